Context: an optimization exercise on an open-source flow, tuned for small area and few clock cycles. The choices shown serve that exercise and are no tape-out recipe. The RTL was checked by simulation tests, not by an equivalence proof against the original design. The runs stand in the order in which they began. Some may have run side by side, so a run need not build on the results above it, and the first need not be the original design. Not every run is shown, and edits may drop behaviour that the tests do not exercise. The clock cells of runs 14 to 22 come from the design's own scripts or RTL, not from TritonCTS. The flow treats the clock pin as an ideal source. Dropping or thinning the clock tree relies on that and would not hold on a real chip. Power is estimated from default activity; no workload was simulated.

[flow/constraint.sdc]
create_clock -name core_clock -period 6.0 [get_ports {clk}]
set_input_delay 1.2000 -clock core_clock [delete_from_list [all_inputs] [get_ports {clk}]]
set_output_delay 1.2000 -clock core_clock [all_outputs]
set_load 0.01 [all_outputs]
[flow/design.v]
module osc2midi_decoder (
    input  wire        clk,
    input  wire        rst,
    input  wire        strobe,      
    input  wire [7:0]  in_byte,
    output reg         emit,        
    output reg  [31:0] pkt
);
    reg [7:0] rs;                   
    reg [7:0] buf0, buf1;           
    reg [1:0] n;                    
    reg [1:0] exp_cnt;              
    reg       sx;                   
    function [1:0] exp_of(input [7:0] s);
        begin
            case (s[7:4])
                4'h8, 4'h9, 4'hA, 4'hB, 4'hE: exp_of = 2'd2;
                4'hC, 4'hD:                   exp_of = 2'd1;
                4'hF: begin
                    case (s[3:0])
                        4'h1, 4'h3: exp_of = 2'd1;
                        4'h2:       exp_of = 2'd2;
                        default:    exp_of = 2'd0;
                    endcase
                end
                default: exp_of = 2'd0;
            endcase
        end
    endfunction
    function [3:0] cin_of(input [7:0] s);
        begin
            if (s[7:4] != 4'hF)
                cin_of = s[7:4];
            else begin
                case (s[3:0])
                    4'h1, 4'h3: cin_of = 4'h2;
                    4'h2:       cin_of = 4'h3;
                    default:    cin_of = 4'h5;
                endcase
            end
        end
    endfunction
    reg [7:0] rs_d, buf0_d, buf1_d;
    reg [1:0] n_d, exp_d;
    reg       sx_d;
    always @(*) begin
        rs_d   = rs;
        buf0_d = buf0;
        buf1_d = buf1;
        n_d    = n;
        exp_d  = exp_cnt;
        sx_d   = sx;
        emit   = 1'b0;
        pkt    = 32'h0;
        if (in_byte >= 8'hF8) begin
            emit = 1'b1;
            pkt  = {4'h0, 4'hF, in_byte, 8'h00, 8'h00};
        end else if (in_byte == 8'hF7) begin
            if (sx) begin
                emit = 1'b1;
                case (n)
                    2'd0:    pkt = {4'h0, 4'h5, 8'hF7, 8'h00, 8'h00};
                    2'd1:    pkt = {4'h0, 4'h6, buf0, 8'hF7, 8'h00};
                    default: pkt = {4'h0, 4'h7, buf0, buf1, 8'hF7};
                endcase
            end
            sx_d   = 1'b0;
            rs_d   = 8'h00;
            exp_d  = 2'd0;
            n_d    = 2'd0;
            buf0_d = 8'h00;
            buf1_d = 8'h00;
        end else if (in_byte == 8'hF0) begin
            sx_d   = 1'b1;
            rs_d   = 8'hF0;
            exp_d  = 2'd0;
            buf0_d = 8'hF0;
            buf1_d = 8'h00;
            n_d    = 2'd1;
        end else if (in_byte[7]) begin
            sx_d   = 1'b0;
            rs_d   = in_byte;
            exp_d  = exp_of(in_byte);
            n_d    = 2'd0;
            buf0_d = 8'h00;
            buf1_d = 8'h00;
            if (exp_of(in_byte) == 2'd0) begin
                emit = 1'b1;
                pkt  = {4'h0, cin_of(in_byte), in_byte, 8'h00, 8'h00};
            end
        end else begin
            if (sx) begin
                if (n < 2'd2) begin
                    if (n == 2'd0) buf0_d = in_byte;
                    else           buf1_d = in_byte;
                    n_d = n + 2'd1;
                end else begin
                    emit   = 1'b1;
                    pkt    = {4'h0, 4'h4, buf0, buf1, in_byte};
                    buf0_d = 8'h00;
                    buf1_d = 8'h00;
                    n_d    = 2'd0;
                end
            end else if (rs == 8'h00) begin
            end else if (exp_cnt == 2'd0) begin
            end else if (n + 2'd1 == exp_cnt) begin
                emit = 1'b1;
                if (exp_cnt == 2'd1)
                    pkt = {4'h0, cin_of(rs), rs, in_byte, 8'h00};
                else
                    pkt = {4'h0, cin_of(rs), rs, buf0, in_byte};
                buf0_d = 8'h00;
                buf1_d = 8'h00;
                n_d    = 2'd0;
            end else begin
                if (n == 2'd0) buf0_d = in_byte;
                else           buf1_d = in_byte;
                n_d = n + 2'd1;
            end
        end
    end
    always @(posedge clk) begin
        if (rst) begin
            rs      <= 8'h00;
            buf0    <= 8'h00;
            buf1    <= 8'h00;
            n       <= 2'd0;
            exp_cnt <= 2'd0;
            sx      <= 1'b0;
        end else if (strobe) begin
            rs      <= rs_d;
            buf0    <= buf0_d;
            buf1    <= buf1_d;
            n       <= n_d;
            exp_cnt <= exp_d;
            sx      <= sx_d;
        end
    end
endmodule
module osc2midi_tx (
    input  wire       clk,
    input  wire       rst,
    input  wire       in_valid,
    output wire       in_ready,
    input  wire [7:0] in_byte,
    input  wire       in_bye,
    output wire       out_valid,
    input  wire       out_ready,
    output reg  [7:0] out_data,
    output wire       out_last
);
    localparam EVENT_LEN = 5'd31;   
    localparam BYE_LEN   = 5'd16;   
    reg        busy;                
    reg        is_bye;              
    reg [4:0]  idx;                 
    reg [31:0] pkt_q;               
    wire        accept = in_valid && in_ready;
    wire        dec_emit;
    wire [31:0] dec_pkt;
    osc2midi_decoder u_dec (
        .clk     (clk),
        .rst     (rst),
        .strobe  (accept && !in_bye),
        .in_byte (in_byte),
        .emit    (dec_emit),
        .pkt     (dec_pkt)
    );
    assign in_ready  = !busy;
    assign out_valid = busy;
    assign out_last  = is_bye ? (idx == BYE_LEN - 5'd1) : (idx == EVENT_LEN - 5'd1);
    function [7:0] hex_char(input [3:0] v);
        begin
            if (v < 4'd10) hex_char = 8'h30 + {4'h0, v};
            else           hex_char = 8'h57 + {4'h0, v};
        end
    endfunction
    function [7:0] head_byte(input [4:0] i);
        begin
            case (i)
                5'd0:  head_byte = 8'h2F;
                5'd1:  head_byte = 8'h6F;
                5'd2:  head_byte = 8'h73;
                5'd3:  head_byte = 8'h63;
                5'd4:  head_byte = 8'h32;
                5'd5:  head_byte = 8'h6D;
                5'd6:  head_byte = 8'h69;
                5'd7:  head_byte = 8'h64;
                5'd8:  head_byte = 8'h69;
                5'd9:  head_byte = 8'h2F;
                default: head_byte = 8'h00;
            endcase
        end
    endfunction
    wire [4:0] hex_pos = idx - 5'd20;   
    reg  [3:0] nib;
    always @(*) begin
        case (hex_pos[2:0])
            3'd0: nib = pkt_q[31:28];
            3'd1: nib = pkt_q[27:24];
            3'd2: nib = pkt_q[23:20];
            3'd3: nib = pkt_q[19:16];
            3'd4: nib = pkt_q[15:12];
            3'd5: nib = pkt_q[11:8];
            3'd6: nib = pkt_q[7:4];
            default: nib = pkt_q[3:0];
        endcase
    end
    always @(*) begin
        if (idx < 5'd10)
            out_data = head_byte(idx);
        else if (is_bye) begin
            case (idx)
                5'd10: out_data = 8'h62;    
                5'd11: out_data = 8'h79;    
                5'd12: out_data = 8'h65;    
                default: out_data = 8'h00;
            endcase
        end else begin
            case (idx)
                5'd10: out_data = 8'h65;    
                5'd11: out_data = 8'h76;    
                5'd12: out_data = 8'h65;    
                5'd13: out_data = 8'h6E;    
                5'd14: out_data = 8'h74;    
                5'd15: out_data = 8'h00;
                5'd16: out_data = 8'h2C;    
                5'd17: out_data = 8'h73;    
                5'd18: out_data = 8'h00;
                5'd19: out_data = 8'h00;
                5'd20, 5'd21, 5'd22, 5'd23,
                5'd24, 5'd25, 5'd26, 5'd27: out_data = hex_char(nib);
                default: out_data = 8'h00;
            endcase
        end
    end
    always @(posedge clk) begin
        if (rst) begin
            busy   <= 1'b0;
            is_bye <= 1'b0;
            idx    <= 5'd0;
            pkt_q  <= 32'h0;
        end else if (busy) begin
            if (out_ready) begin
                if (out_last) begin
                    busy <= 1'b0;
                    idx  <= 5'd0;
                end else begin
                    idx <= idx + 5'd1;
                end
            end
        end else if (accept) begin
            if (in_bye) begin
                busy   <= 1'b1;
                is_bye <= 1'b1;
                idx    <= 5'd0;
            end else if (dec_emit) begin
                busy   <= 1'b1;
                is_bye <= 1'b0;
                idx    <= 5'd0;
                pkt_q  <= dec_pkt;
            end
        end
    end
endmodule
module osc2midi_rx (
    input  wire       clk,
    input  wire       rst,
    input  wire       rx_valid,
    output wire       rx_ready,
    input  wire [7:0] rx_data,
    input  wire       rx_last,
    output wire       mo_valid,
    input  wire       mo_ready,
    output wire [7:0] mo_data,
    output wire       mo_bye
);
    localparam S_PARSE  = 2'd0;     
    localparam S_DECIDE = 2'd1;     
    localparam S_OUT    = 2'd2;     
    reg [1:0]  state;
    reg [4:0]  cnt;                 
    reg        ev_ok;               
    reg        bye_ok;              
    reg        hex_ok;              
    reg [31:0] val;                 
    reg        out_bye;             
    reg [1:0]  out_cnt;             
    reg [23:0] out_bytes;           
    wire accept = rx_valid && rx_ready;
    assign rx_ready = (state == S_PARSE);
    assign mo_valid = (state == S_OUT);
    assign mo_bye   = out_bye;
    assign mo_data  = out_bye ? 8'h00 : out_bytes[23:16];
    function [7:0] event_prefix(input [4:0] i);
        begin
            case (i)
                5'd0:  event_prefix = 8'h2F;
                5'd1:  event_prefix = 8'h6F;
                5'd2:  event_prefix = 8'h73;
                5'd3:  event_prefix = 8'h63;
                5'd4:  event_prefix = 8'h32;
                5'd5:  event_prefix = 8'h6D;
                5'd6:  event_prefix = 8'h69;
                5'd7:  event_prefix = 8'h64;
                5'd8:  event_prefix = 8'h69;
                5'd9:  event_prefix = 8'h2F;
                5'd10: event_prefix = 8'h65;
                5'd11: event_prefix = 8'h76;
                5'd12: event_prefix = 8'h65;
                5'd13: event_prefix = 8'h6E;
                5'd14: event_prefix = 8'h74;
                5'd15: event_prefix = 8'h00;
                5'd16: event_prefix = 8'h2C;
                5'd17: event_prefix = 8'h73;
                default: event_prefix = 8'h00;
            endcase
        end
    endfunction
    function [7:0] bye_prefix(input [4:0] i);
        begin
            case (i)
                5'd10: bye_prefix = 8'h62;
                5'd11: bye_prefix = 8'h79;
                5'd12: bye_prefix = 8'h65;
                5'd13, 5'd14, 5'd15: bye_prefix = 8'h00;
                default: bye_prefix = event_prefix(i);
            endcase
        end
    endfunction
    reg       ch_ok;
    reg [3:0] ch_val;
    always @(*) begin
        ch_ok  = 1'b1;
        ch_val = 4'h0;
        if (rx_data >= 8'h30 && rx_data <= 8'h39)
            ch_val = rx_data[3:0];
        else if (rx_data >= 8'h61 && rx_data <= 8'h66)
            ch_val = rx_data[3:0] + 4'd9;
        else if (rx_data >= 8'h41 && rx_data <= 8'h46)
            ch_val = rx_data[3:0] + 4'd9;
        else
            ch_ok = 1'b0;
    end
    function [1:0] cin_len(input [3:0] cin);
        begin
            case (cin)
                4'h0, 4'h1:                   cin_len = 2'd0;
                4'h2, 4'h6, 4'hC, 4'hD:       cin_len = 2'd2;
                4'h5, 4'hF:                   cin_len = 2'd1;
                default:                      cin_len = 2'd3;
            endcase
        end
    endfunction
    always @(posedge clk) begin
        if (rst) begin
            state     <= S_PARSE;
            cnt       <= 5'd0;
            ev_ok     <= 1'b1;
            bye_ok    <= 1'b1;
            hex_ok    <= 1'b1;
            val       <= 32'h0;
            out_bye   <= 1'b0;
            out_cnt   <= 2'd0;
            out_bytes <= 24'h0;
        end else begin
            case (state)
                S_PARSE: begin
                    if (accept) begin
                        if (cnt < 5'd20 && rx_data != event_prefix(cnt))
                            ev_ok <= 1'b0;
                        if (cnt < 5'd16 && rx_data != bye_prefix(cnt))
                            bye_ok <= 1'b0;
                        if (cnt >= 5'd20 && cnt < 5'd28) begin
                            if (!ch_ok) hex_ok <= 1'b0;
                            val <= {val[27:0], ch_val};
                        end
                        if (cnt != 5'd31)
                            cnt <= cnt + 5'd1;
                        if (rx_last)
                            state <= S_DECIDE;
                    end
                end
                S_DECIDE: begin
                    out_bye   <= 1'b0;
                    out_cnt   <= 2'd0;
                    out_bytes <= val[23:0];
                    state     <= S_PARSE;
                    if (ev_ok && cnt >= 5'd20) begin
                        if (cnt >= 5'd28 && hex_ok && cin_len(val[27:24]) != 2'd0) begin
                            out_cnt <= cin_len(val[27:24]);
                            state   <= S_OUT;
                        end
                    end else if (bye_ok && cnt >= 5'd16) begin
                        out_bye <= 1'b1;
                        state   <= S_OUT;
                    end
                    cnt    <= 5'd0;
                    ev_ok  <= 1'b1;
                    bye_ok <= 1'b1;
                    hex_ok <= 1'b1;
                    val    <= 32'h0;
                end
                S_OUT: begin
                    if (mo_ready) begin
                        if (out_bye || out_cnt == 2'd1) begin
                            out_bye <= 1'b0;
                            out_cnt <= 2'd0;
                            state   <= S_PARSE;
                        end else begin
                            out_cnt   <= out_cnt - 2'd1;
                            out_bytes <= {out_bytes[15:0], 8'h00};
                        end
                    end
                end
                default: state <= S_PARSE;
            endcase
        end
    end
endmodule
module osc2midi_bridge (
    input  wire       clk,
    input  wire       rst,
    input  wire       in_valid,
    output wire       in_ready,
    input  wire [7:0] in_byte,
    input  wire       in_bye,
    output wire       out_valid,
    input  wire       out_ready,
    output wire [7:0] out_data,
    output wire       out_last,
    input  wire       rx_valid,
    output wire       rx_ready,
    input  wire [7:0] rx_data,
    input  wire       rx_last,
    output wire       mo_valid,
    input  wire       mo_ready,
    output wire [7:0] mo_data,
    output wire       mo_bye
);
    osc2midi_tx u_tx (
        .clk       (clk),
        .rst       (rst),
        .in_valid  (in_valid),
        .in_ready  (in_ready),
        .in_byte   (in_byte),
        .in_bye    (in_bye),
        .out_valid (out_valid),
        .out_ready (out_ready),
        .out_data  (out_data),
        .out_last  (out_last)
    );
    osc2midi_rx u_rx (
        .clk      (clk),
        .rst      (rst),
        .rx_valid (rx_valid),
        .rx_ready (rx_ready),
        .rx_data  (rx_data),
        .rx_last  (rx_last),
        .mo_valid (mo_valid),
        .mo_ready (mo_ready),
        .mo_data  (mo_data),
        .mo_bye   (mo_bye)
    );
endmodule
[flow/run.sh]
#!/bin/bash
# synth_recipe.tcl (not shown) runs the flow's synth.tcl, then flattens the netlist and writes it again
# the make line also repeats each setting of config.mk as NAME=value (left out here)
make -C /OpenROAD-flow-scripts/flow DESIGN_CONFIG=/design/flow/config.mk WORK_HOME=/design/flow/orfs CLKGATE_MAP_FILE= SYNTH_SCRIPT=/design/flow/synth_recipe.tcl finish
[flow/config.mk]
export PLATFORM = sky130hd
export DESIGN_NAME = osc2midi_bridge
export DESIGN_NICKNAME = osc2midi_bridge
export VERILOG_FILES = /design/flow/design.v
export SDC_FILE = /design/flow/constraint.sdc
export NUM_CORES = 4
export LEC_CHECK = 0
export CAP_MARGIN = 20
export CORE_MARGIN = 2
export CORE_UTILIZATION = 40
export SLEW_MARGIN = 20
==> metrics.cfg, run 1 <==
[pwr]
power_switching_share_pct=28.4
p_sw_uw=727
power.clock.fraction_pct=44.5
design_power_total_uw=2560
power-per-cell-area_nw_per_um2=272
pwr-share-comb_pct=14.4
max-vdd-ir-drop_mv=0.197
power.share.sequential_pct=41.1
cellLeakagePower_uw=0.00325
internal_power_uw=1830

[setup_path]
worst_setup_path_end_kind=primary output
critical_path_class=flip-flop to primary output
start_kind=flip-flop
regToRegStartpoint=u_tx.u_dec.n[1]
crit_path_max_fanout=12
timing.critical_path.required_ps=4800
worst-r2r-cell-count=11
crit_arrival_ps=3890
reg2reg_slack_ps=2360

[place]
routabilityCongestion=0.879
hpwlAfterDp_um=14600
preCtsSetupSlack_ps=1270
place.port_buffers=44

[timing]
final_min_period_over_clock_period_pct=84.8
final_period_minus_worst_setup_slack_ps=5090
fin_skew_ps=12.6
finalHoldViolCount=0
timing.setup.tns_ps=0
finalWorstSetupSlack_ps=911
grt_setup_unrepaired=no
max_clock_freq_mhz=196
finalHoldWorstSlack_ps=469
relative_slew_slack_pct=34.8
report.final.setup_viol=0
actual_transition_at_the_worst_max_transition_pin_ps=977
finalMaxSlewViolations=0

[die]
total_core_area_sq_um=20200
rows=52
dieHeight_um=148
num_io_pins=46
fp.dieArea_sq_um=21800
die_w_um=148
start_util_pct=40.8

[synth]
syn-instance-count=1036
synth-edff-count=0
library_cells_used_by_synthesis=80
synthArstFlopShare_pct=0
postSynth.topFlopCell=dfxtp_1
postSynthNetCount=1091
yosysSeqAreaShare_pct=35.1
synth.top_cells.by_count=145 x dfxtp_1, 135 x nor2_1, 86 x a21oi_1
postSynthAreaPerCell_sq_um=7.97
synth_top_area_share_pct=35.1
yosys_register_bits=145
synth.most_common_cell=dfxtp_1
synth_top_cell_by_area=dfxtp_1
ys_top_cells_by_area=dfxtp_1 35%, nor2_1 6.1%, a21oi_1 5.2%, ha_1 4.7%, mux2i_1 3.9%
yosysWarnings=3
netlist_area_sq_um=8260

[drt]
finalWirelength_um=20900
drt-initial-drc-count=540
route.detailed.vias_per_inst=5.68
dr_total_vias=7462
drt-wirelength-per-cell_um=15.9
route.detailed.drc=0
drtAntennaViolNets=0
drt-pass1-iter-count=6

[cells_and_area]
antenna_cells=0
synthToLayoutAreaGrowth_pct=14.1
layout.nets=1086
post-route-util_pct=46.6
layout_cell_share_with_drive_strength_beyond_1_pct=6.51
fillers=1972

[cts]
cts_inserted_buffers=17
insertion_delay_ps=430
clock_sink_count=145
cts-htree-levels=4
clock_tree.buffer_depth=2
post_cts_hold_buffer_count=0
ctsRootBufferMaster=clkbuf_16
post-cts-setup-buffer-count=0
cts-resized-gates=0
cts_tree=built
worst_setup_hold_path_clk_slew_ps=70

[global_route]
grt_max_degree=68
globalRouteOverflowTotal=0
global_route_wire_length_before_repair_um=35200
via_count_of_the_first_global_routing_pass=6913
initial_antenna_violation_count=0
gr-usage-all-layers_pct=19.6

[min_path]
worstHoldStart=u_tx.pkt_q[7]
min_delay_path_depth=2
timing.hold.worst.class=flip-flop to flip-flop
min_to=u_tx.pkt_q[7]

[job]
drv_cap=0

[outcome]
status=complete, no violations

[how the worst max path moves through the flow]
stage | cells past startpoint | to | from
4_1_cts | 10 | out_data[2] | u_tx.idx[0]
3_3_place_gp | 10 | flip-flop | in_byte[7]
5_1_grt | 10 | out_data[2] | u_tx.idx[0]
3_5_place_dp | 10 | flip-flop | in_byte[7]
2_1_floorplan | 11 | out_data[2] | u_tx.idx[0]
6_report | 10 | out_data[2] | u_tx.idx[0]
[metrics by stage]
step / instances / instance area (sq um)
2_1_floorplan: 1036 / 8260
3_5_place_dp: 1282 / 8780
6_report: 1314 / 9430
4_1_cts: 1314 / 9430
3_3_place_gp: 1282 / 8780
5_1_grt: 1314 / 9430
[power by group through the flow]
stage | clock network (uW) | logic, uW | registers (uW)
floorplan | 0 | 273 | 1060
detailed placement | 0 | 368 | 1070
CTS | 1160 | 370 | 1050
global placement | 0 | 367 | 1070
global route | 1200 | 415 | 1060
finish | 1140 | 369 | 1050
[kinds of logic after synthesis]
family | after synthesis | share of synthesized area, %
adder cells (fa/ha/maj) | 31 | 4.70
other | 1 | 0.0454
AO/OA/AOI/OAI | 303 | 24.3
multiplexers | 37 | 4.59
XOR/XNOR | 24 | 2.55
flip-flops | 145 | 35.1
buffers and inverters | 103 | 4.92
AND/OR/NAND/NOR | 392 | 23.7
[layer usage]
layer	share of wire [%]	vias to the layer above	track usage, %
met1	48	3476	27.0
met5	0	-	0
li1	-	3758	-
met2	46	199	31.3
met4	1.8	0	6.11
met3	3.7	29	3.36
[area by class of cell]
class,count,area (sq um),area share [%]
flip-flops and latches,145,2900,30.8
well taps,270,338,3.58
repair buffers,50,483,5.12
multi-input cells,788,4950,52.5
inverters,29,109,1.15
clock inverters,15,218,2.31
clock buffers,17,425,4.51
[cells in the final DEF (no fill, tap or decap), drive strengths merged, types with 7 or more instances in the layout]
cell / synthesis / layout
nor2b: 17 / 17
nor2: 136 / 136
dfxtp: 145 / 145
a311oi: 8 / 8
ha: 31 / 31
nand3: 35 / 35
and3: 8 / 8
xnor2: 13 / 13
a22oi: 23 / 23
nor3: 35 / 35
a31oi: 11 / 11
o21a: 8 / 8
o211ai: 10 / 10
a211oi: 41 / 41
o21ai: 52 / 52
nand2b: 11 / 11
a21oi: 89 / 89
clkbuf: 53 / 17
clkdlybuf4s50: 0 / 43
nand2: 72 / 72
a21o: 8 / 8
inv: 29 / 36
and2: 8 / 8
nand4: 12 / 12
nor3b: 27 / 27
mux2i: 33 / 33
xor2: 11 / 11
buf: 21 / 7
[critical path, cell delays in order, from the launching register on]
cell             delay [ps]
dfxtp_1                 470
inv_1                   140
ha_1                    360
or4_1                   670
mux2i_2                 370
ha_1                    250
a21oi_1                  70
a221oi_1                340
o221ai_1                190
o21a_1                  140
clkdlybuf4s50_1         470
Testbench counts, summed over its fixed seeds: cycles 112,043.
==> run 2: changes to the inputs <==
==> flow/design.v (replaced) <==
module osc2midi_decoder (
    input  wire        clk,
    input  wire        rst,
    input  wire        strobe,      
    input  wire [7:0]  in_byte,
    output reg         emit,        
    output reg  [31:0] pkt
);
    reg [7:0] rs;                   
    reg [7:0] buf0;                 
    reg [6:0] buf1;                 
    reg [1:0] n;                    
    reg       sx;                   
    reg [1:0] exp_cnt;
    always @(*) begin
        case (rs[7:4])
            4'h8, 4'h9, 4'hA, 4'hB, 4'hE: exp_cnt = 2'd2;
            4'hC, 4'hD:                   exp_cnt = 2'd1;
            4'hF: begin
                case (rs[3:0])
                    4'h1, 4'h3: exp_cnt = 2'd1;
                    4'h2:       exp_cnt = 2'd2;
                    default:    exp_cnt = 2'd0;
                endcase
            end
            default: exp_cnt = 2'd0;
        endcase
    end
    reg [3:0] cin;
    always @(*) begin
        if (rs[7:4] != 4'hF)
            cin = rs[7:4];
        else if (rs[3:0] == 4'h2)
            cin = 4'h3;
        else
            cin = 4'h2;             
    end
    reg [7:0] rs_d, buf0_d;
    reg [6:0] buf1_d;
    reg [1:0] n_d;
    reg       sx_d;
    always @(*) begin
        rs_d   = rs;
        buf0_d = buf0;
        buf1_d = buf1;
        n_d    = n;
        sx_d   = sx;
        emit   = 1'b0;
        pkt    = 32'h0;
        if (in_byte[7:3] == 5'b11111) begin
            emit = 1'b1;
            pkt  = {8'h0F, in_byte, 16'h0000};
        end else if (in_byte == 8'hF7) begin
            if (sx) begin
                emit = 1'b1;
                case (n)
                    2'd0:    pkt = {8'h05, 8'hF7, 16'h0000};
                    2'd1:    pkt = {8'h06, buf0, 8'hF7, 8'h00};
                    default: pkt = {8'h07, buf0, 1'b0, buf1, 8'hF7};
                endcase
            end
            sx_d = 1'b0;
            rs_d = 8'h00;
            n_d  = 2'd0;
        end else if (in_byte == 8'hF0) begin
            sx_d   = 1'b1;
            rs_d   = 8'hF0;
            buf0_d = 8'hF0;
            n_d    = 2'd1;
        end else if (in_byte[7]) begin
            sx_d = 1'b0;
            rs_d = in_byte;
            n_d  = 2'd0;
            if (in_byte[7:2] == 6'b111101 && in_byte[1:0] != 2'b11) begin
                emit = 1'b1;
                pkt  = {8'h05, in_byte, 16'h0000};
            end
        end else if (sx) begin
            if (n == 2'd2) begin
                emit = 1'b1;
                pkt  = {8'h04, buf0, 1'b0, buf1, in_byte};
                n_d  = 2'd0;
            end else begin
                if (n == 2'd0) buf0_d = in_byte;
                else           buf1_d = in_byte[6:0];
                n_d = n + 2'd1;
            end
        end else if (exp_cnt != 2'd0) begin
            if (exp_cnt == 2'd1) begin
                emit = 1'b1;
                pkt  = {4'h0, cin, rs, in_byte, 8'h00};
            end else if (n[0]) begin
                emit = 1'b1;
                pkt  = {4'h0, cin, rs, buf0, in_byte};
                n_d  = 2'd0;
            end else begin
                buf0_d = in_byte;
                n_d    = 2'd1;
            end
        end
    end
    always @(posedge clk) begin
        if (rst) begin
            rs <= 8'h00;
            n  <= 2'd0;
            sx <= 1'b0;
        end else if (strobe) begin
            rs <= rs_d;
            n  <= n_d;
            sx <= sx_d;
        end
    end
    always @(posedge clk) begin
        if (strobe) begin
            buf0 <= buf0_d;
            buf1 <= buf1_d;
        end
    end
endmodule
module osc2midi_tx (
    input  wire       clk,
    input  wire       rst,
    input  wire       in_valid,
    output wire       in_ready,
    input  wire [7:0] in_byte,
    input  wire       in_bye,
    output wire       out_valid,
    input  wire       out_ready,
    output reg  [7:0] out_data,
    output wire       out_last
);
    reg        full;                
    reg        h_bye;               
    reg  [7:0] h_byte;              
    reg  [4:0] idx;                 
    wire        dec_emit;
    wire [31:0] dec_pkt;
    assign out_valid = full && (h_bye || dec_emit);
    assign out_last  = h_bye ? (idx == 5'd15) : (idx == 5'd30);
    wire done = full && (out_valid ? (out_ready && out_last) : 1'b1);
    assign in_ready = !full || done;
    osc2midi_decoder u_dec (
        .clk     (clk),
        .rst     (rst),
        .strobe  (done && !h_bye),
        .in_byte (h_byte),
        .emit    (dec_emit),
        .pkt     (dec_pkt)
    );
    function [7:0] hex_char(input [3:0] v);
        begin
            if (v < 4'd10) hex_char = 8'h30 + {4'h0, v};
            else           hex_char = 8'h57 + {4'h0, v};
        end
    endfunction
    reg [3:0] nib;
    always @(*) begin
        case ({~idx[2], idx[1:0]})      
            3'd0: nib = dec_pkt[31:28];
            3'd1: nib = dec_pkt[27:24];
            3'd2: nib = dec_pkt[23:20];
            3'd3: nib = dec_pkt[19:16];
            3'd4: nib = dec_pkt[15:12];
            3'd5: nib = dec_pkt[11:8];
            3'd6: nib = dec_pkt[7:4];
            default: nib = dec_pkt[3:0];
        endcase
    end
    always @(*) begin
        case (idx)
            5'd0:  out_data = 8'h2F;    
            5'd1:  out_data = 8'h6F;    
            5'd2:  out_data = 8'h73;    
            5'd3:  out_data = 8'h63;    
            5'd4:  out_data = 8'h32;    
            5'd5:  out_data = 8'h6D;    
            5'd6:  out_data = 8'h69;    
            5'd7:  out_data = 8'h64;    
            5'd8:  out_data = 8'h69;    
            5'd9:  out_data = 8'h2F;    
            5'd10: out_data = h_bye ? 8'h62 : 8'h65;    
            5'd11: out_data = h_bye ? 8'h79 : 8'h76;    
            5'd12: out_data = 8'h65;    
            5'd13: out_data = h_bye ? 8'h00 : 8'h6E;    
            5'd14: out_data = h_bye ? 8'h00 : 8'h74;    
            5'd16: out_data = 8'h2C;    
            5'd17: out_data = 8'h73;    
            5'd20, 5'd21, 5'd22, 5'd23,
            5'd24, 5'd25, 5'd26, 5'd27: out_data = hex_char(nib);
            default: out_data = 8'h00;
        endcase
    end
    always @(posedge clk) begin
        if (rst)
            full <= 1'b0;
        else if (in_ready)
            full <= in_valid;
    end
    always @(posedge clk) begin
        if (in_ready && in_valid) begin
            h_bye  <= in_bye;
            h_byte <= in_byte;
        end
    end
    always @(posedge clk) begin
        if (!out_valid || done)
            idx <= 5'd0;
        else if (out_ready)
            idx <= idx + 5'd1;
    end
endmodule
module osc2midi_rx (
    input  wire       clk,
    input  wire       rst,
    input  wire       rx_valid,
    output wire       rx_ready,
    input  wire [7:0] rx_data,
    input  wire       rx_last,
    output wire       mo_valid,
    input  wire       mo_ready,
    output reg  [7:0] mo_data,
    output wire       mo_bye
);
    reg [4:0]  cnt;                 
    reg        alive;               
    reg        kind;                
    reg [1:0]  len;                 
    reg [23:0] val;                 
    reg        o_act;               
    reg        o_bye;               
    reg [1:0]  o_idx;               
    assign rx_ready = !(o_act && alive && (cnt[4] || cnt[3:0] == 4'd15));
    wire accept = rx_valid && rx_ready;
    assign mo_valid = o_act;
    assign mo_bye   = o_bye;
    always @(*) begin
        case (o_idx)
            2'd0:    mo_data = val[23:16];
            2'd1:    mo_data = val[15:8];
            default: mo_data = val[7:0];
        endcase
    end
    reg [7:0] pfx;
    always @(*) begin
        case (cnt)
            5'd0:  pfx = 8'h2F;
            5'd1:  pfx = 8'h6F;
            5'd2:  pfx = 8'h73;
            5'd3:  pfx = 8'h63;
            5'd4:  pfx = 8'h32;
            5'd5:  pfx = 8'h6D;
            5'd6:  pfx = 8'h69;
            5'd7:  pfx = 8'h64;
            5'd8:  pfx = 8'h69;
            5'd9:  pfx = 8'h2F;
            5'd11: pfx = kind ? 8'h76 : 8'h79;
            5'd12: pfx = 8'h65;
            5'd13: pfx = kind ? 8'h6E : 8'h00;
            5'd14: pfx = kind ? 8'h74 : 8'h00;
            5'd16: pfx = 8'h2C;
            5'd17: pfx = 8'h73;
            default: pfx = 8'h00;
        endcase
    end
    wire       is_dig = (rx_data[7:4] == 4'h3) && (rx_data[3:0] <= 4'd9);
    wire       is_let = (rx_data[7:6] == 2'b01) && (rx_data[4:3] == 2'b00) &&
                        (rx_data[2:0] != 3'd0) && (rx_data[2:0] != 3'd7);
    wire       ch_ok  = is_dig || is_let;
    wire [3:0] ch_val = is_dig ? rx_data[3:0] : {1'b0, rx_data[2:0]} + 4'd9;
    wire in_hex = cnt[4] && (cnt[3] || cnt[2]);         
    wire is_b10 = (rx_data == 8'h65) || (rx_data == 8'h62);
    wire match  = in_hex ? ch_ok : (cnt == 5'd10) ? is_b10 : (rx_data == pfx);
    reg [1:0] cin_len;
    always @(*) begin
        case (ch_val)
            4'h0, 4'h1:             cin_len = 2'd0;
            4'h2, 4'h6, 4'hC, 4'hD: cin_len = 2'd2;
            4'h5, 4'hF:             cin_len = 2'd1;
            default:                cin_len = 2'd3;
        endcase
    end
    wire ok      = alive && match;
    wire fin_bye = ok && !kind && (cnt == 5'd15);
    wire fin_ev  = ok && (cnt == 5'd27) && (len != 2'd0);
    always @(posedge clk) begin
        if (rst) begin
            cnt   <= 5'd0;
            alive <= 1'b1;
        end else if (accept) begin
            if (rx_last) begin
                cnt   <= 5'd0;
                alive <= 1'b1;
            end else begin
                cnt   <= cnt + 5'd1;
                alive <= ok && !(cnt == 5'd27) && !fin_bye;
            end
        end
    end
    always @(posedge clk) begin
        if (accept && cnt == 5'd10)
            kind <= rx_data[0];
        if (accept && alive && cnt == 5'd21)
            len <= cin_len;
        if (accept && alive && in_hex && (cnt[3] || cnt[1]))       
            val <= {val[19:0], ch_val};
    end
    always @(posedge clk) begin
        if (rst) begin
            o_act <= 1'b0;
        end else if (accept && (fin_bye || fin_ev)) begin
            o_act <= 1'b1;
        end else if (mo_ready && (o_bye || o_idx == len - 2'd1)) begin
            o_act <= 1'b0;
        end
    end
    always @(posedge clk) begin
        if (accept && (fin_bye || fin_ev)) begin
            o_bye <= fin_bye;
            o_idx <= 2'd0;
        end else if (mo_ready) begin
            o_idx <= o_idx + 2'd1;
        end
    end
endmodule
module osc2midi_bridge (
    input  wire       clk,
    input  wire       rst,
    input  wire       in_valid,
    output wire       in_ready,
    input  wire [7:0] in_byte,
    input  wire       in_bye,
    output wire       out_valid,
    input  wire       out_ready,
    output wire [7:0] out_data,
    output wire       out_last,
    input  wire       rx_valid,
    output wire       rx_ready,
    input  wire [7:0] rx_data,
    input  wire       rx_last,
    output wire       mo_valid,
    input  wire       mo_ready,
    output wire [7:0] mo_data,
    output wire       mo_bye
);
    osc2midi_tx u_tx (
        .clk       (clk),
        .rst       (rst),
        .in_valid  (in_valid),
        .in_ready  (in_ready),
        .in_byte   (in_byte),
        .in_bye    (in_bye),
        .out_valid (out_valid),
        .out_ready (out_ready),
        .out_data  (out_data),
        .out_last  (out_last)
    );
    osc2midi_rx u_rx (
        .clk      (clk),
        .rst      (rst),
        .rx_valid (rx_valid),
        .rx_ready (rx_ready),
        .rx_data  (rx_data),
        .rx_last  (rx_last),
        .mo_valid (mo_valid),
        .mo_ready (mo_ready),
        .mo_data  (mo_data),
        .mo_bye   (mo_bye)
    );
endmodule
==> run 2 against run 1 <==
  * Die area shrank 29%
  * Total power is 42% lower
  * Sequential share of layout area up 0.61 points
  * Synthesized cell count decreased by 33%
  * Setup slack worse by 330 ps
  * Global-route usage up 2.7 points
  * Combinational power down 11%
  * Critical endpoint unchanged
  * Non-clock buffer count rose by 2
==> metrics.cfg, run 2 <==
[outcome]
status=complete, no violations  ; unchanged

[die]
die_w_um=125  ; was 148 um
start_util_pct=40.4  ; was 40.8%
fp.dieArea_sq_um=15500  ; was 21800 sq um
rows=44  ; was 52
total_core_area_sq_um=14400  ; was 20200 sq um
num_io_pins=46  ; unchanged
dieHeight_um=125  ; was 148 um

[synth]
synth_comb_area_leader=compound AO/OA/AOI/OAI gates  ; unchanged
synth-edff-count=52  ; was 0
synth_compound_gate_area_share_pct=25.7  ; was 24.3%
synth.most_common_cell=nand2_1  ; was dfxtp_1
syn-instance-count=689  ; was 1036
netlist_area_sq_um=5810  ; was 8260 sq um
library_cells_used_by_synthesis=83  ; was 80
postSynthNetCount=734  ; was 1091
synth_top_cell_by_area=edfxtp_1  ; was dfxtp_1
yosysSeqAreaShare_pct=35.8  ; was 35.1%
synth.mux.area_fraction_pct=2.65  ; was 4.59%
ys_top_cells_by_area=edfxtp_1 27%, dfxtp_1 9.0%, ha_1 4.5%, nand2_1 4.5%, a21oi_1 4.2%  ; was dfxtp_1 35%, nor2_1 6.1%, a21oi_1 5.2%, ha_1 4.7%, mux2i_1 3.9%
synth-simple-area-share_pct=23.7  ; about the same
postSynth.topFlopCell=edfxtp_1  ; was dfxtp_1
synthArstFlopShare_pct=0  ; unchanged
postSynthAreaPerCell_sq_um=8.43  ; was 7.97 sq um
yosys.area_share.adder_pct=4.52  ; was 4.70%
synth.top_cells.by_count=69 x nand2_1, 57 x nor2_1, 52 x edfxtp_1  ; was 145 x dfxtp_1, 135 x nor2_1, 86 x a21oi_1
yosysWarnings=3  ; unchanged
yosys_register_bits=78  ; was 145
synth_top_area_share_pct=26.9  ; was 35.1%
parity_gate_share_of_the_synthesized_area_counting_xor_and_xnor_cells_pct=1.81  ; was 2.55%

[pwr]
max-vdd-ir-drop_mv=0.118  ; was 0.197 mV
power-per-cell-area_nw_per_um2=224  ; was 272 nW/um^2
cellLeakagePower_uw=0.00232  ; was 0.00325 uW
design_power_total_uw=1490  ; was 2560 uW

[drt]
drt-wirelength-per-cell_um=19.8  ; was 15.9 um
route.detailed.drc=0  ; unchanged
finalWirelength_um=17600  ; was 20900 um
drt-pass1-iter-count=5  ; was 6
dr_total_vias=5524  ; was 7462
route.detailed.vias_per_inst=6.21  ; was 5.68
drtAntennaViolNets=0  ; unchanged
drt-initial-drc-count=527  ; was 540

[cts]
insertion_delay_ps=350  ; was 430 ps
cts_inserted_buffers=9  ; was 17
worst_setup_hold_path_clk_slew_ps=70  ; about the same
clock_sink_count=78  ; was 145
cts-htree-levels=3  ; was 4
ctsRootBufferMaster=clkbuf_16  ; unchanged
clock_tree.buffer_depth=2  ; unchanged
post-cts-setup-buffer-count=0  ; unchanged
cts_tree=built  ; unchanged
cts-resized-gates=0  ; unchanged
post_cts_hold_buffer_count=0  ; unchanged

[timing]
final_min_period_over_clock_period_pct=90.4  ; was 84.8%
max_clock_freq_mhz=184  ; was 196 MHz
grt_setup_unrepaired=no  ; unchanged
relative_slew_slack_pct=39.8  ; was 34.8%
final_period_minus_worst_setup_slack_ps=5420  ; was 5090 ps
finalHoldWorstSlack_ps=451  ; was 469 ps
finalMaxSlewViolations=0  ; unchanged
finalHoldViolCount=0  ; unchanged
actual_transition_at_the_worst_max_transition_pin_ps=902  ; was 977 ps
fin_skew_ps=13.9  ; was 12.6 ps
timing.setup.tns_ps=0  ; unchanged
report.final.setup_viol=0  ; unchanged

[cells_and_area]
final_cells=890  ; was 1314
mostFrequentLayoutCell=nand2_1  ; was dfxtp_1
antenna_cells=0  ; unchanged
largest-register=u_rx.val
number_of_flip_flops_under_the_largest_register_name=24
fillers=1399  ; was 1972
layout.nets=746  ; was 1086
layout_cell_share_with_drive_strength_beyond_1_pct=5.95  ; was 6.51%
area.sequential_sq_um=2080  ; was 2900 sq um
synthToLayoutAreaGrowth_pct=14.1  ; about the same
most-common-layout-cells=69 x nand2_1, 56 x nor2_1, 52 x edfxtp_1  ; was 145 x dfxtp_1, 135 x nor2_1, 86 x a21oi_1
multiInputGateArea_sq_um=3400  ; was 4950 sq um
post-route-util_pct=46.1  ; was 46.6%

[min_path]
timing.hold.worst.class=flip-flop to flip-flop  ; unchanged
min_to=u_rx.val[18]  ; was u_tx.pkt_q[7]
worstHoldStart=u_rx.val[14]  ; was u_tx.pkt_q[7]
min_delay_path_depth=0  ; was 2

[setup_path]
worst_setup_path_end_kind=primary output  ; unchanged
crit_chain=and4_1 > nand2_1 > o21ai_0 > a21o_1 > a21boi_0 > a22o_1 > inv_1 > ha_1 > inv_1 > nor2_1 > or3_1 > nand3_1 > clkdlybuf4s50_1  ; was inv_1 > ha_1 > or4_1 > mux2i_2 > ha_1 > a21oi_1 > a221oi_1 > o221ai_1 > o21a_1 > clkdlybuf4s50_1
cp_common_cell=inv_1  ; was ha_1
reg2reg_slack_ps=2600  ; was 2360 ps
cpPeakStageDelay_ps=720  ; was 670 ps
reg2reg_to=u_tx.u_dec.buf0[7]
worst-r2r-cell-count=8  ; was 11
critical_path.n_buffers_inverters=3  ; was 2
start_kind=flip-flop  ; unchanged
timing.critical_path.required_ps=4800  ; about the same
cell_with_the_largest_stage_delay_on_the_worst_path=edfxtp_1  ; was or4_1
crit_path_max_fanout=14  ; was 12
regToRegStartpoint=u_tx.u_dec.sx  ; was u_tx.u_dec.n[1]
worstSetupPathDepth=13  ; was 10
critical_path_class=flip-flop to primary output  ; unchanged
crit_family=simple AND/OR/NAND/NOR gates  ; was compound AO/OA/AOI/OAI gates
crit_arrival_ps=4220  ; was 3890 ps

[global_route]
global_route_wire_length_before_repair_um=28000  ; was 35200 um
globalRouteOverflowTotal=0  ; unchanged
gr-usage-all-layers_pct=22.3  ; was 19.6%
grt_max_degree=27  ; was 68
via_count_of_the_first_global_routing_pass=5165  ; was 6913
initial_antenna_violation_count=0  ; unchanged

[place]
dp.cells=874  ; was 1282
hpwlAfterDp_um=12700  ; was 14600 um
place.port_buffers=44  ; unchanged
routabilityCongestion=0.968  ; was 0.879

[job]
drv_cap=0  ; unchanged

## run 2: cell count changes in the layout (fill, tap and decap cells not counted), sizes merged, moves of 11 or more
cell,delta
a211oi,-27
nor3,-22
o21ai,-11
edfxtp,+52
mux2i,-21
dfxtp,-119
nor3b,-23
a21oi,-39
nor2,-79
a22oi,-12
## run 2: how the worst max path moves through the flow
stage                     slack, ps          end             start
after floorplan                2120  out_data[2]  u_tx.u_dec.rs[0]
after global placement         1040  out_data[2]    u_tx.h_byte[7]
after detailed placement        920  out_data[2]    u_tx.h_byte[7]
after CTS                       590  out_data[2]    u_tx.h_byte[7]
after global routing            320  out_data[2]    u_tx.h_byte[7]
final                           580  out_data[2]    u_tx.h_byte[7]
## run 2: report_power, final
part,switching (uW),internal [uW]
Combinational,173,157
Sequential,26.6,586
Clock,253,291
Total,453,1040
## run 2: area by class of cell
type	count	share of cell area, %
multi-input combinational	526	51.3
sequential	78	31.4
timing repair buffer	52	7.55
tap	184	3.47
clock buffer	9	3.40
inverter	34	1.92
clock inverter	7	0.981
## run 2: stage by stage
step | area [sq um] | setup WS [ps]
2_1_floorplan | 5810 | 2120
3_3_place_gp | 6340 | 1040
3_5_place_dp | 6340 | 922
4_1_cts | 6630 | 592
5_1_grt | 6630 | 324
6_report | 6630 | 579
## run 2: cells by family (layout without fill, tap and decap cells)
logic type,count (synthesis),count (layout)
simple gates,264,264
compound gates,214,214
buf+inv,85,102
flops,78,78
fa+ha+maj,21,21
mux,14,14
xor+xnor,12,12
other cells,1,1
## run 2: routing by layer
| metal | vias up | track usage, % | share of wire [%] |
|---|---|---|---|
| met3 | 41 | 3.87 | 6.3 |
| met5 | - | 0 | 0 |
| met1 | 2656 | 31.6 | 47 |
| li1 | 2602 | - | - |
| met2 | 225 | 34.3 | 44 |
| met4 | 0 | 8.26 | 2.7 |
## run 2: worst register-to-register path, cell delays in order (launching register included)
cell and delay (ps):
dfxtp_1 910, and3b_1 320, o21ai_0 100, o211ai_1 210
a211o_1 370, nand3_1 320, nand3_1 330, a21o_1 270
inv_1 250
Testbench counts for the RTL of run 2, summed over its fixed seeds: cycles 106,080.
==> run 3: changes to the inputs <==
--- a/flow/config.mk
+++ b/flow/config.mk
@@ -6,4 +6,5 @@
 export NUM_CORES = 4
 export LEC_CHECK = 0
+export ABC_AREA = 1
 export CAP_MARGIN = 20
 export CORE_MARGIN = 2
==> run 3 against run 2 <==
  * Sequential power about the same
  * Global-route usage decreased by 0.38 points
  * Sequential share of layout area increased by 0.54 points
  * Setup slack improved by 400 ps
  * Final area decreased by 1.7%
  * Fmax increased by 8.0%
  * Critical endpoint unchanged
  * Largest power group unchanged
  * Highest routed layer unchanged
==> metrics.cfg, run 3 <==
[outcome]
status=complete, no violations  ; unchanged

[setup_path]
crit_chain=nand2_1 > inv_1 > nand4_1 > inv_1 > o21bai_1 > nand2_1 > nand2_1 > inv_1 > nand3_1 > nand2_2 > ha_1 > inv_1 > nand2_1 > nand2_1 > nand2_1 > nand2_1 > nand2_1 > clkdlybuf4s50_1  ; was and4_1 > nand2_1 > o21ai_0 > a21o_1 > a21boi_0 > a22o_1 > inv_1 > ha_1 > inv_1 > nor2_1 > or3_1 > nand3_1 > clkdlybuf4s50_1
critical_path_class=flip-flop to primary output  ; unchanged
crit_family=simple AND/OR/NAND/NOR gates  ; unchanged
timing.critical_path.required_ps=4800  ; about the same
crit_arrival_ps=3820  ; was 4220 ps
critical_path.n_buffers_inverters=5  ; was 3
cell_with_the_largest_stage_delay_on_the_worst_path=edfxtp_1  ; unchanged
cpPeakStageDelay_ps=660  ; was 720 ps
worst_setup_path_end_kind=primary output  ; unchanged
cp_common_cell=nand2_1  ; was inv_1
crit_path_max_fanout=13  ; was 14
start_kind=flip-flop  ; unchanged

[timing]
actual_transition_at_the_worst_max_transition_pin_ps=758  ; was 902 ps
final_period_minus_worst_setup_slack_ps=5020  ; was 5420 ps
finalHoldWorstSlack_ps=451  ; about the same
final_min_period_over_clock_period_pct=83.7  ; was 90.4%
relative_slew_slack_pct=49.3  ; was 39.8%
fin_skew_ps=12.5  ; was 13.9 ps
max_clock_freq_mhz=199  ; was 184 MHz
finalHoldViolCount=0  ; unchanged
grt_setup_unrepaired=no  ; unchanged
report.final.setup_viol=0  ; unchanged
finalMaxSlewViolations=0  ; unchanged
timing.setup.tns_ps=0  ; unchanged
finalWorstSetupSlack_ps=980  ; was 579 ps

[cells_and_area]
fillers=1414  ; was 1399
post-route-util_pct=47.3  ; was 46.1%
most-common-layout-cells=227 x nand2_1, 108 x inv_1, 94 x nor2_1  ; was 69 x nand2_1, 56 x nor2_1, 52 x edfxtp_1
synthToLayoutAreaGrowth_pct=16.0  ; was 14.1%
largest-register=u_rx.val  ; unchanged
post_route_cell_area_sq_um=6520  ; was 6630 sq um
antenna_cells=0  ; unchanged
mostFrequentLayoutCell=nand2_1  ; unchanged
layout.nets=890  ; was 746
number_of_flip_flops_under_the_largest_register_name=24  ; unchanged
layout_cell_share_with_drive_strength_beyond_1_pct=6.24  ; was 5.95%

[cts]
post_cts_hold_buffer_count=0  ; unchanged
clock_tree.buffer_depth=2  ; unchanged
cts_inserted_buffers=9  ; unchanged
cts-resized-gates=0  ; unchanged
cts-htree-levels=3  ; unchanged
insertion_delay_ps=340  ; was 350 ps
clock_sink_count=78  ; unchanged
cts_tree=built  ; unchanged
post-cts-setup-buffer-count=0  ; unchanged
ctsRootBufferMaster=clkbuf_16  ; unchanged
worst_setup_hold_path_clk_slew_ps=70  ; about the same

[pwr]
power.share.sequential_pct=41.5  ; was 41.2%
cellLeakagePower_uw=0.00294  ; was 0.00232 uW
pwr-share-comb_pct=18.2  ; was 22.2%
power-per-cell-area_nw_per_um2=225  ; was 224 nW/um^2
max-vdd-ir-drop_mv=0.176  ; was 0.118 mV
power.clock.fraction_pct=40.2  ; was 36.6%
power_switching_share_pct=27.4  ; was 30.4%
internal_power_uw=1070  ; was 1040 uW
p_sw_uw=402  ; was 453 uW

[min_path]
timing.hold.worst.class=flip-flop to flip-flop  ; unchanged

[synth]
postSynth.topFlopCell=edfxtp_1  ; unchanged
synth.top_cells.by_count=227 x nand2_1, 108 x inv_1, 95 x nor2_1  ; was 69 x nand2_1, 57 x nor2_1, 52 x edfxtp_1
ys_top_cells_by_area=edfxtp_1 28%, nand2_1 15%, dfxtp_1 9.3%, inv_1 7.2%, nor2_1 6.3%  ; was edfxtp_1 27%, dfxtp_1 9.0%, ha_1 4.5%, nand2_1 4.5%, a21oi_1 4.2%
yosysSeqAreaShare_pct=37.1  ; was 35.8%
synth-edff-count=52  ; unchanged
postSynthAreaPerCell_sq_um=6.94  ; was 8.43 sq um
postSynthNetCount=855  ; was 734
netlist_area_sq_um=5620  ; was 5810 sq um
yosysWarnings=3  ; unchanged
synth.most_common_cell=nand2_1  ; unchanged
yosys_register_bits=78  ; unchanged
syn-instance-count=810  ; was 689
synthArstFlopShare_pct=0  ; unchanged
synth_top_cell_by_area=edfxtp_1  ; unchanged
library_cells_used_by_synthesis=46  ; was 83
synth_top_area_share_pct=27.8  ; was 26.9%

[drt]
dr_total_vias=5498  ; was 5524
drt-wirelength-per-cell_um=15.5  ; was 19.8 um
route.detailed.drc=0  ; unchanged
drt-pass1-iter-count=6  ; was 5
drt-initial-drc-count=499  ; was 527
route.detailed.vias_per_inst=5.34  ; was 6.21
drtAntennaViolNets=0  ; unchanged
finalWirelength_um=16000  ; was 17600 um

[die]
dieHeight_um=123  ; was 125 um
total_core_area_sq_um=13800  ; was 14400 sq um
fp.dieArea_sq_um=15000  ; was 15500 sq um
rows=43  ; was 44
num_io_pins=46  ; unchanged
start_util_pct=40.8  ; was 40.4%
die_w_um=123  ; was 125 um

[place]
hpwlAfterDp_um=12400  ; was 12700 um
preCtsSetupSlack_ps=1330  ; was 922 ps
placedInstanceArea_sq_um=6190  ; was 6340 sq um
routabilityCongestion=1.02  ; was 0.968
place.port_buffers=44  ; unchanged

[global_route]
gr-usage-all-layers_pct=22.0  ; was 22.3%
globalRouteOverflowTotal=0  ; unchanged
global_route_wire_length_before_repair_um=25600  ; was 28000 um
grt_max_degree=25  ; was 27
initial_antenna_violation_count=0  ; unchanged
via_count_of_the_first_global_routing_pass=5230  ; was 5165

[job]
drv_cap=0  ; unchanged

## run 3: cells by family after synthesis
| group | share of synthesized area, % |
|---|---|
| buf+inv | 9.49 |
| fa+ha+maj | 4.68 |
| flops | 37.1 |
| compound gates | 12.0 |
| simple gates | 35.7 |
| xor+xnor | 0.935 |
| other cells | 0.0668 |
## run 3: power by group through the flow
stage	logic [uW]	registers (uW)	clock network, uW
after floorplan	167	609	0
final	268	610	591
after CTS	270	609	606
after detailed placement	269	621	0
after global placement	267	621	0
after global routing	297	612	633
## run 3: layer usage
| metal | global-route usage (%) | up-vias | part of all wire, % |
|---|---|---|---|
| li1 | - | 2729 | - |
| met1 | 27.2 | 2542 | 42 |
| met2 | 36.7 | 190 | 48 |
| met4 | 9.48 | 0 | 2.5 |
| met3 | 4.93 | 37 | 6.9 |
| met5 | 0 | - | 0 |
## run 3: area by class of cell
class	instances	area, sq um	share of cell area [%]
Clock buffer	9	225	3.45
Clock inverter	7	97.6	1.50
Inverter	115	433	6.64
Multi-Input combinational cell	596	3010	46.2
Sequential cell	78	2080	31.9
Tap cell	180	225	3.45
Timing Repair Buffer	45	445	6.83
## run 3: worst register-to-register path, delay by kind of cell, from the launching register on
family                 cells  cell delay, ps
and+or+nand+nor           10            1680
buffers and inverters      1             610
DFF                        1             480
## run 3: final timing paths
kind	cells past startpoint	startpoint	slack (ps)	end
worst min register to register	0	u_rx.val[12]	450	u_rx.val[16]
worst max-delay path	18	u_tx.h_byte[1]	980	out_data[2]
worst max register to register	11	u_tx.u_dec.sx	2870	u_tx.u_dec.buf0[3]
worst min-delay path	0	u_rx.val[12]	450	u_rx.val[16]
## run 3: through the flow
step	std cells	power (uW)
2_1_floorplan	810	776
3_3_place_gp	1013	888
3_5_place_dp	1013	889
4_1_cts	1029	1490
5_1_grt	1030	1540
6_report	1030	1470
==> run 4: changes to the inputs <==
--- a/flow/design.v
+++ b/flow/design.v
@@ -8,8 +8,8 @@
 );
     reg [7:0] rs;                   
-    reg [7:0] buf0;                 
-    reg [6:0] buf1;                 
+    reg [6:0] b1;                   
     reg [1:0] n;                    
     reg       sx;                   
+    wire [7:0] b = in_byte;
     reg [1:0] exp_cnt;
     always @(*) begin
@@ -27,77 +27,51 @@
         endcase
     end
-    reg [3:0] cin;
+    wire [3:0] cin = (rs[7:4] != 4'hF) ? rs[7:4] : (rs[1:0] == 2'b10) ? 4'h3 : 4'h2;
+    wire is_rt     = (b[7:3] == 5'b11111);
+    wire is_f7     = (b == 8'hF7);
+    wire is_f0     = (b == 8'hF0);
+    wire is_status = b[7] && !is_rt;
+    wire is_f46    = (b[7:2] == 6'b111101) && (b[1:0] != 2'b11);
+    wire is_data   = !b[7];
     always @(*) begin
-        if (rs[7:4] != 4'hF)
-            cin = rs[7:4];
-        else if (rs[3:0] == 4'h2)
-            cin = 4'h3;
-        else
-            cin = 4'h2;             
-    end
-    reg [7:0] rs_d, buf0_d;
-    reg [6:0] buf1_d;
-    reg [1:0] n_d;
-    reg       sx_d;
-    always @(*) begin
-        rs_d   = rs;
-        buf0_d = buf0;
-        buf1_d = buf1;
-        n_d    = n;
-        sx_d   = sx;
-        emit   = 1'b0;
-        pkt    = 32'h0;
-        if (in_byte[7:3] == 5'b11111) begin
+        emit = 1'b0;
+        pkt  = 32'h0;
+        if (is_rt) begin
+            emit = 1'b1;
+            pkt  = {8'h0F, b, 16'h0000};
+        end else if (is_f7) begin
+            emit = sx;
+            case (n)
+                2'd0:    pkt = {8'h05, b, 16'h0000};
+                2'd1:    pkt = {8'h06, rs, b, 8'h00};
+                default: pkt = {8'h07, rs, 1'b0, b1, b};
+            endcase
+        end else if (is_f46) begin
             emit = 1'b1;
-            pkt  = {8'h0F, in_byte, 16'h0000};
-        end else if (in_byte == 8'hF7) begin
+            pkt  = {8'h05, b, 16'h0000};
+        end else if (is_data) begin
             if (sx) begin
+                emit = (n == 2'd2);
+                pkt  = {8'h04, rs, 1'b0, b1, b};
+            end else if (exp_cnt == 2'd1) begin
                 emit = 1'b1;
-                case (n)
-                    2'd0:    pkt = {8'h05, 8'hF7, 16'h0000};
-                    2'd1:    pkt = {8'h06, buf0, 8'hF7, 8'h00};
-                    default: pkt = {8'h07, buf0, 1'b0, buf1, 8'hF7};
-                endcase
-            end
-            sx_d = 1'b0;
-            rs_d = 8'h00;
-            n_d  = 2'd0;
-        end else if (in_byte == 8'hF0) begin
-            sx_d   = 1'b1;
-            rs_d   = 8'hF0;
-            buf0_d = 8'hF0;
-            n_d    = 2'd1;
-        end else if (in_byte[7]) begin
-            sx_d = 1'b0;
-            rs_d = in_byte;
-            n_d  = 2'd0;
-            if (in_byte[7:2] == 6'b111101 && in_byte[1:0] != 2'b11) begin
-                emit = 1'b1;
-                pkt  = {8'h05, in_byte, 16'h0000};
-            end
-        end else if (sx) begin
-            if (n == 2'd2) begin
-                emit = 1'b1;
-                pkt  = {8'h04, buf0, 1'b0, buf1, in_byte};
-                n_d  = 2'd0;
-            end else begin
-                if (n == 2'd0) buf0_d = in_byte;
-                else           buf1_d = in_byte[6:0];
-                n_d = n + 2'd1;
-            end
-        end else if (exp_cnt != 2'd0) begin
-            if (exp_cnt == 2'd1) begin
-                emit = 1'b1;
-                pkt  = {4'h0, cin, rs, in_byte, 8'h00};
-            end else if (n[0]) begin
-                emit = 1'b1;
-                pkt  = {4'h0, cin, rs, buf0, in_byte};
-                n_d  = 2'd0;
+                pkt  = {4'h0, cin, rs, b, 8'h00};
             end else begin
-                buf0_d = in_byte;
-                n_d    = 2'd1;
+                emit = (exp_cnt == 2'd2) && (n == 2'd2);
+                pkt  = {4'h0, cin, rs, 1'b0, b1, b};
             end
         end
     end
+    reg [1:0] n_d;
+    always @(*) begin
+        if (is_status)
+            n_d = 2'd1;
+        else if (is_rt)
+            n_d = n;
+        else if (sx)
+            n_d = (n == 2'd2) ? 2'd0 : n + 2'd1;
+        else
+            n_d = (exp_cnt == 2'd2 && n == 2'd1) ? 2'd2 : 2'd1;
+    end
     always @(posedge clk) begin
         if (rst) begin
@@ -106,14 +80,14 @@
             sx <= 1'b0;
         end else if (strobe) begin
-            rs <= rs_d;
-            n  <= n_d;
-            sx <= sx_d;
+            if (is_status || n == 2'd0)
+                rs <= b;
+            n <= n_d;
+            if (is_status)
+                sx <= is_f0;
         end
     end
     always @(posedge clk) begin
-        if (strobe) begin
-            buf0 <= buf0_d;
-            buf1 <= buf1_d;
-        end
+        if (strobe && n == 2'd1)
+            b1 <= b[6:0];
     end
 endmodule
@@ -150,21 +124,34 @@
     function [7:0] hex_char(input [3:0] v);
         begin
-            if (v < 4'd10) hex_char = 8'h30 + {4'h0, v};
-            else           hex_char = 8'h57 + {4'h0, v};
+            case (v)
+                4'h0: hex_char = 8'h30;
+                4'h1: hex_char = 8'h31;
+                4'h2: hex_char = 8'h32;
+                4'h3: hex_char = 8'h33;
+                4'h4: hex_char = 8'h34;
+                4'h5: hex_char = 8'h35;
+                4'h6: hex_char = 8'h36;
+                4'h7: hex_char = 8'h37;
+                4'h8: hex_char = 8'h38;
+                4'h9: hex_char = 8'h39;
+                4'hA: hex_char = 8'h61;
+                4'hB: hex_char = 8'h62;
+                4'hC: hex_char = 8'h63;
+                4'hD: hex_char = 8'h64;
+                4'hE: hex_char = 8'h65;
+                default: hex_char = 8'h66;
+            endcase
         end
     endfunction
-    reg [3:0] nib;
+    reg [7:0] pbyte;
     always @(*) begin
-        case ({~idx[2], idx[1:0]})      
-            3'd0: nib = dec_pkt[31:28];
-            3'd1: nib = dec_pkt[27:24];
-            3'd2: nib = dec_pkt[23:20];
-            3'd3: nib = dec_pkt[19:16];
-            3'd4: nib = dec_pkt[15:12];
-            3'd5: nib = dec_pkt[11:8];
-            3'd6: nib = dec_pkt[7:4];
-            default: nib = dec_pkt[3:0];
+        case (idx[2:1])
+            2'd2:    pbyte = dec_pkt[31:24];
+            2'd3:    pbyte = dec_pkt[23:16];
+            2'd0:    pbyte = dec_pkt[15:8];
+            default: pbyte = dec_pkt[7:0];
         endcase
     end
+    wire [3:0] nib = idx[0] ? pbyte[3:0] : pbyte[7:4];
     always @(*) begin
         case (idx)
@@ -267,5 +254,16 @@
                         (rx_data[2:0] != 3'd0) && (rx_data[2:0] != 3'd7);
     wire       ch_ok  = is_dig || is_let;
-    wire [3:0] ch_val = is_dig ? rx_data[3:0] : {1'b0, rx_data[2:0]} + 4'd9;
+    reg  [3:0] ch_val;
+    always @(*) begin
+        case ({rx_data[6], rx_data[2:0]})
+            4'b1001: ch_val = 4'hA;
+            4'b1010: ch_val = 4'hB;
+            4'b1011: ch_val = 4'hC;
+            4'b1100: ch_val = 4'hD;
+            4'b1101: ch_val = 4'hE;
+            4'b1110: ch_val = 4'hF;
+            default: ch_val = rx_data[3:0];
+        endcase
+    end
     wire in_hex = cnt[4] && (cnt[3] || cnt[2]);         
     wire is_b10 = (rx_data == 8'h65) || (rx_data == 8'h62);
==> run 4 against run 3 <==
  * Still clean on timing, DRC and antenna
  * Final cell count fell by 11%
  * Clock skew fell by 6.1 ps
  * Combinational power fell by 6%
  * Register-to-register slack improved by 210 ps
  * Setup slack improved by 310 ps
  * Critical path depth fell by 1
  * First-iteration DRC count fell by 21%
  * Critical path type unchanged
  * Critical endpoint is now out_data[0]
  * Largest power group is now the clock network
  * Highest routed layer unchanged
==> metrics.cfg, run 4 <==
[synth]
parity_gate_share_of_the_synthesized_area_counting_xor_and_xnor_cells_pct=1.07  ; was 0.935%
library_cells_used_by_synthesis=51  ; was 46
postSynthAreaPerCell_sq_um=6.79  ; was 6.94 sq um
synth_top_cell_by_area=edfxtp_1  ; unchanged
ys_top_cells_by_area=edfxtp_1 27%, nand2_1 17%, dfxtp_1 11%, nor2_1 8.6%, inv_1 6.8%  ; was edfxtp_1 28%, nand2_1 15%, dfxtp_1 9.3%, inv_1 7.2%, nor2_1 6.3%
synth-simple-area-share_pct=37.7  ; was 35.7%
syn-instance-count=723  ; was 810
yosysSeqAreaShare_pct=37.5  ; was 37.1%
synth_comb_area_leader=simple AND/OR/NAND/NOR gates  ; unchanged
synth.top_cells.by_count=220 x nand2_1, 112 x nor2_1, 89 x inv_1  ; was 227 x nand2_1, 108 x inv_1, 95 x nor2_1
postSynthNetCount=762  ; was 855
yosys_register_bits=70  ; was 78
synth_compound_gate_area_share_pct=10.4  ; was 12.0%
postSynth.topFlopCell=edfxtp_1  ; unchanged
synthArstFlopShare_pct=0  ; unchanged
netlist_area_sq_um=4910  ; was 5620 sq um
synth-edff-count=44  ; was 52
synth.most_common_cell=nand2_1  ; unchanged
synth_top_area_share_pct=26.9  ; was 27.8%
synth.mux.area_fraction_pct=0.204  ; was 0%
yosys.area_share.adder_pct=3.82  ; was 4.68%
yosysWarnings=3  ; unchanged

[timing]
report.final.setup_viol=0  ; unchanged
timing.setup.tns_ps=0  ; unchanged
actual_transition_at_the_worst_max_transition_pin_ps=847  ; was 758 ps
grt_setup_unrepaired=no  ; unchanged
relative_slew_slack_pct=42.9  ; was 49.3%
finalMaxSlewViolations=0  ; unchanged
final_min_period_over_clock_period_pct=78.5  ; was 83.7%
fin_skew_ps=6.40  ; was 12.5 ps
final_period_minus_worst_setup_slack_ps=4710  ; was 5020 ps
max_clock_freq_mhz=212  ; was 199 MHz
finalHoldViolCount=0  ; unchanged

[cts]
worst_setup_hold_path_clk_slew_ps=60  ; was 70 ps
post-cts-setup-buffer-count=0  ; unchanged
clock_tree.buffer_depth=2  ; unchanged
cts_tree=built  ; unchanged
insertion_delay_ps=330  ; was 340 ps
ctsRootBufferMaster=clkbuf_16  ; unchanged
cts-resized-gates=0  ; unchanged
post_cts_hold_buffer_count=0  ; unchanged
cts_inserted_buffers=9  ; unchanged
cts-htree-levels=3  ; unchanged
clock_sink_count=70  ; was 78

[die]
fp.dieArea_sq_um=13200  ; was 15000 sq um
dieHeight_um=115  ; was 123 um
num_io_pins=46  ; unchanged
total_core_area_sq_um=12000  ; was 13800 sq um
die_w_um=115  ; was 123 um
start_util_pct=40.9  ; was 40.8%
rows=40  ; was 43

[global_route]
global_route_wire_length_before_repair_um=21900  ; was 25600 um
initial_antenna_violation_count=0  ; unchanged
gr-usage-all-layers_pct=21.0  ; was 22.0%
grt_max_degree=16  ; was 25
globalRouteOverflowTotal=0  ; unchanged
via_count_of_the_first_global_routing_pass=4561  ; was 5230

[place]
place.port_buffers=44  ; unchanged
routabilityCongestion=0.919  ; was 1.02
hpwlAfterDp_um=10400  ; was 12400 um

[pwr]
cellLeakagePower_uw=0.00261  ; was 0.00294 uW
internal_power_uw=995  ; was 1070 uW
p_sw_uw=367  ; was 402 uW
power.share.sequential_pct=40.0  ; was 41.5%
pwr-share-comb_pct=18.5  ; was 18.2%
power.clock.fraction_pct=41.5  ; was 40.2%
power_switching_share_pct=26.9  ; was 27.4%
max-vdd-ir-drop_mv=0.199  ; was 0.176 mV
power-per-cell-area_nw_per_um2=236  ; was 225 nW/um^2

[drt]
drt-wirelength-per-cell_um=14.4  ; was 15.5 um
route.detailed.vias_per_inst=5.26  ; was 5.34
route.detailed.drc=0  ; unchanged
drt-initial-drc-count=394  ; was 499
finalWirelength_um=13200  ; was 16000 um
drt-pass1-iter-count=6  ; unchanged
drtAntennaViolNets=0  ; unchanged
dr_total_vias=4816  ; was 5498

[setup_path]
timing.critical_path.required_ps=4800  ; about the same
critical_path_class=flip-flop to primary output  ; unchanged
crit_arrival_ps=3510  ; was 3820 ps
start_kind=flip-flop  ; unchanged
crit_path_max_fanout=11  ; was 13
worst_setup_path_end_kind=primary output  ; unchanged

[cells_and_area]
number_of_flip_flops_under_the_largest_register_name=24  ; unchanged
layout_cell_share_with_drive_strength_beyond_1_pct=4.95  ; was 6.24%
reg_top3=u_rx.val x24, u_tx.h_byte x8, u_tx.u_dec.rs x8
layout.nets=802  ; was 890
antenna_cells=0  ; unchanged
post-route-util_pct=48.1  ; was 47.3%
largest-register=u_rx.val  ; unchanged
mostFrequentLayoutCell=nand2_1  ; unchanged
synthToLayoutAreaGrowth_pct=17.5  ; was 16.0%
most-common-layout-cells=220 x nand2_1, 111 x nor2_1, 89 x inv_1  ; was 227 x nand2_1, 108 x inv_1, 94 x nor2_1

[job]
drv_cap=0  ; unchanged

[outcome]
status=complete, no violations  ; unchanged

[min_path]
timing.hold.worst.class=flip-flop to flip-flop  ; unchanged

[run 4: cell types whose count changed after synthesis, moves of 5 or more]
cell,delta
a21oi_1,-9
o21ai_0,-17
nor3_1,-8
nand4_1,-11
ha_1,-6
nand2_1,-7
or2_2,-5
edfxtp_1,-8
nor2_1,+17
clkbuf_1,-7
inv_1,-19
[run 4: worst paths after layout]
| path | depth (start not counted) | end | from | slack (ps) |
|---|---|---|---|---|
| worst max-delay path | 17 | out_data[0] | u_tx.h_byte[7] | 1290 |
| worst min-delay path | 0 | u_rx.val[20] | u_rx.val[16] | 460 |
| worst max register to register | 11 | u_rx.val[6] | u_rx.cnt[0] | 3080 |
| worst min register to register | 0 | u_rx.val[20] | u_rx.val[16] | 460 |
[run 4: through the flow]
| step | cell area [sq um] | worst slack [ps] | power, uW | hold slack [ps] | std cells |
|---|---|---|---|---|---|
| after floorplan | 4910 | 2670 | 705 | 421 | 723 |
| after global placement | 5450 | 1760 | 803 | 431 | 898 |
| after detailed placement | 5460 | 1730 | 806 | 441 | 899 |
| after CTS | 5770 | 1360 | 1370 | 454 | 915 |
| after global routing | 5770 | 1010 | 1430 | 465 | 915 |
| final | 5770 | 1290 | 1360 | 455 | 915 |
[run 4: cells by family after synthesis]
group,Yosys count
AND/OR/NAND/NOR,433
AO/OA/AOI/OAI,86
multiplexers,1
buffers and inverters,111
other,1
flip-flops,70
adder cells (fa/ha/maj),15
XOR/XNOR,6
[run 4: final cells by class]
| cell class | count | area (sq um) |
|---|---|---|
| fillers | 1226 | 6240 |
| multi-input cells | 542 | 2620 |
| flip-flops and latches | 70 | 1840 |
| repair buffers | 45 | 452 |
| inverters | 95 | 360 |
| clock buffers | 10 | 229 |
| well taps | 147 | 184 |
| clock inverters | 6 | 85.1 |
[run 4: worst max-delay path: stages, from the launching register on]
cell and delay (ps):
edfxtp_1 610, nand2_1 190, nor2_4 240, clkinv_1 270, nand3_1 160, nand2_1 50, nand3_1 70, o21ai_0 110
nand2_1 90, nand3_1 60, nand2_1 170, inv_1 70, ha_1 270, nand3_1 70, nand3_1 80, nand2_1 60
nand2_1 70, clkdlybuf4s50_1 530
[run 4: routing by layer]
metal	part of all wire [%]	GRT usage (%)	routed length, um	up-vias
met2	48	35.3	6290	149
li1	-	-	-	2428
met5	0	0	0	-
met3	5.3	4.11	699	18
met4	1.8	6.67	234	0
met1	45	27.3	5930	2221
[run 4: power by group through the flow]
| stage | logic, uW | clock network (uW) | registers, uW |
|---|---|---|---|
| after floorplan | 161 | 0 | 545 |
| after global placement | 249 | 0 | 554 |
| after detailed placement | 252 | 0 | 554 |
| after CTS | 253 | 578 | 544 |
| after global routing | 283 | 597 | 547 |
| final | 251 | 565 | 545 |
Testbench counts for the RTL of run 4, summed over its fixed seeds: cycles 106,080.
==> run 5: changes to the inputs <==
==> flow/flow/run.sh (new file) <==
#!/bin/bash
# Own layout flow: the standard synthesis, its combinational logic re-mapped
# for area (registers untouched), then the standard layout steps.
set -euo pipefail
HERE=$(pwd)
R=$HERE/orfs/results/$FLOW_PLATFORM/osc2midi_bridge/base
YOSYS=$FLOW_HOME/../tools/install/yosys/bin/yosys
[[ -x $YOSYS ]] || YOSYS=yosys

bash standard.sh synth > "$HERE/std_synth.log" 2>&1

LIB=$FLOW_HOME/platforms/$FLOW_PLATFORM/lib/sky130_fd_sc_hd__tt_025C_1v80.lib
DU=""
for c in $(sed -n '/^export DONT_USE_CELLS/,/^$/p' $FLOW_HOME/platforms/$FLOW_PLATFORM/config.mk | tr -d '\\' | sed 's/export DONT_USE_CELLS += //'); do
  DU="$DU -dont_use $c"
done
cp "$R/1_2_yosys.v" "$HERE/std_netlist.v"
LIB=$LIB NETLIST_IN=$HERE/std_netlist.v NETLIST_OUT=$HERE/reabc_netlist.v TOP=$FLOW_TOP \
  ABC_SCRIPT=$HERE/flow/reabc.abc DONT_USE_ARGS="$DU" \
  $YOSYS -c flow/reabc.tcl > "$HERE/reabc.log" 2>&1
cp "$HERE/reabc_netlist.v" "$R/1_2_yosys.v"
rm -f "$R/1_synth.odb" "$R/1_synth.sdc"

bash standard.sh finish > "$HERE/std_finish.log" 2>&1
==> flow/flow/reabc.abc (new file) <==
strash
dc2
dch -f
map -a
==> flow/flow/reabc.tcl (new file) <==
# Re-map the combinational logic of the standard synthesis netlist for area.
# Flip-flops (and tie cells) are kept as they are, with their names.
yosys read_liberty -ignore_miss_func -overwrite $::env(LIB)
yosys read_verilog -overwrite $::env(NETLIST_IN)
yosys hierarchy -top $::env(TOP)
yosys setattr -mod -set keep_hierarchy 1 sky130_fd_sc_hd__*df* sky130_fd_sc_hd__*dl* sky130_fd_sc_hd__conb_1
yosys flatten
yosys opt_clean
yosys abc -script $::env(ABC_SCRIPT) -liberty $::env(LIB) {*}$::env(DONT_USE_ARGS)
yosys opt_clean -purge
yosys hilomap -singleton -hicell sky130_fd_sc_hd__conb_1 HI -locell sky130_fd_sc_hd__conb_1 LO
yosys splitnets
yosys opt_clean -purge
yosys insbuf -buf sky130_fd_sc_hd__buf_4 A X
yosys select $::env(TOP)
yosys stat -liberty $::env(LIB)
yosys write_verilog -noattr -noexpr -nohex -nodec -selected $::env(NETLIST_OUT)
==> flow/standard.sh (new file) <==
#!/bin/bash
# synth_recipe.tcl (not shown) runs the flow's synth.tcl, then flattens the netlist and writes it again
# the make line also repeats each setting of config.mk as NAME=value (left out here)
make -C /OpenROAD-flow-scripts/flow DESIGN_CONFIG=/design/flow/config.mk WORK_HOME=/design/flow/orfs CLKGATE_MAP_FILE= SYNTH_SCRIPT=/design/flow/synth_recipe.tcl "${@:-finish}"
removed: flow/run.sh
==> run 5 against run 4 <==
  * Utilization up 1.7 points
  * Setup slack worse by 810 ps
  * Clock skew grew 4.3 ps
  * Critical path depth fell by 2
  * Hold slack improved by 1.9 ps
  * Wire length fell by 15%
  * Total power decreased by 18%
  * First-iteration DRC count is 43% lower
  * Sequential share of layout area rose by 5.8 points
  * Largest cell class unchanged
  * Largest power group is now registers
==> metrics.cfg, run 5 <==
[drt]
route.detailed.vias_per_inst=5.63  ; was 5.26
drt-wirelength-per-cell_um=15.6  ; was 14.4 um
finalWirelength_um=11200  ; was 13200 um
dr_total_vias=4073  ; was 4816
drtAntennaViolNets=0  ; unchanged
drt-initial-drc-count=225  ; was 394
drt-pass1-iter-count=5  ; was 6
route.detailed.drc=0  ; unchanged

[setup_path]
worst-r2r-cell-count=12  ; was 11
crit_chain=clkinv_1 > nor2_1 > clkinv_1 > nor2_1 > a31oi_1 > nor3_1 > nor2_1 > nor2_1 > clkinv_1 > a22oi_1 > o31ai_1 > a21oi_1 > nand4_1 > o2111ai_1 > clkdlybuf4s50_1  ; was nand2_1 > nor2_4 > clkinv_1 > nand3_1 > nand2_1 > nand3_1 > o21ai_0 > nand2_1 > nand3_1 > nand2_1 > inv_1 > ha_1 > nand3_1 > nand3_1 > nand2_1 > nand2_1 > clkdlybuf4s50_1
crit_family=simple AND/OR/NAND/NOR gates  ; unchanged
start_kind=flip-flop  ; unchanged
cpPeakStageDelay_ps=570  ; was 610 ps
critical_path.n_buffers_inverters=4  ; was 3
cell_with_the_largest_stage_delay_on_the_worst_path=clkdlybuf4s50_1  ; was edfxtp_1
crit_path_max_fanout=7  ; was 11
crit_arrival_ps=4320  ; was 3510 ps
timing.critical_path.required_ps=4800  ; about the same
worstSetupPathDepth=15  ; was 17
worst_setup_path_end_kind=primary output  ; unchanged
cp_common_cell=nor2_1  ; was nand2_1
critical_path_class=flip-flop to primary output  ; unchanged

[synth]
syn-instance-count=529  ; was 723
postSynthAreaPerCell_sq_um=7.66  ; was 6.79 sq um
yosysWarnings=3  ; unchanged
postSynthNetCount=553  ; was 762
netlist_area_sq_um=4050  ; was 4910 sq um

[global_route]
gr-max-usage-layer=met2  ; unchanged
gr-usage-met2_pct=31.7  ; was 35.3%
global_route_wire_length_before_repair_um=18200  ; was 21900 um
use_met3_pct=4.43  ; was 4.11%
via_count_of_the_first_global_routing_pass=3727  ; was 4561
globalRouteOverflowTotal=0  ; unchanged
grt_max_degree=16  ; unchanged
grt_use_met1_pct=28.8  ; was 27.3%
gr-usage-all-layers_pct=20.5  ; was 21.0%
initial_antenna_violation_count=0  ; unchanged

[timing]
actual_transition_at_the_worst_max_transition_pin_ps=963  ; was 847 ps
finalMaxSlewViolations=0  ; unchanged
final_min_period_over_clock_period_pct=92.0  ; was 78.5%
finalWorstSetupSlack_ps=481  ; was 1290 ps
max_clock_freq_mhz=181  ; was 212 MHz
fin_skew_ps=10.7  ; was 6.40 ps
report.final.setup_viol=0  ; unchanged
timing.setup.tns_ps=0  ; unchanged
grt_setup_unrepaired=no  ; unchanged
relative_slew_slack_pct=35.5  ; was 42.9%
finalHoldWorstSlack_ps=457  ; was 455 ps
finalHoldViolCount=0  ; unchanged
final_period_minus_worst_setup_slack_ps=5520  ; was 4710 ps

[cts]
post_cts_hold_buffer_count=0  ; unchanged
cts_inserted_buffers=9  ; unchanged
cts_tree=built  ; unchanged
cts-htree-levels=3  ; unchanged
post-cts-setup-buffer-count=0  ; unchanged
clock_tree.buffer_depth=2  ; unchanged
worst_setup_hold_path_clk_slew_ps=80  ; was 60 ps
insertion_delay_ps=340  ; was 330 ps
ctsRootBufferMaster=clkbuf_8  ; was clkbuf_16
clock_sink_count=70  ; unchanged
cts-resized-gates=0  ; unchanged

[die]
rows=36  ; was 40
total_core_area_sq_um=9820  ; was 12000 sq um
fp.dieArea_sq_um=11000  ; was 13200 sq um
die_w_um=105  ; was 115 um
num_io_pins=46  ; unchanged
dieHeight_um=105  ; was 115 um
start_util_pct=41.3  ; was 40.9%

[cells_and_area]
reg_top3=u_rx.val x24, u_tx.h_byte x8, u_tx.u_dec.rs x8  ; unchanged
largest-register=u_rx.val  ; unchanged
layout.nets=609  ; was 802
most-common-layout-cells=101 x nor2_1, 91 x clkinv_1, 48 x nand2_1  ; was 220 x nand2_1, 111 x nor2_1, 89 x inv_1
layout_cell_share_with_drive_strength_beyond_1_pct=3.90  ; was 4.95%
multiInputGateArea_sq_um=1880  ; was 2620 sq um
antenna_cells=0  ; unchanged
number_of_flip_flops_under_the_largest_register_name=24  ; unchanged
area.sequential_sq_um=1840  ; unchanged
synthToLayoutAreaGrowth_pct=20.5  ; was 17.5%
fillers=1028  ; was 1226
mostFrequentLayoutCell=nor2_1  ; was nand2_1

[pwr]
power-per-cell-area_nw_per_um2=229  ; was 236 nW/um^2
cellLeakagePower_uw=0.00159  ; was 0.00261 uW
max-vdd-ir-drop_mv=0.131  ; was 0.199 mV

[outcome]
status=complete, no violations  ; unchanged

[place]
preCtsSetupSlack_ps=1040  ; was 1730 ps
hpwlAfterDp_um=8730  ; was 10400 um
routabilityCongestion=1.01  ; was 0.919
place.port_buffers=44  ; unchanged

[job]
drv_cap=0  ; unchanged

[min_path]
timing.hold.worst.class=flip-flop to flip-flop  ; unchanged
min_delay_path_depth=0  ; unchanged

-- run 5: metrics by stage --
step,power (uW),area (sq um),util [%],instances
finish,1120,4880,49.7,723
CTS,1130,4880,49.7,723
global route,1170,4880,49.7,723
floorplan,657,4050,-,529
detailed placement,749,4690,47.7,707
global placement,749,4670,47.6,706
-- run 5: layout make-up --
type,count,share of cell area (%)
Sequential cell,70,37.7
Tap cell,133,3.41
Timing Repair Buffer,46,9.48
Clock inverter,7,1.49
Inverter,91,6.99
Multi-Input combinational cell,367,38.4
Clock buffer,9,2.54
-- run 5: power by group --
part	internal (uW)	switching, uW	total, uW
logic	85.6	105	191
registers	523	25.9	549
clock network	193	185	378
total	802	317	1120
-- run 5: layer usage --
metal	share of wire (%)	vias to the layer above
met1	47	1902
met3	6.2	19
met2	45	159
met4	1.5	0
met5	0	-
li1	-	1993
-- run 5: final timing paths --
kind / from / to / slack (ps)
setup / recovery: u_tx.u_dec.rs[4] / out_data[4] / 480
hold / removal: u_rx.val[4] / u_rx.val[8] / 460
setup reg to reg: u_rx.cnt[4] / u_rx.o_bye / 2180
hold reg to reg: u_rx.val[4] / u_rx.val[8] / 460
-- run 5: worst reg2reg max path, cell delays in order (launching register included) --
cell and delay (ps):
dfxtp_1 440, clkinv_1 250, nand2_1 220, o22ai_1 130
a2111oi_0 510, nand3_1 190, a21oi_1 190, o211ai_1 100
a2111oi_0 380, nand4_1 140, o311ai_0 120, nand3_1 190
nor4_1 590
==> run 6: changes to the inputs <==
--- a/flow/flow/run.sh
+++ b/flow/flow/run.sh
@@ -22,3 +22,6 @@
 rm -f "$R/1_synth.odb" "$R/1_synth.sdc"
 
+# port buffers: the smallest buffer; clock tree: few strong buffers, no dummy loads
+export BUFFER_PORTS_ARGS="-buffer_cell sky130_fd_sc_hd__buf_1"
+export CTS_ARGS="-sink_clustering_enable -repair_clock_nets -dont_use_dummy_load -buf_list sky130_fd_sc_hd__clkbuf_16 -sink_clustering_size 80 -sink_clustering_max_diameter 500"
 bash standard.sh finish > "$HERE/std_finish.log" 2>&1
==> run 6 against run 5 <==
  * Still clean on timing, DRC and antenna
  * Critical path depth stayed put
  * Clock power grew 16%
  * Synthesized area is the same
  * Clock-buffer cell count unchanged
  * Die area did not move
  * Global-route usage is 0.42 points higher
  * Clock skew grew 8.0 ps
  * First-iteration DRC count increased by 77%
  * Non-clock buffer count unchanged
  * Total power up 2.6%
  * Combinational power fell by 17%
  * Sequential power is essentially flat
  * Largest cell class unchanged
  * Highest routed layer unchanged
==> metrics.cfg, run 6 <==
[cts]
clock_tree.buffer_depth=2  ; unchanged
cts-htree-levels=3  ; unchanged
clock_sink_count=70  ; unchanged
insertion_delay_ps=340  ; about the same
cts_tree=built  ; unchanged
ctsRootBufferMaster=clkbuf_16  ; was clkbuf_8
post_cts_hold_buffer_count=0  ; unchanged
cts-resized-gates=0  ; unchanged
post-cts-setup-buffer-count=0  ; unchanged
cts_inserted_buffers=9  ; unchanged
worst_setup_hold_path_clk_slew_ps=60  ; was 80 ps

[die]
total_core_area_sq_um=9820  ; unchanged
die_w_um=105  ; unchanged
fp.dieArea_sq_um=11000  ; unchanged
dieHeight_um=105  ; unchanged
start_util_pct=41.3  ; unchanged
rows=36  ; unchanged
num_io_pins=46  ; unchanged

[timing]
grt_setup_unrepaired=no  ; unchanged
timing.setup.tns_ps=0  ; unchanged
final_period_minus_worst_setup_slack_ps=5050  ; was 5520 ps
max_clock_freq_mhz=198  ; was 181 MHz
fin_skew_ps=18.7  ; was 10.7 ps
report.final.setup_viol=0  ; unchanged
finalHoldWorstSlack_ps=435  ; was 457 ps
finalWorstSetupSlack_ps=951  ; was 481 ps
final_min_period_over_clock_period_pct=84.2  ; was 92.0%
finalMaxSlewViolations=0  ; unchanged
relative_slew_slack_pct=32.7  ; was 35.5%
finalHoldViolCount=0  ; unchanged
actual_transition_at_the_worst_max_transition_pin_ps=1010  ; was 963 ps

[setup_path]
worst_setup_path_end_kind=primary output  ; unchanged
crit_arrival_ps=3850  ; was 4320 ps
crit_path_max_fanout=7  ; unchanged
start_kind=flip-flop  ; unchanged
timing.critical_path.required_ps=4800  ; about the same
critical_path_class=flip-flop to primary output  ; unchanged

[drt]
finalWirelength_um=11300  ; was 11200 um
route.detailed.drc=0  ; unchanged
drt-wirelength-per-cell_um=15.7  ; was 15.6 um
drt-pass1-iter-count=5  ; unchanged
dr_total_vias=4084  ; was 4073
drtAntennaViolNets=0  ; unchanged
drt-initial-drc-count=398  ; was 225
route.detailed.vias_per_inst=5.70  ; was 5.63

[cells_and_area]
layout.nets=609  ; unchanged
most-common-layout-cells=101 x nor2_1, 91 x clkinv_1, 48 x nand2_1  ; unchanged
area.sequential_sq_um=1840  ; unchanged
largest-register=u_rx.val  ; unchanged
reg_top3=u_rx.val x24, u_tx.h_byte x8, u_tx.u_dec.rs x8  ; unchanged
number_of_flip_flops_under_the_largest_register_name=24  ; unchanged
mostFrequentLayoutCell=nor2_1  ; unchanged
synthToLayoutAreaGrowth_pct=14.4  ; was 20.5%
layout_cell_share_with_drive_strength_beyond_1_pct=2.74  ; was 3.90%
multiInputGateArea_sq_um=1880  ; unchanged
post-route-util_pct=47.2  ; was 49.7%
antenna_cells=0  ; unchanged
fillers=1015  ; was 1028

[place]
preCtsSetupSlack_ps=1360  ; was 1040 ps
place.port_buffers=44  ; unchanged
routabilityCongestion=0.938  ; was 1.01
hpwlAfterDp_um=8530  ; was 8730 um

[pwr]
power-per-cell-area_nw_per_um2=247  ; was 229 nW/um^2
max-vdd-ir-drop_mv=0.135  ; was 0.131 mV
design_power_total_uw=1150  ; was 1120 uW
cellLeakagePower_uw=0.00148  ; was 0.00159 uW

[job]
drv_cap=0  ; unchanged

[global_route]
initial_antenna_violation_count=0  ; unchanged
grt_max_degree=16  ; unchanged
globalRouteOverflowTotal=0  ; unchanged
global_route_wire_length_before_repair_um=18600  ; was 18200 um
gr-usage-all-layers_pct=20.9  ; was 20.5%
via_count_of_the_first_global_routing_pass=3757  ; was 3727

[synth]
netlist_area_sq_um=4050  ; unchanged
postSynthNetCount=553  ; unchanged
postSynthAreaPerCell_sq_um=7.66  ; unchanged
syn-instance-count=529  ; unchanged
yosysWarnings=3  ; unchanged

[outcome]
status=complete, no violations  ; unchanged

[min_path]
timing.hold.worst.class=flip-flop to flip-flop  ; unchanged

-- run 6: cell type report --
| class | instances | share of cell area (%) |
|---|---|---|
| inverters | 91 | 7.36 |
| multi-input cells | 367 | 40.4 |
| repair buffers | 46 | 4.05 |
| well taps | 133 | 3.59 |
| flip-flops and latches | 70 | 39.7 |
| clock buffers | 9 | 4.86 |
-- run 6: worst paths after layout --
path                                       start           end  slack, ps  depth (start not counted)
worst max-delay path            u_tx.u_dec.rs[6]   out_data[3]        950                         15
worst min-delay path                u_rx.val[13]  u_rx.val[17]        430                          0
worst max register to register       u_rx.cnt[4]    u_rx.o_bye       2150                         12
worst min register to register      u_rx.val[13]  u_rx.val[17]        430                          0
-- run 6: stage by stage --
step,area [sq um],instances
final,4640,716
after global routing,4640,716
after CTS,4640,716
after detailed placement,4410,707
after global placement,4400,706
after floorplan,4050,529
-- run 6: power breakdown --
group | internal [uW] | leakage (uW) | switching [uW]
registers | 524 | 0.000616 | 25.9
clock network | 262 | 0.000111 | 177
logic | 51.7 | 0.000756 | 107
total | 838 | 0.00148 | 310
-- run 6: critical path, stage by stage, from the launching register on --
cell and delay, ps:
dfxtp_1 390, clkinv_1 120, nor2_1 160, clkinv_1 80, nor2_1 120, a31oi_1 90
nor3_1 300, nor2_1 120, nor2_1 390, clkinv_1 310, a22oi_1 270, o31ai_1 90
a21oi_1 370, nand4_1 250, o2111ai_1 270, buf_1 180
-- run 6: per-layer routing --
| layer | GRT usage (%) | wire [um] |
|---|---|---|
| met5 | 0 | 0 |
| met4 | 6.86 | 236 |
| met3 | 4.74 | 763 |
| met2 | 31.2 | 4900 |
| met1 | 30.0 | 5350 |
==> run 7: changes to the inputs <==
--- a/flow/flow/run.sh
+++ b/flow/flow/run.sh
@@ -24,4 +24,4 @@
 # port buffers: the smallest buffer; clock tree: few strong buffers, no dummy loads
 export BUFFER_PORTS_ARGS="-buffer_cell sky130_fd_sc_hd__buf_1"
-export CTS_ARGS="-sink_clustering_enable -repair_clock_nets -dont_use_dummy_load -buf_list sky130_fd_sc_hd__clkbuf_16 -sink_clustering_size 80 -sink_clustering_max_diameter 500"
+export CTS_ARGS="$(cat flow/cts_args.txt)"
 bash standard.sh finish > "$HERE/std_finish.log" 2>&1
==> flow/flow/cts_args.txt (new file) <==
-sink_clustering_enable -repair_clock_nets -dont_use_dummy_load -buf_list sky130_fd_sc_hd__clkbuf_8
==> run 7 against run 6 <==
  * Still clean
  * Clock-buffer cell count did not move
  * Total power decreased by 13%
  * Wire length shrank 0.34%
  * Final cell count unchanged
  * Non-clock buffer count unchanged
  * Setup slack worse by 66 ps
  * Sequential share of layout area grew 0.89 points
  * Largest cell class unchanged
  * Fmax decreased by 1.3%
  * Critical path depth unchanged
  * First-iteration DRC count grew 12%
  * Synthesized cell count did not move
  * Highest routed layer unchanged
  * Combinational power about the same
==> metrics.cfg, run 7 <==
[cts]
clock_sink_count=70  ; unchanged
cts_inserted_buffers=9  ; unchanged
clock_tree.buffer_depth=2  ; unchanged
ctsRootBufferMaster=clkbuf_8  ; was clkbuf_16
cts-htree-levels=3  ; unchanged
worst_setup_hold_path_clk_slew_ps=90  ; was 60 ps
insertion_delay_ps=360  ; was 340 ps
post_cts_hold_buffer_count=0  ; unchanged
cts_tree=built  ; unchanged
cts-resized-gates=0  ; unchanged
post-cts-setup-buffer-count=0  ; unchanged

[timing]
final_min_period_over_clock_period_pct=85.2  ; was 84.2%
actual_transition_at_the_worst_max_transition_pin_ps=996  ; was 1010 ps
relative_slew_slack_pct=33.3  ; was 32.7%
grt_setup_unrepaired=no  ; unchanged
final_period_minus_worst_setup_slack_ps=5110  ; was 5050 ps
finalWorstSetupSlack_ps=885  ; was 951 ps
finalMaxSlewViolations=0  ; unchanged
report.final.setup_viol=0  ; unchanged
timing.setup.tns_ps=0  ; unchanged
finalHoldViolCount=0  ; unchanged
fin_skew_ps=26.9  ; was 18.7 ps
max_clock_freq_mhz=196  ; was 198 MHz

[drt]
drtAntennaViolNets=0  ; unchanged
drt-wirelength-per-cell_um=15.7  ; about the same
dr_total_vias=4088  ; was 4084
finalWirelength_um=11200  ; was 11300 um
drt-pass1-iter-count=5  ; unchanged
drt-initial-drc-count=447  ; was 398
route.detailed.drc=0  ; unchanged
route.detailed.vias_per_inst=5.71  ; was 5.70

[die]
start_util_pct=41.3  ; unchanged
dieHeight_um=105  ; unchanged
rows=36  ; unchanged
fp.dieArea_sq_um=11000  ; unchanged
die_w_um=105  ; unchanged
total_core_area_sq_um=9820  ; unchanged
num_io_pins=46  ; unchanged

[cells_and_area]
layout_cell_share_with_drive_strength_beyond_1_pct=2.74  ; unchanged
reg_top3=u_rx.val x24, u_tx.h_byte x8, u_tx.u_dec.rs x8  ; unchanged
most-common-layout-cells=101 x nor2_1, 91 x clkinv_1, 48 x nand2_1  ; unchanged
antenna_cells=0  ; unchanged
layout.nets=609  ; unchanged
synthToLayoutAreaGrowth_pct=11.9  ; was 14.4%
largest-register=u_rx.val  ; unchanged
final_cells=716  ; unchanged
mostFrequentLayoutCell=nor2_1  ; unchanged
number_of_flip_flops_under_the_largest_register_name=24  ; unchanged

[min_path]
worstHoldStart=u_rx.val[13]  ; unchanged
timing.hold.worst.class=flip-flop to flip-flop  ; unchanged

[synth]
postSynthNetCount=553  ; unchanged
yosysWarnings=3  ; unchanged
syn-instance-count=529  ; unchanged
postSynthAreaPerCell_sq_um=7.66  ; unchanged
netlist_area_sq_um=4050  ; unchanged

[pwr]
power_switching_share_pct=29.0  ; was 27.0%
power-per-cell-area_nw_per_um2=220  ; was 247 nW/um^2
max-vdd-ir-drop_mv=0.133  ; was 0.135 mV
internal_power_uw=709  ; was 838 uW
power.share.sequential_pct=55.0  ; was 47.9%
power.clock.fraction_pct=29.2  ; was 38.3%
cellLeakagePower_uw=0.00144  ; was 0.00148 uW
p_sw_uw=290  ; was 310 uW
pwr-share-comb_pct=15.9  ; was 13.8%
design_power_total_uw=999  ; was 1150 uW

[place]
place.port_buffers=44  ; unchanged
preCtsSetupSlack_ps=1360  ; unchanged
hpwlAfterDp_um=8530  ; unchanged
dp.cells=707  ; unchanged
routabilityCongestion=0.938  ; unchanged

[setup_path]
crit_arrival_ps=3910  ; was 3850 ps
reg2reg_slack_ps=2130  ; was 2150 ps
critical_path_class=flip-flop to primary output  ; unchanged
start_kind=flip-flop  ; unchanged
regToRegStartpoint=u_rx.cnt[4]  ; unchanged
beginning_of_the_critical_path=u_tx.u_dec.rs[6]  ; unchanged
crit_path_max_fanout=7  ; unchanged
timing.critical_path.required_ps=4800  ; about the same
worst_setup_path_end_kind=primary output  ; unchanged

[global_route]
via_count_of_the_first_global_routing_pass=3754  ; was 3757
initial_antenna_violation_count=0  ; unchanged
gr-usage-all-layers_pct=21.0  ; was 20.9%
grt_max_degree=16  ; unchanged
global_route_wire_length_before_repair_um=18600  ; unchanged
globalRouteOverflowTotal=0  ; unchanged

[job]
drv_cap=0  ; unchanged

[outcome]
status=complete, no violations  ; unchanged

## run 7: layout make-up
cell class | instances | area [sq um]
Inverter | 91 | 342
Tap cell | 133 | 166
Multi-Input combinational cell | 367 | 1880
Timing Repair Buffer | 46 | 188
Clock buffer | 9 | 124
Sequential cell | 70 | 1840
Fill cell | 1029 | 5280
## run 7: path summary, 6_finish.rpt
path                   to  depth (start not counted)
max reg2reg    u_rx.o_bye                         12
min reg2reg  u_rx.val[17]                          0
max           out_data[3]                         15
min          u_rx.val[17]                          0
## run 7: power groups by stage
stage | combinational, uW | clock (uW) | sequential [uW]
floorplan | 107 | 0 | 550
global placement | 155 | 0 | 560
detailed placement | 156 | 0 | 560
CTS | 157 | 303 | 549
global route | 178 | 320 | 552
finish | 158 | 291 | 549
## run 7: critical path: stages (launching register included)
cell and delay [ps]:
dfxtp_1 390, clkinv_1 130, nor2_1 170, clkinv_1 80
nor2_1 130, a31oi_1 90, nor3_1 330, nor2_1 130
nor2_1 390, clkinv_1 310, a22oi_1 280, o31ai_1 100
a21oi_1 370, nand4_1 250, o2111ai_1 260, buf_1 180
## run 7: layer usage
layer  wire length, um  global-route usage [%]  vias to the layer above
li1                  -                       -                     1993
met1              5260                    30.0                     1890
met2              4910                    31.1                      177
met3               794                    5.12                       28
met4               250                    7.05                        0
met5                 0                       0                        -
## run 7: per-stage QoR
| step | hold slack (ps) | instance area, sq um | util [%] |
|---|---|---|---|
| after floorplan | 427 | 4050 | - |
| after global placement | 430 | 4400 | 44.8 |
| after detailed placement | 439 | 4410 | 44.9 |
| after CTS | 429 | 4540 | 46.2 |
| after global routing | 456 | 4540 | 46.2 |
| final | 429 | 4540 | 46.2 |
==> run 8: changes to the inputs <==
==> flow/flow/cts_args.txt (replaced) <==
-repair_clock_nets -dont_use_dummy_load -buf_list sky130_fd_sc_hd__clkbuf_16 -sink_clustering_size 80 -sink_clustering_max_diameter 500 -sink_clustering_levels 1
==> run 8 against run 7 <==
  * Still clean on timing, DRC and antenna
  * Critical path depth is the same
  * Setup slack improved by 66 ps
  * Sequential share of layout area down 0.89 points
  * Clock skew decreased by 8.2 ps
  * Register-to-register slack gained 20 ps
  * First-iteration DRC count down 11%
  * Synthesized area unchanged
  * Critical path type unchanged
==> metrics.cfg, run 8 <==
[cts]
cts_tree=built  ; unchanged
cts-htree-levels=3  ; unchanged
post-cts-setup-buffer-count=0  ; unchanged
clock_tree.buffer_depth=2  ; unchanged
clock_sink_count=70  ; unchanged
ctsRootBufferMaster=clkbuf_16  ; was clkbuf_8
cts-resized-gates=0  ; unchanged
post_cts_hold_buffer_count=0  ; unchanged
insertion_delay_ps=340  ; was 360 ps
worst_setup_hold_path_clk_slew_ps=60  ; was 90 ps
cts_inserted_buffers=9  ; unchanged

[drt]
route.detailed.vias_per_inst=5.70  ; was 5.71
drt-pass1-iter-count=5  ; unchanged
drtAntennaViolNets=0  ; unchanged
drt-initial-drc-count=398  ; was 447
drt-wirelength-per-cell_um=15.7  ; about the same
route.detailed.drc=0  ; unchanged
finalWirelength_um=11300  ; was 11200 um
dr_total_vias=4084  ; was 4088

[timing]
relative_slew_slack_pct=32.7  ; was 33.3%
final_min_period_over_clock_period_pct=84.2  ; was 85.2%
finalHoldWorstSlack_ps=435  ; was 429 ps
max_clock_freq_mhz=198  ; was 196 MHz
finalMaxSlewViolations=0  ; unchanged
report.final.setup_viol=0  ; unchanged
timing.setup.tns_ps=0  ; unchanged
finalHoldViolCount=0  ; unchanged
actual_transition_at_the_worst_max_transition_pin_ps=1010  ; was 996 ps
fin_skew_ps=18.7  ; was 26.9 ps
grt_setup_unrepaired=no  ; unchanged
final_period_minus_worst_setup_slack_ps=5050  ; was 5110 ps

[cells_and_area]
post_route_cell_area_sq_um=4640  ; was 4540 sq um
layout.nets=609  ; unchanged
number_of_flip_flops_under_the_largest_register_name=24  ; unchanged
largest-register=u_rx.val  ; unchanged
antenna_cells=0  ; unchanged
mostFrequentLayoutCell=nor2_1  ; unchanged
layout_cell_share_with_drive_strength_beyond_1_pct=2.74  ; unchanged
most-common-layout-cells=101 x nor2_1, 91 x clkinv_1, 48 x nand2_1  ; unchanged
synthToLayoutAreaGrowth_pct=14.4  ; was 11.9%
reg_top3=u_rx.val x24, u_tx.h_byte x8, u_tx.u_dec.rs x8  ; unchanged

[global_route]
gr-usage-met2_pct=31.2  ; was 31.1%
use_met3_pct=4.74  ; was 5.12%
grt_max_degree=16  ; unchanged
global_route_wire_length_before_repair_um=18600  ; unchanged
gr-max-usage-layer=met2  ; unchanged
initial_antenna_violation_count=0  ; unchanged
grt_use_met1_pct=30.0  ; unchanged
globalRouteOverflowTotal=0  ; unchanged
gr-usage-all-layers_pct=20.9  ; was 21.0%
via_count_of_the_first_global_routing_pass=3757  ; was 3754

[min_path]
timing.hold.worst.class=flip-flop to flip-flop  ; unchanged

[pwr]
power-per-cell-area_nw_per_um2=247  ; was 220 nW/um^2
power_switching_share_pct=27.0  ; was 29.0%
p_sw_uw=310  ; was 290 uW
internal_power_uw=838  ; was 709 uW
cellLeakagePower_uw=0.00148  ; was 0.00144 uW
power.share.sequential_pct=47.9  ; was 55.0%
design_power_total_uw=1150  ; was 999 uW
max-vdd-ir-drop_mv=0.135  ; was 0.133 mV
power.clock.fraction_pct=38.3  ; was 29.2%
pwr-share-comb_pct=13.8  ; was 15.9%

[place]
routabilityCongestion=0.938  ; unchanged
place.port_buffers=44  ; unchanged
placedInstanceArea_sq_um=4410  ; unchanged
hpwlAfterDp_um=8530  ; unchanged

[setup_path]
crit_path_max_fanout=7  ; unchanged
timing.critical_path.required_ps=4800  ; about the same
start_kind=flip-flop  ; unchanged
worst_setup_path_end_kind=primary output  ; unchanged
critical_path_class=flip-flop to primary output  ; unchanged
crit_arrival_ps=3850  ; was 3910 ps

[outcome]
status=complete, no violations  ; unchanged

[die]
start_util_pct=41.3  ; unchanged
rows=36  ; unchanged
fp.dieArea_sq_um=11000  ; unchanged
dieHeight_um=105  ; unchanged
num_io_pins=46  ; unchanged
die_w_um=105  ; unchanged
total_core_area_sq_um=9820  ; unchanged

[synth]
netlist_area_sq_um=4050  ; unchanged
syn-instance-count=529  ; unchanged
postSynthAreaPerCell_sq_um=7.66  ; unchanged
yosysWarnings=3  ; unchanged
postSynthNetCount=553  ; unchanged

[job]
drv_cap=0  ; unchanged

run 8: per-stage QoR:
| step | cells | util [%] | setup slack, ps |
|---|---|---|---|
| 2_1_floorplan | 529 | - | 2170 |
| 3_3_place_gp | 706 | 44.8 | 1270 |
| 3_5_place_dp | 707 | 44.9 | 1360 |
| 4_1_cts | 716 | 47.2 | 988 |
| 5_1_grt | 716 | 47.2 | 602 |
| 6_report | 716 | 47.2 | 951 |
run 8: path summary, 6_finish.rpt:
| kind | start | to | slack [ps] | cells after the start |
|---|---|---|---|---|
| setup / recovery | u_tx.u_dec.rs[6] | out_data[3] | 950 | 15 |
| setup reg to reg | u_rx.cnt[4] | u_rx.o_bye | 2150 | 12 |
| hold reg to reg | u_rx.val[13] | u_rx.val[17] | 430 | 0 |
| hold / removal | u_rx.val[13] | u_rx.val[17] | 430 | 0 |
run 8: cell type report:
cell class	instances	area (sq um)
clock buffer	9	225
timing repair buffer	46	188
multi-input combinational	367	1880
tap	133	166
inverter	91	342
sequential	70	1840
fill	1015	5180
run 8: power groups by stage:
| stage | clock [uW] | combinational [uW] | sequential (uW) |
|---|---|---|---|
| finish | 439 | 158 | 550 |
| floorplan | 0 | 107 | 550 |
| global route | 466 | 178 | 553 |
| detailed placement | 0 | 156 | 560 |
| CTS | 448 | 157 | 550 |
| global placement | 0 | 155 | 560 |
run 8: worst max-delay path: stages, from the launching register on:
cell and delay [ps]:
dfxtp_1 390, clkinv_1 120, nor2_1 160, clkinv_1 80
nor2_1 120, a31oi_1 90, nor3_1 300, nor2_1 120
nor2_1 390, clkinv_1 310, a22oi_1 270, o31ai_1 90
a21oi_1 370, nand4_1 250, o2111ai_1 270, buf_1 180
run 8: routing by layer:
layer	share of wire [%]	vias to the layer above
li1	-	1999
met1	48	1891
met2	44	165
met3	6.8	29
met4	2.1	0
met5	0	-
==> run 9: changes to the inputs <==
==> flow/flow/cts_args.txt (replaced) <==
-sink_clustering_enable -repair_clock_nets -dont_use_dummy_load -buf_list sky130_fd_sc_hd__clkbuf_4 sky130_fd_sc_hd__clkbuf_8
==> run 9 against run 8 <==
  * The run now fails in clock tree synthesis
  * Synthesized cell count unchanged
  * Synthesized area unchanged
==> metrics.cfg, run 9 <==
[outcome]
stop_stage=clock tree synthesis
status=stopped before the end  ; was complete, no violations
first-error=[ERROR STA-0564] clock_tree_synthesis positional arguments not supported.

[die]
rows=36  ; unchanged
start_util_pct=41.3  ; unchanged
num_io_pins=46  ; unchanged
die_w_um=105  ; unchanged
dieHeight_um=105  ; unchanged

[place]
hpwlAfterDp_um=8530  ; unchanged
placedInstanceArea_sq_um=4410  ; unchanged
routabilityCongestion=0.938  ; unchanged
place.port_buffers=44  ; unchanged

[synth]
postSynthAreaPerCell_sq_um=7.66  ; unchanged
syn-instance-count=529  ; unchanged
postSynthNetCount=553  ; unchanged
netlist_area_sq_um=4050  ; unchanged
yosysWarnings=3  ; unchanged

==> run 9: worst max-delay path by stage <==
stage	start	end	slack, ps	cells after the start
after floorplan	u_tx.u_dec.rs[6]	out_data[3]	2170	14
after global placement	u_tx.u_dec.rs[6]	out_data[3]	1270	15
after detailed placement	u_tx.u_dec.rs[6]	out_data[3]	1360	15
==> run 9: power by group through the flow <==
stage	clock, uW	combinational, uW	sequential, uW
floorplan	0	107	550
global placement	0	155	560
detailed placement	0	156	560
==> run 9: metrics by stage <==
step	cells	utilization [%]	setup slack (ps)	hold slack, ps	power [uW]
3_5_place_dp	707	44.9	1360	439	716
3_3_place_gp	706	44.8	1270	430	714
2_1_floorplan	529	-	2170	427	657
==> run 10: changes to the inputs <==
--- a/flow/design.v
+++ b/flow/design.v
@@ -107,10 +107,14 @@
     reg        h_bye;               
     reg  [7:0] h_byte;              
+    reg        o_bye;               
     reg  [4:0] idx;                 
     wire        dec_emit;
     wire [31:0] dec_pkt;
-    assign out_valid = full && (h_bye || dec_emit);
-    assign out_last  = h_bye ? (idx == 5'd15) : (idx == 5'd30);
-    wire done = full && (out_valid ? (out_ready && out_last) : 1'b1);
+    wire want = full && (h_bye || dec_emit);
+    assign out_valid = (idx != 5'd0) || want;
+    assign out_last  = o_bye ? (idx == 5'd15) : (idx == 5'd30);
+    wire xfer = out_valid && out_ready;
+    wire done = full && (h_bye    ? (idx == 5'd0 && out_ready) :
+                         dec_emit ? (idx == 5'd27 && out_ready) : 1'b1);
     assign in_ready = !full || done;
     osc2midi_decoder u_dec (
@@ -166,9 +170,9 @@
             5'd8:  out_data = 8'h69;    
             5'd9:  out_data = 8'h2F;    
-            5'd10: out_data = h_bye ? 8'h62 : 8'h65;    
-            5'd11: out_data = h_bye ? 8'h79 : 8'h76;    
+            5'd10: out_data = o_bye ? 8'h62 : 8'h65;    
+            5'd11: out_data = o_bye ? 8'h79 : 8'h76;    
             5'd12: out_data = 8'h65;    
-            5'd13: out_data = h_bye ? 8'h00 : 8'h6E;    
-            5'd14: out_data = h_bye ? 8'h00 : 8'h74;    
+            5'd13: out_data = o_bye ? 8'h00 : 8'h6E;    
+            5'd14: out_data = o_bye ? 8'h00 : 8'h74;    
             5'd16: out_data = 8'h2C;    
             5'd17: out_data = 8'h73;    
@@ -191,8 +195,12 @@
     end
     always @(posedge clk) begin
-        if (!out_valid || done)
+        if (xfer && idx == 5'd0)
+            o_bye <= h_bye;
+    end
+    always @(posedge clk) begin
+        if (rst)
             idx <= 5'd0;
-        else if (out_ready)
-            idx <= idx + 5'd1;
+        else if (xfer)
+            idx <= out_last ? 5'd0 : idx + 5'd1;
     end
 endmodule
--- a/flow/flow/run.sh
+++ b/flow/flow/run.sh
@@ -16,8 +16,20 @@
 done
 cp "$R/1_2_yosys.v" "$HERE/std_netlist.v"
-LIB=$LIB NETLIST_IN=$HERE/std_netlist.v NETLIST_OUT=$HERE/reabc_netlist.v TOP=$FLOW_TOP \
-  ABC_SCRIPT=$HERE/flow/reabc.abc DONT_USE_ARGS="$DU" \
-  $YOSYS -c flow/reabc.tcl > "$HERE/reabc.log" 2>&1
-cp "$HERE/reabc_netlist.v" "$R/1_2_yosys.v"
+# a few randomised deep-synthesis runs side by side; keep the smallest
+for seed in 1 2 3 4; do
+  sed "s/@SEED@/$seed/" flow/reabc.abc.in > "$HERE/reabc_$seed.abc"
+  LIB=$LIB NETLIST_IN=$HERE/std_netlist.v NETLIST_OUT=$HERE/reabc_netlist_$seed.v TOP=$FLOW_TOP \
+    ABC_SCRIPT=$HERE/reabc_$seed.abc DONT_USE_ARGS="$DU" \
+    $YOSYS -c flow/reabc.tcl > "$HERE/reabc_$seed.log" 2>&1 &
+done
+wait
+best=""; best_area=""
+for seed in 1 2 3 4; do
+  a=$(grep -m1 "Chip area for module" "$HERE/reabc_$seed.log" | awk '{print $NF}' || true)
+  [[ -n "$a" && -s "$HERE/reabc_netlist_$seed.v" ]] || continue
+  if [[ -z "$best" ]] || awk "BEGIN{exit !($a < $best_area)}"; then best=$seed; best_area=$a; fi
+done
+echo "reabc: seed $best area $best_area" > "$HERE/reabc_choice.log"
+if [[ -n "$best" ]]; then cp "$HERE/reabc_netlist_$best.v" "$R/1_2_yosys.v"; fi
 rm -f "$R/1_synth.odb" "$R/1_synth.sdc"
 
==> flow/flow/cts_args.txt (replaced) <==
-sink_clustering_enable -repair_clock_nets -dont_use_dummy_load -buf_list sky130_fd_sc_hd__clkbuf_8
==> flow/flow/reabc.abc.in (new file) <==
strash
dc2
&get -n
&deepsyn -T 120 -S @SEED@
&put
dch -f
amap
removed: flow/flow/reabc.abc
==> run 10 against run 9 <==
  * Now clean on timing, DRC and antenna
  * Synthesized area shrank 7.8%
  * Synthesized cell count decreased by 18%
==> metrics.cfg, run 10 <==
[synth]
postSynthNetCount=460  ; was 553
netlist_area_sq_um=3740  ; was 4050 sq um
yosysWarnings=3  ; unchanged
postSynthAreaPerCell_sq_um=8.57  ; was 7.66 sq um
syn-instance-count=436  ; was 529

[place]
routabilityCongestion=0.932  ; was 0.938
place.port_buffers=44  ; unchanged
hpwlAfterDp_um=7260  ; was 8530 um

[setup_path]
start_kind=flip-flop
timing.critical_path.required_ps=4800
crit_arrival_ps=4230
crit_path_max_fanout=7
critical_path_class=flip-flop to primary output
worst_setup_path_end_kind=primary output

[min_path]
timing.hold.worst.class=flip-flop to flip-flop

[pwr]
cellLeakagePower_uw=0.00130
max-vdd-ir-drop_mv=0.0932
power.share.sequential_pct=54.0
power-per-cell-area_nw_per_um2=250
internal_power_uw=735
power_switching_share_pct=29.5
p_sw_uw=308
pwr-share-comb_pct=18.0
power.clock.fraction_pct=28.0

[drt]
finalWirelength_um=9710
drt-initial-drc-count=341
drtAntennaViolNets=0
dr_total_vias=3469
route.detailed.drc=0
route.detailed.vias_per_inst=5.79
drt-wirelength-per-cell_um=16.2
drt-pass1-iter-count=6

[global_route]
global_route_wire_length_before_repair_um=15700
initial_antenna_violation_count=0
via_count_of_the_first_global_routing_pass=3136
globalRouteOverflowTotal=0
gr-usage-all-layers_pct=19.9
grt_max_degree=25

[cells_and_area]
multiInputGateArea_sq_um=1600
reg_top3=u_rx.val x24, u_tx.h_byte x8, u_tx.u_dec.rs x8
synthToLayoutAreaGrowth_pct=11.4
mostFrequentLayoutCell=nor2_1
layout_cell_share_with_drive_strength_beyond_1_pct=2.05
post-route-util_pct=45.5
most-common-layout-cells=88 x nor2_1, 71 x clkinv_1, 45 x edfxtp_1
largest-register=u_rx.val
number_of_flip_flops_under_the_largest_register_name=24
antenna_cells=0
layout.nets=514
fillers=921
area.sequential_sq_um=1870

[cts]
cts_tree=built
post-cts-setup-buffer-count=0
worst_setup_hold_path_clk_slew_ps=80
cts-resized-gates=0
clock_tree.buffer_depth=2
cts-htree-levels=3
clock_sink_count=71
post_cts_hold_buffer_count=0
cts_inserted_buffers=9
ctsRootBufferMaster=clkbuf_8
insertion_delay_ps=350

[timing]
report.final.setup_viol=0
finalMaxSlewViolations=0
fin_skew_ps=14.1
max_clock_freq_mhz=184
actual_transition_at_the_worst_max_transition_pin_ps=1080
grt_setup_unrepaired=no
relative_slew_slack_pct=27.6
finalHoldViolCount=0
final_min_period_over_clock_period_pct=90.5
final_period_minus_worst_setup_slack_ps=5430
timing.setup.tns_ps=0

[die]
start_util_pct=40.8  ; was 41.3%
die_w_um=101  ; was 105 um
dieHeight_um=101  ; was 105 um
num_io_pins=46  ; unchanged
rows=35  ; was 36
total_core_area_sq_um=9150
fp.dieArea_sq_um=10100

[job]
drv_cap=0

[outcome]
status=complete, no violations  ; was stopped before the end

-- run 10: power by group through the flow --
stage                     Clock, uW  Combinational, uW  Sequential, uW
final                           292                188             563
after CTS                       300                186             562
after detailed placement          0                185             573
after floorplan                   0                131             565
after global routing            321                212             566
after global placement            0                186             573
-- run 10: final timing paths --
kind	slack (ps)	start	end	cells past startpoint
hold / removal	440	u_rx.val[8]	u_rx.val[12]	0
hold reg to reg	440	u_rx.val[8]	u_rx.val[12]	0
setup / recovery	570	u_tx.h_byte[7]	out_data[1]	16
setup reg to reg	2500	u_rx.cnt[3]	u_rx.o_bye	15
-- run 10: critical path: stages, from the launching register on --
cell and delay, ps:
edfxtp_1 410, nand4_1 170, nor2_1 200, nand4_1 200, o21ai_0 620, a21oi_1 130
o21ai_0 310, o21ai_0 260, a2111oi_0 510, a41oi_1 140, nor2_1 140, nor2_1 70
nand2_1 130, or2_0 140, a21boi_0 200, o2111ai_1 120, buf_1 150
-- run 10: area by class of cell --
cell class,count,area share [%]
Tap cell,111,3.33
Clock buffer,9,2.97
Timing Repair Buffer,44,3.96
Sequential cell,71,44.9
Multi-Input combinational cell,293,38.4
Inverter,71,6.40
-- run 10: metrics by stage --
step / total power (uW) / hold slack [ps] / area [sq um] / setup slack [ps] / std cells
after CTS: 1050 / 439 / 4160 / 686 / 599
after global routing: 1100 / 458 / 4170 / 94.3 / 599
after global placement: 759 / 428 / 4040 / 1180 / 590
final: 1040 / 441 / 4170 / 572 / 599
after detailed placement: 758 / 436 / 4040 / 1060 / 590
after floorplan: 695 / 425 / 3740 / 1720 / 436
-- run 10: routing by layer --
metal	wire [um]	share of wire, %	track usage (%)	vias up
met2	4230	44	29.4	155
li1	-	-	-	1706
met3	695	7.2	4.44	19
met5	0	0	0	-
met4	161	1.7	7.06	0
met1	4630	48	28.5	1589
Testbench counts for the RTL of run 10, summed over its fixed seeds: cycles 103,773.
==> run 11: changes to the inputs <==
--- a/flow/flow/reabc.tcl
+++ b/flow/flow/reabc.tcl
@@ -7,5 +7,5 @@
 yosys flatten
 yosys opt_clean
-yosys abc -script $::env(ABC_SCRIPT) -liberty $::env(LIB) {*}$::env(DONT_USE_ARGS)
+yosys abc -script $::env(ABC_SCRIPT) -liberty $::env(LIB) {*}$::env(DONT_USE_ARGS) $::env(TOP)
 yosys opt_clean -purge
 yosys hilomap -singleton -hicell sky130_fd_sc_hd__conb_1 HI -locell sky130_fd_sc_hd__conb_1 LO
==> run 11 against run 10 <==
  * Critical path depth increased by 1
  * Final cell count is 2.0% lower
  * First-iteration DRC count shrank 37%
  * Combinational power is 13% lower
  * Global-route usage decreased by 0.58 points
  * Largest cell class unchanged
  * Die area shrank 0.48%
  * Utilization is 0.15 points higher
  * Sequential power decreased by 0.9%
==> metrics.cfg, run 11 <==
[setup_path]
critical_path_class=flip-flop to primary output  ; unchanged
crit_chain=clkinv_1 > nor4_1 > nand3_1 > clkinv_1 > a22oi_1 > nor2_1 > a211oi_1 > a41oi_1 > nand2_1 > a221oi_1 > nor2_1 > a221oi_1 > nor2_1 > nor2_1 > clkinv_1 > o221ai_1 > buf_1  ; was nand4_1 > nor2_1 > nand4_1 > o21ai_0 > a21oi_1 > o21ai_0 > o21ai_0 > a2111oi_0 > a41oi_1 > nor2_1 > nor2_1 > nand2_1 > or2_0 > a21boi_0 > o2111ai_1 > buf_1
cp_common_cell=nor2_1
crit_family=simple AND/OR/NAND/NOR gates  ; was compound AO/OA/AOI/OAI gates
cell_with_the_largest_stage_delay_on_the_worst_path=nor4_1  ; was o21ai_0
worst_setup_path_end_kind=primary output  ; unchanged
crit_path_max_fanout=7  ; unchanged
cpPeakStageDelay_ps=700  ; was 620 ps
timing.critical_path.required_ps=4800  ; about the same
critical_path.n_buffers_inverters=4  ; was 1
crit_arrival_ps=4350  ; was 4230 ps
start_kind=flip-flop  ; unchanged

[global_route]
initial_antenna_violation_count=0  ; unchanged
global_route_wire_length_before_repair_um=15200  ; was 15700 um
gr-usage-all-layers_pct=19.3  ; was 19.9%
via_count_of_the_first_global_routing_pass=3158  ; was 3136
grt_max_degree=25  ; unchanged
globalRouteOverflowTotal=0  ; unchanged

[synth]
netlist_area_sq_um=3720  ; was 3740 sq um
postSynthNetCount=446  ; was 460
yosysWarnings=3  ; unchanged
postSynthAreaPerCell_sq_um=8.81  ; was 8.57 sq um
syn-instance-count=422  ; was 436

[die]
dieHeight_um=100  ; was 101 um
start_util_pct=40.8  ; about the same
total_core_area_sq_um=9110  ; was 9150 sq um
die_w_um=100  ; was 101 um
fp.dieArea_sq_um=10100  ; about the same
rows=35  ; unchanged
num_io_pins=46  ; unchanged

[pwr]
cellLeakagePower_uw=0.00130  ; about the same
power-per-cell-area_nw_per_um2=244  ; was 250 nW/um^2
max-vdd-ir-drop_mv=0.0910  ; was 0.0932 mV

[drt]
finalWirelength_um=9350  ; was 9710 um
dr_total_vias=3466  ; was 3469
route.detailed.vias_per_inst=5.90  ; was 5.79
drt-wirelength-per-cell_um=15.9  ; was 16.2 um
drtAntennaViolNets=0  ; unchanged
drt-initial-drc-count=216  ; was 341
route.detailed.drc=0  ; unchanged
drt-pass1-iter-count=5  ; was 6

[cts]
worst_setup_hold_path_clk_slew_ps=80  ; about the same
post-cts-setup-buffer-count=0  ; unchanged
ctsRootBufferMaster=clkbuf_8  ; unchanged
clock_tree.buffer_depth=2  ; unchanged
clock_sink_count=71  ; unchanged
cts_inserted_buffers=9  ; unchanged
cts-resized-gates=0  ; unchanged
post_cts_hold_buffer_count=0  ; unchanged
insertion_delay_ps=350  ; about the same
cts-htree-levels=3  ; unchanged
cts_tree=built  ; unchanged

[place]
preCtsSetupSlack_ps=861  ; was 1060 ps
place.port_buffers=44  ; unchanged
routabilityCongestion=0.972  ; was 0.932
hpwlAfterDp_um=7190  ; was 7260 um
dp.cells=578  ; was 590

[timing]
final_min_period_over_clock_period_pct=92.4  ; was 90.5%
finalWorstSetupSlack_ps=454  ; was 572 ps
finalMaxSlewViolations=0  ; unchanged
max_clock_freq_mhz=180  ; was 184 MHz
report.final.setup_viol=0  ; unchanged
relative_slew_slack_pct=38.5  ; was 27.6%
finalHoldViolCount=0  ; unchanged
fin_skew_ps=24.2  ; was 14.1 ps
timing.setup.tns_ps=0  ; unchanged
actual_transition_at_the_worst_max_transition_pin_ps=920  ; was 1080 ps
grt_setup_unrepaired=no  ; unchanged
final_period_minus_worst_setup_slack_ps=5550  ; was 5430 ps

[cells_and_area]
largest-register=u_rx.val  ; unchanged
layout_cell_share_with_drive_strength_beyond_1_pct=2.52  ; was 2.05%
most-common-layout-cells=75 x nor2_1, 68 x clkinv_1, 45 x edfxtp_1  ; was 88 x nor2_1, 71 x clkinv_1, 45 x edfxtp_1
reg_top3=u_rx.val x24, u_tx.h_byte x8, u_tx.u_dec.rs x8  ; unchanged
fillers=913  ; was 921
antenna_cells=0  ; unchanged
mostFrequentLayoutCell=nor2_1  ; unchanged
final_cells=587  ; was 599
layout.nets=502  ; was 514
synthToLayoutAreaGrowth_pct=11.8  ; was 11.4%
number_of_flip_flops_under_the_largest_register_name=24  ; unchanged

[min_path]
timing.hold.worst.class=flip-flop to flip-flop  ; unchanged

[job]
drv_cap=0  ; unchanged

[outcome]
status=complete, no violations  ; unchanged

## run 11: area by class of cell
class	count	area [sq um]	share of cell area, %
Clock buffer	9	124	2.98
Inverter	68	255	6.14
Multi-Input combinational cell	282	1590	38.2
Sequential cell	71	1870	45.0
Tap cell	111	139	3.34
Timing Repair Buffer	46	180	4.33
## run 11: stage by stage
| stage | utilization (%) | hold WS, ps | power [uW] | instance area [sq um] |
|---|---|---|---|---|
| finish | 45.7 | 447 | 1010 | 4160 |
| global route | 45.7 | 453 | 1060 | 4160 |
| CTS | 45.7 | 443 | 1020 | 4160 |
| detailed placement | 44.3 | 434 | 732 | 4040 |
| global placement | 44.3 | 429 | 732 | 4040 |
| floorplan | - | 425 | 675 | 3720 |
## run 11: worst register-to-register path: cells and delay by family, from the launching register on
| family | cells | cell delay (ps) |
|---|---|---|
| compound gates | 5 | 1160 |
| buf+inv | 3 | 620 |
| simple gates | 7 | 1540 |
| flops | 1 | 400 |
## run 11: path summary, 6_finish.rpt
kind                            depth (start not counted)  slack, ps                to           start
worst max-delay path                                   17        450       out_data[3]  u_tx.h_byte[7]
worst min-delay path                                    0        450      u_rx.val[11]     u_rx.val[7]
worst max register to register                         15       2210  u_tx.u_dec.rs[2]  u_tx.h_byte[7]
worst min register to register                          0        450      u_rx.val[11]     u_rx.val[7]
## run 11: routing by layer
layer / global-route usage [%] / up-vias / wire (um)
li1: - / 1684 / -
met1: 26.1 / 1628 / 4260
met2: 30.5 / 132 / 4350
met3: 4.87 / 22 / 545
met4: 6.01 / 0 / 189
met5: 0 / - / 0
## run 11: where the power goes
group / switching [uW] / internal, uW
clock: 157 / 134
sequential: 23.7 / 535
combinational: 106 / 58.3
total: 286 / 727
==> run 12: changes to the inputs <==
--- a/flow/design.v
+++ b/flow/design.v
@@ -107,14 +107,10 @@
     reg        h_bye;               
     reg  [7:0] h_byte;              
-    reg        o_bye;               
     reg  [4:0] idx;                 
     wire        dec_emit;
     wire [31:0] dec_pkt;
-    wire want = full && (h_bye || dec_emit);
-    assign out_valid = (idx != 5'd0) || want;
-    assign out_last  = o_bye ? (idx == 5'd15) : (idx == 5'd30);
-    wire xfer = out_valid && out_ready;
-    wire done = full && (h_bye    ? (idx == 5'd0 && out_ready) :
-                         dec_emit ? (idx == 5'd27 && out_ready) : 1'b1);
+    assign out_valid = full && (h_bye || dec_emit);
+    assign out_last  = h_bye ? (idx == 5'd15) : (idx == 5'd30);
+    wire done = full && (out_valid ? (out_ready && out_last) : 1'b1);
     assign in_ready = !full || done;
     osc2midi_decoder u_dec (
@@ -170,9 +166,9 @@
             5'd8:  out_data = 8'h69;    
             5'd9:  out_data = 8'h2F;    
-            5'd10: out_data = o_bye ? 8'h62 : 8'h65;    
-            5'd11: out_data = o_bye ? 8'h79 : 8'h76;    
+            5'd10: out_data = h_bye ? 8'h62 : 8'h65;    
+            5'd11: out_data = h_bye ? 8'h79 : 8'h76;    
             5'd12: out_data = 8'h65;    
-            5'd13: out_data = o_bye ? 8'h00 : 8'h6E;    
-            5'd14: out_data = o_bye ? 8'h00 : 8'h74;    
+            5'd13: out_data = h_bye ? 8'h00 : 8'h6E;    
+            5'd14: out_data = h_bye ? 8'h00 : 8'h74;    
             5'd16: out_data = 8'h2C;    
             5'd17: out_data = 8'h73;    
@@ -195,12 +191,8 @@
     end
     always @(posedge clk) begin
-        if (xfer && idx == 5'd0)
-            o_bye <= h_bye;
-    end
-    always @(posedge clk) begin
-        if (rst)
+        if (!out_valid || done)
             idx <= 5'd0;
-        else if (xfer)
-            idx <= out_last ? 5'd0 : idx + 5'd1;
+        else if (out_ready)
+            idx <= idx + 5'd1;
     end
 endmodule
==> flow/flow/run.sh (replaced) <==
#!/bin/bash
# Own layout flow: the standard synthesis, its combinational logic re-mapped
# for area (registers untouched), then the standard layout steps.
set -euo pipefail
HERE=$(pwd)
R=$HERE/orfs/results/$FLOW_PLATFORM/osc2midi_bridge/base
YOSYS=$FLOW_HOME/../tools/install/yosys/bin/yosys
[[ -x $YOSYS ]] || YOSYS=yosys

bash standard.sh synth > "$HERE/std_synth.log" 2>&1

LIB=$FLOW_HOME/platforms/$FLOW_PLATFORM/lib/sky130_fd_sc_hd__tt_025C_1v80.lib
DU=""
for c in $(sed -n '/^export DONT_USE_CELLS/,/^$/p' $FLOW_HOME/platforms/$FLOW_PLATFORM/config.mk | tr -d '\\' | sed 's/export DONT_USE_CELLS += //'); do
  DU="$DU -dont_use $c"
done
cp "$R/1_2_yosys.v" "$HERE/std_netlist.v"
LIB=$LIB NETLIST_IN=$HERE/std_netlist.v NETLIST_OUT=$HERE/reabc_netlist.v TOP=$FLOW_TOP \
  ABC_SCRIPT=$HERE/flow/reabc.abc DONT_USE_ARGS="$DU" \
  $YOSYS -c flow/reabc.tcl > "$HERE/reabc.log" 2>&1
cp "$HERE/reabc_netlist.v" "$R/1_2_yosys.v"
rm -f "$R/1_synth.odb" "$R/1_synth.sdc"

# port buffers: the smallest buffer; clock tree: few strong buffers, no dummy loads
export BUFFER_PORTS_ARGS="-buffer_cell sky130_fd_sc_hd__buf_1"
export CTS_ARGS="$(cat flow/cts_args.txt)"
export PRE_CTS_TCL="$HERE/flow/pre_cts.tcl"
bash standard.sh finish > "$HERE/std_finish.log" 2>&1
==> flow/flow/cts_args.txt (replaced) <==
-sink_clustering_enable -repair_clock_nets -dont_use_dummy_load -buf_list sky130_fd_sc_hd__clkbuf_16
==> flow/flow/pre_cts.tcl (new file) <==
# let one clock buffer drive more flip-flops, so the tree needs fewer
set_max_fanout 80 [current_design]
==> flow/flow/reabc.abc (new file) <==
strash
dc2
dch -f
map -a
--- a/flow/flow/reabc.tcl
+++ b/flow/flow/reabc.tcl
@@ -7,5 +7,5 @@
 yosys flatten
 yosys opt_clean
-yosys abc -script $::env(ABC_SCRIPT) -liberty $::env(LIB) {*}$::env(DONT_USE_ARGS) $::env(TOP)
+yosys abc -script $::env(ABC_SCRIPT) -liberty $::env(LIB) {*}$::env(DONT_USE_ARGS)
 yosys opt_clean -purge
 yosys hilomap -singleton -hicell sky130_fd_sc_hd__conb_1 HI -locell sky130_fd_sc_hd__conb_1 LO
removed: flow/flow/reabc.abc.in
==> run 12 against run 11 <==
  * Still clean on timing, DRC and antenna
  * Die area grew 8.6%
  * Critical path depth shrank 2
  * Synthesized cell count grew 25%
  * Flip-flop and latch count shrank 1
  * Sequential share of layout area shrank 5.3 points
  * Critical endpoint unchanged
  * Highest routed layer unchanged
==> metrics.cfg, run 12 <==
[drt]
dr_total_vias=4084  ; was 3466
drt-pass1-iter-count=5  ; unchanged
drt-initial-drc-count=398  ; was 216
drt-wirelength-per-cell_um=15.7  ; was 15.9 um
route.detailed.vias_per_inst=5.70  ; was 5.90
route.detailed.drc=0  ; unchanged
finalWirelength_um=11300  ; was 9350 um
drtAntennaViolNets=0  ; unchanged

[cells_and_area]
post_route_cell_area_sq_um=4640  ; was 4160 sq um
antenna_cells=0  ; unchanged
synthToLayoutAreaGrowth_pct=14.4  ; was 11.8%
mostFrequentLayoutCell=nor2_1  ; unchanged
fillers=1015  ; was 913
layout_cell_share_with_drive_strength_beyond_1_pct=2.74  ; was 2.52%
reg_top3=u_rx.val x24, u_tx.h_byte x8, u_tx.u_dec.rs x8  ; unchanged
largest-register=u_rx.val  ; unchanged
post-route-util_pct=47.2  ; was 45.7%
layout.nets=609  ; was 502
most-common-layout-cells=101 x nor2_1, 91 x clkinv_1, 48 x nand2_1  ; was 75 x nor2_1, 68 x clkinv_1, 45 x edfxtp_1
final_cells=716  ; was 587
number_of_flip_flops_under_the_largest_register_name=24  ; unchanged

[place]
place.port_buffers=44  ; unchanged
dp.cells=707  ; was 578
hpwlAfterDp_um=8530  ; was 7190 um
placedInstanceArea_sq_um=4410  ; was 4040 sq um
routabilityCongestion=0.938  ; was 0.972

[setup_path]
crit_path_max_fanout=7  ; unchanged
reg2reg_to=u_rx.o_bye  ; was u_tx.u_dec.rs[2]
regToRegStartpoint=u_rx.cnt[4]  ; was u_tx.h_byte[7]
critical_path_class=flip-flop to primary output  ; unchanged
worst_setup_path_end_kind=primary output  ; unchanged
worst-r2r-cell-count=12  ; was 15
crit_arrival_ps=3850  ; was 4350 ps
start_kind=flip-flop  ; unchanged
timing.critical_path.required_ps=4800  ; about the same
reg2reg_slack_ps=2150  ; was 2210 ps

[global_route]
gr-usage-all-layers_pct=20.9  ; was 19.3%
initial_antenna_violation_count=0  ; unchanged
global_route_wire_length_before_repair_um=18600  ; was 15200 um
grt_max_degree=16  ; was 25
via_count_of_the_first_global_routing_pass=3757  ; was 3158
globalRouteOverflowTotal=0  ; unchanged

[die]
total_core_area_sq_um=9820  ; was 9110 sq um
die_w_um=105  ; was 100 um
dieHeight_um=105  ; was 100 um
start_util_pct=41.3  ; was 40.8%
fp.dieArea_sq_um=11000  ; was 10100 sq um
num_io_pins=46  ; unchanged
rows=36  ; was 35

[min_path]
min_delay_path_depth=0  ; unchanged
min_to=u_rx.val[17]  ; was u_rx.val[11]
worstHoldStart=u_rx.val[13]  ; was u_rx.val[7]
timing.hold.worst.class=flip-flop to flip-flop  ; unchanged

[timing]
relative_slew_slack_pct=32.7  ; was 38.5%
timing.setup.tns_ps=0  ; unchanged
fin_skew_ps=18.7  ; was 24.2 ps
final_min_period_over_clock_period_pct=84.2  ; was 92.4%
max_clock_freq_mhz=198  ; was 180 MHz
actual_transition_at_the_worst_max_transition_pin_ps=1010  ; was 920 ps
finalHoldViolCount=0  ; unchanged
final_period_minus_worst_setup_slack_ps=5050  ; was 5550 ps
grt_setup_unrepaired=no  ; unchanged
finalHoldWorstSlack_ps=435  ; was 447 ps
report.final.setup_viol=0  ; unchanged
finalMaxSlewViolations=0  ; unchanged

[cts]
cts-resized-gates=0  ; unchanged
cts_tree=built  ; unchanged
clock_sink_count=70  ; was 71
insertion_delay_ps=340  ; was 350 ps
post-cts-setup-buffer-count=0  ; unchanged
cts_inserted_buffers=9  ; unchanged
worst_setup_hold_path_clk_slew_ps=60  ; was 80 ps
post_cts_hold_buffer_count=0  ; unchanged

[synth]
postSynthNetCount=553  ; was 446
netlist_area_sq_um=4050  ; was 3720 sq um
postSynthAreaPerCell_sq_um=7.66  ; was 8.81 sq um
yosysWarnings=3  ; unchanged
syn-instance-count=529  ; was 422

[outcome]
status=complete, no violations  ; unchanged

[pwr]
power-per-cell-area_nw_per_um2=247  ; was 244 nW/um^2
max-vdd-ir-drop_mv=0.135  ; was 0.0910 mV
cellLeakagePower_uw=0.00148  ; was 0.00130 uW

[job]
drv_cap=0  ; unchanged

[run 12: how the worst max path moves through the flow]
stage,end,from,depth (start not counted),slack (ps)
floorplan,out_data[3],u_tx.u_dec.rs[6],14,2170
global placement,out_data[3],u_tx.u_dec.rs[6],15,1270
detailed placement,out_data[3],u_tx.u_dec.rs[6],15,1360
CTS,out_data[3],u_tx.u_dec.rs[6],15,990
global route,out_data[4],u_tx.u_dec.rs[6],15,600
finish,out_data[3],u_tx.u_dec.rs[6],15,950
[run 12: where the power goes]
group          total (uW)  internal, uW  leakage (uW)  switching, uW
clock                 439           262      0.000111            177
combinational         158          51.7      0.000756            107
sequential            550           524      0.000616           25.9
total                1150           838       0.00148            310
[run 12: stage by stage]
stage / power [uW] / setup WS (ps)
final: 1150 / 951
after CTS: 1160 / 988
after detailed placement: 716 / 1360
after floorplan: 657 / 2170
after global routing: 1200 / 602
after global placement: 714 / 1270
[run 12: layout make-up]
| type | count | area (sq um) | share of cell area, % |
|---|---|---|---|
| clock buffers | 9 | 225 | 4.86 |
| flip-flops and latches | 70 | 1840 | 39.7 |
| inverters | 91 | 342 | 7.36 |
| well taps | 133 | 166 | 3.59 |
| multi-input cells | 367 | 1880 | 40.4 |
| repair buffers | 46 | 188 | 4.05 |
[run 12: per-layer routing]
layer	part of all wire, %	track usage [%]	vias to the layer above
met1	48	30.0	1891
met3	6.8	4.74	29
li1	-	-	1999
met2	44	31.2	165
met5	0	0	-
met4	2.1	6.86	0
[run 12: critical path, cell delays in order (launching register included)]
cell and delay, ps:
dfxtp_1 390, clkinv_1 120, nor2_1 160, clkinv_1 80, nor2_1 120, a31oi_1 90, nor3_1 300, nor2_1 120
nor2_1 390, clkinv_1 310, a22oi_1 270, o31ai_1 90, a21oi_1 370, nand4_1 250, o2111ai_1 270, buf_1 180
Testbench counts for the RTL of run 12, summed over its fixed seeds: cycles 106,080.
==> run 13: changes to the inputs <==
--- a/flow/design.v
+++ b/flow/design.v
@@ -34,32 +34,24 @@
     wire is_f46    = (b[7:2] == 6'b111101) && (b[1:0] != 2'b11);
     wire is_data   = !b[7];
+    wire f7_1 = is_f7 && (n == 2'd1);
+    wire f7_2 = is_f7 && (n == 2'd2);
+    wire one  = !sx && (exp_cnt == 2'd1);       
+    reg  [3:0] cin_f;
+    reg  [7:0] p0, p1, p2;
     always @(*) begin
-        emit = 1'b0;
-        pkt  = 32'h0;
-        if (is_rt) begin
-            emit = 1'b1;
-            pkt  = {8'h0F, b, 16'h0000};
-        end else if (is_f7) begin
-            emit = sx;
-            case (n)
-                2'd0:    pkt = {8'h05, b, 16'h0000};
-                2'd1:    pkt = {8'h06, rs, b, 8'h00};
-                default: pkt = {8'h07, rs, 1'b0, b1, b};
-            endcase
-        end else if (is_f46) begin
-            emit = 1'b1;
-            pkt  = {8'h05, b, 16'h0000};
-        end else if (is_data) begin
-            if (sx) begin
-                emit = (n == 2'd2);
-                pkt  = {8'h04, rs, 1'b0, b1, b};
-            end else if (exp_cnt == 2'd1) begin
-                emit = 1'b1;
-                pkt  = {4'h0, cin, rs, b, 8'h00};
-            end else begin
-                emit = (exp_cnt == 2'd2) && (n == 2'd2);
-                pkt  = {4'h0, cin, rs, 1'b0, b1, b};
-            end
+        if (b[7]) begin
+            emit  = is_rt || is_f46 || (is_f7 && sx);
+            cin_f = is_rt ? 4'hF : f7_2 ? 4'h7 : f7_1 ? 4'h6 : 4'h5;
+            p0    = (f7_1 || f7_2) ? rs : b;
+            p1    = f7_1 ? b : f7_2 ? {1'b0, b1} : 8'h00;
+            p2    = f7_2 ? b : 8'h00;
+        end else begin
+            emit  = sx ? (n == 2'd2) : (one || (exp_cnt == 2'd2 && n == 2'd2));
+            cin_f = sx ? 4'h4 : cin;
+            p0    = rs;
+            p1    = one ? b : {1'b0, b1};
+            p2    = one ? 8'h00 : b;
         end
+        pkt = {4'h0, cin_f, p0, p1, p2};
     end
     reg [1:0] n_d;
@@ -110,7 +102,10 @@
     wire        dec_emit;
     wire [31:0] dec_pkt;
-    assign out_valid = full && (h_bye || dec_emit);
-    assign out_last  = h_bye ? (idx == 5'd15) : (idx == 5'd30);
-    wire done = full && (out_valid ? (out_ready && out_last) : 1'b1);
+    wire want = full && (h_bye || dec_emit);
+    assign out_valid = (idx != 5'd0) || want;
+    assign out_last  = (idx == 5'd30) || (idx == 5'd15 && h_bye);
+    wire xfer = out_valid && out_ready;
+    wire done = full && (h_bye    ? (idx == 5'd15 && out_ready) :
+                         dec_emit ? (idx == 5'd27 && out_ready) : 1'b1);
     assign in_ready = !full || done;
     osc2midi_decoder u_dec (
@@ -191,8 +186,8 @@
     end
     always @(posedge clk) begin
-        if (!out_valid || done)
+        if (rst)
             idx <= 5'd0;
-        else if (out_ready)
-            idx <= idx + 5'd1;
+        else if (xfer)
+            idx <= out_last ? 5'd0 : idx + 5'd1;
     end
 endmodule
@@ -210,11 +205,12 @@
 );
     reg [4:0]  cnt;                 
-    reg        alive;               
+    wire       alive = (cnt != 5'd31);    
     reg        kind;                
     reg [1:0]  len;                 
     reg [23:0] val;                 
-    reg        o_act;               
     reg        o_bye;               
-    reg [1:0]  o_idx;               
+    reg [1:0]  o_rem;               
+    wire       o_act = o_bye || (o_rem != 2'd0);    
+    wire [1:0] o_idx = len - o_rem;                  
     assign rx_ready = !(o_act && alive && (cnt[4] || cnt[3:0] == 4'd15));
     wire accept = rx_valid && rx_ready;
@@ -282,15 +278,13 @@
     wire fin_ev  = ok && (cnt == 5'd27) && (len != 2'd0);
     always @(posedge clk) begin
-        if (rst) begin
-            cnt   <= 5'd0;
-            alive <= 1'b1;
-        end else if (accept) begin
-            if (rx_last) begin
-                cnt   <= 5'd0;
-                alive <= 1'b1;
-            end else begin
-                cnt   <= cnt + 5'd1;
-                alive <= ok && !(cnt == 5'd27) && !fin_bye;
-            end
+        if (rst)
+            cnt <= 5'd0;
+        else if (accept) begin
+            if (rx_last)
+                cnt <= 5'd0;
+            else if (!ok || cnt == 5'd27 || fin_bye)
+                cnt <= 5'd31;
+            else
+                cnt <= cnt + 5'd1;
         end
     end
@@ -305,17 +299,14 @@
     always @(posedge clk) begin
         if (rst) begin
-            o_act <= 1'b0;
-        end else if (accept && (fin_bye || fin_ev)) begin
-            o_act <= 1'b1;
-        end else if (mo_ready && (o_bye || o_idx == len - 2'd1)) begin
-            o_act <= 1'b0;
-        end
-    end
-    always @(posedge clk) begin
-        if (accept && (fin_bye || fin_ev)) begin
-            o_bye <= fin_bye;
-            o_idx <= 2'd0;
+            o_bye <= 1'b0;
+            o_rem <= 2'd0;
+        end else if (accept && fin_bye) begin
+            o_bye <= 1'b1;
+        end else if (accept && fin_ev) begin
+            o_rem <= len;
         end else if (mo_ready) begin
-            o_idx <= o_idx + 2'd1;
+            o_bye <= 1'b0;
+            if (o_rem != 2'd0)
+                o_rem <= o_rem - 2'd1;
         end
     end
--- a/flow/flow/run.sh
+++ b/flow/flow/run.sh
@@ -16,8 +16,20 @@
 done
 cp "$R/1_2_yosys.v" "$HERE/std_netlist.v"
-LIB=$LIB NETLIST_IN=$HERE/std_netlist.v NETLIST_OUT=$HERE/reabc_netlist.v TOP=$FLOW_TOP \
-  ABC_SCRIPT=$HERE/flow/reabc.abc DONT_USE_ARGS="$DU" \
-  $YOSYS -c flow/reabc.tcl > "$HERE/reabc.log" 2>&1
-cp "$HERE/reabc_netlist.v" "$R/1_2_yosys.v"
+# a few randomised deep-synthesis runs side by side; keep the smallest
+for seed in 1 2 3 4; do
+  sed "s/@SEED@/$seed/" flow/reabc.abc.in > "$HERE/reabc_$seed.abc"
+  LIB=$LIB NETLIST_IN=$HERE/std_netlist.v NETLIST_OUT=$HERE/reabc_netlist_$seed.v TOP=$FLOW_TOP \
+    ABC_SCRIPT=$HERE/reabc_$seed.abc DONT_USE_ARGS="$DU" \
+    $YOSYS -c flow/reabc.tcl > "$HERE/reabc_$seed.log" 2>&1 &
+done
+wait
+best=""; best_area=""
+for seed in 1 2 3 4; do
+  a=$(grep -m1 "Chip area for module" "$HERE/reabc_$seed.log" | awk '{print $NF}' || true)
+  [[ -n "$a" && -s "$HERE/reabc_netlist_$seed.v" ]] || continue
+  if [[ -z "$best" ]] || awk "BEGIN{exit !($a < $best_area)}"; then best=$seed; best_area=$a; fi
+done
+echo "reabc: seed $best area $best_area" > "$HERE/reabc_choice.log"
+if [[ -n "$best" ]]; then cp "$HERE/reabc_netlist_$best.v" "$R/1_2_yosys.v"; fi
 rm -f "$R/1_synth.odb" "$R/1_synth.sdc"
 
@@ -25,4 +37,3 @@
 export BUFFER_PORTS_ARGS="-buffer_cell sky130_fd_sc_hd__buf_1"
 export CTS_ARGS="$(cat flow/cts_args.txt)"
-export PRE_CTS_TCL="$HERE/flow/pre_cts.tcl"
 bash standard.sh finish > "$HERE/std_finish.log" 2>&1
==> flow/flow/cts_args.txt (replaced) <==
-sink_clustering_enable -repair_clock_nets -dont_use_dummy_load -buf_list sky130_fd_sc_hd__clkbuf_8
==> flow/flow/reabc.abc.in (new file) <==
strash
dc2
&get -n
&deepsyn -T 120 -S @SEED@
&put
dch -f
amap
--- a/flow/flow/reabc.tcl
+++ b/flow/flow/reabc.tcl
@@ -7,5 +7,5 @@
 yosys flatten
 yosys opt_clean
-yosys abc -script $::env(ABC_SCRIPT) -liberty $::env(LIB) {*}$::env(DONT_USE_ARGS)
+yosys abc -script $::env(ABC_SCRIPT) -liberty $::env(LIB) {*}$::env(DONT_USE_ARGS) $::env(TOP)
 yosys opt_clean -purge
 yosys hilomap -singleton -hicell sky130_fd_sc_hd__conb_1 HI -locell sky130_fd_sc_hd__conb_1 LO
removed: flow/flow/pre_cts.tcl
removed: flow/flow/reabc.abc
==> run 13 against run 12 <==
  * Synthesized area down 11%
  * Fmax shrank 10%
  * Final cell count fell by 15%
  * First-iteration DRC count down 46%
  * Flip-flop and latch count down 2
  * Non-clock buffer count shrank 1
  * Wire length shrank 17%
  * Critical path depth up 3
  * Synthesized cell count shrank 16%
  * Sequential power fell by 3.6%
  * Setup slack lost 570 ps
==> metrics.cfg, run 13 <==
[outcome]
status=complete, no violations  ; unchanged

[setup_path]
critical_path_class=flip-flop to primary output  ; unchanged
cpPeakStageDelay_ps=520  ; was 390 ps
critical_path.n_buffers_inverters=4  ; unchanged
cell_with_the_largest_stage_delay_on_the_worst_path=or4_1  ; was dfxtp_1
cp_common_cell=clkinv_1  ; was nor2_1
crit_arrival_ps=4410  ; was 3850 ps
crit_path_max_fanout=5  ; was 7
start_kind=flip-flop  ; unchanged
crit_family=compound AO/OA/AOI/OAI gates  ; was simple AND/OR/NAND/NOR gates
worst_setup_path_end_kind=primary output  ; unchanged
timing.critical_path.required_ps=4800  ; about the same
crit_chain=nand3_1 > or2_0 > or4_1 > nor3_1 > nor3_1 > a222oi_1 > clkinv_1 > o21ai_1 > clkinv_1 > a21oi_1 > o21ai_0 > o21ai_0 > clkinv_1 > nand3_1 > nor2_1 > a311o_1 > a31o_1 > buf_1  ; was clkinv_1 > nor2_1 > clkinv_1 > nor2_1 > a31oi_1 > nor3_1 > nor2_1 > nor2_1 > clkinv_1 > a22oi_1 > o31ai_1 > a21oi_1 > nand4_1 > o2111ai_1 > buf_1

[pwr]
power_switching_share_pct=26.1  ; was 27.0%
power.clock.fraction_pct=30.3  ; was 38.3%
pwr-share-comb_pct=12.6  ; was 13.8%
cellLeakagePower_uw=0.00130  ; was 0.00148 uW
power-per-cell-area_nw_per_um2=229  ; was 247 nW/um^2
power.share.sequential_pct=57.1  ; was 47.9%
p_sw_uw=242  ; was 310 uW
internal_power_uw=686  ; was 838 uW
max-vdd-ir-drop_mv=0.105  ; was 0.135 mV

[cells_and_area]
largest-register=u_rx.val  ; unchanged
number_of_flip_flops_under_the_largest_register_name=24  ; unchanged
layout_cell_share_with_drive_strength_beyond_1_pct=2.40  ; was 2.74%
most-common-layout-cells=101 x nor2_1, 71 x clkinv_1, 44 x buf_1  ; was 101 x nor2_1, 91 x clkinv_1, 48 x nand2_1
synthToLayoutAreaGrowth_pct=12.0  ; was 14.4%
fillers=886  ; was 1015
mostFrequentLayoutCell=nor2_1  ; unchanged
layout.nets=525  ; was 609
reg_top3=u_rx.val x24, u_tx.h_byte x8, u_tx.u_dec.rs x8  ; unchanged
post_route_cell_area_sq_um=4060  ; was 4640 sq um
antenna_cells=0  ; unchanged

[timing]
final_period_minus_worst_setup_slack_ps=5610  ; was 5050 ps
max_clock_freq_mhz=178  ; was 198 MHz
final_min_period_over_clock_period_pct=93.6  ; was 84.2%
finalMaxSlewViolations=0  ; unchanged
grt_setup_unrepaired=no  ; unchanged
relative_slew_slack_pct=25.0  ; was 32.7%
report.final.setup_viol=0  ; unchanged
finalWorstSetupSlack_ps=385  ; was 951 ps
fin_skew_ps=22.3  ; was 18.7 ps
timing.setup.tns_ps=0  ; unchanged
finalHoldViolCount=0  ; unchanged
actual_transition_at_the_worst_max_transition_pin_ps=1110  ; was 1010 ps

[die]
num_io_pins=46  ; unchanged
start_util_pct=41.3  ; about the same
die_w_um=99.1  ; was 105 um
fp.dieArea_sq_um=9830  ; was 11000 sq um
total_core_area_sq_um=8760  ; was 9820 sq um
rows=34  ; was 36
dieHeight_um=99.1  ; was 105 um

[cts]
cts_inserted_buffers=9  ; unchanged
clock_sink_count=68  ; was 70
post_cts_hold_buffer_count=0  ; unchanged
insertion_delay_ps=340  ; about the same
clock_tree.buffer_depth=2
worst_setup_hold_path_clk_slew_ps=80  ; was 60 ps
cts_tree=built  ; unchanged
cts-htree-levels=3
ctsRootBufferMaster=clkbuf_8

[drt]
drt-initial-drc-count=216  ; was 398
dr_total_vias=3444  ; was 4084
route.detailed.drc=0  ; unchanged
route.detailed.vias_per_inst=5.67  ; was 5.70
drtAntennaViolNets=0  ; unchanged
drt-wirelength-per-cell_um=15.3  ; was 15.7 um
drt-pass1-iter-count=5  ; unchanged
finalWirelength_um=9310  ; was 11300 um

[synth]
netlist_area_sq_um=3620  ; was 4050 sq um
syn-instance-count=446  ; was 529
postSynthNetCount=470  ; was 553
yosysWarnings=3  ; unchanged
postSynthAreaPerCell_sq_um=8.12  ; was 7.66 sq um

[place]
placedInstanceArea_sq_um=3930  ; was 4410 sq um
preCtsSetupSlack_ps=647  ; was 1360 ps
routabilityCongestion=1.03  ; was 0.938
place.port_buffers=44  ; unchanged
hpwlAfterDp_um=7150  ; was 8530 um

[global_route]
initial_antenna_violation_count=0  ; unchanged
global_route_wire_length_before_repair_um=15400  ; was 18600 um
globalRouteOverflowTotal=0  ; unchanged
gr-usage-all-layers_pct=19.6  ; was 20.9%
grt_max_degree=25  ; was 16
via_count_of_the_first_global_routing_pass=3194  ; was 3757

[job]
drv_cap=0  ; unchanged

[min_path]
timing.hold.worst.class=flip-flop to flip-flop  ; unchanged

## run 13: what timing repair did
| action | 4_1_cts | 5_1_grt |
|---|---|---|
| gates resized for setup | 0 | 2 |
| endpoints found under the setup margin | 0 | 1 |
| setup buffers | 0 | 0 |
## run 13: through the flow
stage / power, uW / hold WS, ps / util (%) / instances
floorplan: 615 / 427 / - / 446
global placement: 654 / 431 / 44.8 / 598
detailed placement: 654 / 437 / 44.8 / 598
CTS: 938 / 430 / 46.2 / 607
global route: 979 / 418 / 46.3 / 607
finish: 928 / 428 / 46.3 / 607
## run 13: worst paths after layout
check	cells after the start	to	startpoint	slack (ps)
worst min register to register	0	u_rx.val[7]	u_rx.val[3]	430
worst min-delay path	0	u_rx.val[7]	u_rx.val[3]	430
worst max register to register	19	u_rx.cnt[2]	u_rx.cnt[3]	2400
worst max-delay path	18	out_data[1]	u_tx.h_byte[6]	390
## run 13: area by class of cell
class | count | area [sq um] | share of cell area (%)
clock buffer | 9 | 124 | 3.05
inverter | 71 | 267 | 6.57
multi-input combinational | 306 | 1570 | 38.6
sequential | 68 | 1790 | 44.2
tap | 108 | 135 | 3.33
timing repair buffer | 45 | 173 | 4.26
## run 13: metal layers
metal	GRT usage, %	share of wire (%)
met3	3.65	7.7
met2	27.9	42
met4	9.17	2.9
met1	28.8	47
met5	0	0
## run 13: worst register-to-register path, stage by stage (launching register included)
cell and delay (ps):
dfxtp_1 370, clkinv_1 200, nor2_1 360, clkinv_1 210
nor2_1 190, nor2_1 80, nand2_1 80, nand2_1 90
o22ai_1 170, nor3_1 70, a41oi_1 170, nor3_1 70
o21bai_1 260, o21ai_0 220, nor2_1 260, o21ai_0 130
nor2_1 190, clkinv_1 100, o21ai_0 180, a21oi_1 50
## run 13: power by group through the flow
stage,Combinational (uW),Clock (uW),Sequential (uW)
global placement,115,0,539
global route,132,315,532
CTS,116,293,529
finish,117,281,530
detailed placement,115,0,540
floorplan,80.5,0,535
Testbench counts for the RTL of run 13, summed over its fixed seeds: cycles 103,846.
==> run 14: changes to the inputs <==
==> flow/design.v: back to that of run 4 <==
==> flow/flow/run.sh (replaced) <==
#!/bin/bash
# Own layout flow: the standard synthesis, its combinational logic re-mapped
# for area (registers untouched), then the standard layout steps.
set -euo pipefail
HERE=$(pwd)
R=$HERE/orfs/results/$FLOW_PLATFORM/osc2midi_bridge/base
YOSYS=$FLOW_HOME/../tools/install/yosys/bin/yosys
[[ -x $YOSYS ]] || YOSYS=yosys

bash standard.sh synth > "$HERE/std_synth.log" 2>&1

LIB=$FLOW_HOME/platforms/$FLOW_PLATFORM/lib/sky130_fd_sc_hd__tt_025C_1v80.lib
DU=""
for c in $(sed -n '/^export DONT_USE_CELLS/,/^$/p' $FLOW_HOME/platforms/$FLOW_PLATFORM/config.mk | tr -d '\\' | sed 's/export DONT_USE_CELLS += //'); do
  DU="$DU -dont_use $c"
done
cp "$R/1_2_yosys.v" "$HERE/std_netlist.v"
LIB=$LIB NETLIST_IN=$HERE/std_netlist.v NETLIST_OUT=$HERE/reabc_netlist.v TOP=$FLOW_TOP \
  ABC_SCRIPT=$HERE/flow/reabc.abc DONT_USE_ARGS="$DU" \
  $YOSYS -c flow/reabc.tcl > "$HERE/reabc.log" 2>&1
cp "$HERE/reabc_netlist.v" "$R/1_2_yosys.v"
rm -f "$R/1_synth.odb" "$R/1_synth.sdc"

# port buffers: the smallest buffer; clock tree: few strong buffers, no dummy loads
export BUFFER_PORTS_ARGS="-buffer_cell sky130_fd_sc_hd__buf_1"
export CTS_ARGS="$(cat flow/cts_args.txt)"
export PRE_CTS_TCL="$HERE/flow/pre_cts.tcl"
bash standard.sh finish > "$HERE/std_finish.log" 2>&1
==> flow/flow/cts_args.txt (replaced) <==
-sink_clustering_enable -repair_clock_nets -dont_use_dummy_load -buf_list sky130_fd_sc_hd__clkbuf_16
==> flow/flow/pre_cts.tcl (new file) <==
# Clock tree for a small design: the flip-flops are split into four groups
# by location (median cuts in x, then in y); a leaf buffer at each group's
# centre drives its clock pins, and one root buffer, driven by the clock
# port, drives the four leaves. clock_tree_synthesis is then left with
# nothing to build.
set block [ord::get_db_block]
set db [ord::get_db]
set leaf_master [$db findMaster sky130_fd_sc_hd__clkbuf_8]
set root_master [$db findMaster sky130_fd_sc_hd__clkbuf_4]
set clknet [$block findNet clk]

set sinks {}
foreach it [$clknet getITerms] {
  set bb [[$it getInst] getBBox]
  lappend sinks [list $it [expr {([$bb xMin] + [$bb xMax]) / 2}] [expr {([$bb yMin] + [$bb yMax]) / 2}]]
}

proc split_half {items key} {
  set s [lsort -integer -index $key $items]
  set h [expr {[llength $s] / 2}]
  return [list [lrange $s 0 [expr {$h - 1}]] [lrange $s $h end]]
}

set groups {}
foreach half [split_half $sinks 1] {
  foreach q [split_half $half 2] {
    lappend groups $q
  }
}

set root [odb::dbInst_create $block $root_master clkbuf_root]
set rootnet [odb::dbNet_create $block clknet_root]
$rootnet setSigType CLOCK
[$root findITerm A] connect $clknet
[$root findITerm X] connect $rootnet

set k 0
set rx 0
set ry 0
foreach g $groups {
  set leaf [odb::dbInst_create $block $leaf_master clkbuf_leaf_$k]
  set net [odb::dbNet_create $block clknet_leaf_$k]
  $net setSigType CLOCK
  set sx 0
  set sy 0
  foreach s $g {
    set it [lindex $s 0]
    $it disconnect
    $it connect $net
    set sx [expr {$sx + [lindex $s 1]}]
    set sy [expr {$sy + [lindex $s 2]}]
  }
  set n [llength $g]
  [$leaf findITerm A] connect $rootnet
  [$leaf findITerm X] connect $net
  $leaf setLocation [expr {$sx / $n}] [expr {$sy / $n}]
  $leaf setPlacementStatus PLACED
  set rx [expr {$rx + $sx / $n}]
  set ry [expr {$ry + $sy / $n}]
  puts "clock leaf buffer $k drives $n sinks"
  incr k
}
$root setLocation [expr {$rx / $k}] [expr {$ry / $k}]
$root setPlacementStatus PLACED
global_connect

rename clock_tree_synthesis orig_clock_tree_synthesis
proc clock_tree_synthesis {args} {
  puts "clock_tree_synthesis skipped: clock buffers placed by pre_cts.tcl"
  set_propagated_clock [all_clocks]
}
==> flow/flow/reabc.abc (new file) <==
strash
dc2
dch -f
map -a
--- a/flow/flow/reabc.tcl
+++ b/flow/flow/reabc.tcl
@@ -7,5 +7,5 @@
 yosys flatten
 yosys opt_clean
-yosys abc -script $::env(ABC_SCRIPT) -liberty $::env(LIB) {*}$::env(DONT_USE_ARGS) $::env(TOP)
+yosys abc -script $::env(ABC_SCRIPT) -liberty $::env(LIB) {*}$::env(DONT_USE_ARGS)
 yosys opt_clean -purge
 yosys hilomap -singleton -hicell sky130_fd_sc_hd__conb_1 HI -locell sky130_fd_sc_hd__conb_1 LO
removed: flow/flow/reabc.abc.in
==> run 14 against run 13 <==
  * Largest power group unchanged
  * Critical path depth is 3 lower
  * Final area is 10% higher
  * Register-to-register slack worse by 260 ps
  * Clock power is 25% lower
  * Global-route usage is 0.27 points higher
  * Sequential power is 4% higher
  * Utilization is 0.67 points lower
  * Setup slack better by 500 ps
==> metrics.cfg, run 14 <==
[pwr]
power-per-cell-area_nw_per_um2=205  ; was 229 nW/um^2
power.share.sequential_pct=59.8  ; was 57.1%
p_sw_uw=274  ; was 242 uW
pwr-share-comb_pct=17.3  ; was 12.6%
cellLeakagePower_uw=0.00141  ; was 0.00130 uW
power.clock.fraction_pct=22.9  ; was 30.3%
internal_power_uw=643  ; was 686 uW
power_switching_share_pct=29.9  ; was 26.1%
max-vdd-ir-drop_mv=0.0884  ; was 0.105 mV

[setup_path]
cell_with_the_largest_stage_delay_on_the_worst_path=dfxtp_1  ; was or4_1
critical_path_class=flip-flop to primary output  ; unchanged
crit_chain=clkinv_1 > nor2_1 > clkinv_1 > nor2_1 > a31oi_1 > nor3_1 > nor2_1 > nor2_1 > clkinv_1 > a22oi_1 > o31ai_1 > a21oi_1 > nand4_1 > o2111ai_1 > buf_1  ; was nand3_1 > or2_0 > or4_1 > nor3_1 > nor3_1 > a222oi_1 > clkinv_1 > o21ai_1 > clkinv_1 > a21oi_1 > o21ai_0 > o21ai_0 > clkinv_1 > nand3_1 > nor2_1 > a311o_1 > a31o_1 > buf_1
crit_family=simple AND/OR/NAND/NOR gates  ; was compound AO/OA/AOI/OAI gates
crit_arrival_ps=3920  ; was 4410 ps
cpPeakStageDelay_ps=410  ; was 520 ps
timing.critical_path.required_ps=4800  ; about the same
cp_common_cell=nor2_1  ; was clkinv_1
start_kind=flip-flop  ; unchanged
crit_path_max_fanout=7  ; was 5
worst_setup_path_end_kind=primary output  ; unchanged
critical_path.n_buffers_inverters=4  ; unchanged

[cells_and_area]
layout.nets=605  ; was 525
layout_cell_share_with_drive_strength_beyond_1_pct=2.07  ; was 2.40%
mostFrequentLayoutCell=nor2_1  ; unchanged
most-common-layout-cells=101 x nor2_1, 91 x clkinv_1, 48 x nand2_1  ; was 101 x nor2_1, 71 x clkinv_1, 44 x buf_1
synthToLayoutAreaGrowth_pct=10.5  ; was 12.0%
post_route_cell_area_sq_um=4480  ; was 4060 sq um
reg_top3=u_rx.val x24, u_tx.h_byte x8, u_tx.u_dec.rs x8  ; unchanged
largest-register=u_rx.val  ; unchanged
number_of_flip_flops_under_the_largest_register_name=24  ; unchanged

[timing]
finalHoldViolCount=0  ; unchanged
timing.setup.tns_ps=0  ; unchanged
actual_transition_at_the_worst_max_transition_pin_ps=996  ; was 1110 ps
final_min_period_over_clock_period_pct=85.3  ; was 93.6%
final_period_minus_worst_setup_slack_ps=5120  ; was 5610 ps
relative_slew_slack_pct=33.4  ; was 25.0%
max_clock_freq_mhz=195  ; was 178 MHz
report.final.setup_viol=0  ; unchanged
grt_setup_unrepaired=no  ; unchanged
fin_skew_ps=12.5  ; was 22.3 ps
finalMaxSlewViolations=0  ; unchanged

[die]
rows=36  ; was 34
fp.dieArea_sq_um=11000  ; was 9830 sq um
die_w_um=105  ; was 99.1 um
dieHeight_um=105  ; was 99.1 um
total_core_area_sq_um=9820  ; was 8760 sq um
num_io_pins=46  ; unchanged
start_util_pct=41.3  ; about the same

[drt]
drt-initial-drc-count=384  ; was 216
finalWirelength_um=11200  ; was 9310 um
drt-pass1-iter-count=5  ; unchanged
drtAntennaViolNets=0  ; unchanged
route.detailed.drc=0  ; unchanged
drt-wirelength-per-cell_um=15.8  ; was 15.3 um
route.detailed.vias_per_inst=5.66  ; was 5.67
dr_total_vias=4038  ; was 3444

[synth]
postSynthNetCount=553  ; was 470
netlist_area_sq_um=4050  ; was 3620 sq um
yosysWarnings=3  ; unchanged
postSynthAreaPerCell_sq_um=7.66  ; was 8.12 sq um
syn-instance-count=529  ; was 446

[cts]
cts-resized-gates=0  ; unchanged
insertion_delay_ps=390  ; was 340 ps
post-cts-setup-buffer-count=0  ; unchanged
post_cts_hold_buffer_count=0  ; unchanged
worst_setup_hold_path_clk_slew_ps=100  ; was 80 ps

[outcome]
status=complete, no violations  ; unchanged

[global_route]
initial_antenna_violation_count=0  ; unchanged
gr-usage-all-layers_pct=19.8  ; was 19.6%
globalRouteOverflowTotal=0  ; unchanged
via_count_of_the_first_global_routing_pass=3726  ; was 3194
global_route_wire_length_before_repair_um=18400  ; was 15400 um
grt_max_degree=19  ; was 25

[place]
place.port_buffers=44  ; unchanged
placedInstanceArea_sq_um=4410  ; was 3930 sq um
hpwlAfterDp_um=8530  ; was 7150 um
routabilityCongestion=0.938  ; was 1.03

[min_path]
timing.hold.worst.class=flip-flop to flip-flop  ; unchanged

[job]
drv_cap=0  ; unchanged

run 14: cell types whose count changed in the layout (fill, tap and decap cells not counted), sizes merged, moves of 6 or more:
cell,before,now
a21oi,27,38
a22oi,3,15
a31oi,13,7
clkinv,71,91
nand2,30,48
nand3,6,28
nand4,2,9
run 14: stage by stage:
stage | power [uW] | setup slack [ps] | std cells | util (%) | hold WS, ps
detailed placement | 716 | 1360 | 707 | 44.9 | 439
floorplan | 657 | 2170 | 529 | - | 427
finish | 917 | 882 | 713 | 45.6 | 458
global placement | 714 | 1270 | 706 | 44.8 | 430
CTS | 926 | 897 | 712 | 45.6 | 459
global route | 964 | 507 | 712 | 45.6 | 471
run 14: layout make-up:
type | instances | area (sq um)
timing repair buffer | 46 | 188
tap | 133 | 166
buffer | 5 | 62.6
multi-input combinational | 367 | 1880
inverter | 91 | 342
sequential | 70 | 1840
antenna | 1 | 2.50
fill | 1034 | 5340
run 14: worst register-to-register path, stage by stage (launching register included):
cell       delay, ps
dfxtp_1          460
clkinv_1         250
nand2_1          220
o22ai_1          130
a2111oi_0        540
nand3_1          190
a21oi_1          190
o211ai_1         100
a2111oi_0        370
nand4_1          170
o311ai_0         120
nand3_1          190
nor4_1           580
run 14: power groups by stage:
stage | combinational (uW) | sequential [uW] | clock (uW)
3_5_place_dp | 156 | 560 | 0
2_1_floorplan | 107 | 550 | 0
3_3_place_gp | 155 | 560 | 0
6_report | 158 | 549 | 210
4_1_cts | 157 | 549 | 221
5_1_grt | 178 | 552 | 234
run 14: path summary, 6_finish.rpt:
kind | from | end | slack (ps) | cells past startpoint
hold reg to reg | u_rx.val[13] | u_rx.val[17] | 460 | 0
hold / removal | u_rx.val[13] | u_rx.val[17] | 460 | 0
setup / recovery | u_tx.u_dec.rs[6] | out_data[3] | 880 | 15
setup reg to reg | u_rx.cnt[4] | u_rx.o_bye | 2140 | 12
run 14: layer usage:
metal | global-route usage, % | vias to the layer above | share of wire [%]
met5 | 0 | - | 0
met4 | 4.57 | 0 | 2.4
met3 | 1.93 | 26 | 5.8
met2 | 30.9 | 164 | 44
met1 | 29.8 | 1868 | 48
li1 | - | 1980 | -
Testbench counts for the RTL of run 14, summed over its fixed seeds: cycles 106,080.
==> run 15: changes to the inputs <==
==> flow/design.v: back to that of run 13 <==
--- a/flow/flow/run.sh
+++ b/flow/flow/run.sh
@@ -16,11 +16,23 @@
 done
 cp "$R/1_2_yosys.v" "$HERE/std_netlist.v"
-LIB=$LIB NETLIST_IN=$HERE/std_netlist.v NETLIST_OUT=$HERE/reabc_netlist.v TOP=$FLOW_TOP \
-  ABC_SCRIPT=$HERE/flow/reabc.abc DONT_USE_ARGS="$DU" \
-  $YOSYS -c flow/reabc.tcl > "$HERE/reabc.log" 2>&1
-cp "$HERE/reabc_netlist.v" "$R/1_2_yosys.v"
+# a few randomised deep-synthesis runs side by side; keep the smallest
+for seed in 1 2 3 4; do
+  sed "s/@SEED@/$seed/" flow/reabc.abc.in > "$HERE/reabc_$seed.abc"
+  LIB=$LIB NETLIST_IN=$HERE/std_netlist.v NETLIST_OUT=$HERE/reabc_netlist_$seed.v TOP=$FLOW_TOP \
+    ABC_SCRIPT=$HERE/reabc_$seed.abc DONT_USE_ARGS="$DU" \
+    $YOSYS -c flow/reabc.tcl > "$HERE/reabc_$seed.log" 2>&1 &
+done
+wait
+best=""; best_area=""
+for seed in 1 2 3 4; do
+  a=$(grep -m1 "Chip area for module" "$HERE/reabc_$seed.log" | awk '{print $NF}' || true)
+  [[ -n "$a" && -s "$HERE/reabc_netlist_$seed.v" ]] || continue
+  if [[ -z "$best" ]] || awk "BEGIN{exit !($a < $best_area)}"; then best=$seed; best_area=$a; fi
+done
+echo "reabc: seed $best area $best_area" > "$HERE/reabc_choice.log"
+if [[ -n "$best" ]]; then cp "$HERE/reabc_netlist_$best.v" "$R/1_2_yosys.v"; fi
 rm -f "$R/1_synth.odb" "$R/1_synth.sdc"
 
-# port buffers: the smallest buffer; clock tree: few strong buffers, no dummy loads
+# port buffers: the smallest buffer; clock tree: built by flow/pre_cts.tcl
 export BUFFER_PORTS_ARGS="-buffer_cell sky130_fd_sc_hd__buf_1"
 export CTS_ARGS="$(cat flow/cts_args.txt)"
==> flow/flow/cts_args.txt (replaced) <==
-sink_clustering_enable -repair_clock_nets -dont_use_dummy_load -buf_list sky130_fd_sc_hd__clkbuf_8
==> flow/flow/reabc.abc.in (new file) <==
strash
dc2
&get -n
&deepsyn -T 120 -S @SEED@
&put
dch -f
amap
--- a/flow/flow/reabc.tcl
+++ b/flow/flow/reabc.tcl
@@ -7,5 +7,5 @@
 yosys flatten
 yosys opt_clean
-yosys abc -script $::env(ABC_SCRIPT) -liberty $::env(LIB) {*}$::env(DONT_USE_ARGS)
+yosys abc -script $::env(ABC_SCRIPT) -liberty $::env(LIB) {*}$::env(DONT_USE_ARGS) $::env(TOP)
 yosys opt_clean -purge
 yosys hilomap -singleton -hicell sky130_fd_sc_hd__conb_1 HI -locell sky130_fd_sc_hd__conb_1 LO
removed: flow/flow/reabc.abc
==> run 15 against run 14 <==
  * Still clean
  * Utilization is essentially flat
  * Critical path depth grew 3
  * Sequential share of layout area grew 3.7 points
  * Wire length shrank 18%
  * Total power shrank 7.5%
  * Combinational power shrank 26%
  * Hold slack gained 0.91 ps
  * Critical endpoint is now out_data[1]
  * Largest power group unchanged
  * Highest routed layer unchanged
==> metrics.cfg, run 15 <==
[cells_and_area]
layout.nets=521  ; was 605
fillers=894  ; was 1034
reg_top3=u_rx.val x24, u_tx.h_byte x8, u_tx.u_dec.rs x8  ; unchanged
antenna_cells=0  ; was 1
synthToLayoutAreaGrowth_pct=10.3  ; was 10.5%
number_of_flip_flops_under_the_largest_register_name=24  ; unchanged
layout_cell_share_with_drive_strength_beyond_1_pct=1.62  ; was 2.07%
final_cells=603  ; was 713
largest-register=u_rx.val  ; unchanged
most-common-layout-cells=101 x nor2_1, 71 x clkinv_1, 44 x buf_1  ; was 101 x nor2_1, 91 x clkinv_1, 48 x nand2_1
mostFrequentLayoutCell=nor2_1  ; unchanged

[drt]
route.detailed.drc=0  ; unchanged
route.detailed.vias_per_inst=5.67  ; was 5.66
finalWirelength_um=9220  ; was 11200 um
drt-wirelength-per-cell_um=15.3  ; was 15.8 um
drt-initial-drc-count=197  ; was 384
drt-pass1-iter-count=6  ; was 5
drtAntennaViolNets=0  ; unchanged
dr_total_vias=3422  ; was 4038

[pwr]
power-per-cell-area_nw_per_um2=212  ; was 205 nW/um^2
max-vdd-ir-drop_mv=0.0843  ; was 0.0884 mV
cellLeakagePower_uw=0.00127  ; was 0.00141 uW

[cts]
insertion_delay_ps=370  ; was 390 ps
worst_setup_hold_path_clk_slew_ps=110  ; was 100 ps

[timing]
fin_skew_ps=8.88  ; was 12.5 ps
timing.setup.tns_ps=0  ; unchanged
finalHoldViolCount=0  ; unchanged
grt_setup_unrepaired=no  ; unchanged
final_min_period_over_clock_period_pct=93.0  ; was 85.3%
finalMaxSlewViolations=0  ; unchanged
relative_slew_slack_pct=26.3  ; was 33.4%
report.final.setup_viol=0  ; unchanged
actual_transition_at_the_worst_max_transition_pin_ps=1090  ; was 996 ps
max_clock_freq_mhz=179  ; was 195 MHz
final_period_minus_worst_setup_slack_ps=5580  ; was 5120 ps

[die]
start_util_pct=41.3  ; about the same
fp.dieArea_sq_um=9830  ; was 11000 sq um
die_w_um=99.1  ; was 105 um
num_io_pins=46  ; unchanged
dieHeight_um=99.1  ; was 105 um
total_core_area_sq_um=8760  ; was 9820 sq um
rows=34  ; was 36

[setup_path]
crit_arrival_ps=4380  ; was 3920 ps
critical_path_class=flip-flop to primary output  ; unchanged
critical_path.n_buffers_inverters=4  ; unchanged
worstSetupPathDepth=18  ; was 15
cpPeakStageDelay_ps=530  ; was 410 ps
cell_with_the_largest_stage_delay_on_the_worst_path=or4_1  ; was dfxtp_1
crit_chain=nand3_1 > or2_0 > or4_1 > nor3_1 > nor3_1 > a222oi_1 > clkinv_1 > o21ai_1 > clkinv_1 > a21oi_1 > o21ai_0 > o21ai_1 > clkinv_1 > nand3_1 > nor2_1 > a311o_1 > a31o_1 > buf_1  ; was clkinv_1 > nor2_1 > clkinv_1 > nor2_1 > a31oi_1 > nor3_1 > nor2_1 > nor2_1 > clkinv_1 > a22oi_1 > o31ai_1 > a21oi_1 > nand4_1 > o2111ai_1 > buf_1
worst_setup_path_end_kind=primary output  ; unchanged
cp_common_cell=clkinv_1  ; was nor2_1
worst-r2r-cell-count=19  ; was 12
timing.critical_path.required_ps=4800  ; about the same
crit_family=simple AND/OR/NAND/NOR gates  ; unchanged
start_kind=flip-flop  ; unchanged
crit_path_max_fanout=5  ; was 7

[synth]
netlist_area_sq_um=3620  ; was 4050 sq um
syn-instance-count=446  ; was 529
postSynthAreaPerCell_sq_um=8.12  ; was 7.66 sq um
yosysWarnings=3  ; unchanged
postSynthNetCount=470  ; was 553

[place]
place.port_buffers=44  ; unchanged
dp.cells=598  ; was 707
hpwlAfterDp_um=7150  ; was 8530 um
routabilityCongestion=1.03  ; was 0.938

[min_path]
min_delay_path_depth=0  ; unchanged
timing.hold.worst.class=flip-flop to flip-flop  ; unchanged

[job]
drv_cap=0  ; unchanged

[global_route]
globalRouteOverflowTotal=0  ; unchanged
grt_max_degree=25  ; was 19
global_route_wire_length_before_repair_um=15400  ; was 18400 um
gr-usage-all-layers_pct=18.4  ; was 19.8%
via_count_of_the_first_global_routing_pass=3181  ; was 3726
initial_antenna_violation_count=0  ; unchanged

[outcome]
status=complete, no violations  ; unchanged

-- run 15: layout make-up --
class / count / area (sq um) / area share (%)
Sequential cell: 68 / 1790 / 44.9
Multi-Input combinational cell: 306 / 1570 / 39.2
Inverter: 71 / 267 / 6.67
Timing Repair Buffer: 45 / 173 / 4.32
Tap cell: 108 / 135 / 3.38
Buffer: 5 / 62.6 / 1.57
-- run 15: report_power, final --
| group | internal, uW | switching [uW] | total [uW] |
|---|---|---|---|
| Combinational | 38.0 | 79.1 | 117 |
| Sequential | 513 | 15.7 | 529 |
| Clock | 68.5 | 134 | 202 |
| Total | 620 | 228 | 848 |
-- run 15: worst reg2reg max path, stage by stage (launching register included) --
cell	delay (ps)
dfxtp_1	380
clkinv_1	190
nor2_1	370
clkinv_1	210
nor2_1	190
nor2_1	90
nand2_1	80
nand2_1	90
o22ai_1	170
nor3_1	70
a41oi_1	170
nor3_1	70
o21bai_1	260
o21ai_0	220
nor2_1	250
o21ai_0	130
nor2_1	200
clkinv_1	110
o21ai_0	180
a21oi_1	50
-- run 15: metrics by stage --
| stage | power [uW] | hold slack (ps) | setup WS, ps | util (%) | area (sq um) |
|---|---|---|---|---|---|
| after floorplan | 615 | 427 | 1250 | - | 3620 |
| after global placement | 654 | 431 | 896 | 44.8 | 3930 |
| after detailed placement | 654 | 437 | 647 | 44.8 | 3930 |
| after CTS | 858 | 463 | 199 | 45.5 | 3990 |
| after global routing | 892 | 469 | 78.8 | 45.6 | 3990 |
| final | 848 | 459 | 422 | 45.6 | 3990 |
-- run 15: worst paths after layout --
check                  from           end  slack [ps]
max          u_tx.h_byte[4]   out_data[1]         420
min reg2reg     u_rx.val[9]  u_rx.val[13]         460
min             u_rx.val[9]  u_rx.val[13]         460
max reg2reg     u_rx.cnt[3]   u_rx.cnt[2]        2400
-- run 15: what timing repair did --
action,CTS,global route
setup buffers,0,0
hold buffers,0,0
endpoints found under the setup margin,0,1
gates resized for setup,0,3
-- run 15: routing by layer --
| metal | wire length [um] | vias to the layer above | track usage (%) |
|---|---|---|---|
| li1 | - | 1702 | - |
| met1 | 4450 | 1574 | 28.2 |
| met2 | 3930 | 128 | 28.5 |
| met3 | 640 | 18 | 1.90 |
| met4 | 204 | 0 | 3.90 |
| met5 | 0 | - | 0 |
Testbench counts for the RTL of run 15, summed over its fixed seeds: cycles 103,846.
==> run 16: changes to the inputs <==
--- a/flow/design.v
+++ b/flow/design.v
@@ -207,10 +207,8 @@
     wire       alive = (cnt != 5'd31);    
     reg        kind;                
-    reg [1:0]  len;                 
     reg [23:0] val;                 
-    reg        o_bye;               
+    reg        o_act;               
     reg [1:0]  o_rem;               
-    wire       o_act = o_bye || (o_rem != 2'd0);    
-    wire [1:0] o_idx = len - o_rem;                  
+    wire       o_bye = o_act && (o_rem == 2'd0);
     assign rx_ready = !(o_act && alive && (cnt[4] || cnt[3:0] == 4'd15));
     wire accept = rx_valid && rx_ready;
@@ -218,7 +216,7 @@
     assign mo_bye   = o_bye;
     always @(*) begin
-        case (o_idx)
-            2'd0:    mo_data = val[23:16];
-            2'd1:    mo_data = val[15:8];
+        case (o_rem)
+            2'd3:    mo_data = val[23:16];
+            2'd2:    mo_data = val[15:8];
             default: mo_data = val[7:0];
         endcase
@@ -276,5 +274,5 @@
     wire ok      = alive && match;
     wire fin_bye = ok && !kind && (cnt == 5'd15);
-    wire fin_ev  = ok && (cnt == 5'd27) && (len != 2'd0);
+    wire fin_ev  = ok && (cnt == 5'd27) && (o_rem != 2'd0);
     always @(posedge clk) begin
         if (rst)
@@ -292,22 +290,23 @@
         if (accept && cnt == 5'd10)
             kind <= rx_data[0];
-        if (accept && alive && cnt == 5'd21)
-            len <= cin_len;
-        if (accept && alive && in_hex && (cnt[3] || cnt[1]))       
+        if (accept && alive && in_hex && (cnt[3] || cnt[1]) &&    
+            (cnt[3] ? (cnt[1] ? o_rem == 2'd3 : o_rem[1]) : o_rem != 2'd0))
             val <= {val[19:0], ch_val};
     end
     always @(posedge clk) begin
-        if (rst) begin
-            o_bye <= 1'b0;
+        if (rst)
+            o_act <= 1'b0;
+        else if (accept && (fin_bye || fin_ev))
+            o_act <= 1'b1;
+        else if (mo_ready && o_rem[1] == 1'b0)
+            o_act <= 1'b0;
+    end
+    always @(posedge clk) begin
+        if (accept && fin_bye)
             o_rem <= 2'd0;
-        end else if (accept && fin_bye) begin
-            o_bye <= 1'b1;
-        end else if (accept && fin_ev) begin
-            o_rem <= len;
-        end else if (mo_ready) begin
-            o_bye <= 1'b0;
-            if (o_rem != 2'd0)
-                o_rem <= o_rem - 2'd1;
-        end
+        else if (accept && alive && cnt == 5'd21)
+            o_rem <= cin_len;
+        else if (o_act && mo_ready)
+            o_rem <= o_rem - 2'd1;
     end
 endmodule
==> flow/flow/reabc.abc.in (replaced) <==
strash
dc2
&get -n
&deepsyn -T 120 -S @SEED@
&put
strash
&get -n
&dch -f
&nf -R 1000
&put
mfs3 -a
==> run 16 against run 15 <==
  * Register-to-register slack gained 280 ps
  * Utilization decreased by 0.62 points
  * Highest routed layer unchanged
  * Critical path type unchanged
  * Setup slack better by 230 ps
  * Hold slack got worse by 9.8 ps
  * Clock skew grew 8.6 ps
  * Final cell count down 8.6%
  * Fmax grew 4.3%
  * Sequential share of layout area fell by 0.26 points
==> metrics.cfg, run 16 <==
[die]
die_w_um=97.7  ; was 99.1 um
fp.dieArea_sq_um=9540  ; was 9830 sq um
num_io_pins=46  ; unchanged
dieHeight_um=97.7  ; was 99.1 um
total_core_area_sq_um=8640  ; was 8760 sq um
start_util_pct=40.7  ; was 41.3%
rows=34  ; unchanged

[timing]
report.final.setup_viol=0  ; unchanged
finalMaxSlewViolations=0  ; unchanged
timing.setup.tns_ps=0  ; unchanged
actual_transition_at_the_worst_max_transition_pin_ps=709  ; was 1090 ps
max_clock_freq_mhz=187  ; was 179 MHz
final_period_minus_worst_setup_slack_ps=5350  ; was 5580 ps
final_min_period_over_clock_period_pct=89.1  ; was 93.0%
finalHoldViolCount=0  ; unchanged
fin_skew_ps=17.5  ; was 8.88 ps
relative_slew_slack_pct=52.7  ; was 26.3%
grt_setup_unrepaired=no  ; unchanged

[place]
routabilityCongestion=0.940  ; was 1.03
hpwlAfterDp_um=6260  ; was 7150 um
place.port_buffers=44  ; unchanged

[setup_path]
crit_path_max_fanout=9  ; was 5
critical_path_class=flip-flop to primary output  ; unchanged
crit_arrival_ps=4150  ; was 4380 ps
timing.critical_path.required_ps=4800  ; about the same
cell_with_the_largest_stage_delay_on_the_worst_path=nor2_1  ; was or4_1
cpPeakStageDelay_ps=450  ; was 530 ps
start_kind=flip-flop  ; unchanged
worst_setup_path_end_kind=primary output  ; unchanged
crit_chain=and3_1 > nand2_1 > nand2_1 > or3_1 > o21ai_0 > nor2_1 > nor2_1 > o22ai_1 > a221oi_1 > a21oi_1 > nor2_1 > nor2_1 > nand2_1 > o2111ai_1 > o211ai_1 > buf_1  ; was nand3_1 > or2_0 > or4_1 > nor3_1 > nor3_1 > a222oi_1 > clkinv_1 > o21ai_1 > clkinv_1 > a21oi_1 > o21ai_0 > o21ai_1 > clkinv_1 > nand3_1 > nor2_1 > a311o_1 > a31o_1 > buf_1
cp_common_cell=nor2_1  ; was clkinv_1

[synth]
yosysWarnings=3  ; unchanged
postSynthNetCount=417  ; was 470
syn-instance-count=393  ; was 446
netlist_area_sq_um=3510  ; was 3620 sq um
postSynthAreaPerCell_sq_um=8.93  ; was 8.12 sq um

[drt]
finalWirelength_um=8760  ; was 9220 um
drt-pass1-iter-count=5  ; was 6
drtAntennaViolNets=0  ; unchanged
drt-initial-drc-count=243  ; was 197
route.detailed.drc=0  ; unchanged
dr_total_vias=3276  ; was 3422
route.detailed.vias_per_inst=5.95  ; was 5.67
drt-wirelength-per-cell_um=15.9  ; was 15.3 um

[cells_and_area]
number_of_flip_flops_under_the_largest_register_name=24  ; unchanged
layout.nets=468  ; was 521
largest-register=u_rx.val  ; unchanged
synthToLayoutAreaGrowth_pct=10.6  ; was 10.3%
most-common-layout-cells=54 x nand2_1, 54 x nor2_1, 44 x buf_1  ; was 101 x nor2_1, 71 x clkinv_1, 44 x buf_1
layout_cell_share_with_drive_strength_beyond_1_pct=1.58  ; was 1.62%
reg_top3=u_rx.val x24, u_tx.h_byte x8, u_tx.u_dec.rs x8  ; unchanged

[job]
drv_cap=0  ; unchanged

[global_route]
via_count_of_the_first_global_routing_pass=2984  ; was 3181
globalRouteOverflowTotal=0  ; unchanged
grt_max_degree=25  ; unchanged
gr-usage-all-layers_pct=17.7  ; was 18.4%
initial_antenna_violation_count=1  ; was 0
global_route_wire_length_before_repair_um=14600  ; was 15400 um

[outcome]
status=complete, no violations  ; unchanged

[cts]
cts-resized-gates=0  ; unchanged
insertion_delay_ps=390  ; was 370 ps
post-cts-setup-buffer-count=0  ; unchanged
worst_setup_hold_path_clk_slew_ps=110  ; about the same
post_cts_hold_buffer_count=0  ; unchanged

[pwr]
cellLeakagePower_uw=0.00118  ; was 0.00127 uW
max-vdd-ir-drop_mv=0.0941  ; was 0.0843 mV
design_power_total_uw=866  ; was 848 uW
power-per-cell-area_nw_per_um2=223  ; was 212 nW/um^2

[min_path]
timing.hold.worst.class=flip-flop to flip-flop  ; unchanged

[run 16: cell type report]
| type | count | area, sq um |
|---|---|---|
| Timing Repair Buffer | 45 | 173 |
| Fill cell | 885 | 4750 |
| Buffer | 5 | 62.6 |
| Multi-Input combinational cell | 311 | 1720 |
| Inverter | 15 | 56.3 |
| Sequential cell | 66 | 1730 |
| Tap cell | 108 | 135 |
| Antenna cell | 1 | 2.50 |
[run 16: worst max-delay path: cells and delay by family, from the launching register on]
| kind | cells | cell delay [ps] |
|---|---|---|
| AOI/OAI and AO/OA | 6 | 1290 |
| DFF | 1 | 440 |
| buffers and inverters | 1 | 180 |
| and+or+nand+nor | 9 | 1880 |
[run 16: final timing paths]
kind                                     start            to  slack [ps]  cells past startpoint
worst max-delay path            u_tx.h_byte[6]   out_data[2]         650                     16
worst min-delay path              u_rx.val[13]  u_rx.val[17]         450                      0
worst max register to register     u_rx.cnt[3]   u_rx.cnt[4]        2680                     13
worst min register to register    u_rx.val[13]  u_rx.val[17]         450                      0
[run 16: routing by layer]
metal  vias up  part of all wire [%]  global-route usage, %
li1       1599                     -                      -
met1      1524                    44                   25.3
met2       138                    47                   29.7
met3        15                   6.7                   1.37
met4         0                   2.2                   3.53
met5         -                     0                      0
[run 16: per-stage QoR]
step	setup WS (ps)	util (%)	cell area, sq um	cells	hold slack, ps
5_1_grt	257	45.0	3880	551	472
6_report	652	45.0	3880	551	449
4_1_cts	748	44.9	3880	550	451
3_3_place_gp	1310	44.2	3820	545	429
3_5_place_dp	1190	44.2	3820	545	437
2_1_floorplan	347	-	3510	393	427
[run 16: power breakdown]
part	internal, uW	total (uW)	switching (uW)
clock network	68.4	204	135
registers	495	526	30.4
logic	51.3	136	84.6
Testbench counts for the RTL of run 16, summed over its fixed seeds: cycles 103,846.
==> run 17: changes to the inputs <==
--- a/flow/design.v
+++ b/flow/design.v
@@ -34,7 +34,7 @@
     wire is_f46    = (b[7:2] == 6'b111101) && (b[1:0] != 2'b11);
     wire is_data   = !b[7];
-    wire f7_1 = is_f7 && (n == 2'd1);
-    wire f7_2 = is_f7 && (n == 2'd2);
-    wire one  = !sx && (exp_cnt == 2'd1);       
+    wire f7_1 = is_f7 && n[0];
+    wire f7_2 = is_f7 && n[1];
+    wire one  = !sx && exp_cnt[0];       
     reg  [3:0] cin_f;
     reg  [7:0] p0, p1, p2;
@@ -47,5 +47,5 @@
             p2    = f7_2 ? b : 8'h00;
         end else begin
-            emit  = sx ? (n == 2'd2) : (one || (exp_cnt == 2'd2 && n == 2'd2));
+            emit  = sx ? n[1] : (one || (exp_cnt[1] && n[1]));
             cin_f = sx ? 4'h4 : cin;
             p0    = rs;
@@ -62,7 +62,7 @@
             n_d = n;
         else if (sx)
-            n_d = (n == 2'd2) ? 2'd0 : n + 2'd1;
+            n_d = n[1] ? 2'd0 : {n[0], !n[0]};
         else
-            n_d = (exp_cnt == 2'd2 && n == 2'd1) ? 2'd2 : 2'd1;
+            n_d = (exp_cnt[1] && n[0]) ? 2'd2 : 2'd1;
     end
     always @(posedge clk) begin
@@ -80,5 +80,5 @@
     end
     always @(posedge clk) begin
-        if (strobe && n == 2'd1)
+        if (strobe && n[0])
             b1 <= b[6:0];
     end
@@ -104,8 +104,8 @@
     wire want = full && (h_bye || dec_emit);
     assign out_valid = (idx != 5'd0) || want;
-    assign out_last  = (idx == 5'd30) || (idx == 5'd15 && h_bye);
+    assign out_last  = (&idx[4:1]) || (&idx[3:0] && h_bye);
     wire xfer = out_valid && out_ready;
-    wire done = full && (h_bye    ? (idx == 5'd15 && out_ready) :
-                         dec_emit ? (idx == 5'd27 && out_ready) : 1'b1);
+    wire done = full && (h_bye    ? (&idx[3:0] && out_ready) :                      
+                         dec_emit ? (&{idx[4:3], idx[1:0]} && out_ready) : 1'b1);   
     assign in_ready = !full || done;
     osc2midi_decoder u_dec (
@@ -274,5 +274,6 @@
     wire ok      = alive && match;
     wire fin_bye = ok && !kind && (cnt == 5'd15);
-    wire fin_ev  = ok && (cnt == 5'd27) && (o_rem != 2'd0);
+    wire at27    = &{cnt[4:3], cnt[1:0]};
+    wire fin_ev  = ok && at27 && (o_rem != 2'd0);
     always @(posedge clk) begin
         if (rst)
@@ -281,5 +282,5 @@
             if (rx_last)
                 cnt <= 5'd0;
-            else if (!ok || cnt == 5'd27 || fin_bye)
+            else if (!ok || at27 || fin_bye)
                 cnt <= 5'd31;
             else
==> run 17 against run 16 <==
  * Critical endpoint is now out_data[3]
  * Synthesized area increased by 0.25%
  * Utilization shrank 0.072 points
  * Sequential share of layout area grew 0.072 points
  * Largest power group unchanged
  * Final area decreased by 0.16%
  * First-iteration DRC count decreased by 19%
  * Hold slack gained 9.7 ps
  * Total power fell by 3.1%
  * Setup slack better by 400 ps
==> metrics.cfg, run 17 <==
[outcome]
status=complete, no violations  ; unchanged

[timing]
relative_slew_slack_pct=45.1  ; was 52.7%
final_period_minus_worst_setup_slack_ps=4940  ; was 5350 ps
finalHoldWorstSlack_ps=459  ; was 449 ps
timing.setup.tns_ps=0  ; unchanged
grt_setup_unrepaired=no  ; unchanged
report.final.setup_viol=0  ; unchanged
actual_transition_at_the_worst_max_transition_pin_ps=823  ; was 709 ps
finalHoldViolCount=0  ; unchanged
final_min_period_over_clock_period_pct=82.4  ; was 89.1%
finalMaxSlewViolations=0  ; unchanged
max_clock_freq_mhz=202  ; was 187 MHz
fin_skew_ps=8.40  ; was 17.5 ps

[synth]
yosysWarnings=3  ; unchanged
postSynthAreaPerCell_sq_um=9.00  ; was 8.93 sq um
syn-instance-count=391  ; was 393
netlist_area_sq_um=3520  ; was 3510 sq um
postSynthNetCount=415  ; was 417

[die]
fp.dieArea_sq_um=9570  ; was 9540 sq um
rows=34  ; unchanged
total_core_area_sq_um=8640  ; unchanged
dieHeight_um=97.8  ; was 97.7 um
num_io_pins=46  ; unchanged
die_w_um=97.8  ; was 97.7 um
start_util_pct=40.8  ; was 40.7%

[pwr]
design_power_total_uw=839  ; was 866 uW
cellLeakagePower_uw=0.00123  ; was 0.00118 uW
p_sw_uw=228  ; was 250 uW
internal_power_uw=610  ; was 615 uW
max-vdd-ir-drop_mv=0.0871  ; was 0.0941 mV
power-per-cell-area_nw_per_um2=216  ; was 223 nW/um^2
pwr-share-comb_pct=14.3  ; was 15.7%
power_switching_share_pct=27.2  ; was 28.9%
power.share.sequential_pct=62.4  ; was 60.8%
power.clock.fraction_pct=23.3  ; was 23.5%

[cells_and_area]
reg_top3=u_rx.val x24, u_tx.h_byte x8, u_tx.u_dec.rs x8  ; unchanged
fillers=885  ; unchanged
number_of_flip_flops_under_the_largest_register_name=24  ; unchanged
most-common-layout-cells=57 x nor2_1, 47 x nand2_1, 44 x buf_1  ; was 54 x nand2_1, 54 x nor2_1, 44 x buf_1
mostFrequentLayoutCell=nor2_1
largest-register=u_rx.val  ; unchanged
antenna_cells=0  ; was 1
synthToLayoutAreaGrowth_pct=10.1  ; was 10.6%
layout.nets=465  ; was 468
layout_cell_share_with_drive_strength_beyond_1_pct=1.37  ; was 1.58%

[setup_path]
crit_arrival_ps=3740  ; was 4150 ps
critical_path_class=flip-flop to primary output  ; unchanged
crit_path_max_fanout=10  ; was 9
worst_setup_path_end_kind=primary output  ; unchanged
cpPeakStageDelay_ps=530  ; was 450 ps
cell_with_the_largest_stage_delay_on_the_worst_path=edfxtp_1  ; was nor2_1
reg2reg_to=u_tx.u_dec.rs[0]  ; was u_rx.cnt[4]
cp_common_cell=o21ai_0  ; was nor2_1
regToRegStartpoint=u_tx.h_byte[7]  ; was u_rx.cnt[3]
worst-r2r-cell-count=11  ; was 13
crit_chain=and4_1 > nand2_1 > nor3_1 > o21ai_0 > nand2_1 > o21ai_0 > a221o_1 > o211ai_1 > nand4_1 > o21ai_0 > nand3_1 > o221ai_1 > buf_1  ; was and3_1 > nand2_1 > nand2_1 > or3_1 > o21ai_0 > nor2_1 > nor2_1 > o22ai_1 > a221oi_1 > a21oi_1 > nor2_1 > nor2_1 > nand2_1 > o2111ai_1 > o211ai_1 > buf_1
start_kind=flip-flop  ; unchanged
reg2reg_slack_ps=2540  ; was 2680 ps
timing.critical_path.required_ps=4800  ; about the same

[global_route]
initial_antenna_violation_count=0  ; was 1
grt_max_degree=27  ; was 25
global_route_wire_length_before_repair_um=14400  ; was 14600 um
gr-usage-all-layers_pct=17.3  ; was 17.7%
via_count_of_the_first_global_routing_pass=2950  ; was 2984
globalRouteOverflowTotal=0  ; unchanged

[cts]
post_cts_hold_buffer_count=0  ; unchanged
insertion_delay_ps=370  ; was 390 ps
cts-resized-gates=0  ; unchanged
post-cts-setup-buffer-count=0  ; unchanged
worst_setup_hold_path_clk_slew_ps=100  ; was 110 ps

[drt]
drtAntennaViolNets=0  ; unchanged
finalWirelength_um=8510  ; was 8760 um
drt-wirelength-per-cell_um=15.6  ; was 15.9 um
drt-pass1-iter-count=5  ; unchanged
drt-initial-drc-count=198  ; was 243
route.detailed.vias_per_inst=5.77  ; was 5.95
dr_total_vias=3158  ; was 3276
route.detailed.drc=0  ; unchanged

[min_path]
timing.hold.worst.class=flip-flop to flip-flop  ; unchanged
worstHoldStart=u_rx.val[4]  ; was u_rx.val[13]
min_to=u_rx.val[8]  ; was u_rx.val[17]
min_delay_path_depth=0  ; unchanged

[job]
drv_cap=0  ; unchanged

[place]
place.port_buffers=44  ; unchanged
routabilityCongestion=0.889  ; was 0.940
hpwlAfterDp_um=6140  ; was 6260 um

run 17: per-layer routing:
layer	global-route usage [%]	wire length, um	vias up
met5	0	0	-
met4	3.21	136	0
met3	1.00	444	14
met2	27.7	3840	105
met1	26.4	4090	1480
li1	-	-	1559
run 17: how the worst max path moves through the flow:
| stage | depth (start not counted) | start | to | slack (ps) |
|---|---|---|---|---|
| 2_1_floorplan | 12 | u_tx.h_byte[7] | out_data[0] | 2110 |
| 3_3_place_gp | 13 | u_tx.h_byte[7] | out_data[3] | 1720 |
| 3_5_place_dp | 13 | u_tx.h_byte[7] | out_data[3] | 1590 |
| 4_1_cts | 13 | u_tx.h_byte[7] | out_data[3] | 1140 |
| 5_1_grt | 13 | u_tx.h_byte[7] | out_data[1] | 740 |
| 6_report | 13 | u_tx.h_byte[7] | out_data[3] | 1060 |
run 17: cell type report:
type / instances / area, sq um / share of cell area [%]
Inverter: 10 / 37.5 / 0.968
Multi-Input combinational cell: 314 / 1740 / 45.0
Tap cell: 108 / 135 / 3.49
Sequential cell: 66 / 1730 / 44.7
Buffer: 5 / 62.6 / 1.61
Timing Repair Buffer: 44 / 165 / 4.26
run 17: power by group through the flow:
stage | Clock [uW] | Combinational, uW | Sequential [uW]
2_1_floorplan | 0 | 85.0 | 523
3_3_place_gp | 0 | 119 | 534
3_5_place_dp | 0 | 120 | 533
4_1_cts | 201 | 120 | 523
5_1_grt | 217 | 136 | 528
6_report | 195 | 120 | 523
run 17: metrics by stage:
step | util [%] | cell area [sq um] | worst slack [ps] | cells
6_report | 44.9 | 3880 | 1060 | 547
5_1_grt | 44.9 | 3880 | 735 | 547
4_1_cts | 44.9 | 3870 | 1140 | 547
3_5_place_dp | 44.1 | 3810 | 1590 | 542
3_3_place_gp | 44.1 | 3810 | 1720 | 542
2_1_floorplan | - | 3520 | 2110 | 391
run 17: worst max-delay path: cells and delay by family (launching register included):
kind                   cells  cell delay, ps
buffers and inverters      1             170
AOI/OAI and AO/OA          6            1440
and+or+nand+nor            6            1220
DFF                        1             530
Testbench counts for the RTL of run 17, summed over its fixed seeds: cycles 103,846.
==> run 18: changes to the inputs <==
==> flow/flow/reabc.abc.in (replaced) <==
strash
dc2
&get -n
&deepsyn -T 120 -S @SEED@
&put
strash
&get -n
&dch -f
&nf -R 1000
&put
mfs3 -ae -R 4 -H 5
mfs3 -aer -R 4 -H 5
==> run 18 against run 17 <==
  * Critical path depth is 3 higher
  * Still clean
  * Synthesized area is 0.96% lower
  * Setup slack better by 70 ps
  * Combinational power is about 40% higher
  * Sequential share of layout area is 0.23 points higher
  * Flip-flop and latch count stayed put
==> metrics.cfg, run 18 <==
[drt]
drt-wirelength-per-cell_um=15.6  ; about the same
route.detailed.vias_per_inst=5.75  ; was 5.77
drt-pass1-iter-count=5  ; unchanged
drtAntennaViolNets=0  ; unchanged
drt-initial-drc-count=249  ; was 198
route.detailed.drc=0  ; unchanged
dr_total_vias=3159  ; was 3158
finalWirelength_um=8580  ; was 8510 um

[setup_path]
crit_arrival_ps=3670  ; was 3740 ps
crit_family=simple AND/OR/NAND/NOR gates  ; was compound AO/OA/AOI/OAI gates
crit_path_max_fanout=9  ; was 10
start_kind=flip-flop  ; unchanged
timing.critical_path.required_ps=4800  ; about the same
reg2reg_slack_ps=2480  ; was 2540 ps
worst-r2r-cell-count=12  ; was 11
worst_setup_path_end_kind=primary output  ; unchanged
regToRegStartpoint=u_tx.h_byte[7]  ; unchanged
cp_common_cell=o21ai_0  ; unchanged
cpPeakStageDelay_ps=520  ; was 530 ps
critical_path.n_buffers_inverters=1  ; unchanged
cell_with_the_largest_stage_delay_on_the_worst_path=edfxtp_1  ; unchanged
crit_chain=and4_1 > nand2_1 > nor3_1 > o21ai_0 > nand2_1 > o21ai_0 > nor2_1 > o211ai_1 > a21oi_1 > o21ai_0 > nand2_1 > nor2_1 > o21ai_0 > nand3_1 > o221ai_1 > buf_1  ; was and4_1 > nand2_1 > nor3_1 > o21ai_0 > nand2_1 > o21ai_0 > a221o_1 > o211ai_1 > nand4_1 > o21ai_0 > nand3_1 > o221ai_1 > buf_1
reg2reg_to=u_tx.u_dec.rs[0]  ; unchanged
critical_path_class=flip-flop to primary output  ; unchanged

[synth]
syn-instance-count=391  ; unchanged
postSynthNetCount=415  ; unchanged
postSynthAreaPerCell_sq_um=8.92  ; was 9.00 sq um
yosysWarnings=3  ; unchanged
netlist_area_sq_um=3490  ; was 3520 sq um

[cts]
cts-resized-gates=0  ; unchanged
worst_setup_hold_path_clk_slew_ps=100  ; about the same
insertion_delay_ps=370  ; about the same
post_cts_hold_buffer_count=0  ; unchanged
post-cts-setup-buffer-count=0  ; unchanged

[timing]
fin_skew_ps=10.6  ; was 8.40 ps
final_period_minus_worst_setup_slack_ps=4870  ; was 4940 ps
final_min_period_over_clock_period_pct=81.2  ; was 82.4%
finalHoldWorstSlack_ps=459  ; about the same
report.final.setup_viol=0  ; unchanged
finalMaxSlewViolations=0  ; unchanged
finalHoldViolCount=0  ; unchanged
max_clock_freq_mhz=205  ; was 202 MHz
relative_slew_slack_pct=29.8  ; was 45.1%
timing.setup.tns_ps=0  ; unchanged
actual_transition_at_the_worst_max_transition_pin_ps=1050  ; was 823 ps
grt_setup_unrepaired=no  ; unchanged

[global_route]
grt_max_degree=26  ; was 27
global_route_wire_length_before_repair_um=14400  ; about the same
use_met3_pct=1.51  ; was 1.00%
grt_use_met1_pct=27.3  ; was 26.4%
initial_antenna_violation_count=0  ; unchanged
globalRouteOverflowTotal=0  ; unchanged
gr-usage-met2_pct=27.5  ; was 27.7%
gr-usage-all-layers_pct=17.7  ; was 17.3%
via_count_of_the_first_global_routing_pass=2895  ; was 2950
gr-max-usage-layer=met2  ; unchanged

[die]
num_io_pins=46  ; unchanged
dieHeight_um=97.4  ; was 97.8 um
fp.dieArea_sq_um=9480  ; was 9570 sq um
rows=34  ; unchanged
die_w_um=97.4  ; was 97.8 um
start_util_pct=40.6  ; was 40.8%
total_core_area_sq_um=8590  ; was 8640 sq um

[pwr]
design_power_total_uw=901  ; was 839 uW
max-vdd-ir-drop_mv=0.107  ; was 0.0871 mV
power-per-cell-area_nw_per_um2=234  ; was 216 nW/um^2
cellLeakagePower_uw=0.00124  ; was 0.00123 uW

[place]
placedInstanceArea_sq_um=3790  ; was 3810 sq um
place.port_buffers=44  ; unchanged
hpwlAfterDp_um=6270  ; was 6140 um
routabilityCongestion=0.897  ; was 0.889

[cells_and_area]
layout.nets=467  ; was 465
mostFrequentLayoutCell=nor2_1  ; unchanged
post-route-util_pct=44.9  ; about the same
antenna_cells=0  ; unchanged
reg_top3=u_rx.val x24, u_tx.h_byte x8, u_tx.u_dec.rs x8  ; unchanged
most-common-layout-cells=62 x nor2_1, 49 x nand2_1, 44 x buf_1  ; was 57 x nor2_1, 47 x nand2_1, 44 x buf_1
largest-register=u_rx.val  ; unchanged
layout_cell_share_with_drive_strength_beyond_1_pct=1.59  ; was 1.37%
post_route_cell_area_sq_um=3860  ; was 3880 sq um
synthToLayoutAreaGrowth_pct=10.6  ; was 10.1%
number_of_flip_flops_under_the_largest_register_name=24  ; unchanged

[job]
drv_cap=0  ; unchanged

[min_path]
min_to=u_rx.val[10]  ; was u_rx.val[8]
worstHoldStart=u_rx.val[6]  ; was u_rx.val[4]
min_delay_path_depth=0  ; unchanged
timing.hold.worst.class=flip-flop to flip-flop  ; unchanged

[outcome]
status=complete, no violations  ; unchanged

run 18: report_power, final:
group | switching [uW] | internal, uW | total [uW]
Sequential | 38.4 | 500 | 539
Combinational | 103 | 65.0 | 168
Clock | 126 | 68.3 | 194
Total | 267 | 634 | 901
run 18: layout make-up:
cell class / instances / area, sq um
well taps: 108 / 135
plain buffers: 5 / 62.6
inverters: 10 / 37.5
fillers: 880 / 4740
multi-input cells: 314 / 1710
repair buffers: 46 / 180
flip-flops and latches: 66 / 1730
run 18: stage by stage:
stage / worst slack, ps / std cells
final: 1130 / 549
after floorplan: 1760 / 391
after detailed placement: 1620 / 544
after CTS: 1180 / 549
after global placement: 1690 / 544
after global routing: 613 / 549
run 18: layer usage:
layer	part of all wire (%)	routed length, um
met1	48	4140
met2	45	3860
met3	4.7	407
met4	2.0	174
met5	0	0
run 18: worst max path at each step:
stage	cells past startpoint	endpoint	startpoint
after floorplan	12	out_data[1]	u_tx.h_byte[7]
after global placement	14	out_data[1]	u_tx.h_byte[7]
after detailed placement	16	out_data[3]	u_tx.h_byte[7]
after CTS	16	out_data[3]	u_tx.h_byte[7]
after global routing	16	out_data[3]	u_tx.h_byte[7]
final	16	out_data[3]	u_tx.h_byte[7]
==> run 19: changes to the inputs <==
--- a/flow/flow/run.sh
+++ b/flow/flow/run.sh
@@ -16,19 +16,36 @@
 done
 cp "$R/1_2_yosys.v" "$HERE/std_netlist.v"
-# a few randomised deep-synthesis runs side by side; keep the smallest
+# A few randomised deep-synthesis runs side by side, each re-mapping the RX
+# and TX logic separately; then the best RX mapping is put together with the
+# best TX mapping, and the smallest netlist is kept.
+area_of() { grep -m1 "Chip area for module" "$1" 2>/dev/null | awk '{print $NF}'; }
+remap() {  # remap NAME RXSEED TXSEED
+  sed "s/@SEED@/$2/" flow/reabc.abc.in > "$HERE/reabc_$1_rx.abc"
+  sed "s/@SEED@/$3/" flow/reabc.abc.in > "$HERE/reabc_$1_tx.abc"
+  LIB=$LIB NETLIST_IN=$HERE/std_netlist.v NETLIST_OUT=$HERE/reabc_netlist_$1.v TOP=$FLOW_TOP \
+    ABC_RX=$HERE/reabc_$1_rx.abc ABC_TX=$HERE/reabc_$1_tx.abc DONT_USE_ARGS="$DU" \
+    $YOSYS -c flow/reabc2.tcl > "$HERE/reabc_$1.log" 2>&1 || rm -f "$HERE/reabc_netlist_$1.v"
+}
+for seed in 1 2 3 4; do remap s$seed $seed $seed & done
+wait
+best=""; best_area=""; rx_best=""; rx_area=""; tx_best=""; tx_area=""
+less() { awk "BEGIN{exit !($1 < $2)}"; }
 for seed in 1 2 3 4; do
-  sed "s/@SEED@/$seed/" flow/reabc.abc.in > "$HERE/reabc_$seed.abc"
-  LIB=$LIB NETLIST_IN=$HERE/std_netlist.v NETLIST_OUT=$HERE/reabc_netlist_$seed.v TOP=$FLOW_TOP \
-    ABC_SCRIPT=$HERE/reabc_$seed.abc DONT_USE_ARGS="$DU" \
-    $YOSYS -c flow/reabc.tcl > "$HERE/reabc_$seed.log" 2>&1 &
+  n=$HERE/reabc_netlist_s$seed.v
+  [[ -s "$n" ]] || continue
+  a=$(area_of "$HERE/reabc_s$seed.log"); ra=$(area_of "$n.rx_stat"); ta=$(area_of "$n.tx_stat")
+  if [[ -z "$best" ]] || less "$a" "$best_area"; then best=s$seed; best_area=$a; fi
+  if [[ -z "$rx_best" ]] || less "$ra" "$rx_area"; then rx_best=$seed; rx_area=$ra; fi
+  if [[ -z "$tx_best" ]] || less "$ta" "$tx_area"; then tx_best=$seed; tx_area=$ta; fi
 done
-wait
-best=""; best_area=""
-for seed in 1 2 3 4; do
-  a=$(grep -m1 "Chip area for module" "$HERE/reabc_$seed.log" | awk '{print $NF}' || true)
-  [[ -n "$a" && -s "$HERE/reabc_netlist_$seed.v" ]] || continue
-  if [[ -z "$best" ]] || awk "BEGIN{exit !($a < $best_area)}"; then best=$seed; best_area=$a; fi
-done
-echo "reabc: seed $best area $best_area" > "$HERE/reabc_choice.log"
+if [[ -n "$best" && "$rx_best" != "$tx_best" ]]; then
+  remap mix "$rx_best" "$tx_best"
+  n=$HERE/reabc_netlist_mix.v
+  if [[ -s "$n" ]]; then
+    a=$(area_of "$HERE/reabc_mix.log")
+    if [[ -n "$a" ]] && less "$a" "$best_area"; then best=mix; best_area=$a; fi
+  fi
+fi
+echo "reabc: $best area $best_area (rx seed $rx_best, tx seed $tx_best)" > "$HERE/reabc_choice.log"
 if [[ -n "$best" ]]; then cp "$HERE/reabc_netlist_$best.v" "$R/1_2_yosys.v"; fi
 rm -f "$R/1_synth.odb" "$R/1_synth.sdc"
==> flow/flow/reabc2.tcl (new file) <==
# Re-map the combinational logic of the standard synthesis netlist for area,
# the network-to-local (RX) and local-to-network (TX) paths separately (they
# share no logic). Flip-flops (and tie cells) are kept as they are, with
# their names.
yosys read_liberty -ignore_miss_func -overwrite $::env(LIB)
yosys read_verilog -overwrite $::env(NETLIST_IN)
yosys hierarchy -top $::env(TOP)
yosys setattr -mod -set keep_hierarchy 1 sky130_fd_sc_hd__*df* sky130_fd_sc_hd__*dl* sky130_fd_sc_hd__conb_1
yosys flatten
yosys opt_clean
set T $::env(TOP)
set rx_roots "$T/o:rx_ready $T/o:mo_valid %u $T/o:mo_data %u $T/o:mo_bye %u $T/c:*u_rx.* %u"
set tx_roots "$T/o:in_ready $T/o:out_valid %u $T/o:out_data %u $T/o:out_last %u $T/c:*u_tx.* %u"
yosys select -set rx {*}$rx_roots %ci*
yosys abc -script $::env(ABC_RX) -liberty $::env(LIB) {*}$::env(DONT_USE_ARGS) @rx
yosys select -set tx {*}$tx_roots %ci*
yosys abc -script $::env(ABC_TX) -liberty $::env(LIB) {*}$::env(DONT_USE_ARGS) @tx
yosys select -clear
yosys opt_clean -purge
# every gate must have been mapped to a library cell
yosys select -assert-none $T/t:\$_*
yosys select -set rx {*}$rx_roots %ci*
yosys tee -o $::env(NETLIST_OUT).rx_stat stat -liberty $::env(LIB) @rx
yosys select -set tx {*}$tx_roots %ci*
yosys tee -o $::env(NETLIST_OUT).tx_stat stat -liberty $::env(LIB) @tx
yosys select -clear
yosys hilomap -singleton -hicell sky130_fd_sc_hd__conb_1 HI -locell sky130_fd_sc_hd__conb_1 LO
yosys splitnets
yosys opt_clean -purge
yosys insbuf -buf sky130_fd_sc_hd__buf_4 A X
yosys select $::env(TOP)
yosys stat -liberty $::env(LIB)
yosys write_verilog -noattr -noexpr -nohex -nodec -selected $::env(NETLIST_OUT)
removed: flow/flow/reabc.tcl
==> run 19 against run 18 <==
  * Still clean
  * Total power is 5.0% lower
  * Flip-flop and latch count unchanged
  * Global-route usage shrank 0.51 points
  * Final area is essentially flat
  * Highest routed layer unchanged
==> metrics.cfg, run 19 <==
[pwr]
power-per-cell-area_nw_per_um2=222  ; was 234 nW/um^2
internal_power_uw=617  ; was 634 uW
power.clock.fraction_pct=22.9  ; was 21.6%
max-vdd-ir-drop_mv=0.0986  ; was 0.107 mV
power.share.sequential_pct=62.0  ; was 59.8%
power_switching_share_pct=27.9  ; was 29.7%
p_sw_uw=239  ; was 267 uW
pwr-share-comb_pct=15.1  ; was 18.6%
cellLeakagePower_uw=0.00120  ; was 0.00124 uW

[cells_and_area]
layout_cell_share_with_drive_strength_beyond_1_pct=1.60  ; was 1.59%
area.sequential_sq_um=1730  ; unchanged
final_cells=546  ; was 549
largest-register=u_rx.val  ; unchanged
antenna_cells=0  ; unchanged
reg_top3=u_rx.val x24, u_tx.h_byte x8, u_tx.u_dec.rs x8  ; unchanged
layout.nets=464  ; was 467
multiInputGateArea_sq_um=1690  ; was 1710 sq um
post-route-util_pct=44.8  ; was 44.9%
most-common-layout-cells=52 x nor2_1, 49 x nand2_1, 44 x buf_1  ; was 62 x nor2_1, 49 x nand2_1, 44 x buf_1
fillers=881  ; was 880
number_of_flip_flops_under_the_largest_register_name=24  ; unchanged
mostFrequentLayoutCell=nor2_1  ; unchanged
synthToLayoutAreaGrowth_pct=10.5  ; was 10.6%

[min_path]
timing.hold.worst.class=flip-flop to flip-flop  ; unchanged
min_to=u_rx.val[8]  ; was u_rx.val[10]
min_delay_path_depth=0  ; unchanged
worstHoldStart=u_rx.val[4]  ; was u_rx.val[6]

[global_route]
globalRouteOverflowTotal=0  ; unchanged
grt_max_degree=26  ; unchanged
gr-usage-all-layers_pct=17.2  ; was 17.7%
via_count_of_the_first_global_routing_pass=2914  ; was 2895
global_route_wire_length_before_repair_um=14100  ; was 14400 um
initial_antenna_violation_count=0  ; unchanged

[synth]
yosysWarnings=3  ; unchanged
netlist_area_sq_um=3490  ; unchanged
postSynthAreaPerCell_sq_um=8.96  ; was 8.92 sq um
syn-instance-count=389  ; was 391
postSynthNetCount=413  ; was 415

[cts]
insertion_delay_ps=380  ; was 370 ps
worst_setup_hold_path_clk_slew_ps=110  ; was 100 ps
cts-resized-gates=0  ; unchanged
post_cts_hold_buffer_count=0  ; unchanged
post-cts-setup-buffer-count=0  ; unchanged

[die]
start_util_pct=40.6  ; unchanged
fp.dieArea_sq_um=9480  ; unchanged
rows=34  ; unchanged
die_w_um=97.4  ; unchanged
num_io_pins=46  ; unchanged
total_core_area_sq_um=8590  ; unchanged
dieHeight_um=97.4  ; unchanged

[outcome]
status=complete, no violations  ; unchanged

[setup_path]
regToRegStartpoint=u_rx.cnt[1]  ; was u_tx.h_byte[7]
start_kind=flip-flop  ; unchanged
critical_path_class=flip-flop to primary output  ; unchanged
reg2reg_to=u_rx.cnt[3]  ; was u_tx.u_dec.rs[0]
crit_arrival_ps=4070  ; was 3670 ps
worst-r2r-cell-count=17  ; was 12
timing.critical_path.required_ps=4800  ; about the same
crit_path_max_fanout=11  ; was 9
worst_setup_path_end_kind=primary output  ; unchanged
reg2reg_slack_ps=2330  ; was 2480 ps

[timing]
final_min_period_over_clock_period_pct=87.9  ; was 81.2%
grt_setup_unrepaired=no  ; unchanged
report.final.setup_viol=0  ; unchanged
actual_transition_at_the_worst_max_transition_pin_ps=905  ; was 1050 ps
final_period_minus_worst_setup_slack_ps=5270  ; was 4870 ps
finalHoldViolCount=0  ; unchanged
finalMaxSlewViolations=0  ; unchanged
fin_skew_ps=16.0  ; was 10.6 ps
max_clock_freq_mhz=190  ; was 205 MHz
timing.setup.tns_ps=0  ; unchanged
relative_slew_slack_pct=39.7  ; was 29.8%

[drt]
route.detailed.vias_per_inst=5.90  ; was 5.75
drt-pass1-iter-count=5  ; unchanged
route.detailed.drc=0  ; unchanged
drt-wirelength-per-cell_um=15.6  ; about the same
drt-initial-drc-count=273  ; was 249
finalWirelength_um=8500  ; was 8580 um
drtAntennaViolNets=0  ; unchanged
dr_total_vias=3223  ; was 3159

[job]
drv_cap=0  ; unchanged

[place]
place.port_buffers=44  ; unchanged
hpwlAfterDp_um=6240  ; was 6270 um
dp.cells=541  ; was 544
routabilityCongestion=0.910  ; was 0.897

[run 19: how the worst max path moves through the flow]
stage | slack [ps] | start | endpoint
after global routing | 290 | u_tx.h_byte[7] | out_data[3]
after floorplan | 1720 | u_tx.h_byte[7] | out_data[3]
after global placement | 1360 | u_tx.h_byte[7] | out_data[3]
after CTS | 760 | u_tx.h_byte[7] | out_data[3]
final | 730 | u_tx.h_byte[7] | out_data[3]
after detailed placement | 1210 | u_tx.h_byte[7] | out_data[3]
[run 19: final cells by class]
class / instances / share of cell area [%]
buffer: 5 / 1.62
multi-input combinational: 306 / 43.9
tap: 108 / 3.51
inverter: 16 / 1.56
timing repair buffer: 45 / 4.48
sequential: 66 / 44.9
[run 19: worst max-delay path: stages (launching register included)]
cell and delay [ps]:
edfxtp_1 560, and4_1 370, nand2_1 110, nor3_1 310
nand2_1 180, a31oi_1 190, a21oi_1 70, a221o_1 360
a22oi_1 190, o21ai_0 110, and2_0 200, a21oi_1 210
or2_0 170, and2_0 210, clkinv_1 100, o221ai_1 170
buf_1 170
[run 19: per-stage QoR]
step,hold WS [ps],worst slack [ps],total power (uW),instance area [sq um]
floorplan,427,1720,621,3490
global placement,434,1360,667,3790
detailed placement,436,1210,668,3790
CTS,457,761,864,3850
global route,475,286,896,3850
finish,454,729,856,3850
[run 19: per-layer routing]
layer | vias to the layer above | global-route usage (%) | routed length [um]
li1 | 1562 | - | -
met1 | 1524 | 24.9 | 3920
met2 | 120 | 28.8 | 3970
met3 | 17 | 1.29 | 453
met4 | 0 | 3.10 | 162
met5 | - | 0 | 0
[run 19: power by group through the flow]
stage	sequential (uW)	clock, uW	combinational [uW]
after floorplan	529	0	92.5
after global placement	541	0	126
after detailed placement	540	0	128
after CTS	530	205	129
after global routing	534	217	144
final	531	196	129
==> run 20: changes to the inputs <==
--- a/flow/flow/run.sh
+++ b/flow/flow/run.sh
@@ -19,5 +19,5 @@
 # and TX logic separately; then the best RX mapping is put together with the
 # best TX mapping, and the smallest netlist is kept.
-area_of() { grep -m1 "Chip area for module" "$1" 2>/dev/null | awk '{print $NF}'; }
+area_of() { grep "Chip area for module" "$1" 2>/dev/null | tail -1 | awk '{print $NF}'; }
 remap() {  # remap NAME RXSEED TXSEED
   sed "s/@SEED@/$2/" flow/reabc.abc.in > "$HERE/reabc_$1_rx.abc"
@@ -34,5 +34,5 @@
   n=$HERE/reabc_netlist_s$seed.v
   [[ -s "$n" ]] || continue
-  a=$(area_of "$HERE/reabc_s$seed.log"); ra=$(area_of "$n.rx_stat"); ta=$(area_of "$n.tx_stat")
+  a=$(area_of "$HERE/reabc_s$seed.log"); ra=$(area_of "$n.rx_stat"); ta=$(awk "BEGIN{print $a - $ra}")
   if [[ -z "$best" ]] || less "$a" "$best_area"; then best=s$seed; best_area=$a; fi
   if [[ -z "$rx_best" ]] || less "$ra" "$rx_area"; then rx_best=$seed; rx_area=$ra; fi
--- a/flow/flow/reabc2.tcl
+++ b/flow/flow/reabc2.tcl
@@ -14,4 +14,6 @@
 yosys select -set rx {*}$rx_roots %ci*
 yosys abc -script $::env(ABC_RX) -liberty $::env(LIB) {*}$::env(DONT_USE_ARGS) @rx
+# area so far: flip-flops and the RX logic (unmapped gates count nothing)
+yosys tee -o $::env(NETLIST_OUT).rx_stat stat -liberty $::env(LIB) $T
 yosys select -set tx {*}$tx_roots %ci*
 yosys abc -script $::env(ABC_TX) -liberty $::env(LIB) {*}$::env(DONT_USE_ARGS) @tx
@@ -20,9 +22,4 @@
 # every gate must have been mapped to a library cell
 yosys select -assert-none $T/t:\$_*
-yosys select -set rx {*}$rx_roots %ci*
-yosys tee -o $::env(NETLIST_OUT).rx_stat stat -liberty $::env(LIB) @rx
-yosys select -set tx {*}$tx_roots %ci*
-yosys tee -o $::env(NETLIST_OUT).tx_stat stat -liberty $::env(LIB) @tx
-yosys select -clear
 yosys hilomap -singleton -hicell sky130_fd_sc_hd__conb_1 HI -locell sky130_fd_sc_hd__conb_1 LO
 yosys splitnets
==> run 20 against run 19 <==
  * Hold slack better by 1.7 ps
  * Still clean on timing, DRC and antenna
  * Utilization up 1.3 points
  * Final area down 0.68%
  * Sequential share of layout area up 0.31 points
  * Critical endpoint is now out_data[0]
  * Largest cell class unchanged
  * Highest routed layer unchanged
==> metrics.cfg, run 20 <==
[place]
preCtsSetupSlack_ps=1140  ; was 1210 ps
hpwlAfterDp_um=6080  ; was 6240 um
routabilityCongestion=0.927  ; was 0.910
dp.cells=527  ; was 541
place.port_buffers=44  ; unchanged

[drt]
route.detailed.drc=0  ; unchanged
drt-pass1-iter-count=5  ; unchanged
route.detailed.vias_per_inst=5.93  ; was 5.90
drt-initial-drc-count=209  ; was 273
finalWirelength_um=8400  ; was 8500 um
drt-wirelength-per-cell_um=15.8  ; was 15.6 um
dr_total_vias=3155  ; was 3223
drtAntennaViolNets=0  ; unchanged

[cells_and_area]
antenna_cells=0  ; unchanged
post-route-util_pct=46.1  ; was 44.8%
layout.nets=453  ; was 464
largest-register=u_rx.val  ; unchanged
layout_cell_share_with_drive_strength_beyond_1_pct=1.87  ; was 1.60%
mostFrequentLayoutCell=nor2_1  ; unchanged
number_of_flip_flops_under_the_largest_register_name=24  ; unchanged
final_cells=532  ; was 546
reg_top3=u_rx.val x24, u_tx.h_byte x8, u_tx.u_dec.rs x8  ; unchanged
most-common-layout-cells=53 x nor2_1, 48 x nand2_1, 44 x buf_1  ; was 52 x nor2_1, 49 x nand2_1, 44 x buf_1
fillers=807  ; was 881
synthToLayoutAreaGrowth_pct=10.7  ; was 10.5%

[pwr]
power-per-cell-area_nw_per_um2=225  ; was 222 nW/um^2
cellLeakagePower_uw=0.00123  ; was 0.00120 uW
max-vdd-ir-drop_mv=0.0869  ; was 0.0986 mV
design_power_total_uw=862  ; was 856 uW

[setup_path]
worst_setup_path_end_kind=primary output  ; unchanged
critical_path_class=flip-flop to primary output  ; unchanged
reg2reg_slack_ps=2470  ; was 2330 ps
beginning_of_the_critical_path=u_tx.h_byte[7]  ; unchanged
regToRegStartpoint=u_rx.cnt[1]  ; unchanged
crit_path_max_fanout=10  ; was 11
timing.critical_path.required_ps=4800  ; about the same
crit_arrival_ps=4100  ; was 4070 ps
worst-r2r-cell-count=15  ; was 17
start_kind=flip-flop  ; unchanged
reg2reg_to=u_rx.o_act  ; was u_rx.cnt[3]

[global_route]
grt_max_degree=25  ; was 26
global_route_wire_length_before_repair_um=13700  ; was 14100 um
initial_antenna_violation_count=0  ; unchanged
gr-usage-all-layers_pct=16.8  ; was 17.2%
globalRouteOverflowTotal=0  ; unchanged
via_count_of_the_first_global_routing_pass=2787  ; was 2914

[cts]
post-cts-setup-buffer-count=0  ; unchanged
cts-resized-gates=0  ; unchanged
worst_setup_hold_path_clk_slew_ps=100  ; was 110 ps
post_cts_hold_buffer_count=0  ; unchanged
insertion_delay_ps=370  ; was 380 ps

[timing]
finalHoldViolCount=0  ; unchanged
relative_slew_slack_pct=39.5  ; was 39.7%
grt_setup_unrepaired=no  ; unchanged
max_clock_freq_mhz=189  ; was 190 MHz
finalMaxSlewViolations=0  ; unchanged
fin_skew_ps=8.60  ; was 16.0 ps
timing.setup.tns_ps=0  ; unchanged
final_period_minus_worst_setup_slack_ps=5300  ; was 5270 ps
finalWorstSetupSlack_ps=702  ; was 729 ps
actual_transition_at_the_worst_max_transition_pin_ps=899  ; was 905 ps
final_min_period_over_clock_period_pct=88.3  ; was 87.9%
report.final.setup_viol=0  ; unchanged

[min_path]
min_to=u_rx.val[19]  ; was u_rx.val[8]
min_delay_path_depth=0  ; unchanged
timing.hold.worst.class=flip-flop to flip-flop  ; unchanged
worstHoldStart=u_rx.val[15]  ; was u_rx.val[4]

[synth]
postSynthNetCount=401  ; was 413
postSynthAreaPerCell_sq_um=9.17  ; was 8.96 sq um
yosysWarnings=3  ; unchanged
netlist_area_sq_um=3460  ; was 3490 sq um
syn-instance-count=377  ; was 389

[die]
die_w_um=97.0  ; was 97.4 um
num_io_pins=46  ; unchanged
dieHeight_um=97.0  ; was 97.4 um
total_core_area_sq_um=8300  ; was 8590 sq um
rows=33  ; was 34
start_util_pct=41.7  ; was 40.6%
fp.dieArea_sq_um=9400  ; was 9480 sq um

[job]
drv_cap=0  ; unchanged

[outcome]
status=complete, no violations  ; unchanged

==> run 20: cell types whose count changed in the layout (fill, tap and decap cells not counted), moves of 4 or more <==
cell      delta
nor3_1       -5
xnor2_1      -7
a21oi_1      -8
a221oi_1     +4
o21ai_0      -8
clkinv_1     -4
==> run 20: per-layer routing <==
layer  global-route usage [%]  vias to the layer above  wire length [um]
met5                        0                        -                 0
met4                     2.49                        0               119
met3                     1.59                       10               562
met2                     25.0                      128              3660
met1                     26.9                     1478              4060
li1                         -                     1539                 -
==> run 20: final cells by class <==
cell class	instances	area (sq um)	share of cell area (%)
multi-input combinational	298	1680	43.9
timing repair buffer	46	178	4.64
sequential	66	1730	45.3
inverter	12	45.0	1.18
buffer	5	62.6	1.64
tap	105	131	3.43
==> run 20: metrics by stage <==
step / hold WS, ps / instance area [sq um]
floorplan: 427 / 3460
global placement: 430 / 3760
detailed placement: 437 / 3760
CTS: 461 / 3830
global route: 465 / 3830
finish: 456 / 3830
==> run 20: power breakdown <==
part	internal (uW)	switching [uW]	total (uW)
registers	495	31.1	527
clock network	68.6	130	199
logic	52.7	83.6	136
==> run 20: worst max path at each step <==
stage                  endpoint  cells after the start  slack (ps)
finish              out_data[0]                     16         700
global route        out_data[0]                     16         330
CTS                 out_data[0]                     16         720
global placement    out_data[0]                     16        1300
floorplan           out_data[0]                     15        1700
detailed placement  out_data[0]                     16        1140
==> run 20: critical path, cell delays in order (launching register included) <==
cell and delay, ps:
edfxtp_1 550, and4_1 330, nand4_1 120, nor2_1 60
a21boi_0 350, o32ai_1 180, nor4_1 710, a222oi_1 280
mux2i_1 190, o21ai_0 120, nand2_1 80, nand2_1 70
or2_0 220, nand2_1 140, nor2_1 50, a21oi_1 120
buf_1 160
==> run 21: changes to the inputs <==
--- a/flow/flow/run.sh
+++ b/flow/flow/run.sh
@@ -29,7 +29,9 @@
 for seed in 1 2 3 4; do remap s$seed $seed $seed & done
 wait
+for seed in 5 6 7 8; do remap s$seed $seed $seed & done
+wait
 best=""; best_area=""; rx_best=""; rx_area=""; tx_best=""; tx_area=""
 less() { awk "BEGIN{exit !($1 < $2)}"; }
-for seed in 1 2 3 4; do
+for seed in 1 2 3 4 5 6 7 8; do
   n=$HERE/reabc_netlist_s$seed.v
   [[ -s "$n" ]] || continue
==> run 21 against run 20 <==
  * Still clean
  * Utilization is 0.21 points lower
  * Total power is 1.2% higher
  * Via count shrank 1.2%
  * Combinational power is essentially flat
  * Fmax decreased by 2.1%
  * Global-route usage rose by 1.3 points
  * Register-to-register slack got worse by 120 ps
  * Die area fell by 1.1%
  * Final area decreased by 0.95%
  * Critical path depth unchanged
  * Hold slack worse by 2.3 ps
  * Critical path type unchanged
  * Largest power group unchanged
  * Highest routed layer unchanged
==> metrics.cfg, run 21 <==
[cts]
post_cts_hold_buffer_count=0  ; unchanged
post-cts-setup-buffer-count=0  ; unchanged
worst_setup_hold_path_clk_slew_ps=100  ; about the same
insertion_delay_ps=390  ; was 370 ps
cts-resized-gates=0  ; unchanged

[pwr]
power.clock.fraction_pct=23.0  ; was 23.1%
pwr-share-comb_pct=15.9  ; was 15.8%
internal_power_uw=622  ; was 617 uW
p_sw_uw=251  ; was 245 uW
max-vdd-ir-drop_mv=0.119  ; was 0.0869 mV
power.share.sequential_pct=61.2  ; was 61.1%
power_switching_share_pct=28.7  ; was 28.4%
cellLeakagePower_uw=0.00123  ; about the same
power-per-cell-area_nw_per_um2=230  ; was 225 nW/um^2

[cells_and_area]
post_route_cell_area_sq_um=3790  ; was 3830 sq um
most-common-layout-cells=63 x nor2_1, 44 x nand2_1, 44 x buf_1  ; was 53 x nor2_1, 48 x nand2_1, 44 x buf_1
layout.nets=454  ; was 453
layout_cell_share_with_drive_strength_beyond_1_pct=1.87  ; about the same
synthToLayoutAreaGrowth_pct=10.9  ; was 10.7%
antenna_cells=0  ; unchanged
mostFrequentLayoutCell=nor2_1  ; unchanged
final_cells=533  ; was 532
number_of_flip_flops_under_the_largest_register_name=24  ; unchanged
largest-register=u_rx.val  ; unchanged
reg_top3=u_rx.val x24, u_tx.h_byte x8, u_tx.u_dec.rs x8  ; unchanged
fillers=840  ; was 807

[setup_path]
worst-r2r-cell-count=15  ; unchanged
regToRegStartpoint=u_rx.cnt[1]  ; unchanged
crit_path_max_fanout=10  ; unchanged
reg2reg_to=u_rx.o_act  ; unchanged
crit_chain=and4_1 > nand2_1 > nor3_1 > nand2_1 > a2111oi_0 > a211o_1 > a21oi_1 > nor2_1 > a221oi_1 > a21oi_1 > a31oi_1 > o21bai_1 > a21oi_1 > a2111oi_0 > a21oi_1 > buf_1  ; was and4_1 > nand4_1 > nor2_1 > a21boi_0 > o32ai_1 > nor4_1 > a222oi_1 > mux2i_1 > o21ai_0 > nand2_1 > nand2_1 > or2_0 > nand2_1 > nor2_1 > a21oi_1 > buf_1
crit_arrival_ps=4210  ; was 4100 ps
reg2reg_slack_ps=2350  ; was 2470 ps
timing.critical_path.required_ps=4800  ; about the same
worst_setup_path_end_kind=primary output  ; unchanged
cp_common_cell=a21oi_1  ; was nand2_1
critical_path_class=flip-flop to primary output  ; unchanged
start_kind=flip-flop  ; unchanged
critical_path.n_buffers_inverters=1  ; unchanged
cell_with_the_largest_stage_delay_on_the_worst_path=edfxtp_1  ; was nor4_1
cpPeakStageDelay_ps=540  ; was 710 ps
crit_family=compound AO/OA/AOI/OAI gates  ; was simple AND/OR/NAND/NOR gates

[place]
placedInstanceArea_sq_um=3730  ; was 3760 sq um
hpwlAfterDp_um=6210  ; was 6080 um
dp.cells=528  ; was 527
place.port_buffers=44  ; unchanged
routabilityCongestion=0.888  ; was 0.927

[timing]
report.final.setup_viol=0  ; unchanged
max_clock_freq_mhz=185  ; was 189 MHz
timing.setup.tns_ps=0  ; unchanged
final_period_minus_worst_setup_slack_ps=5410  ; was 5300 ps
finalHoldWorstSlack_ps=453  ; was 456 ps
actual_transition_at_the_worst_max_transition_pin_ps=789  ; was 899 ps
fin_skew_ps=19.4  ; was 8.60 ps
finalMaxSlewViolations=0  ; unchanged
finalHoldViolCount=0  ; unchanged
grt_setup_unrepaired=no  ; unchanged
final_min_period_over_clock_period_pct=90.2  ; was 88.3%
relative_slew_slack_pct=47.3  ; was 39.5%

[global_route]
global_route_wire_length_before_repair_um=13700  ; about the same
gr-usage-all-layers_pct=18.1  ; was 16.8%
grt_max_degree=25  ; unchanged
globalRouteOverflowTotal=0  ; unchanged
via_count_of_the_first_global_routing_pass=2745  ; was 2787
initial_antenna_violation_count=0  ; unchanged

[drt]
route.detailed.drc=0  ; unchanged
drt-pass1-iter-count=5  ; unchanged
route.detailed.vias_per_inst=5.85  ; was 5.93
finalWirelength_um=8440  ; was 8400 um
drtAntennaViolNets=0  ; unchanged
drt-wirelength-per-cell_um=15.8  ; about the same
dr_total_vias=3117  ; was 3155
drt-initial-drc-count=231  ; was 209

[die]
rows=33  ; unchanged
num_io_pins=46  ; unchanged
start_util_pct=41.4  ; was 41.7%
die_w_um=96.4  ; was 97.0 um
dieHeight_um=96.4  ; was 97.0 um
total_core_area_sq_um=8260  ; was 8300 sq um
fp.dieArea_sq_um=9300  ; was 9400 sq um

[synth]
postSynthNetCount=402  ; was 401
postSynthAreaPerCell_sq_um=9.04  ; was 9.17 sq um
netlist_area_sq_um=3420  ; was 3460 sq um
yosysWarnings=3  ; unchanged
syn-instance-count=378  ; was 377

[min_path]
min_delay_path_depth=0  ; unchanged
min_to=u_rx.val[11]  ; was u_rx.val[19]
worstHoldStart=u_rx.val[7]  ; was u_rx.val[15]
timing.hold.worst.class=flip-flop to flip-flop  ; unchanged

[outcome]
status=complete, no violations  ; unchanged

[job]
drv_cap=0  ; unchanged

[run 21: power groups by stage]
stage          combinational (uW)  clock (uW)  sequential, uW
5_1_grt                       155         218             537
2_1_floorplan                98.1           0             531
3_5_place_dp                  138           0             543
4_1_cts                       138         208             533
6_report                      138         200             534
3_3_place_gp                  137           0             544
[run 21: worst register-to-register path, cell delays in order, from the launching register on]
cell and delay [ps]:
dfxtp_1 540, nand2_1 220, xnor2_1 240, nor2_1 260
nor3_1 140, a221o_1 400, a311oi_1 250, a21oi_1 80
a21oi_1 140, nor2_1 60, nand2_1 90, a211oi_1 110
a21boi_0 420, nand2_1 140, or3_1 380, a21oi_1 130
[run 21: layout make-up]
type                    instances  area (sq um)  share of cell area [%]
plain buffers                   5          62.6                    1.65
inverters                      13          48.8                    1.29
multi-input cells             298          1640                    43.1
flip-flops and latches         66          1730                    45.7
well taps                     105           131                    3.47
repair buffers                 46           180                    4.75
[run 21: worst max path at each step]
stage	startpoint	to	slack, ps	depth (start not counted)
4_1_cts	u_tx.h_byte[7]	out_data[0]	640	16
2_1_floorplan	u_tx.h_byte[7]	out_data[0]	1260	12
3_5_place_dp	u_tx.h_byte[7]	out_data[0]	1090	16
6_report	u_tx.h_byte[7]	out_data[0]	590	16
5_1_grt	u_tx.h_byte[7]	out_data[0]	150	16
3_3_place_gp	u_tx.h_byte[7]	out_data[0]	1270	16
[run 21: per-stage QoR]
step | setup WS (ps) | util (%) | power, uW
after global routing | 155 | 45.9 | 911
after detailed placement | 1090 | 45.1 | 681
after floorplan | 1260 | - | 629
after CTS | 635 | 45.9 | 879
final | 590 | 45.9 | 872
after global placement | 1270 | 45.1 | 680
[run 21: per-layer routing]
metal | track usage (%) | vias to the layer above | wire, um
li1 | - | 1537 | -
met1 | 27.3 | 1484 | 3950
met2 | 29.4 | 90 | 3980
met3 | 1.55 | 6 | 411
met4 | 1.88 | 0 | 93
met5 | 0 | - | 0
==> run 22: changes to the inputs <==
--- a/flow/flow/run.sh
+++ b/flow/flow/run.sh
@@ -31,7 +31,9 @@
 for seed in 5 6 7 8; do remap s$seed $seed $seed & done
 wait
+for seed in 9 10 11 12; do remap s$seed $seed $seed & done
+wait
 best=""; best_area=""; rx_best=""; rx_area=""; tx_best=""; tx_area=""
 less() { awk "BEGIN{exit !($1 < $2)}"; }
-for seed in 1 2 3 4 5 6 7 8; do
+for seed in 1 2 3 4 5 6 7 8 9 10 11 12; do
   n=$HERE/reabc_netlist_s$seed.v
   [[ -s "$n" ]] || continue
==> run 22 against run 21 <==
  * Via count rose by 2.0%
  * Global-route usage fell by 0.75 points
  * Hold slack got worse by 12 ps
  * Fmax down 0.44%
  * Register-to-register slack improved by 160 ps
  * Clock power hardly changed
  * Highest routed layer unchanged
==> metrics.cfg, run 22 <==
[timing]
relative_slew_slack_pct=45.8  ; was 47.3%
finalMaxSlewViolations=0  ; unchanged
actual_transition_at_the_worst_max_transition_pin_ps=811  ; was 789 ps
timing.setup.tns_ps=0  ; unchanged
report.final.setup_viol=0  ; unchanged
final_min_period_over_clock_period_pct=90.6  ; was 90.2%
final_period_minus_worst_setup_slack_ps=5430  ; was 5410 ps
max_clock_freq_mhz=184  ; was 185 MHz
fin_skew_ps=26.2  ; was 19.4 ps
finalHoldViolCount=0  ; unchanged
finalWorstSetupSlack_ps=566  ; was 590 ps
grt_setup_unrepaired=no  ; unchanged

[global_route]
global_route_wire_length_before_repair_um=14100  ; was 13700 um
via_count_of_the_first_global_routing_pass=2885  ; was 2745
initial_antenna_violation_count=0  ; unchanged
globalRouteOverflowTotal=0  ; unchanged
grt_max_degree=25  ; unchanged
gr-usage-all-layers_pct=17.3  ; was 18.1%

[min_path]
worstHoldStart=u_rx.val[15]  ; was u_rx.val[7]
min_to=u_rx.val[19]  ; was u_rx.val[11]
min_delay_path_depth=0  ; unchanged
timing.hold.worst.class=flip-flop to flip-flop  ; unchanged

[die]
fp.dieArea_sq_um=9360  ; was 9300 sq um
rows=33  ; unchanged
die_w_um=96.7  ; was 96.4 um
num_io_pins=46  ; unchanged
start_util_pct=41.7  ; was 41.4%
total_core_area_sq_um=8260  ; unchanged
dieHeight_um=96.7  ; was 96.4 um

[place]
place.port_buffers=44  ; unchanged
routabilityCongestion=0.912  ; was 0.888
preCtsSetupSlack_ps=1150  ; was 1090 ps
hpwlAfterDp_um=6210  ; about the same

[cts]
worst_setup_hold_path_clk_slew_ps=120  ; was 100 ps
post_cts_hold_buffer_count=0  ; unchanged
post-cts-setup-buffer-count=0  ; unchanged
insertion_delay_ps=390  ; about the same
cts-resized-gates=0  ; unchanged

[outcome]
status=complete, no violations  ; unchanged

[setup_path]
regToRegStartpoint=u_rx.cnt[3]  ; was u_rx.cnt[1]
worst-r2r-cell-count=14  ; was 15
start_kind=flip-flop  ; unchanged
reg2reg_slack_ps=2510  ; was 2350 ps
critical_path_class=flip-flop to primary output  ; unchanged
timing.critical_path.required_ps=4800  ; about the same
crit_arrival_ps=4230  ; was 4210 ps
reg2reg_to=u_rx.cnt[1]  ; was u_rx.o_act
crit_path_max_fanout=10  ; unchanged
worst_setup_path_end_kind=primary output  ; unchanged

[pwr]
max-vdd-ir-drop_mv=0.149  ; was 0.119 mV
cellLeakagePower_uw=0.00125  ; was 0.00123 uW
power-per-cell-area_nw_per_um2=254  ; was 230 nW/um^2

[cells_and_area]
post-route-util_pct=46.2  ; was 45.9%
most-common-layout-cells=68 x nor2_1, 48 x nand2_1, 44 x buf_1  ; was 63 x nor2_1, 44 x nand2_1, 44 x buf_1
synthToLayoutAreaGrowth_pct=10.8  ; was 10.9%
reg_top3=u_rx.val x24, u_tx.h_byte x8, u_tx.u_dec.rs x8  ; unchanged
layout_cell_share_with_drive_strength_beyond_1_pct=1.85  ; was 1.87%
mostFrequentLayoutCell=nor2_1  ; unchanged
number_of_flip_flops_under_the_largest_register_name=24  ; unchanged
layout.nets=458  ; was 454
largest-register=u_rx.val  ; unchanged
antenna_cells=0  ; unchanged

[drt]
finalWirelength_um=8600  ; was 8440 um
route.detailed.drc=0  ; unchanged
drtAntennaViolNets=0  ; unchanged
drt-wirelength-per-cell_um=16.0  ; was 15.8 um
route.detailed.vias_per_inst=5.92  ; was 5.85
drt-initial-drc-count=197  ; was 231
dr_total_vias=3178  ; was 3117
drt-pass1-iter-count=5  ; unchanged

[job]
drv_cap=0  ; unchanged

[synth]
yosysWarnings=3  ; unchanged
postSynthAreaPerCell_sq_um=9.01  ; was 9.04 sq um
syn-instance-count=382  ; was 378
netlist_area_sq_um=3440  ; was 3420 sq um
postSynthNetCount=406  ; was 402

## run 22: cell count changes in the layout (fill, tap and decap cells not counted), moves of 3 or more
cell	change
nand2_1	+4
or2_0	-3
nor2b_1	+3
nor3_1	-5
a211oi_1	-3
a21oi_1	-5
nand2b_1	+4
nor2_1	+5
## run 22: through the flow
stage	hold slack [ps]	cells	total power [uW]	instance area [sq um]
finish	441	537	967	3810
global route	461	537	1030	3810
CTS	450	537	979	3810
detailed placement	437	532	777	3750
global placement	434	532	777	3750
floorplan	427	382	700	3440
## run 22: cell type report
cell class / count / area (sq um)
sequential: 66 / 1730
timing repair buffer: 46 / 180
inverter: 12 / 45.0
tap: 105 / 131
fill: 838 / 4440
buffer: 5 / 62.6
multi-input combinational: 303 / 1660
## run 22: worst max path at each step
stage	start	to	slack, ps
after floorplan	u_tx.h_byte[7]	out_data[0]	1260
after global placement	u_tx.h_byte[7]	out_data[0]	1250
after detailed placement	u_tx.h_byte[7]	out_data[0]	1150
after CTS	u_tx.h_byte[7]	out_data[0]	680
after global routing	u_tx.h_byte[7]	out_data[0]	110
final	u_tx.h_byte[7]	out_data[0]	570
## run 22: power breakdown
part / internal (uW) / total [uW] / switching (uW) / leakage (uW)
Sequential: 507 / 555 / 48.6 / 0.000582
Combinational: 83.6 / 213 / 130 / 0.000635
Clock: 68.5 / 199 / 130 / 0.0000334
Total: 659 / 967 / 309 / 0.00125
## run 22: per-layer routing
metal | vias to the layer above | GRT usage [%] | share of wire, %
met2 | 125 | 29.9 | 48
met5 | - | 0 | 0
met3 | 11 | 1.45 | 6.4
li1 | 1547 | - | -
met4 | 0 | 2.17 | 1.3
met1 | 1495 | 24.6 | 44
## run 22: worst max-delay path, cell delays in order, from the launching register on
cell and delay, ps:
edfxtp_1 530, and4_1 280, nand2_1 80, nor3_1 280, nand2_1 160, a2111oi_0 480
a211o_1 280, a21oi_1 110, nor2_1 130, a221oi_1 50, a21oi_1 140, a31oi_1 90
o21bai_1 380, a21oi_1 180, a2111oi_0 470, a21oi_1 80, buf_1 140

==> static timing again, ports no longer ideal <==
The results above use ideal ports. As a check the final layouts listed here were re-extracted and re-timed, cells and wires unchanged. Step 1 assumes that a clkbuf_16 drives the clock port and a buf_2 every other input. Step 2 adds t to the input delays and takes it off the output delays; t is the mean of the earliest and latest rising clock arrival at the registers after step 1. Input paths then give back, and output paths get back, about the clock's delay inside the block. a / b / c = ideal / step 1 / step 2; a / b = the first two.
run | t, ns | slack for setup (ns) | worst register clock-pin slew, ns | pins driven straight from the clock port
run 1 | 0.467 | 0.911 / 0.865 / 1.156 | 0.07 / 0.07 | 1
run 2 | 0.385 | 0.579 / 0.539 / 0.924 | 0.07 / 0.07 | 1
run 3 | 0.370 | 0.980 / 0.942 / 1.313 | 0.07 / 0.07 | 1
run 4 | 0.368 | 1.293 / 1.253 / 1.622 | 0.06 / 0.06 | 1
run 5 | 0.371 | 0.481 / 0.447 / 0.819 | 0.08 / 0.08 | 1
run 6 | 0.362 | 0.951 / 0.914 / 1.277 | 0.06 / 0.06 | 1
run 7 | 0.374 | 0.885 / 0.853 / 1.227 | 0.09 / 0.09 | 1
run 8 | 0.362 | 0.951 / 0.914 / 1.277 | 0.06 / 0.06 | 1
run 10 | 0.373 | 0.572 / 0.540 / 0.913 | 0.08 / 0.08 | 1
run 11 | 0.369 | 0.454 / 0.423 / 0.793 | 0.08 / 0.08 | 1
run 12 | 0.362 | 0.951 / 0.914 / 1.277 | 0.06 / 0.06 | 1
run 13 | 0.363 | 0.385 / 0.350 / 0.714 | 0.08 / 0.08 | 1
run 14 | 0.418 | 0.882 / 0.850 / 1.268 | 0.11 / 0.11 | 1
run 15 | 0.398 | 0.422 / 0.394 / 0.791 | 0.11 / 0.11 | 1
run 16 | 0.413 | 0.652 / 0.621 / 1.034 | 0.11 / 0.11 | 1
run 17 | 0.392 | 1.056 / 1.029 / 1.421 | 0.10 / 0.10 | 1
run 18 | 0.395 | 1.126 / 1.099 / 1.494 | 0.10 / 0.10 | 1
run 19 | 0.398 | 0.729 / 0.703 / 1.101 | 0.11 / 0.11 | 1
run 20 | 0.390 | 0.702 / 0.674 / 1.064 | 0.11 / 0.11 | 1
run 21 | 0.410 | 0.590 / 0.560 / 0.970 | 0.12 / 0.12 | 1
run 22 | 0.399 | 0.566 / 0.538 / 0.937 | 0.12 / 0.12 | 1
After both steps setup and hold are still met in every run listed.
